What follows belongs to an exercise in optimizing a design on an open flow for a short achievable clock period and few clock cycles; a production flow would make more cautious choices.
RTL that was checked went through simulation tests only; none was proved equivalent to the original.
The runs stand in the order in which they began. Some may have run side by side, so a run need not build on the results above it, and the first need not be the original design.
Not every run is shown, and edits may drop behaviour that the tests do not exercise.
Function not checked in runs 3 to 5, 7, 8 and 10 to 13: the RTL went through the layout flow alone.
No activity file was given, so power comes from the tool's default toggle rates.

**flow/design.v**
```verilog
module frame_responder (
    input  wire        clk,
    input  wire        rst,           
    input  wire        start,         
    output wire        ready,
    output reg         done,          
    output reg         reply,         
    output reg  [15:0] rx_lat,        
    output wire [1:0]  sess_state,    
    output reg  [10:0] tx_addr,
    input  wire [7:0]  tx_rdata,
    output reg         stg_we,
    output reg  [10:0] stg_addr,
    output reg  [7:0]  stg_wdata,
    output reg         st_req,
    output reg  [1:0]  st_cmd,        
    output reg  [24:0] st_addr,
    output reg  [7:0]  st_wdata,
    output reg  [9:0]  st_name_len,
    input  wire        st_gnt,
    input  wire [7:0]  st_rdata,
    input  wire        st_ok
);
    localparam [15:0] LAT_ARP       = 16'd276;
    localparam [15:0] LAT_TFTP_BASE = 16'd64;
    localparam [1:0] SESS_NONE = 2'd0, SESS_RD = 2'd1, SESS_WR = 2'd2;
    localparam [1:0] CMD_OPEN_RD = 2'd0, CMD_OPEN_WR = 2'd1,
                     CMD_READ    = 2'd2, CMD_WRITE   = 2'd3;
    localparam [2:0] OP_ARP = 3'd0, OP_RRQ = 3'd1, OP_WRQ = 3'd2,
                     OP_DATA = 3'd3, OP_ACK = 3'd4;
    localparam [3:0] S_IDLE     = 4'd0,
                     S_HRD      = 4'd1,    
                     S_HCAP     = 4'd2,    
                     S_CLASS    = 4'd3,    
                     S_NRD      = 4'd4,    
                     S_NCHK     = 4'd5,    
                     S_OPEN     = 4'd6,    
                     S_OPEN_RSP = 4'd7,
                     S_SR_REQ   = 4'd8,    
                     S_SR_RSP   = 4'd9,
                     S_DW_RD    = 4'd10,   
                     S_DW_REQ   = 4'd11,   
                     S_B_RD     = 4'd12,   
                     S_B_WR     = 4'd13,   
                     S_DONE     = 4'd14;
    reg [3:0]  state;
    reg [7:0]  hdr [0:47];      
    reg [9:0]  i;               
    reg [9:0]  k;               
    reg [2:0]  op;
    reg [1:0]  sess;
    reg [1:0]  sess_new;
    reg [9:0]  ndata;           
    reg [9:0]  nrep;            
    reg [15:0] blk_rep;         
    reg [24:0] base;            
    reg        name_bad;
    reg        prev_dot;
    assign ready      = (state == S_IDLE);
    assign sess_state = sess;
    wire [15:0] ethertype = {hdr[14], hdr[15]};
    wire [15:0] arp_oper  = {hdr[22], hdr[23]};
    wire [15:0] udp_dport = {hdr[38], hdr[39]};
    wire [15:0] udp_len   = {hdr[40], hdr[41]};
    wire [15:0] tftp_op   = {hdr[44], hdr[45]};
    wire [15:0] tftp_blk  = {hdr[46], hdr[47]};
    wire ip_ok = (hdr[16] == 8'h45) && (hdr[25] == 8'h11) &&
                 (udp_dport == 16'h0045 || udp_dport == 16'h4A4D);
    wire [15:0] frame_len = 16'd46 + {6'd0, nrep};
    wire [15:0] ip_len    = 16'd32 + {6'd0, nrep};
    wire [15:0] udp_len_r = 16'd12 + {6'd0, nrep};
    wire [15:0] op_rep    = (op == OP_RRQ || op == OP_ACK) ? 16'd3 : 16'd4;
    reg [7:0] hbyte;
    always @(*) begin
        hbyte = hdr[i[5:0]];
        if (op == OP_ARP) begin
            case (i)
                10'd22: hbyte = 8'h00;
                10'd23: hbyte = 8'h02;
                10'd24: hbyte = 8'h00;
                10'd25: hbyte = 8'h11;
                10'd26: hbyte = 8'h22;
                10'd27: hbyte = 8'h33;
                10'd28: hbyte = 8'h44;
                10'd29: hbyte = 8'h55;
                10'd30, 10'd31, 10'd32, 10'd33:
                    hbyte = hdr[i[5:0] + 6'd10];
                10'd34, 10'd35, 10'd36, 10'd37, 10'd38,
                10'd39, 10'd40, 10'd41, 10'd42, 10'd43:
                    hbyte = hdr[i[5:0] - 6'd10];
                default: ;
            endcase
        end else begin
            case (i)
                10'd0:  hbyte = frame_len[7:0];
                10'd1:  hbyte = frame_len[15:8];
                10'd2, 10'd3, 10'd4, 10'd5, 10'd6, 10'd7:
                    hbyte = hdr[i[5:0] + 6'd6];
                10'd8, 10'd9, 10'd10, 10'd11, 10'd12, 10'd13:
                    hbyte = hdr[i[5:0] - 6'd6];
                10'd18: hbyte = ip_len[15:8];
                10'd19: hbyte = ip_len[7:0];
                10'd28, 10'd29, 10'd30, 10'd31:
                    hbyte = hdr[i[5:0] + 6'd4];
                10'd32, 10'd33, 10'd34, 10'd35:
                    hbyte = hdr[i[5:0] - 6'd4];
                10'd36: hbyte = 8'h4A;
                10'd37: hbyte = 8'h4D;
                10'd38, 10'd39:
                    hbyte = hdr[i[5:0] - 6'd2];
                10'd40: hbyte = udp_len_r[15:8];
                10'd41: hbyte = udp_len_r[7:0];
                10'd44: hbyte = op_rep[15:8];
                10'd45: hbyte = op_rep[7:0];
                10'd46: hbyte = blk_rep[15:8];
                10'd47: hbyte = blk_rep[7:0];
                default: ;
            endcase
        end
    end
    always @(posedge clk) begin
        if (rst) begin
            state       <= S_IDLE;
            sess        <= SESS_NONE;
            done        <= 1'b0;
            reply       <= 1'b0;
            rx_lat      <= 16'd0;
            stg_we      <= 1'b0;
            st_req      <= 1'b0;
            tx_addr     <= 11'd0;
            stg_addr    <= 11'd0;
            stg_wdata   <= 8'd0;
            st_cmd      <= 2'd0;
            st_addr     <= 25'd0;
            st_wdata    <= 8'd0;
            st_name_len <= 10'd0;
        end else begin
            done   <= 1'b0;
            stg_we <= 1'b0;
            case (state)
            S_IDLE: begin
                if (start) begin
                    i       <= 10'd0;
                    tx_addr <= 11'd0;
                    state   <= S_HRD;
                end
            end
            S_HRD: begin
                state <= S_HCAP;
            end
            S_HCAP: begin
                hdr[i[5:0]] <= tx_rdata;
                if (i == 10'd47) begin
                    state <= S_CLASS;
                end else begin
                    i       <= i + 10'd1;
                    tx_addr <= {1'b0, i + 10'd1};
                    state   <= S_HRD;
                end
            end
            S_CLASS: begin
                sess_new <= sess;
                nrep     <= 10'd0;
                k        <= 10'd0;
                name_bad <= 1'b0;
                prev_dot <= 1'b0;
                state    <= S_DONE;            
                reply    <= 1'b0;
                if (ethertype == 16'h0806) begin
                    if (arp_oper == 16'd1) begin
                        op     <= OP_ARP;
                        rx_lat <= LAT_ARP;
                        reply  <= 1'b1;
                        i      <= 10'd0;
                        state  <= S_B_RD;
                    end
                end else if (ethertype == 16'h0800 && ip_ok) begin
                    case (tftp_op)
                    16'd1, 16'd2: begin
                        if (sess == SESS_NONE) begin
                            op      <= (tftp_op == 16'd1) ? OP_RRQ : OP_WRQ;
                            i       <= 10'd48;
                            tx_addr <= 11'd48;
                            state   <= S_NRD;
                        end
                    end
                    16'd3: begin
                        if (sess == SESS_WR && udp_len >= 16'd12 &&
                            udp_len <= 16'd524 && tftp_blk != 16'd0) begin
                            op      <= OP_DATA;
                            ndata   <= udp_len[9:0] - 10'd12;
                            blk_rep <= tftp_blk;
                            base    <= {tftp_blk - 16'd1, 9'd0};
                            if (udp_len < 16'd524)
                                sess_new <= SESS_NONE;
                            if (udp_len == 16'd12) begin
                                i     <= 10'd0;
                                state <= S_B_RD;
                            end else begin
                                tx_addr <= 11'd48;
                                state   <= S_DW_RD;
                            end
                        end
                    end
                    16'd4: begin
                        if (sess == SESS_RD) begin
                            op      <= OP_ACK;
                            blk_rep <= tftp_blk + 16'd1;
                            base    <= {tftp_blk, 9'd0};
                            state   <= S_SR_REQ;
                        end
                    end
                    default: ;
                    endcase
                end
            end
            S_NRD: begin
                state <= S_NCHK;
            end
            S_NCHK: begin
                if (tx_rdata == 8'h00) begin
                    st_name_len <= i - 10'd48;
                    state       <= S_OPEN;
                end else begin
                    if (tx_rdata == 8'h2F || tx_rdata == 8'h5C ||
                        (prev_dot && tx_rdata == 8'h2E))
                        name_bad <= 1'b1;
                    prev_dot <= (tx_rdata == 8'h2E);
                    if (i == 10'd559) begin
                        st_name_len <= 10'd512;
                        state       <= S_OPEN;
                    end else begin
                        i       <= i + 10'd1;
                        tx_addr <= {1'b0, i + 10'd1};
                        state   <= S_NRD;
                    end
                end
            end
            S_OPEN: begin
                if (name_bad) begin
                    state <= S_DONE;
                end else if (st_req && st_gnt) begin
                    st_req <= 1'b0;
                    state  <= S_OPEN_RSP;
                end else begin
                    st_req <= 1'b1;
                    st_cmd <= (op == OP_RRQ) ? CMD_OPEN_RD : CMD_OPEN_WR;
                end
            end
            S_OPEN_RSP: begin
                if (!st_ok) begin
                    state <= S_DONE;
                end else if (op == OP_RRQ) begin
                    blk_rep <= 16'd1;
                    base    <= 25'd0;
                    state   <= S_SR_REQ;
                end else begin
                    blk_rep  <= 16'd0;
                    sess_new <= SESS_WR;
                    i        <= 10'd0;
                    state    <= S_B_RD;
                end
            end
            S_SR_REQ: begin
                if (st_req && st_gnt) begin
                    st_req <= 1'b0;
                    state  <= S_SR_RSP;
                end else begin
                    st_req  <= 1'b1;
                    st_cmd  <= CMD_READ;
                    st_addr <= base + {15'd0, k};
                end
            end
            S_SR_RSP: begin
                if (st_ok) begin
                    stg_we    <= 1'b1;
                    stg_addr  <= 11'd48 + {1'b0, k};
                    stg_wdata <= st_rdata;
                    if (k == 10'd511) begin
                        nrep     <= 10'd512;
                        sess_new <= SESS_RD;
                        i        <= 10'd0;
                        state    <= S_B_RD;
                    end else begin
                        k     <= k + 10'd1;
                        state <= S_SR_REQ;
                    end
                end else begin
                    nrep     <= k;
                    sess_new <= SESS_NONE;
                    i        <= 10'd0;
                    state    <= S_B_RD;
                end
            end
            S_DW_RD: begin
                state <= S_DW_REQ;
            end
            S_DW_REQ: begin
                if (st_req && st_gnt) begin
                    st_req <= 1'b0;
                    if (k + 10'd1 == ndata) begin
                        i     <= 10'd0;
                        state <= S_B_RD;
                    end else begin
                        k       <= k + 10'd1;
                        tx_addr <= 11'd49 + {1'b0, k};
                        state   <= S_DW_RD;
                    end
                end else begin
                    st_req   <= 1'b1;
                    st_cmd   <= CMD_WRITE;
                    st_addr  <= base + {15'd0, k};
                    st_wdata <= tx_rdata;
                end
            end
            S_B_RD: begin
                if (op != OP_ARP)
                    rx_lat <= LAT_TFTP_BASE + 16'd4 + {6'd0, nrep};
                reply <= 1'b1;
                state <= S_B_WR;
            end
            S_B_WR: begin
                stg_we    <= 1'b1;
                stg_addr  <= {1'b0, i};
                stg_wdata <= (i < 10'd48) ? hbyte : tx_rdata;
                if (i == 10'd559 || (i == 10'd47 && nrep == 10'd512)) begin
                    state <= S_DONE;
                end else if (i == 10'd47) begin
                    i       <= 10'd48 + nrep;
                    tx_addr <= 11'd48 + {1'b0, nrep};
                    state   <= S_B_RD;
                end else begin
                    i       <= i + 10'd1;
                    tx_addr <= {1'b0, i + 10'd1};
                    state   <= S_B_RD;
                end
            end
            S_DONE: begin
                done  <= 1'b1;
                sess  <= sess_new;
                state <= S_IDLE;
            end
            default: state <= S_IDLE;
            endcase
        end
    end
endmodule
```
**flow/config.mk**
```make
export PLATFORM = sky130hd
export DESIGN_NAME = frame_responder
export DESIGN_NICKNAME = frame_responder
export VERILOG_FILES = /design/flow/design.v
export SDC_FILE = /design/flow/constraint.sdc
export NUM_CORES = 4
export LEC_CHECK = 0
export CAP_MARGIN = 20
export CORE_MARGIN = 2
export CORE_UTILIZATION = 40
export SLEW_MARGIN = 20
```
**flow/constraint.sdc**
```tcl
create_clock -name core_clock -period 7.0 [get_ports {clk}]
set_input_delay 1.4000 -clock core_clock [delete_from_list [all_inputs] [get_ports {clk}]]
set_output_delay 1.4000 -clock core_clock [all_outputs]
set_load 0.01 [all_outputs]
```
**flow/run.sh**
```bash
#!/bin/bash
# synth_recipe.tcl (not shown) runs the flow's synth.tcl, then flattens the netlist and writes it again
# the make line also repeats each setting of config.mk as NAME=value (left out here)
make -C /OpenROAD-flow-scripts/flow DESIGN_CONFIG=/design/flow/config.mk WORK_HOME=/design/flow/orfs CLKGATE_MAP_FILE= SYNTH_SCRIPT=/design/flow/synth_recipe.tcl finish
```
==> impl_metrics.ini, run 1 <==
[power_and_ir_drop]
power_mw = 9.67
ir_drop_v = 0.000155
p_leak_nw = 13.2
seq_power_share_pct = 38.5
p_int_mw = 6.61
p_sw_share_pct = 31.6
p_switching_mw = 3.06
clkPwrFrac_pct = 36.5
p_comb_share_pct = 25.0
powerDensity_nw_per_um2 = 235

[timing]
worstMarginPinSlew_ns = 1.24
setup_viol = 0
timing.fmax_mhz = 197
rsz0062_at_grt = no
finalSetupTns_ns = 0
fin_crit_sh_pct = 72.5
finalHoldViolations = 0
finalCriticalPeriod_ns = 5.08
timing.hold.ws_ns = 0.450
final-max-slew-violation-count = 0
relSlewSlack_pct = 17.2
fin_skew_ns = 0.0576

[setup_path]
critPathLaunchType = register
critPathArrivalTime_ns = 5.63
cp_max_fo = 15
end_kind = register
cp.required_ns = 7.56
critical_path_class = reg2reg

[synthesis]
synth_area_sq_um = 37000
avgSynthCellArea_sq_um = 12.4
synth-edff-count = 463
async_flop_share_pct = 0
netlist_instances = 2976
synth_warnings = 1
synth.distinct_cells = 94
synthFlopType = edfxtp_1
synth_seq_area_share_pct = 43.1
synth-seq-cells = 565

[die]
dieArea_sq_um = 95000
coreArea_sq_um = 91700
num_rows = 111
chipHeight_microns = 308
die_w_microns = 308
initial_utilization_pct = 40.4
ios = 119

[place]
gp_congestion = 1.08
port_buffers = 113
hpwl_mm = 115
placed_cells = 4107

[clocking]
max-clock-path-buffers = 3
cts_root_buf = clkbuf_16
clock-sinks = 565
post_cts_buffers = 0
holdBufCountCts = 0
cts-htree-levels = 3
insertion_delay_ns = 0.66
cts_tree = done
clk_pin_slew_ns = 0.06
cts_resized = 0
cts_buffers = 66

[drt]
wl_per_cell_microns = 36.4
vias = 29600
dr.pass1.iters = 6
wl_mm = 154
drt-initial-drc-count = 5422
ant_nets = 0
post-route-drc-count = 0
avgViaCountPerCell = 6.99

[cells_and_area]
nNetsFinal = 3049
final_cells = 4228
final_common_cell = edfxtp_1
most-common-layout-cells = 463 x edfxtp_1, 347 x mux4_2, 260 x nor2_1, 229 x mux2i_1, 226 x nand2_1
drive_gt1_share_pct = 20.3
utilization_pct = 44.9
syn2layout_area_growth_pct = 11.2

[grt]
grt_max_degree = 104
grt_pass1_vias = 27700
grt.overflow.total = 0
antenna_found_initial = 10
grt_pass1_wl_mm = 216
grt_usage_pct = 32.3

[hold_path]
hp-class = reg2reg

[flow_run]
cap_violations = 0

[outcome]
status = timing/DRC/antenna clean
==> sequential cells by signal, indices dropped and copies added (netlist names), 4 cells and up, named ones only <==
name and cells:
hdr 384, st_addr 25, base 16, blk_rep 16
rx_lat 11, stg_addr 11, tx_addr 11, i 10
k 10, ndata 10, nrep 10, st_name_len 10
st_wdata 8, stg_wdata 8, state 4
==> cells by family (layout without fill, tap and decap cells) <==
| kind of cell | Yosys count | in the layout | synth area share, % |
|---|---|---|---|
| AOI/OAI and AO/OA | 495 | 495 | 8.87 |
| xor gates and xnor gates | 124 | 124 | 3.21 |
| adders and majority gates | 38 | 38 | 1.28 |
| buffers and inverters | 288 | 349 | 4.26 |
| DFF | 565 | 565 | 43.1 |
| muxes | 601 | 601 | 28.3 |
| other | 1 | 6 | 0.0101 |
| and+or+nand+nor | 864 | 864 | 11.0 |
==> worst max-delay path, stage by stage (launching register included) <==
cell and delay [ns]:
edfxtp_1 0.60, inv_1 0.85, ha_1 0.54, xor2_4 0.42, buf_4 0.34, mux4_1 0.29, mux2i_1 0.09, a2111oi_1 0.89
nor3_1 0.10, a2111oi_0 0.43, o211ai_1 0.18, o21a_1 0.23
==> area by class of cell <==
type / instances / area, sq um
tap: 1186 / 1480
clock buffer: 81 / 1800
fill: 8297 / 50500
clock inverter: 38 / 385
inverter: 39 / 146
multi-input combinational: 2127 / 19700
timing repair buffer: 191 / 1720
antenna: 1 / 2.50
sequential: 565 / 16000
==> power groups by stage <==
stage | Sequential, mW | Combinational [mW] | Clock (mW)
6_report | 3.72 | 2.42 | 3.53
5_1_grt | 3.73 | 2.47 | 3.69
4_1_cts | 3.72 | 2.33 | 3.56
3_5_place_dp | 3.79 | 2.32 | 0
3_3_place_gp | 3.79 | 2.33 | 0
2_1_floorplan | 3.74 | 1.54 | 0
==> layer usage <==
layer | track usage [%] | routed length, microns
met5 | 0 | 70
met4 | 12.5 | 6740
met1 | 45.1 | 60900
met3 | 9.61 | 20300
met2 | 47.1 | 65800
==> worst paths after layout <==
| path | cells after the start | start | end | slack, ns |
|---|---|---|---|---|
| max | 11 | i[1] | stg_wdata[0] | 1.92 |
| min | 2 | rx_lat[7] | rx_lat[7] | 0.45 |
| max reg2reg | 11 | i[1] | stg_wdata[0] | 1.92 |
| min reg2reg | 2 | rx_lat[7] | rx_lat[7] | 0.45 |
==> cells in the mapped netlist, types with 40 or more instances <==
library cell	count	share of area, %
edfxtp_1	463	38
mux4_2	347	21
nor2_1	273	2.8
mux2i_1	229	6.2
nand2_1	226	2.3
a21oi_1	130	1.8
clkbuf_1	124	1.3
dfxtp_1	102	5.5
o21ai_0	78	1.1
xnor2_1	74	1.7
nor3_1	73	0.99
nand3_1	72	0.97
a22oi_1	66	1.3
a211oi_1	42	0.85
xor2_1	41	0.97
buf_2	40	0.54
==> stage by stage <==
step                      worst slack [ns]  instance area, sq um
final                                 1.92                 41200
after floorplan                       2.12                 37100
after global placement                1.80                 38900
after CTS                             2.02                 41200
after detailed placement              2.03                 39000
after global routing                  1.72                 41200
Testbench counts, summed over its fixed seeds: cycles 869,730.
==> run 2: changes to the inputs <==
==> flow/design.v (replaced) <==
module frame_responder (
    input  wire        clk,
    input  wire        rst,           
    input  wire        start,         
    output wire        ready,
    output reg         done,          
    output reg         reply,         
    output reg  [15:0] rx_lat,        
    output wire [1:0]  sess_state,    
    output reg  [10:0] tx_addr,
    input  wire [7:0]  tx_rdata,
    output reg         stg_we,
    output reg  [10:0] stg_addr,
    output reg  [7:0]  stg_wdata,
    output reg         st_req,
    output reg  [1:0]  st_cmd,        
    output reg  [24:0] st_addr,
    output reg  [7:0]  st_wdata,
    output reg  [9:0]  st_name_len,
    input  wire        st_gnt,
    input  wire [7:0]  st_rdata,
    input  wire        st_ok
);
    localparam [15:0] LAT_ARP = 16'd276;
    localparam [1:0] SESS_NONE = 2'd0, SESS_RD = 2'd1, SESS_WR = 2'd2;
    localparam [1:0] CMD_OPEN_RD = 2'd0, CMD_OPEN_WR = 2'd1,
                     CMD_READ    = 2'd2, CMD_WRITE   = 2'd3;
    localparam [2:0] OP_ARP = 3'd0, OP_RRQ = 3'd1, OP_WRQ = 3'd2,
                     OP_DATA = 3'd3, OP_ACK = 3'd4;
    localparam [2:0] S_IDLE   = 3'd0,
                     S_CLASS  = 3'd1,    
                     S_NAME   = 3'd2,    
                     S_OPEN   = 3'd3,    
                     S_OPWAIT = 3'd4,    
                     S_RUN    = 3'd5;    
    localparam [10:0] CLASS_FIRST = 11'd14;
    function [5:0] cseq(input [3:0] c);
        case (c)
            4'd0:  cseq = 6'd14;
            4'd1:  cseq = 6'd15;
            4'd2:  cseq = 6'd22;
            4'd3:  cseq = 6'd23;
            4'd4:  cseq = 6'd16;
            4'd5:  cseq = 6'd25;
            4'd6:  cseq = 6'd38;
            4'd7:  cseq = 6'd39;
            4'd8:  cseq = 6'd44;
            4'd9:  cseq = 6'd45;
            4'd10: cseq = 6'd46;
            4'd11: cseq = 6'd47;
            4'd12: cseq = 6'd40;
            4'd13: cseq = 6'd41;
            default: cseq = 6'd0;
        endcase
    endfunction
    function [5:0] lfseq(input [2:0] c);
        case (c)
            3'd0: lfseq = 6'd0;
            3'd1: lfseq = 6'd1;
            3'd2: lfseq = 6'd18;
            3'd3: lfseq = 6'd19;
            3'd4: lfseq = 6'd40;
            default: lfseq = 6'd41;
        endcase
    endfunction
    reg [2:0]  state;
    reg        ready_r;
    reg [1:0]  sess;
    reg [1:0]  sess_new;
    reg [2:0]  op;
    reg [3:0]  cc;
    assign ready      = ready_r;
    assign sess_state = sess;
    reg        f14_08, f15_06, f15_00, f22_00, f23_01, f16_45, f25_11;
    reg        f38_00, f38_4a, f39_45, f39_4d, f44_00;
    reg [7:0]  b45;
    reg [15:0] blk;
    reg [15:0] ulen;
    reg [9:0]  nis;             
    reg        name_bad;
    reg        prev_dot;
    reg [9:0]  nrep;            
    reg [15:0] blk_rep;
    reg        str_on;          
    reg        commit;          
    reg [5:0]  h;               
    reg [9:0]  b;               
    reg        b_en;
    reg [9:0]  pay_end;         
    reg        lf_on;
    reg [2:0]  lf;
    reg        iv0, iv1;        
    reg        ip0, ip1;        
    reg        in0, in1;        
    reg [9:0]  s0, s1;
    reg [9:0]  d1;
    reg        uc1;
    reg [7:0]  cv1;
    reg [17:0] fq [0:3];
    reg [1:0]  fwp, frp;
    reg [2:0]  fcnt;
    reg [7:0]  sq [0:3];
    reg [1:0]  swp, srp;
    reg [2:0]  scnt;
    reg [9:0]  wleft;
    reg        wr_mode;
    reg        rd_mode;
    reg        rd_fin;
    reg        rsp_v;
    reg [8:0]  kiss;
    reg [9:0]  krsp;
    wire [15:0] frame_len = 16'd46 + {6'd0, nrep};
    wire [15:0] ip_len    = 16'd32 + {6'd0, nrep};
    wire [15:0] udp_len_r = 16'd12 + {6'd0, nrep};
    wire [7:0]  op_rep    = (op == OP_RRQ || op == OP_ACK) ? 8'd3 : 8'd4;
    reg [9:0] dmap;
    reg       ucmap;
    reg [7:0] cvmap;
    always @(*) begin
        dmap  = s0;
        ucmap = 1'b0;
        cvmap = 8'h00;
        if (s0 < 10'd48) begin
            if (op == OP_ARP) begin
                case (s0[5:0])
                    6'd22: begin ucmap = 1'b1; cvmap = 8'h00; end
                    6'd23: begin ucmap = 1'b1; cvmap = 8'h02; end
                    6'd24, 6'd25, 6'd26, 6'd27, 6'd28, 6'd29,
                    6'd30, 6'd31, 6'd32, 6'd33:
                        dmap = s0 + 10'd10;
                    6'd34: begin dmap = 10'd24; ucmap = 1'b1; cvmap = 8'h00; end
                    6'd35: begin dmap = 10'd25; ucmap = 1'b1; cvmap = 8'h11; end
                    6'd36: begin dmap = 10'd26; ucmap = 1'b1; cvmap = 8'h22; end
                    6'd37: begin dmap = 10'd27; ucmap = 1'b1; cvmap = 8'h33; end
                    6'd38: begin dmap = 10'd28; ucmap = 1'b1; cvmap = 8'h44; end
                    6'd39: begin dmap = 10'd29; ucmap = 1'b1; cvmap = 8'h55; end
                    6'd40, 6'd41, 6'd42, 6'd43:
                        dmap = s0 - 10'd10;
                    default: ;
                endcase
            end else begin
                case (s0[5:0])
                    6'd0:  begin ucmap = 1'b1; cvmap = frame_len[7:0]; end
                    6'd1:  begin ucmap = 1'b1; cvmap = frame_len[15:8]; end
                    6'd2, 6'd3, 6'd4, 6'd5, 6'd6, 6'd7:
                        dmap = s0 + 10'd6;
                    6'd8, 6'd9, 6'd10, 6'd11, 6'd12, 6'd13:
                        dmap = s0 - 10'd6;
                    6'd18: begin ucmap = 1'b1; cvmap = ip_len[15:8]; end
                    6'd19: begin ucmap = 1'b1; cvmap = ip_len[7:0]; end
                    6'd28, 6'd29, 6'd30, 6'd31:
                        dmap = s0 + 10'd4;
                    6'd32, 6'd33, 6'd34, 6'd35:
                        dmap = s0 - 10'd4;
                    6'd36, 6'd37:
                        dmap = s0 + 10'd2;
                    6'd38: begin dmap = 10'd36; ucmap = 1'b1; cvmap = 8'h4A; end
                    6'd39: begin dmap = 10'd37; ucmap = 1'b1; cvmap = 8'h4D; end
                    6'd40: begin ucmap = 1'b1; cvmap = udp_len_r[15:8]; end
                    6'd41: begin ucmap = 1'b1; cvmap = udp_len_r[7:0]; end
                    6'd44: begin ucmap = 1'b1; cvmap = 8'h00; end
                    6'd45: begin ucmap = 1'b1; cvmap = op_rep; end
                    6'd46: begin ucmap = 1'b1; cvmap = blk_rep[15:8]; end
                    6'd47: begin ucmap = 1'b1; cvmap = blk_rep[7:0]; end
                    default: ;
                endcase
            end
        end
    end
    wire is_arp_et = f14_08 && f15_06;
    wire is_ip     = f14_08 && f15_00 && f16_45 && f25_11 &&
                     ((f38_00 && f39_45) || (f38_4a && f39_4d));
    wire tftp_op1  = f44_00 && (b45 == 8'd1);
    wire tftp_op2  = f44_00 && (b45 == 8'd2);
    wire tftp_op3  = f44_00 && (b45 == 8'd3);
    wire tftp_op4  = f44_00 && (b45 == 8'd4);
    wire data_ok   = (ulen >= 16'd12) && (ulen <= 16'd524) && (blk != 16'd0);
    wire nb_zero   = (tx_rdata == 8'h00);
    wire nb_dot    = (tx_rdata == 8'h2E);
    wire nb_bad    = (tx_rdata == 8'h2F) || (tx_rdata == 8'h5C) || (prev_dot && nb_dot);
    wire [2:0] inflight = {2'b0, iv0} + {2'b0, iv1};
    wire       credit   = (fcnt + inflight) < 3'd4;
    wire [2:0] sinfl    = {2'b0, ip0} + {2'b0, ip1};
    wire       scredit  = (scnt + sinfl) < 3'd4;
    wire       b_left   = b_en && (b != 10'd560);
    wire       b_pay    = (b < pay_end);
    wire       iss_lf   = str_on && credit && lf_on;
    wire       iss_b    = str_on && credit && !lf_on && b_left && (!b_pay || scredit);
    wire       iss_h    = str_on && credit && !lf_on && !iss_b && (h != 6'd48);
    wire       acc      = st_req && st_gnt;
    wire       rd_data  = rd_mode && rsp_v && !rd_fin && st_ok;
    wire       fpush    = iv1;
    wire       fpop     = commit && (fcnt != 3'd0) && !rd_data;
    wire       spush    = ip1;
    wire       sfree    = !st_req || acc;
    wire       spop     = wr_mode && sfree && (scnt != 3'd0);
    wire       stream_idle = (h == 6'd48) && b_en && (b == 10'd560) && !lf_on &&
                             !iv0 && !iv1 && (fcnt == 3'd0);
    wire       wr_idle  = !wr_mode || (wleft == 10'd0) ||
                          (wleft == 10'd1 && acc);
    wire       rd_idle  = !rd_mode || rd_fin;
    wire       run_end  = (state == S_RUN) && stream_idle && wr_idle && rd_idle;
    always @(posedge clk) begin
        if (fpush)
            fq[fwp] <= {d1, uc1 ? cv1 : tx_rdata};
        if (spush)
            sq[swp] <= tx_rdata;
    end
    always @(posedge clk) begin
        if (rst) begin
            state       <= S_IDLE;
            ready_r     <= 1'b1;
            sess        <= SESS_NONE;
            done        <= 1'b0;
            reply       <= 1'b0;
            rx_lat      <= 16'd0;
            stg_we      <= 1'b0;
            st_req      <= 1'b0;
            tx_addr     <= CLASS_FIRST;
            stg_addr    <= 11'd0;
            stg_wdata   <= 8'd0;
            st_cmd      <= 2'd0;
            st_addr     <= 25'd0;
            st_wdata    <= 8'd0;
            st_name_len <= 10'd0;
            str_on      <= 1'b0;
            commit      <= 1'b0;
            lf_on       <= 1'b0;
            iv0 <= 1'b0; iv1 <= 1'b0;
            ip0 <= 1'b0; ip1 <= 1'b0;
            in0 <= 1'b0; in1 <= 1'b0;
            fwp <= 2'd0; frp <= 2'd0; fcnt <= 3'd0;
            swp <= 2'd0; srp <= 2'd0; scnt <= 3'd0;
            wr_mode     <= 1'b0;
            rd_mode     <= 1'b0;
            rd_fin      <= 1'b0;
            rsp_v       <= 1'b0;
        end else begin
            done   <= 1'b0;
            stg_we <= 1'b0;
            iv0 <= 1'b0;
            ip0 <= 1'b0;
            in0 <= 1'b0;
            iv1 <= iv0;
            ip1 <= ip0;
            in1 <= in0;
            s1  <= s0;
            d1  <= dmap;
            uc1 <= ucmap;
            cv1 <= cvmap;
            if (iss_lf) begin
                tx_addr <= {5'd0, lfseq(lf)};
                s0      <= {4'd0, lfseq(lf)};
                iv0     <= 1'b1;
                lf      <= lf + 3'd1;
                if (lf == 3'd5)
                    lf_on <= 1'b0;
            end else if (iss_b) begin
                tx_addr <= {1'b0, b};
                s0      <= b;
                iv0     <= 1'b1;
                ip0     <= b_pay;
                b       <= b + 10'd1;
            end else if (iss_h) begin
                tx_addr <= {5'd0, h};
                s0      <= {4'd0, h};
                iv0     <= 1'b1;
                h       <= h + 6'd1;
            end
            if (fpush)
                fwp <= fwp + 2'd1;
            if (fpop)
                frp <= frp + 2'd1;
            fcnt <= fcnt + {2'b0, fpush} - {2'b0, fpop};
            if (rd_data) begin
                stg_we    <= 1'b1;
                stg_addr  <= 11'd48 + {1'b0, krsp};
                stg_wdata <= st_rdata;
            end else if (fpop) begin
                stg_we    <= 1'b1;
                stg_addr  <= {1'b0, fq[frp][17:8]};
                stg_wdata <= fq[frp][7:0];
            end
            if (spush)
                swp <= swp + 2'd1;
            if (spop)
                srp <= srp + 2'd1;
            scnt <= scnt + {2'b0, spush} - {2'b0, spop};
            if (wr_mode) begin
                if (acc) begin
                    st_addr[8:0] <= st_addr[8:0] + 9'd1;
                    wleft        <= wleft - 10'd1;
                end
                if (sfree) begin
                    st_req <= (scnt != 3'd0);
                    if (scnt != 3'd0)
                        st_wdata <= sq[srp];
                end
            end
            rsp_v <= rd_mode && acc;
            if (rd_mode) begin
                if (acc) begin
                    if (kiss == 9'd511)
                        st_req <= 1'b0;
                    kiss         <= kiss + 9'd1;
                    st_addr[8:0] <= kiss + 9'd1;
                end
                if (rsp_v && !rd_fin) begin
                    if (st_ok) begin
                        krsp <= krsp + 10'd1;
                        if (krsp == 10'd511) begin
                            rd_fin   <= 1'b1;
                            sess_new <= SESS_RD;
                            b_en     <= 1'b1;
                            b        <= 10'd560;
                            rx_lat   <= 16'd68 + 16'd512;
                        end
                    end else begin
                        rd_fin   <= 1'b1;
                        st_req   <= 1'b0;
                        nrep     <= krsp;
                        sess_new <= SESS_NONE;
                        b_en     <= 1'b1;
                        b        <= 10'd48 + krsp;
                        lf_on    <= 1'b1;
                        lf       <= 3'd0;
                        rx_lat   <= 16'd68 + {6'd0, krsp};
                    end
                end
            end
            case (state)
            S_IDLE: begin
                if (start) begin
                    state   <= S_CLASS;
                    ready_r <= 1'b0;
                    cc      <= 4'd0;
                    tx_addr <= {5'd0, cseq(4'd1)};
                end
            end
            S_CLASS: begin
                cc      <= cc + 4'd1;
                tx_addr <= {5'd0, cseq(cc + 4'd2)};
                case (cc)
                    4'd0:  f14_08 <= (tx_rdata == 8'h08);
                    4'd1:  begin f15_06 <= (tx_rdata == 8'h06);
                                 f15_00 <= (tx_rdata == 8'h00); end
                    4'd2:  f22_00 <= (tx_rdata == 8'h00);
                    4'd3:  f23_01 <= (tx_rdata == 8'h01);
                    4'd4:  f16_45 <= (tx_rdata == 8'h45);
                    4'd5:  f25_11 <= (tx_rdata == 8'h11);
                    4'd6:  begin f38_00 <= (tx_rdata == 8'h00);
                                 f38_4a <= (tx_rdata == 8'h4A); end
                    4'd7:  begin f39_45 <= (tx_rdata == 8'h45);
                                 f39_4d <= (tx_rdata == 8'h4D); end
                    4'd8:  f44_00 <= (tx_rdata == 8'h00);
                    4'd9:  b45 <= tx_rdata;
                    4'd10: blk[15:8]  <= tx_rdata;
                    4'd11: blk[7:0]   <= tx_rdata;
                    4'd12: ulen[15:8] <= tx_rdata;
                    4'd13: ulen[7:0]  <= tx_rdata;
                    default: ;
                endcase
                h       <= 6'd0;
                b       <= 10'd48;
                b_en    <= 1'b1;
                pay_end <= 10'd48;
                lf_on   <= 1'b0;
                nrep    <= 10'd0;
                sess_new <= sess;
                rd_fin  <= 1'b0;
                kiss    <= 9'd0;
                krsp    <= 10'd0;
                fwp <= 2'd0; frp <= 2'd0; fcnt <= 3'd0;
                swp <= 2'd0; srp <= 2'd0; scnt <= 3'd0;
                name_bad <= 1'b0;
                prev_dot <= 1'b0;
                if (cc == 4'd4 && is_arp_et) begin
                    if (f22_00 && f23_01) begin
                        op      <= OP_ARP;
                        state   <= S_RUN;
                        str_on  <= 1'b1;
                        commit  <= 1'b1;
                        rx_lat  <= LAT_ARP;
                    end else begin
                        state   <= S_IDLE;
                        ready_r <= 1'b1;
                        done    <= 1'b1;
                        reply   <= 1'b0;
                        tx_addr <= CLASS_FIRST;
                    end
                end else if (cc == 4'd14) begin
                    state   <= S_IDLE;
                    ready_r <= 1'b1;
                    done    <= 1'b1;
                    reply   <= 1'b0;
                    tx_addr <= CLASS_FIRST;
                    if (is_ip) begin
                        if ((tftp_op1 || tftp_op2) && sess == SESS_NONE) begin
                            op      <= tftp_op1 ? OP_RRQ : OP_WRQ;
                            state   <= S_NAME;
                            ready_r <= 1'b0;
                            done    <= 1'b0;
                            tx_addr <= 11'd48;
                            in0     <= 1'b1;
                            s0      <= 10'd48;
                            nis     <= 10'd49;
                        end else if (tftp_op3 && sess == SESS_WR && data_ok) begin
                            op       <= OP_DATA;
                            state    <= S_RUN;
                            ready_r  <= 1'b0;
                            done     <= 1'b0;
                            str_on   <= 1'b1;
                            commit   <= 1'b1;
                            blk_rep  <= blk;
                            pay_end  <= ulen[9:0] + 10'd36;
                            wleft    <= ulen[9:0] - 10'd12;
                            wr_mode  <= 1'b1;
                            st_cmd   <= CMD_WRITE;
                            st_addr  <= {blk - 16'd1, 9'd0};
                            rx_lat   <= 16'd68;
                            if (ulen != 16'd524)
                                sess_new <= SESS_NONE;
                        end else if (tftp_op4 && sess == SESS_RD) begin
                            op       <= OP_ACK;
                            state    <= S_RUN;
                            ready_r  <= 1'b0;
                            done     <= 1'b0;
                            str_on   <= 1'b1;
                            commit   <= 1'b1;
                            blk_rep  <= blk + 16'd1;
                            nrep     <= 10'd512;
                            b_en     <= 1'b0;
                            rd_mode  <= 1'b1;
                            st_req   <= 1'b1;
                            st_cmd   <= CMD_READ;
                            st_addr  <= {blk, 9'd0};
                        end
                    end
                end
            end
            S_NAME: begin
                if (nis != 10'd560) begin
                    tx_addr <= {1'b0, nis};
                    s0      <= nis;
                    in0     <= 1'b1;
                    nis     <= nis + 10'd1;
                end
                if (in1) begin
                    if (!nb_zero) begin
                        prev_dot <= nb_dot;
                        if (nb_bad)
                            name_bad <= 1'b1;
                    end
                    if (nb_zero || s1 == 10'd559) begin
                        in0 <= 1'b0;
                        if (name_bad || (!nb_zero && nb_bad)) begin
                            state   <= S_IDLE;
                            ready_r <= 1'b1;
                            done    <= 1'b1;
                            reply   <= 1'b0;
                            tx_addr <= CLASS_FIRST;
                        end else begin
                            state       <= S_OPEN;
                            st_req      <= 1'b1;
                            st_cmd      <= (op == OP_RRQ) ? CMD_OPEN_RD : CMD_OPEN_WR;
                            st_name_len <= nb_zero ? (s1 - 10'd48) : 10'd512;
                            str_on      <= 1'b1;
                            if (op == OP_RRQ) begin
                                blk_rep <= 16'd1;
                                nrep    <= 10'd512;
                                b_en    <= 1'b0;
                            end else begin
                                blk_rep <= 16'd0;
                                nrep    <= 10'd0;
                            end
                        end
                    end
                end
            end
            S_OPEN: begin
                if (st_gnt) begin
                    st_req <= 1'b0;
                    state  <= S_OPWAIT;
                end
            end
            S_OPWAIT: begin
                if (!st_ok) begin
                    state   <= S_IDLE;
                    ready_r <= 1'b1;
                    done    <= 1'b1;
                    reply   <= 1'b0;
                    str_on  <= 1'b0;
                    tx_addr <= CLASS_FIRST;
                end else begin
                    state  <= S_RUN;
                    commit <= 1'b1;
                    if (op == OP_RRQ) begin
                        rd_mode <= 1'b1;
                        st_req  <= 1'b1;
                        st_cmd  <= CMD_READ;
                        st_addr <= 25'd0;
                    end else begin
                        sess_new <= SESS_WR;
                        rx_lat   <= 16'd68;
                    end
                end
            end
            S_RUN: begin
                if (run_end) begin
                    state   <= S_IDLE;
                    ready_r <= 1'b1;
                    done    <= 1'b1;
                    reply   <= 1'b1;
                    sess    <= sess_new;
                    str_on  <= 1'b0;
                    commit  <= 1'b0;
                    wr_mode <= 1'b0;
                    rd_mode <= 1'b0;
                    tx_addr <= CLASS_FIRST;
                end
            end
            default: begin
                state   <= S_IDLE;
                ready_r <= 1'b1;
            end
            endcase
        end
    end
endmodule
==> impl_metrics.ini, run 2 <==
[outcome]
status = timing/DRC/antenna clean

[power_and_ir_drop]
powerDensity_nw_per_um2 = 275
p_leak_nw = 9.15
power_mw = 7.15
ir_drop_v = 0.000155

[timing]
timing.fmax_mhz = 224
final-max-slew-violation-count = 0
fin_crit_sh_pct = 63.8
finalSetupTns_ns = 0
finalHoldViolations = 0
relSlewSlack_pct = 28.4
finalCriticalPeriod_ns = 4.46
rsz0062_at_grt = no
setup_viol = 0
fin_skew_ns = 0.0333
setup_ws_ns = 2.54
worstMarginPinSlew_ns = 1.07

[clocking]
clock-sinks = 431
cts_buffers = 46
cts-htree-levels = 2
max-clock-path-buffers = 3
clk_pin_slew_ns = 0.06
insertion_delay_ns = 0.59
cts_resized = 0
cts_root_buf = clkbuf_16
holdBufCountCts = 0
cts_tree = done
post_cts_buffers = 0

[drt]
avgViaCountPerCell = 5.76
dr.pass1.iters = 5
wl_per_cell_microns = 22.0
drt-initial-drc-count = 1763
wl_mm = 66.0
post-route-drc-count = 0
vias = 17300
ant_nets = 0

[cells_and_area]
utilization_pct = 46.3
drive_gt1_share_pct = 8.38
syn2layout_area_growth_pct = 14.9
final_cells = 3001
final_common_cell = edfxtp_1
most-common-layout-cells = 301 x edfxtp_1, 234 x nor2_1, 171 x nand2_1, 130 x dfxtp_1, 125 x a21oi_1
largest_register_ffs = 72
nNetsFinal = 2315

[synthesis]
synth-seq-cells = 431
synth_area_sq_um = 22600
yosysTopAreaCell = edfxtp_1
synth_seq_area_share_pct = 51.4
synth_most_common_cell = edfxtp_1
netlist_instances = 2125
synth_common_cells = 301 x edfxtp_1, 235 x nor2_1, 171 x nand2_1
synthFlopType = edfxtp_1
synth_top_area_share_pct = 39.9
synth.distinct_cells = 94
avgSynthCellArea_sq_um = 10.7
synthTopCellsByArea = edfxtp_1 40%, dfxtp_1 11%, ha_1 4.5%
synth_warnings = 1
synth-edff-count = 301
async_flop_share_pct = 0

[hold_path]
hp-class = reg2reg
min_delay_path_depth = 1

[place]
placed_cells = 2915
hpwl_mm = 47.7
gp_congestion = 0.918
preCtsSetupSlack_ns = 2.00
port_buffers = 118

[die]
chipHeight_microns = 242
die_w_microns = 242
num_rows = 87
coreArea_sq_um = 56200
initial_utilization_pct = 40.3
ios = 119
dieArea_sq_um = 58500

[setup_path]
end_kind = register
critPathLaunchType = input pin
critical_path_class = in2reg
cp.required_ns = 7.32
critPathArrivalTime_ns = 4.78
cp_max_fo = 15
worst-r2r-cell-count = 11

[flow_run]
cap_violations = 0

[grt]
grt.overflow.total = 0
grt_pass1_vias = 16500
antenna_found_initial = 0
grt_pass1_wl_mm = 102
grt_max_degree = 72
grt_usage_pct = 22.3
## run 2: cell type report
cell class	instances	area [sq um]
repair buffers	144	1370
inverters	74	279
clock buffers	61	1250
clock inverters	24	226
fillers	5345	30200
well taps	756	946
flip-flops and latches	431	11600
multi-input cells	1510	10300
diodes	1	2.50
## run 2: kinds of logic (layout without fill, tap and decap cells)
group	count (synthesis)	count (layout)	share of synthesized area (%)
buffers and inverters	184	303	3.27
and+or+nand+nor	785	785	17.4
other	0	1	0
muxes	76	76	4.86
DFF	431	431	51.4
xor gates and xnor gates	136	136	5.26
AOI/OAI and AO/OA	426	426	12.9
adders and majority gates	87	87	4.97
## run 2: worst paths after layout
check / start / slack [ns] / end
setup / recovery: tx_rdata[1] / 2.54 / nrep[9]
hold / removal: st_addr[15] / 0.46 / st_addr[15]
setup reg to reg: s0[5] / 2.82 / d1[9]
hold reg to reg: st_addr[15] / 0.46 / st_addr[15]
## run 2: worst max-delay path, stage by stage
cell             delay (ns)
clkdlybuf4s50_1        0.73
or2_2                  0.48
or4_4                  0.53
inv_2                  0.27
o21a_1                 0.25
nand3_1                0.42
nand2_1                0.51
o211ai_1               0.17
## run 2: power breakdown
part / leakage, nW / internal (mW) / total (mW) / switching (mW)
clock: 0.715 / 1.38 / 2.42 / 1.05
sequential: 3.85 / 2.96 / 3.19 / 0.230
combinational: 4.58 / 0.575 / 1.53 / 0.958
## run 2: per-stage QoR
| stage | area, sq um | hold WS (ns) |
|---|---|---|
| 2_1_floorplan | 22600 | 0.414 |
| 3_3_place_gp | 24500 | 0.433 |
| 3_5_place_dp | 24500 | 0.445 |
| 4_1_cts | 26000 | 0.459 |
| 5_1_grt | 26000 | 0.465 |
| 6_report | 26000 | 0.460 |
## run 2: layer usage
| metal | share of wire, % | track usage [%] | vias to the layer above |
|---|---|---|---|
| li1 | - | - | 8019 |
| met3 | 7.3 | 3.70 | 96 |
| met4 | 1.7 | 4.97 | 0 |
| met1 | 46 | 32.5 | 8480 |
| met5 | 0 | 0 | - |
| met2 | 45 | 34.9 | 678 |
Testbench counts for the RTL of run 2, summed over its fixed seeds: cycles 286,675.
==> run 3: changes to the inputs <==
==> flow/design.v (replaced) <==
module frame_responder (
    input  wire        clk,
    input  wire        rst,           
    input  wire        start,         
    output wire        ready,
    output reg         done,          
    output reg         reply,         
    output reg  [15:0] rx_lat,        
    output wire [1:0]  sess_state,    
    output reg  [10:0] tx_addr,
    input  wire [7:0]  tx_rdata,
    output reg         stg_we,
    output reg  [10:0] stg_addr,
    output reg  [7:0]  stg_wdata,
    output reg         st_req,
    output reg  [1:0]  st_cmd,        
    output reg  [24:0] st_addr,
    output reg  [7:0]  st_wdata,
    output reg  [9:0]  st_name_len,
    input  wire        st_gnt,
    input  wire [7:0]  st_rdata,
    input  wire        st_ok
);
    localparam [15:0] LAT_ARP = 16'd276;
    localparam [1:0] SESS_NONE = 2'd0, SESS_RD = 2'd1, SESS_WR = 2'd2;
    localparam [1:0] CMD_OPEN_RD = 2'd0, CMD_OPEN_WR = 2'd1,
                     CMD_READ    = 2'd2, CMD_WRITE   = 2'd3;
    localparam [2:0] OP_ARP = 3'd0, OP_RRQ = 3'd1, OP_WRQ = 3'd2,
                     OP_DATA = 3'd3, OP_ACK = 3'd4;
    localparam [2:0] S_IDLE   = 3'd0,
                     S_CLASS  = 3'd1,    
                     S_NAME   = 3'd2,    
                     S_OPEN   = 3'd3,    
                     S_OPWAIT = 3'd4,    
                     S_RUN    = 3'd5;    
    localparam [1:0] K_NONE = 2'd0, K_CLASS = 2'd1, K_NAME = 2'd2, K_STR = 2'd3;
    function [5:0] cseq(input [1:0] mode, input [3:0] c);
        if (mode == SESS_RD) begin
            case (c)
                4'd0: cseq = 6'd46;  4'd1: cseq = 6'd47;
                4'd2: cseq = 6'd14;  4'd3: cseq = 6'd15;
                4'd4: cseq = 6'd16;  4'd5: cseq = 6'd25;
                4'd6: cseq = 6'd38;  4'd7: cseq = 6'd39;
                4'd8: cseq = 6'd44;  default: cseq = 6'd45;
            endcase
        end else begin
            case (c)
                4'd0: cseq = 6'd14;  4'd1: cseq = 6'd15;
                4'd2: cseq = 6'd16;  4'd3: cseq = 6'd25;
                4'd4: cseq = 6'd38;  4'd5: cseq = 6'd39;
                4'd6: cseq = 6'd44;  4'd7: cseq = 6'd45;
                4'd8: cseq = 6'd46;  4'd9: cseq = 6'd47;
                4'd10: cseq = 6'd40; default: cseq = 6'd41;
            endcase
        end
    endfunction
    function [3:0] clen(input [1:0] mode);
        case (mode)
            SESS_NONE: clen = 4'd8;
            SESS_RD:   clen = 4'd10;
            default:   clen = 4'd12;
        endcase
    endfunction
    function [5:0] hseq(input [5:0] i);
        if (i < 6'd16)       hseq = i + 6'd2;         
        else if (i < 6'd36)  hseq = i + 6'd4;         
        else if (i < 6'd42)  hseq = i + 6'd6;         
        else case (i)
            6'd42: hseq = 6'd0;
            6'd43: hseq = 6'd1;
            6'd44: hseq = 6'd18;
            6'd45: hseq = 6'd19;
            6'd46: hseq = 6'd40;
            default: hseq = 6'd41;
        endcase
    endfunction
    reg [2:0]  state;
    reg        ready_r;
    reg [1:0]  sess;
    reg [1:0]  sess_new;
    reg [2:0]  op;
    assign ready      = ready_r;
    assign sess_state = sess;
    reg [3:0]  ci;              
    reg [1:0]  arp_iss;         
    reg        g_et, g_ip, g_blk, g_ulen, g_arp;
    reg        f14_08, f15_06, f15_00, f22_00, f23_01, f16_45, f25_11;
    reg        f38_00, f38_4a, f39_45, f39_4d, f44_00;
    reg [7:0]  b45;
    reg [15:0] blk;
    reg [15:0] ulen;
    reg [9:0]  nis;             
    reg        nfound;
    reg [9:0]  nlen;
    reg        name_bad;
    reg        prev_dot;
    reg [9:0]  nrep;            
    reg [15:0] blk_rep;
    reg        str_on;          
    reg        commit;          
    reg [5:0]  h;               
    reg [9:0]  b;               
    reg        b_en;
    reg [9:0]  pay_end;         
    reg [1:0]  k0, k1;
    reg        p0, p1;          
    reg [9:0]  s0, s1;
    reg [9:0]  d1;
    reg        uc1;
    reg [7:0]  cv1;
    reg [17:0] fq [0:3];
    reg [1:0]  fwp, frp;
    reg [2:0]  fcnt;
    reg [7:0]  sq [0:3];
    reg [1:0]  swp, srp;
    reg [2:0]  scnt;
    reg [9:0]  wleft;
    reg        wr_mode;
    reg        rd_mode;
    reg        rd_idone;        
    reg        rd_fin;          
    reg        rsp_v;
    reg [8:0]  kiss;
    reg [9:0]  krsp;
    reg [9:0]  kpop;
    reg [7:0]  rq [0:15];
    reg [3:0]  rwp, rrp;
    reg [4:0]  rcnt;
    wire [15:0] frame_len = 16'd46 + {6'd0, nrep};
    wire [15:0] ip_len    = 16'd32 + {6'd0, nrep};
    wire [15:0] udp_len_r = 16'd12 + {6'd0, nrep};
    wire [7:0]  op_rep    = (op == OP_RRQ || op == OP_ACK) ? 8'd3 : 8'd4;
    reg [9:0] dmap;
    reg       ucmap;
    reg [7:0] cvmap;
    always @(*) begin
        dmap  = s0;
        ucmap = 1'b0;
        cvmap = 8'h00;
        if (s0 < 10'd48) begin
            if (op == OP_ARP) begin
                case (s0[5:0])
                    6'd22: begin ucmap = 1'b1; cvmap = 8'h00; end
                    6'd23: begin ucmap = 1'b1; cvmap = 8'h02; end
                    6'd24, 6'd25, 6'd26, 6'd27, 6'd28, 6'd29,
                    6'd30, 6'd31, 6'd32, 6'd33:
                        dmap = s0 + 10'd10;
                    6'd34: begin dmap = 10'd24; ucmap = 1'b1; cvmap = 8'h00; end
                    6'd35: begin dmap = 10'd25; ucmap = 1'b1; cvmap = 8'h11; end
                    6'd36: begin dmap = 10'd26; ucmap = 1'b1; cvmap = 8'h22; end
                    6'd37: begin dmap = 10'd27; ucmap = 1'b1; cvmap = 8'h33; end
                    6'd38: begin dmap = 10'd28; ucmap = 1'b1; cvmap = 8'h44; end
                    6'd39: begin dmap = 10'd29; ucmap = 1'b1; cvmap = 8'h55; end
                    6'd40, 6'd41, 6'd42, 6'd43:
                        dmap = s0 - 10'd10;
                    default: ;
                endcase
            end else begin
                case (s0[5:0])
                    6'd0:  begin ucmap = 1'b1; cvmap = frame_len[7:0]; end
                    6'd1:  begin ucmap = 1'b1; cvmap = frame_len[15:8]; end
                    6'd2, 6'd3, 6'd4, 6'd5, 6'd6, 6'd7:
                        dmap = s0 + 10'd6;
                    6'd8, 6'd9, 6'd10, 6'd11, 6'd12, 6'd13:
                        dmap = s0 - 10'd6;
                    6'd18: begin ucmap = 1'b1; cvmap = ip_len[15:8]; end
                    6'd19: begin ucmap = 1'b1; cvmap = ip_len[7:0]; end
                    6'd28, 6'd29, 6'd30, 6'd31:
                        dmap = s0 + 10'd4;
                    6'd32, 6'd33, 6'd34, 6'd35:
                        dmap = s0 - 10'd4;
                    6'd36, 6'd37:
                        dmap = s0 + 10'd2;
                    6'd38: begin dmap = 10'd36; ucmap = 1'b1; cvmap = 8'h4A; end
                    6'd39: begin dmap = 10'd37; ucmap = 1'b1; cvmap = 8'h4D; end
                    6'd40: begin ucmap = 1'b1; cvmap = udp_len_r[15:8]; end
                    6'd41: begin ucmap = 1'b1; cvmap = udp_len_r[7:0]; end
                    6'd44: begin ucmap = 1'b1; cvmap = 8'h00; end
                    6'd45: begin ucmap = 1'b1; cvmap = op_rep; end
                    6'd46: begin ucmap = 1'b1; cvmap = blk_rep[15:8]; end
                    6'd47: begin ucmap = 1'b1; cvmap = blk_rep[7:0]; end
                    default: ;
                endcase
            end
        end
    end
    wire et_arp    = f14_08 && f15_06;
    wire et_ip     = f14_08 && f15_00;
    wire ip_ok     = f16_45 && f25_11 &&
                     ((f38_00 && f39_45) || (f38_4a && f39_4d));
    wire tftp_op1  = f44_00 && (b45 == 8'd1);
    wire tftp_op2  = f44_00 && (b45 == 8'd2);
    wire tftp_op3  = f44_00 && (b45 == 8'd3);
    wire tftp_op4  = f44_00 && (b45 == 8'd4);
    wire data_ok   = (ulen >= 16'd12) && (ulen <= 16'd524) && (blk != 16'd0);
    wire nb_zero   = (tx_rdata == 8'h00);
    wire nb_dot    = (tx_rdata == 8'h2E);
    wire nb_bad    = (tx_rdata == 8'h2F) || (tx_rdata == 8'h5C) || (prev_dot && nb_dot);
    wire name_ret  = (k1 == K_NAME) && !nfound &&
                     (state == S_CLASS || state == S_NAME);
    wire name_end  = name_ret && (nb_zero || s1 == 10'd559);
    wire name_badf = name_bad || (name_ret && !nb_zero && nb_bad);
    wire       sv0      = (k0 == K_STR);
    wire       sv1      = (k1 == K_STR);
    wire [2:0] inflight = {2'b0, sv0} + {2'b0, sv1};
    wire       credit   = (fcnt + inflight) < 3'd4;
    wire [2:0] sinfl    = {2'b0, p0} + {2'b0, p1};
    wire       scredit  = (scnt + sinfl) < 3'd4;
    wire       b_left   = b_en && (b != 10'd560);
    wire       b_pay    = (b < pay_end);
    wire       iss_b    = str_on && credit && b_left && (!b_pay || scredit);
    wire       iss_h    = str_on && credit && !iss_b && (h != 6'd48);
    wire       acc      = st_req && st_gnt;
    wire       rd_data  = rd_mode && rsp_v && !rd_fin && st_ok;
    wire       rq_pop   = commit && rd_mode && (rcnt != 5'd0);
    wire       rq_byp   = commit && rd_mode && (rcnt == 5'd0) && rd_data;
    wire       rq_push  = rd_data && !rq_byp;
    wire       fpush    = sv1;
    wire       fpop     = commit && (fcnt != 3'd0) && !rq_pop && !rq_byp;
    wire       spush    = p1;
    wire       sfree    = !st_req || acc;
    wire       spop     = wr_mode && sfree && (scnt != 3'd0);
    wire       stream_idle = (h == 6'd48) && b_en && (b == 10'd560) &&
                             !sv0 && !sv1 && (fcnt == 3'd0);
    wire       wr_idle  = !wr_mode || (wleft == 10'd0) ||
                          (wleft == 10'd1 && acc);
    wire       rd_idle  = !rd_mode || (rd_fin && rcnt == 5'd0);
    wire       run_end  = (state == S_RUN) && stream_idle && wr_idle && rd_idle;
    always @(posedge clk) begin
        if (fpush)
            fq[fwp] <= {d1, uc1 ? cv1 : tx_rdata};
        if (spush)
            sq[swp] <= tx_rdata;
        if (rq_push)
            rq[rwp] <= st_rdata;
    end
    task finish(input rep);
        begin
            state   <= S_IDLE;
            ready_r <= 1'b1;
            done    <= 1'b1;
            reply   <= rep;
            str_on  <= 1'b0;
            commit  <= 1'b0;
            wr_mode <= 1'b0;
            rd_mode <= 1'b0;
            st_req  <= 1'b0;
            k0      <= K_CLASS;
            tx_addr <= {5'd0, cseq(rep ? sess_new : sess, 4'd0)};
            s0      <= {4'd0, cseq(rep ? sess_new : sess, 4'd0)};
            if (rep)
                sess <= sess_new;
        end
    endtask
    always @(posedge clk) begin
        if (rst) begin
            state       <= S_IDLE;
            ready_r     <= 1'b1;
            sess        <= SESS_NONE;
            done        <= 1'b0;
            reply       <= 1'b0;
            rx_lat      <= 16'd0;
            stg_we      <= 1'b0;
            st_req      <= 1'b0;
            tx_addr     <= 11'd14;
            stg_addr    <= 11'd0;
            stg_wdata   <= 8'd0;
            st_cmd      <= 2'd0;
            st_addr     <= 25'd0;
            st_wdata    <= 8'd0;
            st_name_len <= 10'd0;
            str_on      <= 1'b0;
            commit      <= 1'b0;
            k0 <= K_CLASS; k1 <= K_NONE;
            s0 <= 10'd14;
            p0 <= 1'b0; p1 <= 1'b0;
            fwp <= 2'd0; frp <= 2'd0; fcnt <= 3'd0;
            swp <= 2'd0; srp <= 2'd0; scnt <= 3'd0;
            rwp <= 4'd0; rrp <= 4'd0; rcnt <= 5'd0;
            wr_mode     <= 1'b0;
            rd_mode     <= 1'b0;
            rd_fin      <= 1'b0;
            rd_idone    <= 1'b0;
            rsp_v       <= 1'b0;
        end else begin
            done   <= 1'b0;
            stg_we <= 1'b0;
            k0  <= K_NONE;
            p0  <= 1'b0;
            k1  <= k0;
            p1  <= p0;
            s1  <= s0;
            d1  <= dmap;
            uc1 <= ucmap;
            cv1 <= cvmap;
            if (iss_b) begin
                tx_addr <= {1'b0, b};
                s0      <= b;
                k0      <= K_STR;
                p0      <= b_pay;
                b       <= b + 10'd1;
            end else if (iss_h) begin
                tx_addr <= {5'd0, hseq(h)};
                s0      <= {4'd0, hseq(h)};
                k0      <= K_STR;
                h       <= h + 6'd1;
            end
            if (fpush)
                fwp <= fwp + 2'd1;
            if (fpop)
                frp <= frp + 2'd1;
            fcnt <= fcnt + {2'b0, fpush} - {2'b0, fpop};
            if (rq_byp) begin
                stg_we    <= 1'b1;
                stg_addr  <= 11'd48 + {1'b0, kpop};
                stg_wdata <= st_rdata;
                kpop      <= kpop + 10'd1;
            end else if (rq_pop) begin
                stg_we    <= 1'b1;
                stg_addr  <= 11'd48 + {1'b0, kpop};
                stg_wdata <= rq[rrp];
                kpop      <= kpop + 10'd1;
            end else if (fpop) begin
                stg_we    <= 1'b1;
                stg_addr  <= {1'b0, fq[frp][17:8]};
                stg_wdata <= fq[frp][7:0];
            end
            if (spush)
                swp <= swp + 2'd1;
            if (spop)
                srp <= srp + 2'd1;
            scnt <= scnt + {2'b0, spush} - {2'b0, spop};
            if (wr_mode) begin
                if (acc) begin
                    st_addr[8:0] <= st_addr[8:0] + 9'd1;
                    wleft        <= wleft - 10'd1;
                end
                if (sfree) begin
                    st_req <= (scnt != 3'd0);
                    if (scnt != 3'd0)
                        st_wdata <= sq[srp];
                end
            end
            rsp_v <= rd_mode && acc;
            if (rq_push)
                rwp <= rwp + 4'd1;
            if (rq_pop)
                rrp <= rrp + 4'd1;
            rcnt <= rcnt + {4'b0, rq_push} - {4'b0, rq_pop};
            if (rd_mode) begin
                if (acc) begin
                    kiss         <= kiss + 9'd1;
                    st_addr[8:0] <= kiss + 9'd1;
                    if (kiss == 9'd511)
                        rd_idone <= 1'b1;
                end
                st_req <= !rd_fin && !rd_idone && !(acc && kiss == 9'd511) &&
                          (rcnt < 5'd12);
                if (rsp_v && !rd_fin) begin
                    if (st_ok) begin
                        krsp <= krsp + 10'd1;
                        if (krsp == 10'd511) begin
                            rd_fin   <= 1'b1;
                            sess_new <= SESS_RD;
                            b_en     <= 1'b1;
                            b        <= 10'd560;
                            rx_lat   <= 16'd68 + 16'd512;
                        end
                    end else begin
                        rd_fin   <= 1'b1;
                        st_req   <= 1'b0;
                        nrep     <= krsp;
                        sess_new <= SESS_NONE;
                        b_en     <= 1'b1;
                        b        <= 10'd48 + krsp;
                        rx_lat   <= 16'd68 + {6'd0, krsp};
                        if (h > 6'd42)
                            h <= 6'd42;
                    end
                end
            end
            if (name_ret) begin
                if (!nb_zero) begin
                    prev_dot <= nb_dot;
                    if (nb_bad)
                        name_bad <= 1'b1;
                end
                if (nb_zero || s1 == 10'd559) begin
                    nfound <= 1'b1;
                    nlen   <= nb_zero ? (s1 - 10'd48) : 10'd512;
                end
            end
            case (state)
            S_IDLE: begin
                k0 <= K_CLASS;
                if (start) begin
                    state    <= S_CLASS;
                    ready_r  <= 1'b0;
                    ci       <= 4'd2;
                    k0       <= K_CLASS;
                    tx_addr  <= {5'd0, cseq(sess, 4'd1)};
                    s0       <= {4'd0, cseq(sess, 4'd1)};
                    arp_iss  <= 2'd0;
                    g_et <= 1'b0; g_ip <= 1'b0; g_blk <= 1'b0;
                    g_ulen <= 1'b0; g_arp <= 1'b0;
                    nis      <= 10'd48;
                    nfound   <= 1'b0;
                    name_bad <= 1'b0;
                    prev_dot <= 1'b0;
                    h        <= 6'd0;
                    b        <= 10'd48;
                    b_en     <= (sess != SESS_RD);
                    pay_end  <= 10'd48;
                    nrep     <= (sess == SESS_RD) ? 10'd512 : 10'd0;
                    sess_new <= sess;
                    rd_fin   <= 1'b0;
                    rd_idone <= 1'b0;
                    kiss     <= 9'd0;
                    krsp     <= 10'd0;
                    kpop     <= 10'd0;
                    fwp <= 2'd0; frp <= 2'd0; fcnt <= 3'd0;
                    swp <= 2'd0; srp <= 2'd0; scnt <= 3'd0;
                    rwp <= 4'd0; rrp <= 4'd0; rcnt <= 5'd0;
                end else begin
                    s0 <= {4'd0, cseq(sess, 4'd0)};
                end
            end
            S_CLASS: begin
                if (k1 == K_CLASS) begin
                    case (s1[5:0])
                        6'd14: f14_08 <= (tx_rdata == 8'h08);
                        6'd15: begin f15_06 <= (tx_rdata == 8'h06);
                                     f15_00 <= (tx_rdata == 8'h00);
                                     g_et   <= 1'b1; end
                        6'd22: f22_00 <= (tx_rdata == 8'h00);
                        6'd23: begin f23_01 <= (tx_rdata == 8'h01);
                                     g_arp  <= 1'b1; end
                        6'd16: f16_45 <= (tx_rdata == 8'h45);
                        6'd25: f25_11 <= (tx_rdata == 8'h11);
                        6'd38: begin f38_00 <= (tx_rdata == 8'h00);
                                     f38_4a <= (tx_rdata == 8'h4A); end
                        6'd39: begin f39_45 <= (tx_rdata == 8'h45);
                                     f39_4d <= (tx_rdata == 8'h4D); end
                        6'd44: f44_00 <= (tx_rdata == 8'h00);
                        6'd45: begin b45 <= tx_rdata; g_ip <= 1'b1; end
                        6'd46: blk[15:8] <= tx_rdata;
                        6'd47: begin blk[7:0] <= tx_rdata; g_blk <= 1'b1; end
                        6'd40: ulen[15:8] <= tx_rdata;
                        6'd41: begin ulen[7:0] <= tx_rdata; g_ulen <= 1'b1; end
                        default: ;
                    endcase
                end
                if (g_et && et_arp && arp_iss != 2'd2) begin
                    tx_addr <= (arp_iss == 2'd0) ? 11'd22 : 11'd23;
                    s0      <= (arp_iss == 2'd0) ? 10'd22 : 10'd23;
                    k0      <= K_CLASS;
                    arp_iss <= arp_iss + 2'd1;
                end else if (ci != clen(sess)) begin
                    tx_addr <= {5'd0, cseq(sess, ci)};
                    s0      <= {4'd0, cseq(sess, ci)};
                    k0      <= K_CLASS;
                    ci      <= ci + 4'd1;
                end else if (sess == SESS_NONE && !nfound && nis != 10'd560) begin
                    tx_addr <= {1'b0, nis};
                    s0      <= nis;
                    k0      <= K_NAME;
                    nis     <= nis + 10'd1;
                end
                if (sess == SESS_RD && g_blk && !rd_mode && !rd_fin) begin
                    rd_mode <= 1'b1;
                    st_req  <= 1'b1;
                    st_cmd  <= CMD_READ;
                    st_addr <= {blk, 9'd0};
                end
                if (g_et && !et_arp && !et_ip) begin
                    finish(1'b0);
                end else if (g_et && et_arp) begin
                    if (g_arp) begin
                        if (f22_00 && f23_01) begin
                            op      <= OP_ARP;
                            state   <= S_RUN;
                            str_on  <= 1'b1;
                            commit  <= 1'b1;
                            b_en    <= 1'b1;
                            b       <= 10'd48;
                            rx_lat  <= LAT_ARP;
                            rd_mode <= 1'b0;
                            st_req  <= 1'b0;
                            rcnt    <= 5'd0;
                            sess_new <= sess;
                        end else begin
                            finish(1'b0);
                        end
                    end
                end else if (g_ip) begin
                    if (!ip_ok) begin
                        finish(1'b0);
                    end else if (tftp_op1 || tftp_op2) begin
                        if (sess == SESS_NONE) begin
                            op    <= tftp_op1 ? OP_RRQ : OP_WRQ;
                            state <= S_NAME;
                        end else begin
                            finish(1'b0);
                        end
                    end else if (tftp_op3) begin
                        if (sess != SESS_WR) begin
                            finish(1'b0);
                        end else if (g_ulen) begin
                            if (data_ok) begin
                                op       <= OP_DATA;
                                state    <= S_RUN;
                                str_on   <= 1'b1;
                                commit   <= 1'b1;
                                blk_rep  <= blk;
                                pay_end  <= ulen[9:0] + 10'd36;
                                wleft    <= ulen[9:0] - 10'd12;
                                wr_mode  <= 1'b1;
                                st_cmd   <= CMD_WRITE;
                                st_addr  <= {blk - 16'd1, 9'd0};
                                rx_lat   <= 16'd68;
                                if (ulen != 16'd524)
                                    sess_new <= SESS_NONE;
                            end else begin
                                finish(1'b0);
                            end
                        end
                    end else if (tftp_op4) begin
                        if (sess != SESS_RD) begin
                            finish(1'b0);
                        end else begin
                            op      <= OP_ACK;
                            state   <= S_RUN;
                            str_on  <= 1'b1;
                            commit  <= 1'b1;
                            blk_rep <= blk + 16'd1;
                        end
                    end else begin
                        finish(1'b0);
                    end
                end
            end
            S_NAME: begin
                if (!nfound && nis != 10'd560) begin
                    tx_addr <= {1'b0, nis};
                    s0      <= nis;
                    k0      <= K_NAME;
                    nis     <= nis + 10'd1;
                end
                if (nfound || name_end) begin
                    if (name_badf) begin
                        finish(1'b0);
                    end else begin
                        state       <= S_OPEN;
                        st_req      <= 1'b1;
                        st_cmd      <= (op == OP_RRQ) ? CMD_OPEN_RD : CMD_OPEN_WR;
                        st_name_len <= nfound ? nlen :
                                       (nb_zero ? (s1 - 10'd48) : 10'd512);
                        str_on      <= 1'b1;
                        k0          <= K_NONE;
                        if (op == OP_RRQ) begin
                            blk_rep <= 16'd1;
                            nrep    <= 10'd512;
                            b_en    <= 1'b0;
                        end else begin
                            blk_rep <= 16'd0;
                            nrep    <= 10'd0;
                        end
                    end
                end
            end
            S_OPEN: begin
                if (st_gnt) begin
                    st_req <= 1'b0;
                    state  <= S_OPWAIT;
                end
            end
            S_OPWAIT: begin
                if (!st_ok) begin
                    finish(1'b0);
                end else begin
                    state  <= S_RUN;
                    commit <= 1'b1;
                    if (op == OP_RRQ) begin
                        rd_mode <= 1'b1;
                        st_req  <= 1'b1;
                        st_cmd  <= CMD_READ;
                        st_addr <= 25'd0;
                    end else begin
                        sess_new <= SESS_WR;
                        rx_lat   <= 16'd68;
                    end
                end
            end
            S_RUN: begin
                if (run_end)
                    finish(1'b1);
            end
            default: begin
                state   <= S_IDLE;
                ready_r <= 1'b1;
            end
            endcase
        end
    end
endmodule
--- a/flow/config.mk
+++ b/flow/config.mk
@@ -7,2 +7,3 @@
 export LEC_CHECK = 0
+export ABC_CLOCK_PERIOD_IN_PS = 3000
 export CAP_MARGIN = 20
@@ -10,2 +11,3 @@
 export CORE_UTILIZATION = 40
+export SETUP_SLACK_MARGIN = 3.5
 export SLEW_MARGIN = 20
==> impl_metrics.ini, run 3 <==
[hold_path]
hp-class = reg2reg

[synthesis]
synth_warnings = 1
synth_most_common_cell = edfxtp_1
yosysTopAreaCell = edfxtp_1
synth_common_cells = 444 x edfxtp_1, 348 x nor2_1, 316 x nand2_1
avgSynthCellArea_sq_um = 10.8
async_flop_share_pct = 0
synth_top_area_share_pct = 42.7
synthFlopType = edfxtp_1
synth.distinct_cells = 93
synth-edff-count = 444
synth-seq-cells = 607
synth_seq_area_share_pct = 53.1
netlist_instances = 2905
synthTopCellsByArea = edfxtp_1 43%, dfxtp_1 10%, mux4_2 4.8%
synth_area_sq_um = 31200

[grt]
grt_pass1_vias = 23500
grt_max_degree = 51
grt_pass1_wl_mm = 146
antenna_found_initial = 6
grt_usage_pct = 23.8
grt.overflow.total = 0

[clocking]
cts_root_buf = clkbuf_16
insertion_delay_ns = 0.63
holdBufCountCts = 0
cts_tree = done
max-clock-path-buffers = 3
cts-htree-levels = 3
cts_buffers = 70
clk_pin_slew_ns = 0.06
clock-sinks = 607

[timing]
timing.hold.ws_ns = 0.448
fin_crit_sh_pct = 48.6
worstMarginPinSlew_ns = 1.09
final-max-slew-violation-count = 0
rsz0062_at_grt = yes
finalSetupTns_ns = 0
relSlewSlack_pct = 27.0
timing.fmax_mhz = 294
setup_viol = 0
finalHoldViolations = 0
fin_skew_ns = 0.0278
finalCriticalPeriod_ns = 3.40

[place]
port_buffers = 118
gp_congestion = 0.998
hpwl_mm = 69.9

[cells_and_area]
final_common_cell = edfxtp_1
most-common-layout-cells = 444 x edfxtp_1, 342 x nor2_1, 304 x nand2_1, 172 x a21oi_1, 160 x dfxtp_1
multiInputGateArea_sq_um = 14200
nNetsFinal = 3145
regArea_sq_um = 16600
largest_register_ffs = 128
drive_gt1_share_pct = 12.2
n_fill_cell = 7079
diodes = 0
syn2layout_area_growth_pct = 17.2

[setup_path]
critPathArrivalTime_ns = 3.96
critPathLaunchType = input pin
cp_max_fo = 6
reg2reg_slack_ns = 3.60
cp.required_ns = 7.56
critical_path_class = in2reg
end_kind = register

[drt]
drt-initial-drc-count = 2382
top_layer = met5
avgViaCountPerCell = 5.86
wl_met2_mm = 45.8
ant_nets = 0
wl_per_cell_microns = 23.8
vias = 24100
wl_mm = 98.1
wl_met1_mm = 41.0
post-route-drc-count = 0
dr.pass1.iters = 9
route.met3.wl_mm = 7.54

[die]
num_rows = 102
chipHeight_microns = 283
die_w_microns = 283
initial_utilization_pct = 40.4
ios = 119
dieArea_sq_um = 80300
coreArea_sq_um = 77300

[flow_run]
cap_violations = 0

[outcome]
status = timing/DRC/antenna clean

[power_and_ir_drop]
ir_drop_v = 0.000177
powerDensity_nw_per_um2 = 314
p_leak_nw = 12.8
-- run 3: changes by cell type after synthesis, moves of 16 or more --
cell       change
xnor2_1       +21
nor2_1       +113
o2bb2ai_1     -17
nand2_1      +145
clkbuf_1      +30
ha_1          +20
a21oi_1       +50
or3_1         -16
o21ai_0       +54
edfxtp_1     +143
dfxtp_1       +33
mux4_2        +40
a31oi_1       +26
-- run 3: final cells by class --
cell class | count | share of cell area (%)
Multi-Input combinational cell | 2056 | 38.8
Clock inverter | 32 | 0.943
Inverter | 87 | 0.940
Clock buffer | 97 | 5.51
Sequential cell | 607 | 45.3
Tap cell | 1040 | 3.55
Timing Repair Buffer | 195 | 4.91
-- run 3: what timing repair did --
item                       CTS  global route
setup endpoints to repair  209            68
pin swaps                   14            12
gates cloned                 0             1
resized for setup           75            46
setup buffers               16            14
-- run 3: path summary, 6_finish.rpt --
check | end | startpoint | depth (start not counted)
setup / recovery | wr_mode | st_gnt | 10
hold / removal | st_addr[22] | st_addr[22] | 2
setup reg to reg | st_addr[24] | ulen[6] | 9
hold reg to reg | st_addr[22] | st_addr[22] | 2
-- run 3: power breakdown --
group	total (mW)	internal, mW	switching, mW
clock network	3.74	2.19	1.56
logic	3.06	1.07	1.99
registers	4.71	4.29	0.417
-- run 3: logic make-up after synthesis --
| logic type | Yosys count | synth area share, % |
|---|---|---|
| compound gates | 598 | 12.3 |
| xor+xnor | 162 | 4.54 |
| simple gates | 1069 | 16.0 |
| fa+ha+maj | 107 | 4.41 |
| mux | 120 | 6.54 |
| flops | 607 | 53.1 |
| buf+inv | 242 | 3.00 |
-- run 3: metrics by stage --
stage               power, mW  std cells  worst slack [ns]  utilization, %  area (sq um)
floorplan                6.49       2905              3.51               -         31300
global placement         7.54       3954              1.78            43.3         33500
detailed placement       7.59       3954              1.59            43.3         33500
CTS                      11.4       4099              3.49            47.0         36300
global route             12.0       4114              3.40            47.3         36600
finish                   11.5       4114              3.60            47.3         36600
-- run 3: worst max-delay path, cell delays in order --
cell and delay (ns):
clkdlybuf4s50_1 0.54, and2_1 0.24, a21oi_1 0.13, o31ai_4 0.35, and3_1 0.27, o21ai_2 0.14
nor4_4 0.23, nand2_1 0.11, or4_1 0.40, a21oi_1 0.14
-- run 3: per-layer routing --
metal	GRT usage, %	up-vias
li1	-	11000
met1	31.3	11900
met4	8.98	6
met3	4.90	223
met5	0	-
met2	38.6	996
==> run 4: changes to the inputs <==
==> flow/design.v (replaced) <==
module frame_responder (
    input  wire        clk,
    input  wire        rst,           
    input  wire        start,         
    output wire        ready,
    output reg         done,          
    output reg         reply,         
    output reg  [15:0] rx_lat,        
    output wire [1:0]  sess_state,    
    output reg  [10:0] tx_addr,
    input  wire [7:0]  tx_rdata,
    output reg         stg_we,
    output reg  [10:0] stg_addr,
    output reg  [7:0]  stg_wdata,
    output reg         st_req,
    output reg  [1:0]  st_cmd,        
    output reg  [24:0] st_addr,
    output reg  [7:0]  st_wdata,
    output reg  [9:0]  st_name_len,
    input  wire        st_gnt,
    input  wire [7:0]  st_rdata,
    input  wire        st_ok
);
    localparam [15:0] LAT_ARP = 16'd276;
    localparam [1:0] SESS_NONE = 2'd0, SESS_RD = 2'd1, SESS_WR = 2'd2;
    localparam [1:0] CMD_OPEN_RD = 2'd0, CMD_OPEN_WR = 2'd1,
                     CMD_READ    = 2'd2, CMD_WRITE   = 2'd3;
    localparam [2:0] S_IDLE   = 3'd0,
                     S_CLASS  = 3'd1,    
                     S_NAME   = 3'd2,    
                     S_OPEN   = 3'd3,    
                     S_OPW1   = 3'd4,    
                     S_OPW2   = 3'd5,    
                     S_RUN    = 3'd6;    
    localparam [1:0] K_NONE = 2'd0, K_CLASS = 2'd1, K_NAME = 2'd2, K_STR = 2'd3;
    function [5:0] cseq(input [1:0] mode, input [3:0] c);
        if (mode == SESS_RD) begin
            case (c)
                4'd0: cseq = 6'd46;  4'd1: cseq = 6'd47;
                4'd2: cseq = 6'd14;  4'd3: cseq = 6'd15;
                4'd4: cseq = 6'd16;  4'd5: cseq = 6'd25;
                4'd6: cseq = 6'd38;  4'd7: cseq = 6'd39;
                4'd8: cseq = 6'd44;  default: cseq = 6'd45;
            endcase
        end else begin
            case (c)
                4'd0: cseq = 6'd14;  4'd1: cseq = 6'd15;
                4'd2: cseq = 6'd16;  4'd3: cseq = 6'd25;
                4'd4: cseq = 6'd38;  4'd5: cseq = 6'd39;
                4'd6: cseq = 6'd44;  4'd7: cseq = 6'd45;
                4'd8: cseq = 6'd46;  4'd9: cseq = 6'd47;
                4'd10: cseq = 6'd40; default: cseq = 6'd41;
            endcase
        end
    endfunction
    function [3:0] clen(input [1:0] mode);
        case (mode)
            SESS_NONE: clen = 4'd8;
            SESS_RD:   clen = 4'd10;
            default:   clen = 4'd12;
        endcase
    endfunction
    function [5:0] hnext(input [5:0] a);
        case (a)
            6'd17:   hnext = 6'd20;
            6'd39:   hnext = 6'd42;
            6'd47:   hnext = 6'd0;
            6'd1:    hnext = 6'd18;
            6'd19:   hnext = 6'd40;
            default: hnext = a + 6'd1;
        endcase
    endfunction
    reg [2:0]  state;
    reg        ready_r;
    reg [1:0]  sess;
    reg [1:0]  sess_new;
    reg        op_arp, op_rrq, op_data, op_ack;    
    assign ready      = ready_r;
    assign sess_state = sess;
    reg [7:0]  tx_q;
    reg [7:0]  rdat_q;
    reg        rok_q;
    reg        rsp_v, rv_q;
    reg [3:0]  ci;              
    reg [1:0]  arp_iss;         
    reg        g_et, g_ip, g_blk, g_ulen, g_arp;
    reg        f14_08, f15_06, f15_00, f22_00, f23_01, f16_45, f25_11;
    reg        f38_00, f38_4a, f39_45, f39_4d, f44_00;
    reg        f45_1, f45_2, f45_3, f45_4;
    reg [15:0] blk;
    reg [15:0] ulen;
    reg [9:0]  nis;             
    reg        nis_end;         
    reg        nfound;
    reg [9:0]  nlen;
    reg        name_bad;
    reg        prev_dot;
    reg [9:0]  nrep;            
    reg [15:0] blk_rep;
    reg [15:0] frame_len, ip_len, udp_len_r;
    reg        str_on;          
    reg        commit;          
    reg [5:0]  h;               
    reg [5:0]  haddr;           
    reg        h_left;
    reg [9:0]  b;               
    reg        b_left;
    reg [9:0]  pay_left;        
    reg        pay_nz;
    reg [1:0]  k0, k1, k2;
    reg        p0, p1, p2;      
    reg [9:0]  s0, s1, s2;
    reg [9:0]  d1, d2;
    reg        uc1, uc2;
    reg [7:0]  cv1, cv2;
    reg [17:0] fq [0:7];
    reg [2:0]  fwp, frp;
    reg [3:0]  fcnt;
    reg [7:0]  sq [0:7];
    reg [2:0]  swp, srp;
    reg [3:0]  scnt;
    reg [9:0]  wleft;
    reg        wzero;
    reg        wr_mode;
    reg        rd_mode;
    reg        rd_idone;        
    reg        rd_fin;          
    reg [9:0]  krsp;
    reg [9:0]  kpop;
    reg [7:0]  rq [0:15];
    reg [3:0]  rwp, rrp;
    reg [4:0]  rcnt;
    reg [9:0] dmap;
    reg       ucmap;
    reg [7:0] cvmap;
    always @(*) begin
        dmap  = s0;
        ucmap = 1'b0;
        cvmap = 8'h00;
        if (s0[9:6] == 4'd0) begin
            if (op_arp) begin
                case (s0[5:0])
                    6'd22: begin ucmap = 1'b1; cvmap = 8'h00; end
                    6'd23: begin ucmap = 1'b1; cvmap = 8'h02; end
                    6'd24, 6'd25, 6'd26, 6'd27, 6'd28, 6'd29,
                    6'd30, 6'd31, 6'd32, 6'd33:
                        dmap = s0 + 10'd10;
                    6'd34: begin dmap = 10'd24; ucmap = 1'b1; cvmap = 8'h00; end
                    6'd35: begin dmap = 10'd25; ucmap = 1'b1; cvmap = 8'h11; end
                    6'd36: begin dmap = 10'd26; ucmap = 1'b1; cvmap = 8'h22; end
                    6'd37: begin dmap = 10'd27; ucmap = 1'b1; cvmap = 8'h33; end
                    6'd38: begin dmap = 10'd28; ucmap = 1'b1; cvmap = 8'h44; end
                    6'd39: begin dmap = 10'd29; ucmap = 1'b1; cvmap = 8'h55; end
                    6'd40, 6'd41, 6'd42, 6'd43:
                        dmap = s0 - 10'd10;
                    default: ;
                endcase
            end else begin
                case (s0[5:0])
                    6'd0:  begin ucmap = 1'b1; cvmap = frame_len[7:0]; end
                    6'd1:  begin ucmap = 1'b1; cvmap = frame_len[15:8]; end
                    6'd2, 6'd3, 6'd4, 6'd5, 6'd6, 6'd7:
                        dmap = s0 + 10'd6;
                    6'd8, 6'd9, 6'd10, 6'd11, 6'd12, 6'd13:
                        dmap = s0 - 10'd6;
                    6'd18: begin ucmap = 1'b1; cvmap = ip_len[15:8]; end
                    6'd19: begin ucmap = 1'b1; cvmap = ip_len[7:0]; end
                    6'd28, 6'd29, 6'd30, 6'd31:
                        dmap = s0 + 10'd4;
                    6'd32, 6'd33, 6'd34, 6'd35:
                        dmap = s0 - 10'd4;
                    6'd36, 6'd37:
                        dmap = s0 + 10'd2;
                    6'd38: begin dmap = 10'd36; ucmap = 1'b1; cvmap = 8'h4A; end
                    6'd39: begin dmap = 10'd37; ucmap = 1'b1; cvmap = 8'h4D; end
                    6'd40: begin ucmap = 1'b1; cvmap = udp_len_r[15:8]; end
                    6'd41: begin ucmap = 1'b1; cvmap = udp_len_r[7:0]; end
                    6'd44: begin ucmap = 1'b1; cvmap = 8'h00; end
                    6'd45: begin ucmap = 1'b1; cvmap = (op_rrq || op_ack) ? 8'd3 : 8'd4; end
                    6'd46: begin ucmap = 1'b1; cvmap = blk_rep[15:8]; end
                    6'd47: begin ucmap = 1'b1; cvmap = blk_rep[7:0]; end
                    default: ;
                endcase
            end
        end
    end
    wire et_arp    = f14_08 && f15_06;
    wire et_ip     = f14_08 && f15_00;
    wire ip_ok     = f16_45 && f25_11 &&
                     ((f38_00 && f39_45) || (f38_4a && f39_4d));
    wire tftp_op1  = f44_00 && f45_1;
    wire tftp_op2  = f44_00 && f45_2;
    wire tftp_op3  = f44_00 && f45_3;
    wire tftp_op4  = f44_00 && f45_4;
    wire data_ok   = (ulen >= 16'd12) && (ulen <= 16'd524) && (blk != 16'd0);
    wire nb_zero   = (tx_q == 8'h00);
    wire nb_dot    = (tx_q == 8'h2E);
    wire nb_bad    = (tx_q == 8'h2F) || (tx_q == 8'h5C) || (prev_dot && nb_dot);
    wire name_ret  = (k2 == K_NAME) && !nfound &&
                     (state == S_CLASS || state == S_NAME);
    wire       credit   = (fcnt < 4'd5);
    wire       scredit  = (scnt < 4'd5);
    wire       iss_b    = str_on && credit && b_left && (!pay_nz || scredit);
    wire       iss_h    = str_on && credit && !iss_b && h_left;
    wire       acc      = st_req && st_gnt;
    wire       rd_resp  = rd_mode && rv_q && !rd_fin;
    wire       rd_data  = rd_resp && rok_q;
    wire       rq_pop   = commit && rd_mode && (rcnt != 5'd0);
    wire       rq_byp   = commit && rd_mode && (rcnt == 5'd0) && rd_data;
    wire       rq_push  = rd_data && !rq_byp;
    wire       fpush    = (k2 == K_STR);
    wire       fpop     = commit && (fcnt != 4'd0) && !rq_pop && !rq_byp;
    wire       spush    = p2;
    wire       sfree    = !st_req || acc;
    wire       spop     = wr_mode && sfree && (scnt != 4'd0);
    wire       stream_idle = !h_left && !b_left && (k0 != K_STR) &&
                             (k1 != K_STR) && (k2 != K_STR) && (fcnt == 4'd0);
    wire       wr_idle  = !wr_mode || wzero;
    wire       rd_idle  = !rd_mode || (rd_fin && rcnt == 5'd0);
    wire       run_end  = (state == S_RUN) && stream_idle && wr_idle && rd_idle;
    always @(posedge clk) begin
        tx_q   <= tx_rdata;
        rdat_q <= st_rdata;
        rok_q  <= st_ok;
        if (fpush)
            fq[fwp] <= {d2, uc2 ? cv2 : tx_q};
        if (spush)
            sq[swp] <= tx_q;
        if (rq_push)
            rq[rwp] <= rdat_q;
        frame_len <= 16'd46 + {6'd0, nrep};
        ip_len    <= 16'd32 + {6'd0, nrep};
        udp_len_r <= 16'd12 + {6'd0, nrep};
    end
    task finish(input rep);
        reg [1:0] m;
        begin
            m = rep ? sess_new : sess;
            state    <= S_IDLE;
            ready_r  <= 1'b1;
            done     <= 1'b1;
            reply    <= rep;
            if (rep)
                sess <= sess_new;
            sess_new <= m;
            str_on   <= 1'b0;
            commit   <= 1'b0;
            wr_mode  <= 1'b0;
            rd_mode  <= 1'b0;
            st_req   <= 1'b0;
            k0       <= K_CLASS;
            k1       <= K_NONE;
            k2       <= K_NONE;
            p0       <= 1'b0;
            p1       <= 1'b0;
            p2       <= 1'b0;
            tx_addr  <= {5'd0, cseq(m, 4'd0)};
            s0       <= {4'd0, cseq(m, 4'd0)};
            ci       <= 4'd1;
            arp_iss  <= 2'd0;
            g_et <= 1'b0; g_ip <= 1'b0; g_blk <= 1'b0;
            g_ulen <= 1'b0; g_arp <= 1'b0;
            nis      <= 10'd48;
            nis_end  <= 1'b0;
            nfound   <= 1'b0;
            name_bad <= 1'b0;
            prev_dot <= 1'b0;
            h        <= 6'd0;
            haddr    <= 6'd2;
            h_left   <= 1'b1;
            b        <= 10'd48;
            b_left   <= (m != SESS_RD);
            pay_left <= 10'd0;
            pay_nz   <= 1'b0;
            nrep     <= (m == SESS_RD) ? 10'd512 : 10'd0;
            rd_fin   <= 1'b0;
            rd_idone <= 1'b0;
            krsp     <= 10'd0;
            kpop     <= 10'd0;
            wzero    <= 1'b1;
            fwp <= 3'd0; frp <= 3'd0; fcnt <= 4'd0;
            swp <= 3'd0; srp <= 3'd0; scnt <= 4'd0;
            rwp <= 4'd0; rrp <= 4'd0; rcnt <= 5'd0;
        end
    endtask
    always @(posedge clk) begin
        if (rst) begin
            sess        <= SESS_NONE;
            done        <= 1'b0;
            reply       <= 1'b0;
            rx_lat      <= 16'd0;
            stg_we      <= 1'b0;
            stg_addr    <= 11'd0;
            stg_wdata   <= 8'd0;
            st_cmd      <= 2'd0;
            st_addr     <= 25'd0;
            st_wdata    <= 8'd0;
            st_name_len <= 10'd0;
            rsp_v       <= 1'b0;
            rv_q        <= 1'b0;
            sess_new    <= SESS_NONE;
            state       <= S_IDLE;
            ready_r     <= 1'b1;
            str_on      <= 1'b0;
            commit      <= 1'b0;
            wr_mode     <= 1'b0;
            rd_mode     <= 1'b0;
            st_req      <= 1'b0;
            k0          <= K_CLASS;
            k1          <= K_NONE;
            k2          <= K_NONE;
            p0          <= 1'b0;
            p1          <= 1'b0;
            p2          <= 1'b0;
            tx_addr     <= 11'd14;
            s0          <= 10'd14;
            ci          <= 4'd1;
            arp_iss     <= 2'd0;
            g_et <= 1'b0; g_ip <= 1'b0; g_blk <= 1'b0;
            g_ulen <= 1'b0; g_arp <= 1'b0;
            nis         <= 10'd48;
            nis_end     <= 1'b0;
            nfound      <= 1'b0;
            name_bad    <= 1'b0;
            prev_dot    <= 1'b0;
            h           <= 6'd0;
            haddr       <= 6'd2;
            h_left      <= 1'b1;
            b           <= 10'd48;
            b_left      <= 1'b1;
            pay_left    <= 10'd0;
            pay_nz      <= 1'b0;
            nrep        <= 10'd0;
            rd_fin      <= 1'b0;
            rd_idone    <= 1'b0;
            krsp        <= 10'd0;
            kpop        <= 10'd0;
            wzero       <= 1'b1;
            fwp <= 3'd0; frp <= 3'd0; fcnt <= 4'd0;
            swp <= 3'd0; srp <= 3'd0; scnt <= 4'd0;
            rwp <= 4'd0; rrp <= 4'd0; rcnt <= 5'd0;
        end else begin
            done   <= 1'b0;
            stg_we <= 1'b0;
            k0  <= K_NONE;
            p0  <= 1'b0;
            k1  <= k0;
            p1  <= p0;
            s1  <= s0;
            d1  <= dmap;
            uc1 <= ucmap;
            cv1 <= cvmap;
            k2  <= k1;
            p2  <= p1;
            s2  <= s1;
            d2  <= d1;
            uc2 <= uc1;
            cv2 <= cv1;
            if (iss_b) begin
                tx_addr <= {1'b0, b};
                s0      <= b;
                k0      <= K_STR;
                p0      <= pay_nz;
                b       <= b + 10'd1;
                b_left  <= (b != 10'd559);
                if (pay_nz) begin
                    pay_left <= pay_left - 10'd1;
                    pay_nz   <= (pay_left != 10'd1);
                end
            end else if (iss_h) begin
                tx_addr <= {5'd0, haddr};
                s0      <= {4'd0, haddr};
                k0      <= K_STR;
                haddr   <= hnext(haddr);
                h       <= h + 6'd1;
                h_left  <= (h != 6'd47);
            end
            if (fpush)
                fwp <= fwp + 3'd1;
            if (fpop)
                frp <= frp + 3'd1;
            fcnt <= fcnt + {3'b0, fpush} - {3'b0, fpop};
            if (rq_byp) begin
                stg_we    <= 1'b1;
                stg_addr  <= 11'd48 + {1'b0, kpop};
                stg_wdata <= rdat_q;
                kpop      <= kpop + 10'd1;
            end else if (rq_pop) begin
                stg_we    <= 1'b1;
                stg_addr  <= 11'd48 + {1'b0, kpop};
                stg_wdata <= rq[rrp];
                kpop      <= kpop + 10'd1;
            end else if (fpop) begin
                stg_we    <= 1'b1;
                stg_addr  <= {1'b0, fq[frp][17:8]};
                stg_wdata <= fq[frp][7:0];
            end
            if (spush)
                swp <= swp + 3'd1;
            if (spop)
                srp <= srp + 3'd1;
            scnt <= scnt + {3'b0, spush} - {3'b0, spop};
            if (wr_mode) begin
                if (acc) begin
                    st_addr[8:0] <= st_addr[8:0] + 9'd1;
                    wleft        <= wleft - 10'd1;
                    wzero        <= (wleft == 10'd1);
                end
                if (sfree) begin
                    st_req <= (scnt != 4'd0);
                    if (scnt != 4'd0)
                        st_wdata <= sq[srp];
                end
            end
            rsp_v <= rd_mode && acc;
            rv_q  <= rsp_v;
            if (rq_push)
                rwp <= rwp + 4'd1;
            if (rq_pop)
                rrp <= rrp + 4'd1;
            rcnt <= rcnt + {4'b0, rq_push} - {4'b0, rq_pop};
            if (rd_mode) begin
                if (acc) begin
                    st_addr[8:0] <= st_addr[8:0] + 9'd1;
                    if (st_addr[8:0] == 9'd511)
                        rd_idone <= 1'b1;
                end
                st_req <= !rd_fin && !rd_idone &&
                          !(acc && st_addr[8:0] == 9'd511) && (rcnt < 5'd12);
                if (rd_resp) begin
                    if (rok_q) begin
                        krsp <= krsp + 10'd1;
                        if (krsp == 10'd511) begin
                            rd_fin   <= 1'b1;
                            sess_new <= SESS_RD;
                            b_left   <= 1'b0;
                            rx_lat   <= 16'd68 + 16'd512;
                        end
                    end else begin
                        rd_fin   <= 1'b1;
                        st_req   <= 1'b0;
                        nrep     <= krsp;
                        sess_new <= SESS_NONE;
                        b        <= 10'd48 + krsp;
                        b_left   <= 1'b1;
                        rx_lat   <= 16'd68 + {6'd0, krsp};
                        if (h >= 6'd42) begin
                            h      <= 6'd42;
                            haddr  <= 6'd0;
                            h_left <= 1'b1;
                        end
                    end
                end
            end
            if (name_ret) begin
                if (!nb_zero) begin
                    prev_dot <= nb_dot;
                    if (nb_bad)
                        name_bad <= 1'b1;
                end
                if (nb_zero || s2 == 10'd559) begin
                    nfound <= 1'b1;
                    nlen   <= nb_zero ? (s2 - 10'd48) : 10'd512;
                end
            end
            case (state)
            S_IDLE: begin
                k0 <= K_CLASS;
                if (start) begin
                    state   <= S_CLASS;
                    ready_r <= 1'b0;
                    k2      <= K_NONE;
                    ci      <= 4'd2;
                    tx_addr <= {5'd0, cseq(sess, 4'd1)};
                    s0      <= {4'd0, cseq(sess, 4'd1)};
                end
            end
            S_CLASS: begin
                if (k2 == K_CLASS) begin
                    case (s2[5:0])
                        6'd14: f14_08 <= (tx_q == 8'h08);
                        6'd15: begin f15_06 <= (tx_q == 8'h06);
                                     f15_00 <= (tx_q == 8'h00);
                                     g_et   <= 1'b1; end
                        6'd22: f22_00 <= (tx_q == 8'h00);
                        6'd23: begin f23_01 <= (tx_q == 8'h01);
                                     g_arp  <= 1'b1; end
                        6'd16: f16_45 <= (tx_q == 8'h45);
                        6'd25: f25_11 <= (tx_q == 8'h11);
                        6'd38: begin f38_00 <= (tx_q == 8'h00);
                                     f38_4a <= (tx_q == 8'h4A); end
                        6'd39: begin f39_45 <= (tx_q == 8'h45);
                                     f39_4d <= (tx_q == 8'h4D); end
                        6'd44: f44_00 <= (tx_q == 8'h00);
                        6'd45: begin f45_1 <= (tx_q == 8'd1);
                                     f45_2 <= (tx_q == 8'd2);
                                     f45_3 <= (tx_q == 8'd3);
                                     f45_4 <= (tx_q == 8'd4);
                                     g_ip  <= 1'b1; end
                        6'd46: blk[15:8] <= tx_q;
                        6'd47: begin blk[7:0] <= tx_q; g_blk <= 1'b1; end
                        6'd40: ulen[15:8] <= tx_q;
                        6'd41: begin ulen[7:0] <= tx_q; g_ulen <= 1'b1; end
                        default: ;
                    endcase
                end
                if (g_et && et_arp && arp_iss != 2'd2) begin
                    tx_addr <= (arp_iss == 2'd0) ? 11'd22 : 11'd23;
                    s0      <= (arp_iss == 2'd0) ? 10'd22 : 10'd23;
                    k0      <= K_CLASS;
                    arp_iss <= arp_iss + 2'd1;
                end else if (ci != clen(sess)) begin
                    tx_addr <= {5'd0, cseq(sess, ci)};
                    s0      <= {4'd0, cseq(sess, ci)};
                    k0      <= K_CLASS;
                    ci      <= ci + 4'd1;
                end else if (sess == SESS_NONE && !nfound && !nis_end) begin
                    tx_addr <= {1'b0, nis};
                    s0      <= nis;
                    k0      <= K_NAME;
                    nis     <= nis + 10'd1;
                    nis_end <= (nis == 10'd559);
                end
                if (sess == SESS_RD && g_blk && !rd_mode && !rd_fin) begin
                    rd_mode <= 1'b1;
                    st_req  <= 1'b1;
                    st_cmd  <= CMD_READ;
                    st_addr <= {blk, 9'd0};
                end
                if (g_et && !et_arp && !et_ip) begin
                    finish(1'b0);
                end else if (g_et && et_arp) begin
                    if (g_arp) begin
                        if (f22_00 && f23_01) begin
                            op_arp   <= 1'b1;
                            op_rrq   <= 1'b0;
                            op_data  <= 1'b0;
                            op_ack   <= 1'b0;
                            state    <= S_RUN;
                            str_on   <= 1'b1;
                            commit   <= 1'b1;
                            b_left   <= 1'b1;
                            rx_lat   <= LAT_ARP;
                            rd_mode  <= 1'b0;
                            st_req   <= 1'b0;
                            rcnt     <= 5'd0;
                            sess_new <= sess;
                        end else begin
                            finish(1'b0);
                        end
                    end
                end else if (g_ip) begin
                    op_arp  <= 1'b0;
                    op_rrq  <= tftp_op1;
                    op_data <= tftp_op3;
                    op_ack  <= tftp_op4;
                    if (!ip_ok) begin
                        finish(1'b0);
                    end else if (tftp_op1 || tftp_op2) begin
                        if (sess == SESS_NONE)
                            state <= S_NAME;
                        else
                            finish(1'b0);
                    end else if (tftp_op3) begin
                        if (sess != SESS_WR) begin
                            finish(1'b0);
                        end else if (g_ulen) begin
                            if (data_ok) begin
                                state    <= S_RUN;
                                str_on   <= 1'b1;
                                commit   <= 1'b1;
                                blk_rep  <= blk;
                                pay_left <= ulen[9:0] - 10'd12;
                                pay_nz   <= (ulen[9:0] != 10'd12);
                                wleft    <= ulen[9:0] - 10'd12;
                                wzero    <= (ulen[9:0] == 10'd12);
                                wr_mode  <= 1'b1;
                                st_cmd   <= CMD_WRITE;
                                st_addr  <= {blk - 16'd1, 9'd0};
                                rx_lat   <= 16'd68;
                                if (ulen != 16'd524)
                                    sess_new <= SESS_NONE;
                            end else begin
                                finish(1'b0);
                            end
                        end
                    end else if (tftp_op4) begin
                        if (sess != SESS_RD) begin
                            finish(1'b0);
                        end else begin
                            state   <= S_RUN;
                            str_on  <= 1'b1;
                            commit  <= 1'b1;
                            blk_rep <= blk + 16'd1;
                        end
                    end else begin
                        finish(1'b0);
                    end
                end
            end
            S_NAME: begin
                if (!nfound && !nis_end) begin
                    tx_addr <= {1'b0, nis};
                    s0      <= nis;
                    k0      <= K_NAME;
                    nis     <= nis + 10'd1;
                    nis_end <= (nis == 10'd559);
                end
                if (nfound) begin
                    if (name_bad) begin
                        finish(1'b0);
                    end else begin
                        state       <= S_OPEN;
                        st_req      <= 1'b1;
                        st_cmd      <= op_rrq ? CMD_OPEN_RD : CMD_OPEN_WR;
                        st_name_len <= nlen;
                        str_on      <= 1'b1;
                        k0          <= K_NONE;
                        if (op_rrq) begin
                            blk_rep <= 16'd1;
                            nrep    <= 10'd512;
                            b_left  <= 1'b0;
                        end else begin
                            blk_rep <= 16'd0;
                            nrep    <= 10'd0;
                        end
                    end
                end
            end
            S_OPEN: begin
                if (st_gnt) begin
                    st_req <= 1'b0;
                    state  <= S_OPW1;
                end
            end
            S_OPW1: begin
                state <= S_OPW2;
            end
            S_OPW2: begin
                if (!rok_q) begin
                    finish(1'b0);
                end else begin
                    state  <= S_RUN;
                    commit <= 1'b1;
                    if (op_rrq) begin
                        rd_mode <= 1'b1;
                        st_req  <= 1'b1;
                        st_cmd  <= CMD_READ;
                        st_addr <= 25'd0;
                    end else begin
                        sess_new <= SESS_WR;
                        rx_lat   <= 16'd68;
                    end
                end
            end
            S_RUN: begin
                if (run_end)
                    finish(1'b1);
            end
            default: begin
                state   <= S_IDLE;
                ready_r <= 1'b1;
            end
            endcase
        end
    end
endmodule
==> impl_metrics.ini, run 4 <==
[outcome]
status = timing/DRC/antenna clean

[timing]
timing.hold.ws_ns = 0.356
timing.fmax_mhz = 294
setup_ws_ns = 3.60
finalCriticalPeriod_ns = 3.40
setup_viol = 0
worstMarginPinSlew_ns = 1.03
fin_skew_ns = 0.0294
finalSetupTns_ns = 0
fin_crit_sh_pct = 48.6
finalHoldViolations = 0
final-max-slew-violation-count = 0
relSlewSlack_pct = 31.0
rsz0062_at_grt = yes

[hold_path]
hp-class = reg2reg
min_delay_path_depth = 0
min-delay-start = nrep[0]

[clocking]
cts_root_buf = clkbuf_16
max-clock-path-buffers = 3
cts_buffers = 87
holdBufCountCts = 0
insertion_delay_ns = 0.67
clock-sinks = 794
cts_tree = done
clk_pin_slew_ns = 0.06
cts-htree-levels = 3

[setup_path]
end_kind = register
critical_path_class = reg2reg
crit_chain = or4_4, o31ai_2, o211ai_1, or2_4, or4_4, a31oi_2, or2_2, nor2_1
critPathMaxStageDelay_ns = 0.59
worst_path_most_repeated_cell = or4_4
cp_max_fo = 9
reg2reg_from = ulen[6]
cp.required_ns = 7.54
startpoint = ulen[6]
worst-r2r-cell-count = 8
cp_num_cells = 8
critPathArrivalTime_ns = 3.94
critPathLaunchType = register
cp.buffers_inverters = 0
crit_family = simple AND/OR/NAND/NOR gates
critPathSlowestCell = or4_4

[cells_and_area]
largest_register_ffs = 144
final_common_cell = edfxtp_1
nNetsFinal = 3490
n_fill_cell = 8169
most-common-layout-cells = 481 x edfxtp_1, 357 x nor2_1, 322 x nand2_1, 307 x dfxtp_1, 210 x a21oi_1
drive_gt1_share_pct = 12.3
syn2layout_area_growth_pct = 16.2
utilization_pct = 47.0

[power_and_ir_drop]
power_mw = 12.9
powerDensity_nw_per_um2 = 304
ir_drop_v = 0.000206
p_leak_nw = 14.2

[drt]
ant_nets = 0
wl_mm = 102
wl_per_cell_microns = 21.9
post-route-drc-count = 0
drt-initial-drc-count = 2603
vias = 26100
dr.pass1.iters = 5
avgViaCountPerCell = 5.64

[synthesis]
netlist_instances = 3276
synthTopCellsByArea = edfxtp_1 40%, dfxtp_1 17%, mux4_2 5.7%
synth.distinct_cells = 86
synth-seq-cells = 794
synth_top_area_share_pct = 39.6
synth_most_common_cell = edfxtp_1
yosysTopAreaCell = edfxtp_1
synth_common_cells = 481 x edfxtp_1, 364 x nor2_1, 325 x nand2_1
synth_area_sq_um = 36500
synth-edff-count = 481
synth_warnings = 1
synthFlopType = edfxtp_1
async_flop_share_pct = 0
synth_seq_area_share_pct = 56.8
avgSynthCellArea_sq_um = 11.1

[die]
initial_utilization_pct = 40.5
die_w_microns = 306
num_rows = 110
chipHeight_microns = 306
coreArea_sq_um = 90100
dieArea_sq_um = 93600
ios = 119

[grt]
grt_usage_pct = 21.4
top_usage_layer = met2
gr-usage-met3_pct = 4.18
grtUsageMet2_pct = 33.3
grt_pass1_wl_mm = 154
grt_pass1_vias = 25000
grt.overflow.total = 0
grtUsageMet1_pct = 30.1
grt_max_degree = 66
antenna_found_initial = 6

[flow_run]
cap_violations = 0

[place]
port_buffers = 118
hpwl_mm = 69.9
preCtsSetupSlack_ns = 2.59
gp_congestion = 0.939
[run 4: cell count changes in the layout (fill, tap and decap cells not counted), moves of 26 or more]
cell | previous run | this run
a21oi_1 | 172 | 210
and3_1 | 52 | 22
dfxtp_1 | 160 | 307
edfxtp_1 | 444 | 481
mux4_2 | 66 | 92
o21ai_0 | 119 | 154
[run 4: kinds of logic (layout without fill, tap and decap cells)]
kind of cell / Yosys count / after routing / synth area share [%]
AND/OR/NAND/NOR: 1118 / 1118 / 14.1
multiplexers: 147 / 147 / 7.25
buffers and inverters: 280 / 457 / 2.98
AO/OA/AOI/OAI: 688 / 688 / 11.9
XOR/XNOR: 159 / 159 / 3.82
other: 0 / 2 / 0
flip-flops: 794 / 794 / 56.8
adder cells (fa/ha/maj): 90 / 90 / 3.21
[run 4: path summary, 6_finish.rpt]
kind,endpoint,slack [ns]
hold / removal,udp_len_r[0],0.36
setup reg to reg,st_addr[0],3.60
setup / recovery,st_addr[0],3.60
hold reg to reg,udp_len_r[0],0.36
[run 4: where the power goes]
| part | total, mW | internal, mW | switching [mW] |
|---|---|---|---|
| Clock | 4.73 | 2.81 | 1.91 |
| Combinational | 2.70 | 0.968 | 1.73 |
| Sequential | 5.46 | 5.21 | 0.250 |
[run 4: cell type report]
type / instances / area (sq um) / share of cell area (%)
clock inverter: 41 / 499 / 1.18
inverter: 96 / 367 / 0.865
timing repair buffer: 198 / 1860 / 4.39
tap: 1176 / 1470 / 3.47
antenna: 2 / 5.00 / 0.0118
multi-input combinational: 2202 / 15000 / 35.4
sequential: 794 / 20700 / 48.9
clock buffer: 122 / 2470 / 5.83
[run 4: metal layers]
metal | up-vias | wire (microns)
met5 | - | 25
li1 | 12200 | -
met1 | 12700 | 45000
met3 | 198 | 7800
met2 | 1030 | 45600
met4 | 4 | 3150
[run 4: through the flow]
stage               cells  cell area [sq um]
floorplan            3276              36500
detailed placement   4447              38900
CTS                  4618              42100
global placement     4447              38900
finish               4631              42400
global route         4629              42400
[run 4: repair_timing]
action	CTS	global route
endpoints found under the setup margin	194	159
cloned	1	0
resized for setup	28	37
pin swaps	5	3
setup buffers	7	11
==> run 5: changes to the inputs <==
--- a/flow/config.mk
+++ b/flow/config.mk
@@ -7,3 +7,3 @@
 export LEC_CHECK = 0
-export ABC_CLOCK_PERIOD_IN_PS = 3000
+export ABC_CLOCK_PERIOD_IN_PS = 2500
 export CAP_MARGIN = 20
@@ -11,3 +11,3 @@
 export CORE_UTILIZATION = 40
-export SETUP_SLACK_MARGIN = 3.5
+export SETUP_SLACK_MARGIN = 5
 export SLEW_MARGIN = 20
==> impl_metrics.ini, run 5 <==
[die]
coreArea_sq_um = 90100
dieArea_sq_um = 93600
die_w_microns = 306
initial_utilization_pct = 40.5
num_rows = 110
ios = 119
chipHeight_microns = 306

[grt]
grt_pass1_wl_mm = 178
antenna_found_initial = 3
grt_pass1_vias = 27700
grt_max_degree = 65
grt.overflow.total = 0
grt_usage_pct = 25.1

[power_and_ir_drop]
clkPwrFrac_pct = 30.5
seq_power_share_pct = 37.4
p_int_mw = 9.86
p_switching_mw = 4.83
ir_drop_v = 0.000226
p_sw_share_pct = 32.9
powerDensity_nw_per_um2 = 296
p_leak_nw = 17.0
p_comb_share_pct = 32.1

[drt]
wl_mm = 121
dr.pass1.iters = 6
wl_per_cell_microns = 24.2
ant_nets = 0
vias = 28900
avgViaCountPerCell = 5.79
drt-initial-drc-count = 2722
post-route-drc-count = 0

[cells_and_area]
final_common_cell = edfxtp_1
diodes = 0
utilization_pct = 55.0
nNetsFinal = 3852
largest_register_ffs = 144
syn2layout_area_growth_pct = 35.9
most-common-layout-cells = 481 x edfxtp_1, 286 x nand2_1, 262 x nor2_1, 258 x buf_4, 208 x buf_6
drive_gt1_share_pct = 39.0
n_fill_cell = 7398

[timing]
worstMarginPinSlew_ns = 1.06
finalCriticalPeriod_ns = 3.24
fin_skew_ns = 0.0397
final-max-slew-violation-count = 0
setup_viol = 0
finalHoldViolations = 0
fin_crit_sh_pct = 46.2
timing.hold.ws_ns = 0.413
relSlewSlack_pct = 28.9
finalSetupTns_ns = 0
rsz0062_at_grt = yes
timing.fmax_mhz = 309

[synthesis]
yosysTopAreaCell = edfxtp_1
synthTopCellsByArea = edfxtp_1 40%, dfxtp_1 17%, mux4_2 5.7%
synth_seq_area_share_pct = 56.8
synthFlopType = edfxtp_1
synth-seq-cells = 794
synth_area_sq_um = 36500
synth_top_area_share_pct = 39.6
synth_most_common_cell = edfxtp_1
synth.distinct_cells = 86
netlist_instances = 3276
avgSynthCellArea_sq_um = 11.1
synth-edff-count = 481
synth_warnings = 1
async_flop_share_pct = 0
synth_common_cells = 481 x edfxtp_1, 364 x nor2_1, 325 x nand2_1

[place]
port_buffers = 118
hpwl_mm = 75.3
gp_congestion = 0.986

[clocking]
cts_root_buf = clkbuf_16
clk_pin_slew_ns = 0.06
max-clock-path-buffers = 3
cts_tree = done
clock-sinks = 794
insertion_delay_ns = 0.68
cts-htree-levels = 3
cts_buffers = 88

[setup_path]
end_kind = register
critPathArrivalTime_ns = 3.78
cp_max_fo = 6
cp.required_ns = 7.55
critPathLaunchType = register
reg2reg_slack_ns = 3.76
critical_path_class = reg2reg

[flow_run]
cap_violations = 0

[outcome]
status = timing/DRC/antenna clean

[hold_path]
hp-class = reg2reg
run 5: final timing paths:
check        cells after the start      to  startpoint
max                             15  swp[1]      blk[0]
min                              0   s2[8]       s1[8]
max reg2reg                     15  swp[1]      blk[0]
min reg2reg                      0   s2[8]       s1[8]
run 5: cells by family (layout without fill, tap and decap cells):
group | after synthesis | count (layout) | share of synthesized area (%)
and+or+nand+nor | 1118 | 1123 | 14.1
DFF | 794 | 794 | 56.8
AOI/OAI and AO/OA | 688 | 691 | 11.9
buffers and inverters | 280 | 809 | 2.98
xor gates and xnor gates | 159 | 159 | 3.82
muxes | 147 | 147 | 7.25
adders and majority gates | 90 | 90 | 3.21
run 5: cell type report:
cell class / count / area [sq um] / share of cell area (%)
repair buffers: 548 / 5790 / 11.7
clock buffers: 119 / 2400 / 4.84
inverters: 96 / 423 / 0.853
flip-flops and latches: 794 / 20900 / 42.2
multi-input cells: 2210 / 18100 / 36.6
well taps: 1176 / 1470 / 2.97
repair inverters: 3 / 25.0 / 0.0505
clock inverters: 43 / 413 / 0.833
run 5: per-layer routing:
layer	track usage [%]	vias up	routed length (microns)
met3	4.39	312	8940
li1	-	13000	-
met4	9.99	0	5690
met1	34.4	14400	51300
met5	0	-	0
met2	39.6	1196	55000
run 5: what timing repair did:
action / in CTS / in global routing
endpoints found under the setup margin: 626 / 605
gates resized for setup: 1085 / 319
pin swaps: 171 / 170
hold buffers: 0 / 0
setup buffers: 276 / 84
gates cloned: 25 / 3
run 5: through the flow:
step | cells | cell area [sq um] | total power, mW | worst slack [ns]
after floorplan | 3276 | 38300 | 7.49 | 3.98
after global placement | 4439 | 40100 | 8.29 | 2.71
after detailed placement | 4439 | 40100 | 8.30 | 2.66
after CTS | 4902 | 47600 | 14.2 | 3.79
after global routing | 4989 | 49600 | 15.2 | 3.70
final | 4989 | 49600 | 14.7 | 3.76
run 5: worst max-delay path, stage by stage (launching register included):
cell and delay, ns:
edfxtp_1 0.44, inv_4 0.09, ha_4 0.13, or4b_4 0.47, or4_4 0.46, nor3_4 0.14, buf_6 0.15, nor2_4 0.06
o21bai_4 0.27, nor2_4 0.08, o21ai_4 0.23, buf_12 0.17, buf_6 0.10, buf_12 0.11, buf_16 0.15, nor2_2 0.04
run 5: power by group through the flow:
| stage | Sequential [mW] | Clock (mW) | Combinational (mW) |
|---|---|---|---|
| 3_3_place_gp | 5.65 | 0 | 2.64 |
| 4_1_cts | 5.48 | 4.56 | 4.11 |
| 2_1_floorplan | 5.45 | 0 | 2.05 |
| 3_5_place_dp | 5.66 | 0 | 2.64 |
| 6_report | 5.49 | 4.48 | 4.72 |
| 5_1_grt | 5.51 | 4.74 | 4.95 |
==> run 6: changes to the inputs <==
--- a/flow/design.v
+++ b/flow/design.v
@@ -91,2 +91,6 @@
     reg [15:0] ulen;
+    reg        blk_nz, ulen_ok, ulen_nz12, ulen_full;
+    reg [15:0] blkm1, blkp1;
+    reg [9:0]  ulen_m12;
+    reg        dec_drop, dec_arp, dec_name, dec_data, dec_ack;
     reg [9:0]  nis;             
@@ -194,3 +198,17 @@
     wire tftp_op4  = f44_00 && f45_4;
-    wire data_ok   = (ulen >= 16'd12) && (ulen <= 16'd524) && (blk != 16'd0);
+    wire data_ok   = ulen_ok && blk_nz;
+    wire tftp_any  = tftp_op1 || tftp_op2 || tftp_op3 || tftp_op4;
+    wire ip_go     = g_et && et_ip && g_ip && ip_ok;
+    wire c_arp     = g_et && et_arp && g_arp && f22_00 && f23_01;
+    wire c_name    = ip_go && (tftp_op1 || tftp_op2) && (sess == SESS_NONE);
+    wire c_data    = ip_go && tftp_op3 && (sess == SESS_WR) && g_ulen && data_ok;
+    wire c_ack     = ip_go && tftp_op4 && (sess == SESS_RD);
+    wire c_drop    = (g_et && !et_arp && !et_ip) ||
+                     (g_et && et_arp && g_arp && !(f22_00 && f23_01)) ||
+                     (g_et && et_ip && g_ip &&
+                      (!ip_ok || !tftp_any ||
+                       ((tftp_op1 || tftp_op2) && sess != SESS_NONE) ||
+                       (tftp_op3 && sess != SESS_WR) ||
+                       (tftp_op3 && g_ulen && !data_ok) ||
+                       (tftp_op4 && sess != SESS_RD)));
     wire nb_zero   = (tx_q == 8'h00);
@@ -244,3 +262,2 @@
                 sess <= sess_new;
-            sess_new <= m;
             str_on   <= 1'b0;
@@ -258,27 +275,2 @@
             s0       <= {4'd0, cseq(m, 4'd0)};
-            ci       <= 4'd1;
-            arp_iss  <= 2'd0;
-            g_et <= 1'b0; g_ip <= 1'b0; g_blk <= 1'b0;
-            g_ulen <= 1'b0; g_arp <= 1'b0;
-            nis      <= 10'd48;
-            nis_end  <= 1'b0;
-            nfound   <= 1'b0;
-            name_bad <= 1'b0;
-            prev_dot <= 1'b0;
-            h        <= 6'd0;
-            haddr    <= 6'd2;
-            h_left   <= 1'b1;
-            b        <= 10'd48;
-            b_left   <= (m != SESS_RD);
-            pay_left <= 10'd0;
-            pay_nz   <= 1'b0;
-            nrep     <= (m == SESS_RD) ? 10'd512 : 10'd0;
-            rd_fin   <= 1'b0;
-            rd_idone <= 1'b0;
-            krsp     <= 10'd0;
-            kpop     <= 10'd0;
-            wzero    <= 1'b1;
-            fwp <= 3'd0; frp <= 3'd0; fcnt <= 4'd0;
-            swp <= 3'd0; srp <= 3'd0; scnt <= 4'd0;
-            rwp <= 4'd0; rrp <= 4'd0; rcnt <= 5'd0;
         end
@@ -300,2 +292,7 @@
             rv_q        <= 1'b0;
+            dec_drop    <= 1'b0;
+            dec_arp     <= 1'b0;
+            dec_name    <= 1'b0;
+            dec_data    <= 1'b0;
+            dec_ack     <= 1'b0;
             sess_new    <= SESS_NONE;
@@ -454,2 +451,7 @@
             end
+            dec_drop <= (state == S_CLASS) && c_drop;
+            dec_arp  <= (state == S_CLASS) && c_arp;
+            dec_name <= (state == S_CLASS) && c_name;
+            dec_data <= (state == S_CLASS) && c_data;
+            dec_ack  <= (state == S_CLASS) && c_ack;
             if (name_ret) begin
@@ -468,2 +470,27 @@
                 k0 <= K_CLASS;
+                sess_new <= sess;
+                arp_iss  <= 2'd0;
+                g_et <= 1'b0; g_ip <= 1'b0; g_blk <= 1'b0;
+                g_ulen <= 1'b0; g_arp <= 1'b0;
+                nis      <= 10'd48;
+                nis_end  <= 1'b0;
+                nfound   <= 1'b0;
+                name_bad <= 1'b0;
+                prev_dot <= 1'b0;
+                h        <= 6'd0;
+                haddr    <= 6'd2;
+                h_left   <= 1'b1;
+                b        <= 10'd48;
+                b_left   <= (sess != SESS_RD);
+                pay_left <= 10'd0;
+                pay_nz   <= 1'b0;
+                nrep     <= (sess == SESS_RD) ? 10'd512 : 10'd0;
+                rd_fin   <= 1'b0;
+                rd_idone <= 1'b0;
+                krsp     <= 10'd0;
+                kpop     <= 10'd0;
+                wzero    <= 1'b1;
+                fwp <= 3'd0; frp <= 3'd0; fcnt <= 4'd0;
+                swp <= 3'd0; srp <= 3'd0; scnt <= 4'd0;
+                rwp <= 4'd0; rrp <= 4'd0; rcnt <= 5'd0;
                 if (start) begin
@@ -500,5 +527,13 @@
                         6'd46: blk[15:8] <= tx_q;
-                        6'd47: begin blk[7:0] <= tx_q; g_blk <= 1'b1; end
+                        6'd47: begin blk[7:0] <= tx_q; g_blk <= 1'b1;
+                                     blk_nz <= (blk[15:8] != 8'd0) || (tx_q != 8'd0);
+                                     blkm1  <= {blk[15:8], tx_q} - 16'd1;
+                                     blkp1  <= {blk[15:8], tx_q} + 16'd1; end
                         6'd40: ulen[15:8] <= tx_q;
-                        6'd41: begin ulen[7:0] <= tx_q; g_ulen <= 1'b1; end
+                        6'd41: begin ulen[7:0] <= tx_q; g_ulen <= 1'b1;
+                                     ulen_ok   <= ({ulen[15:8], tx_q} >= 16'd12) &&
+                                                  ({ulen[15:8], tx_q} <= 16'd524);
+                                     ulen_m12  <= {ulen[9:8], tx_q} - 10'd12;
+                                     ulen_nz12 <= ({ulen[15:8], tx_q} != 16'd12);
+                                     ulen_full <= ({ulen[15:8], tx_q} == 16'd524); end
                         default: ;
@@ -529,71 +564,52 @@
                 end
-                if (g_et && !et_arp && !et_ip) begin
+                if (dec_drop) begin
                     finish(1'b0);
-                end else if (g_et && et_arp) begin
-                    if (g_arp) begin
-                        if (f22_00 && f23_01) begin
-                            op_arp   <= 1'b1;
-                            op_rrq   <= 1'b0;
-                            op_data  <= 1'b0;
-                            op_ack   <= 1'b0;
-                            state    <= S_RUN;
-                            str_on   <= 1'b1;
-                            commit   <= 1'b1;
-                            b_left   <= 1'b1;
-                            rx_lat   <= LAT_ARP;
-                            rd_mode  <= 1'b0;
-                            st_req   <= 1'b0;
-                            rcnt     <= 5'd0;
-                            sess_new <= sess;
-                        end else begin
-                            finish(1'b0);
-                        end
-                    end
-                end else if (g_ip) begin
+                end else if (dec_arp) begin
+                    op_arp   <= 1'b1;
+                    op_rrq   <= 1'b0;
+                    op_data  <= 1'b0;
+                    op_ack   <= 1'b0;
+                    state    <= S_RUN;
+                    str_on   <= 1'b1;
+                    commit   <= 1'b1;
+                    b_left   <= 1'b1;
+                    rx_lat   <= LAT_ARP;
+                    rd_mode  <= 1'b0;
+                    st_req   <= 1'b0;
+                    rcnt     <= 5'd0;
+                    sess_new <= sess;
+                end else if (dec_name) begin
                     op_arp  <= 1'b0;
                     op_rrq  <= tftp_op1;
-                    op_data <= tftp_op3;
-                    op_ack  <= tftp_op4;
-                    if (!ip_ok) begin
-                        finish(1'b0);
-                    end else if (tftp_op1 || tftp_op2) begin
-                        if (sess == SESS_NONE)
-                            state <= S_NAME;
-                        else
-                            finish(1'b0);
-                    end else if (tftp_op3) begin
-                        if (sess != SESS_WR) begin
-                            finish(1'b0);
-                        end else if (g_ulen) begin
-                            if (data_ok) begin
-                                state    <= S_RUN;
-                                str_on   <= 1'b1;
-                                commit   <= 1'b1;
-                                blk_rep  <= blk;
-                                pay_left <= ulen[9:0] - 10'd12;
-                                pay_nz   <= (ulen[9:0] != 10'd12);
-                                wleft    <= ulen[9:0] - 10'd12;
-                                wzero    <= (ulen[9:0] == 10'd12);
-                                wr_mode  <= 1'b1;
-                                st_cmd   <= CMD_WRITE;
-                                st_addr  <= {blk - 16'd1, 9'd0};
-                                rx_lat   <= 16'd68;
-                                if (ulen != 16'd524)
-                                    sess_new <= SESS_NONE;
-                            end else begin
-                                finish(1'b0);
-                            end
-                        end
-                    end else if (tftp_op4) begin
-                        if (sess != SESS_RD) begin
-                            finish(1'b0);
-                        end else begin
-                            state   <= S_RUN;
-                            str_on  <= 1'b1;
-                            commit  <= 1'b1;
-                            blk_rep <= blk + 16'd1;
-                        end
-                    end else begin
-                        finish(1'b0);
-                    end
+                    op_data <= 1'b0;
+                    op_ack  <= 1'b0;
+                    state   <= S_NAME;
+                end else if (dec_data) begin
+                    op_arp   <= 1'b0;
+                    op_rrq   <= 1'b0;
+                    op_data  <= 1'b1;
+                    op_ack   <= 1'b0;
+                    state    <= S_RUN;
+                    str_on   <= 1'b1;
+                    commit   <= 1'b1;
+                    blk_rep  <= blk;
+                    pay_left <= ulen_m12;
+                    pay_nz   <= ulen_nz12;
+                    wleft    <= ulen_m12;
+                    wzero    <= !ulen_nz12;
+                    wr_mode  <= 1'b1;
+                    st_cmd   <= CMD_WRITE;
+                    st_addr  <= {blkm1, 9'd0};
+                    rx_lat   <= 16'd68;
+                    if (!ulen_full)
+                        sess_new <= SESS_NONE;
+                end else if (dec_ack) begin
+                    op_arp  <= 1'b0;
+                    op_rrq  <= 1'b0;
+                    op_data <= 1'b0;
+                    op_ack  <= 1'b1;
+                    state   <= S_RUN;
+                    str_on  <= 1'b1;
+                    commit  <= 1'b1;
+                    blk_rep <= blkp1;
                 end
==> impl_metrics.ini, run 6 <==
[die]
num_rows = 111
ios = 119
coreArea_sq_um = 91900
die_w_microns = 309
initial_utilization_pct = 40.4
chipHeight_microns = 309
dieArea_sq_um = 95400

[synthesis]
synthTopCellsByArea = edfxtp_1 42%, dfxtp_1 17%, mux4_2 5.3%
avgSynthCellArea_sq_um = 11.9
synth_seq_area_share_pct = 59.3
netlist_instances = 3119
synth_most_common_cell = edfxtp_1
synth_top_area_share_pct = 41.8
synth-edff-count = 518
synth_warnings = 1
synth-seq-cells = 843
synth_common_cells = 518 x edfxtp_1, 325 x dfxtp_1, 303 x nor2_1
synth_area_sq_um = 37200
synth.distinct_cells = 94
yosysTopAreaCell = edfxtp_1
synthFlopType = edfxtp_1
async_flop_share_pct = 0

[drt]
dr.pass1.iters = 5
post-route-drc-count = 0
ant_nets = 0
wl_per_cell_microns = 23.4
vias = 27900
drt-initial-drc-count = 2696
wl_mm = 116
avgViaCountPerCell = 5.63

[timing]
fin_crit_sh_pct = 40.1
finalHoldViolations = 0
timing.fmax_mhz = 356
finalCriticalPeriod_ns = 2.81
final-max-slew-violation-count = 0
finalSetupTns_ns = 0
relSlewSlack_pct = 37.4
rsz0062_at_grt = yes
worstMarginPinSlew_ns = 0.938
fin_skew_ns = 0.0502
setup_viol = 0

[clocking]
holdBufCountCts = 0
max-clock-path-buffers = 3
insertion_delay_ns = 0.69
cts_buffers = 89
clk_pin_slew_ns = 0.07
cts_root_buf = clkbuf_16
cts-htree-levels = 3
clock-sinks = 843
cts_tree = done

[cells_and_area]
final_cells = 4956
syn2layout_area_growth_pct = 37.5
drive_gt1_share_pct = 38.6
n_fill_cell = 7559
diodes = 0
most-common-layout-cells = 518 x edfxtp_1, 275 x buf_4, 258 x nor2_1, 244 x nand2_1, 192 x buf_6
nNetsFinal = 3753
final_common_cell = edfxtp_1
largest_register_ffs = 144

[grt]
grt_usage_pct = 23.3
grt_pass1_wl_mm = 168
grt.overflow.total = 0
antenna_found_initial = 2
grt_pass1_vias = 26700
grt_max_degree = 46

[outcome]
status = timing/DRC/antenna clean

[setup_path]
cp_num_cells = 10
worst_path_most_repeated_cell = a21oi_2
cp.buffers_inverters = 1
end_kind = register
cp_max_fo = 3
crit_chain = inv_8, nor4_4, a21oi_2, fa_2, a21oi_2, o211ai_1, o41ai_2, xor2_1, o22ai_1, a221o_1
critPathArrivalTime_ns = 3.20
cp.required_ns = 7.40
crit_family = compound AO/OA/AOI/OAI gates
critical_path_class = reg2reg
critPathSlowestCell = dfxtp_4
critPathMaxStageDelay_ns = 0.46
worst-r2r-cell-count = 10
critPathLaunchType = register

[place]
port_buffers = 118
gp_congestion = 0.919
placed_cells = 4365
hpwl_mm = 66.9

[power_and_ir_drop]
powerDensity_nw_per_um2 = 291
ir_drop_v = 0.000213
p_leak_nw = 17.6

[hold_path]
min_delay_path_depth = 0
hp-class = reg2reg

[flow_run]
cap_violations = 0
[run 6: logic make-up after synthesis]
group	after synthesis	share of synthesized area, %
AO/OA/AOI/OAI	602	10.4
XOR/XNOR	167	3.93
adder cells (fa/ha/maj)	96	3.35
buffers and inverters	258	2.73
flip-flops	843	59.3
multiplexers	168	7.50
AND/OR/NAND/NOR	985	12.8
[run 6: where the power goes]
| part | switching (mW) | internal (mW) |
|---|---|---|
| Combinational | 2.39 | 1.74 |
| Sequential | 0.270 | 5.53 |
| Clock | 2.05 | 2.91 |
[run 6: worst paths after layout]
path	from	end	slack [ns]
hold reg to reg	nrep[0]	udp_len_r[0]	0.36
setup reg to reg	s0[3]	d1[9]	4.19
hold / removal	nrep[0]	udp_len_r[0]	0.36
setup / recovery	s0[3]	d1[9]	4.19
[run 6: area by class of cell]
class / instances / area [sq um] / share of cell area (%)
clock inverter: 45 / 573 / 1.12
multi-input combinational: 2023 / 17200 / 33.6
timing repair buffer: 585 / 6520 / 12.8
inverter: 91 / 413 / 0.808
timing repair inverter: 3 / 28.8 / 0.0563
sequential: 843 / 22300 / 43.7
clock buffer: 123 / 2520 / 4.92
tap: 1243 / 1560 / 3.04
[run 6: repair_timing]
| item | 4_1_cts | 5_1_grt |
|---|---|---|
| resized for setup | 1005 | 272 |
| setup buffers | 264 | 127 |
| pin swaps | 133 | 180 |
| gates cloned | 24 | 8 |
| setup endpoints to repair | 806 | 586 |
[run 6: routing by layer]
| layer | GRT usage (%) | part of all wire, % | vias to the layer above | routed length (microns) |
|---|---|---|---|---|
| li1 | - | - | 12600 | - |
| met1 | 30.6 | 40 | 13700 | 46600 |
| met2 | 38.0 | 47 | 1185 | 54700 |
| met3 | 3.91 | 7.3 | 323 | 8470 |
| met4 | 10.4 | 5.2 | 0 | 6010 |
| met5 | 0 | 0 | - | 0 |
[run 6: through the flow]
step	setup slack (ns)	instance area, sq um	util, %	power (mW)	hold WS (ns)
after floorplan	4.01	38800	-	7.65	0.329
after global placement	3.01	40900	44.4	8.39	0.365
after detailed placement	2.99	40900	44.4	8.40	0.363
after CTS	4.08	48800	53.0	14.3	0.361
after global routing	4.06	51100	55.6	15.4	0.363
final	4.19	51100	55.6	14.9	0.358
Testbench counts for the RTL of run 6, summed over its fixed seeds: cycles 284,714.
==> run 7: changes to the inputs <==
--- a/flow/design.v
+++ b/flow/design.v
@@ -116,2 +116,3 @@
     reg [9:0]  s0, s1, s2;
+    reg        h0;              
     reg [9:0]  d1, d2;
@@ -122,2 +123,3 @@
     reg [3:0]  fcnt;
+    reg        f_empty, f_credit;
     reg [7:0]  sq [0:7];
@@ -125,2 +127,3 @@
     reg [3:0]  scnt;
+    reg        s_empty, s_credit;
     reg [9:0]  wleft;
@@ -136,2 +139,3 @@
     reg [4:0]  rcnt;
+    reg        r_empty, r_room;
     reg [9:0] dmap;
@@ -143,3 +147,4 @@
         cvmap = 8'h00;
-        if (s0[9:6] == 4'd0) begin
+        if (h0) begin
+            dmap[9:6] = 4'd0;
             if (op_arp) begin
@@ -150,3 +155,3 @@
                     6'd30, 6'd31, 6'd32, 6'd33:
-                        dmap = s0 + 10'd10;
+                        dmap[5:0] = s0[5:0] + 6'd10;
                     6'd34: begin dmap = 10'd24; ucmap = 1'b1; cvmap = 8'h00; end
@@ -158,3 +163,3 @@
                     6'd40, 6'd41, 6'd42, 6'd43:
-                        dmap = s0 - 10'd10;
+                        dmap[5:0] = s0[5:0] - 6'd10;
                     default: ;
@@ -166,5 +171,5 @@
                     6'd2, 6'd3, 6'd4, 6'd5, 6'd6, 6'd7:
-                        dmap = s0 + 10'd6;
+                        dmap[5:0] = s0[5:0] + 6'd6;
                     6'd8, 6'd9, 6'd10, 6'd11, 6'd12, 6'd13:
-                        dmap = s0 - 10'd6;
+                        dmap[5:0] = s0[5:0] - 6'd6;
                     6'd18: begin ucmap = 1'b1; cvmap = ip_len[15:8]; end
@@ -172,7 +177,7 @@
                     6'd28, 6'd29, 6'd30, 6'd31:
-                        dmap = s0 + 10'd4;
+                        dmap[5:0] = s0[5:0] + 6'd4;
                     6'd32, 6'd33, 6'd34, 6'd35:
-                        dmap = s0 - 10'd4;
+                        dmap[5:0] = s0[5:0] - 6'd4;
                     6'd36, 6'd37:
-                        dmap = s0 + 10'd2;
+                        dmap[5:0] = s0[5:0] + 6'd2;
                     6'd38: begin dmap = 10'd36; ucmap = 1'b1; cvmap = 8'h4A; end
@@ -218,4 +223,4 @@
                      (state == S_CLASS || state == S_NAME);
-    wire       credit   = (fcnt < 4'd5);
-    wire       scredit  = (scnt < 4'd5);
+    wire       credit   = f_credit;
+    wire       scredit  = s_credit;
     wire       iss_b    = str_on && credit && b_left && (!pay_nz || scredit);
@@ -225,14 +230,17 @@
     wire       rd_data  = rd_resp && rok_q;
-    wire       rq_pop   = commit && rd_mode && (rcnt != 5'd0);
-    wire       rq_byp   = commit && rd_mode && (rcnt == 5'd0) && rd_data;
+    wire       rq_pop   = commit && rd_mode && !r_empty;
+    wire       rq_byp   = commit && rd_mode && r_empty && rd_data;
     wire       rq_push  = rd_data && !rq_byp;
     wire       fpush    = (k2 == K_STR);
-    wire       fpop     = commit && (fcnt != 4'd0) && !rq_pop && !rq_byp;
+    wire       fpop     = commit && !f_empty && !rq_pop && !rq_byp;
     wire       spush    = p2;
     wire       sfree    = !st_req || acc;
-    wire       spop     = wr_mode && sfree && (scnt != 4'd0);
+    wire       spop     = wr_mode && sfree && !s_empty;
     wire       stream_idle = !h_left && !b_left && (k0 != K_STR) &&
-                             (k1 != K_STR) && (k2 != K_STR) && (fcnt == 4'd0);
+                             (k1 != K_STR) && (k2 != K_STR) && f_empty;
     wire       wr_idle  = !wr_mode || wzero;
-    wire       rd_idle  = !rd_mode || (rd_fin && rcnt == 5'd0);
+    wire       rd_idle  = !rd_mode || (rd_fin && r_empty);
+    wire [3:0] fcnt_n   = fcnt + {3'b0, fpush} - {3'b0, fpop};
+    wire [3:0] scnt_n   = scnt + {3'b0, spush} - {3'b0, spop};
+    wire [4:0] rcnt_n   = rcnt + {4'b0, rq_push} - {4'b0, rq_pop};
     wire       run_end  = (state == S_RUN) && stream_idle && wr_idle && rd_idle;
@@ -279,23 +287,8 @@
         if (rst) begin
+            state       <= S_IDLE;
+            ready_r     <= 1'b1;
             sess        <= SESS_NONE;
             done        <= 1'b0;
-            reply       <= 1'b0;
-            rx_lat      <= 16'd0;
             stg_we      <= 1'b0;
-            stg_addr    <= 11'd0;
-            stg_wdata   <= 8'd0;
-            st_cmd      <= 2'd0;
-            st_addr     <= 25'd0;
-            st_wdata    <= 8'd0;
-            st_name_len <= 10'd0;
-            rsp_v       <= 1'b0;
-            rv_q        <= 1'b0;
-            dec_drop    <= 1'b0;
-            dec_arp     <= 1'b0;
-            dec_name    <= 1'b0;
-            dec_data    <= 1'b0;
-            dec_ack     <= 1'b0;
-            sess_new    <= SESS_NONE;
-            state       <= S_IDLE;
-            ready_r     <= 1'b1;
+            st_req      <= 1'b0;
             str_on      <= 1'b0;
@@ -304,36 +297,5 @@
             rd_mode     <= 1'b0;
-            st_req      <= 1'b0;
             k0          <= K_CLASS;
-            k1          <= K_NONE;
-            k2          <= K_NONE;
-            p0          <= 1'b0;
-            p1          <= 1'b0;
-            p2          <= 1'b0;
             tx_addr     <= 11'd14;
             s0          <= 10'd14;
-            ci          <= 4'd1;
-            arp_iss     <= 2'd0;
-            g_et <= 1'b0; g_ip <= 1'b0; g_blk <= 1'b0;
-            g_ulen <= 1'b0; g_arp <= 1'b0;
-            nis         <= 10'd48;
-            nis_end     <= 1'b0;
-            nfound      <= 1'b0;
-            name_bad    <= 1'b0;
-            prev_dot    <= 1'b0;
-            h           <= 6'd0;
-            haddr       <= 6'd2;
-            h_left      <= 1'b1;
-            b           <= 10'd48;
-            b_left      <= 1'b1;
-            pay_left    <= 10'd0;
-            pay_nz      <= 1'b0;
-            nrep        <= 10'd0;
-            rd_fin      <= 1'b0;
-            rd_idone    <= 1'b0;
-            krsp        <= 10'd0;
-            kpop        <= 10'd0;
-            wzero       <= 1'b1;
-            fwp <= 3'd0; frp <= 3'd0; fcnt <= 4'd0;
-            swp <= 3'd0; srp <= 3'd0; scnt <= 4'd0;
-            rwp <= 4'd0; rrp <= 4'd0; rcnt <= 5'd0;
         end else begin
@@ -343,2 +305,3 @@
             p0  <= 1'b0;
+            h0  <= 1'b0;
             k1  <= k0;
@@ -370,2 +333,3 @@
                 k0      <= K_STR;
+                h0      <= 1'b1;
                 haddr   <= hnext(haddr);
@@ -378,3 +342,5 @@
                 frp <= frp + 3'd1;
-            fcnt <= fcnt + {3'b0, fpush} - {3'b0, fpop};
+            fcnt     <= fcnt_n;
+            f_empty  <= (fcnt_n == 4'd0);
+            f_credit <= (fcnt_n < 4'd5);
             if (rq_byp) begin
@@ -398,3 +364,5 @@
                 srp <= srp + 3'd1;
-            scnt <= scnt + {3'b0, spush} - {3'b0, spop};
+            scnt     <= scnt_n;
+            s_empty  <= (scnt_n == 4'd0);
+            s_credit <= (scnt_n < 4'd5);
             if (wr_mode) begin
@@ -406,4 +374,4 @@
                 if (sfree) begin
-                    st_req <= (scnt != 4'd0);
-                    if (scnt != 4'd0)
+                    st_req <= !s_empty;
+                    if (!s_empty)
                         st_wdata <= sq[srp];
@@ -417,3 +385,5 @@
                 rrp <= rrp + 4'd1;
-            rcnt <= rcnt + {4'b0, rq_push} - {4'b0, rq_pop};
+            rcnt     <= rcnt_n;
+            r_empty  <= (rcnt_n == 5'd0);
+            r_room   <= (rcnt_n < 5'd12);
             if (rd_mode) begin
@@ -425,3 +395,3 @@
                 st_req <= !rd_fin && !rd_idone &&
-                          !(acc && st_addr[8:0] == 9'd511) && (rcnt < 5'd12);
+                          !(acc && st_addr[8:0] == 9'd511) && r_room;
                 if (rd_resp) begin
@@ -492,5 +462,5 @@
                 wzero    <= 1'b1;
-                fwp <= 3'd0; frp <= 3'd0; fcnt <= 4'd0;
-                swp <= 3'd0; srp <= 3'd0; scnt <= 4'd0;
-                rwp <= 4'd0; rrp <= 4'd0; rcnt <= 5'd0;
+                fwp <= 3'd0; frp <= 3'd0; fcnt <= 4'd0; f_empty <= 1'b1; f_credit <= 1'b1;
+                swp <= 3'd0; srp <= 3'd0; scnt <= 4'd0; s_empty <= 1'b1; s_credit <= 1'b1;
+                rwp <= 4'd0; rrp <= 4'd0; rcnt <= 5'd0; r_empty <= 1'b1; r_room <= 1'b1;
                 if (start) begin
@@ -579,2 +549,4 @@
                     rcnt     <= 5'd0;
+                    r_empty  <= 1'b1;
+                    r_room   <= 1'b1;
                     sess_new <= sess;
==> impl_metrics.ini, run 7 <==
[setup_path]
crit_chain = buf_2
cp.buffers_inverters = 1
end_kind = primary output
critPathSlowestCell = edfxtp_1
cp.required_ns = 5.60
crit_family = flip-flops
critPathArrivalTime_ns = 1.40
critical_path_class = reg2out
cp_max_fo = 2
critPathMaxStageDelay_ns = 0.53
critPathLaunchType = register

[synthesis]
yosysTopAreaCell = edfxtp_1
synthTopCellsByArea = edfxtp_1 59%, mux4_2 5.4%, dfxtp_1 5.4%
netlist_instances = 2876
synth_common_cells = 748 x edfxtp_1, 294 x nor2_1, 240 x nand2_1
synth-seq-cells = 850
synth_top_area_share_pct = 58.9
async_flop_share_pct = 0
avgSynthCellArea_sq_um = 13.3
synth_area_sq_um = 38100
synth_most_common_cell = edfxtp_1
synth_warnings = 1
synthFlopType = edfxtp_1
synth-edff-count = 748
synth_seq_area_share_pct = 64.3
synth.distinct_cells = 99

[drt]
vias = 26700
ant_nets = 0
wl_per_cell_microns = 23.8
wl_mm = 112
dr.pass1.iters = 10
avgViaCountPerCell = 5.66
drt-initial-drc-count = 2852
post-route-drc-count = 0

[timing]
fin_crit_sh_pct = 39.9
finalSetupTns_ns = 0
worstMarginPinSlew_ns = 0.932
relSlewSlack_pct = 37.9
timing.fmax_mhz = 358
setup_ws_ns = 4.20
rsz0062_at_grt = yes
finalHoldViolations = 0
final-max-slew-violation-count = 0
timing.hold.ws_ns = 0.400
finalCriticalPeriod_ns = 2.80
setup_viol = 0
fin_skew_ns = 0.0240

[cells_and_area]
utilization_pct = 53.7
largest_register_ffs = 144
final_cells = 4715
final_common_cell = edfxtp_1
nNetsFinal = 3472
multiInputGateArea_sq_um = 15700
diodes = 0
most-common-layout-cells = 748 x edfxtp_1, 271 x buf_4, 223 x nor2_1, 196 x nand2_1, 127 x buf_6
syn2layout_area_growth_pct = 33.5
drive_gt1_share_pct = 38.0
regArea_sq_um = 24600
n_fill_cell = 7666
fin_area_sq_um = 50900

[grt]
grt_max_degree = 62
antenna_found_initial = 4
grtUsageMet1_pct = 28.7
grtUsageMet2_pct = 36.1
top_usage_layer = met2
grt_pass1_wl_mm = 163
grt.overflow.total = 0
grt_usage_pct = 21.8
grt_pass1_vias = 26500
gr-usage-met3_pct = 3.19

[die]
die_w_microns = 313
coreArea_sq_um = 94700
dieArea_sq_um = 97800
num_rows = 113
chipHeight_microns = 313
initial_utilization_pct = 40.2
ios = 119

[place]
dpl_cell_area_sq_um = 41500
hpwl_mm = 67.7
placed_cells = 4147
preCtsSetupSlack_ns = 3.18
port_buffers = 118
gp_congestion = 0.902

[clocking]
max-clock-path-buffers = 3
cts_root_buf = clkbuf_16
cts_buffers = 92
clock-sinks = 850
cts-htree-levels = 3
holdBufCountCts = 0
insertion_delay_ns = 0.67
cts_tree = done
clk_pin_slew_ns = 0.06

[power_and_ir_drop]
power_mw = 19.5
powerDensity_nw_per_um2 = 382
ir_drop_v = 0.000263
p_leak_nw = 17.9

[outcome]
status = timing/DRC/antenna clean

[hold_path]
hp-class = reg2reg

[flow_run]
cap_violations = 0
==> run 7: cell count changes after synthesis, sizes merged, moves of 14 or more <==
cell,change
xnor2,-14
a21oi,-85
edfxtp,+230
nand2,-36
dfxtp,-223
mux2i,-18
a311oi,+18
ha,-17
o21ai,-17
a211oi,-22
==> run 7: final timing paths <==
check | cells past startpoint | slack [ns] | end | start
min | 0 | 0.40 | udp_len_r[0] | nrep[0]
max reg2reg | 14 | 4.33 | r_empty | rd_fin
min reg2reg | 0 | 0.40 | udp_len_r[0] | nrep[0]
max | 1 | 4.20 | rx_lat[3] | rx_lat[3]
==> run 7: final cells by class <==
cell class	instances	area share, %
clock buffer	136	5.18
timing repair buffer	562	10.9
sequential	850	48.4
inverter	83	0.762
tap	1265	3.11
clock inverter	34	0.767
timing repair inverter	2	0.0320
multi-input combinational	1783	30.9
==> run 7: repair_timing <==
action	4_1_cts	5_1_grt
cloned	16	12
pin swaps	154	180
setup buffers	256	114
gates resized for setup	852	324
setup endpoints to repair	926	647
hold endpoints to repair	0	0
==> run 7: report_power, final <==
| part | internal (mW) | switching [mW] | total, mW |
|---|---|---|---|
| Combinational | 3.29 | 3.91 | 7.20 |
| Clock | 2.84 | 2.02 | 4.85 |
| Sequential | 6.59 | 0.805 | 7.40 |
| Total | 12.7 | 6.73 | 19.5 |
==> run 7: routing by layer <==
metal,wire length (microns),vias up,part of all wire (%)
met4,5310,0,4.7
met1,45000,13400,40
li1,-,11900,-
met2,54300,1118,48
met3,7730,290,6.9
met5,0,-,0
==> run 7: cells by family after synthesis <==
family / count (synthesis) / synth area share [%]
buffers and inverters: 248 / 2.59
AOI/OAI and AO/OA: 476 / 8.39
xor gates and xnor gates: 146 / 3.35
DFF: 850 / 64.3
and+or+nand+nor: 923 / 11.6
adders and majority gates: 77 / 2.61
muxes: 156 / 7.17
==> run 8: changes to the inputs <==
--- a/flow/design.v
+++ b/flow/design.v
@@ -125,5 +125,3 @@
     reg [7:0]  sq [0:7];
-    reg [2:0]  swp, srp;
-    reg [3:0]  scnt;
-    reg        s_empty, s_credit;
+    reg [3:0]  swp, srp;        
     reg [9:0]  wleft;
@@ -224,3 +222,5 @@
     wire       credit   = f_credit;
-    wire       scredit  = s_credit;
+    wire [3:0] sdiff    = swp - srp;
+    wire       s_empty  = (swp == srp);
+    wire       scredit  = (sdiff < 4'd5);
     wire       iss_b    = str_on && credit && b_left && (!pay_nz || scredit);
@@ -231,4 +231,4 @@
     wire       rq_pop   = commit && rd_mode && !r_empty;
-    wire       rq_byp   = commit && rd_mode && r_empty && rd_data;
-    wire       rq_push  = rd_data && !rq_byp;
+    wire       rq_byp   = 1'b0;
+    wire       rq_push  = rd_data;
     wire       fpush    = (k2 == K_STR);
@@ -243,3 +243,2 @@
     wire [3:0] fcnt_n   = fcnt + {3'b0, fpush} - {3'b0, fpop};
-    wire [3:0] scnt_n   = scnt + {3'b0, spush} - {3'b0, spop};
     wire [4:0] rcnt_n   = rcnt + {4'b0, rq_push} - {4'b0, rq_pop};
@@ -253,3 +252,3 @@
         if (spush)
-            sq[swp] <= tx_q;
+            sq[swp[2:0]] <= tx_q;
         if (rq_push)
@@ -287,8 +286,23 @@
         if (rst) begin
-            state       <= S_IDLE;
-            ready_r     <= 1'b1;
             sess        <= SESS_NONE;
             done        <= 1'b0;
+            reply       <= 1'b0;
+            rx_lat      <= 16'd0;
             stg_we      <= 1'b0;
-            st_req      <= 1'b0;
+            stg_addr    <= 11'd0;
+            stg_wdata   <= 8'd0;
+            st_cmd      <= 2'd0;
+            st_addr     <= 25'd0;
+            st_wdata    <= 8'd0;
+            st_name_len <= 10'd0;
+            rsp_v       <= 1'b0;
+            rv_q        <= 1'b0;
+            dec_drop    <= 1'b0;
+            dec_arp     <= 1'b0;
+            dec_name    <= 1'b0;
+            dec_data    <= 1'b0;
+            dec_ack     <= 1'b0;
+            sess_new    <= SESS_NONE;
+            state       <= S_IDLE;
+            ready_r     <= 1'b1;
             str_on      <= 1'b0;
@@ -297,5 +311,36 @@
             rd_mode     <= 1'b0;
+            st_req      <= 1'b0;
             k0          <= K_CLASS;
+            k1          <= K_NONE;
+            k2          <= K_NONE;
+            p0          <= 1'b0;
+            p1          <= 1'b0;
+            p2          <= 1'b0;
             tx_addr     <= 11'd14;
             s0          <= 10'd14;
+            ci          <= 4'd1;
+            arp_iss     <= 2'd0;
+            g_et <= 1'b0; g_ip <= 1'b0; g_blk <= 1'b0;
+            g_ulen <= 1'b0; g_arp <= 1'b0;
+            nis         <= 10'd48;
+            nis_end     <= 1'b0;
+            nfound      <= 1'b0;
+            name_bad    <= 1'b0;
+            prev_dot    <= 1'b0;
+            h           <= 6'd0;
+            haddr       <= 6'd2;
+            h_left      <= 1'b1;
+            b           <= 10'd48;
+            b_left      <= 1'b1;
+            pay_left    <= 10'd0;
+            pay_nz      <= 1'b0;
+            nrep        <= 10'd0;
+            rd_fin      <= 1'b0;
+            rd_idone    <= 1'b0;
+            krsp        <= 10'd0;
+            kpop        <= 10'd0;
+            wzero       <= 1'b1;
+            fwp <= 3'd0; frp <= 3'd0; fcnt <= 4'd0; f_empty <= 1'b1; f_credit <= 1'b1;
+            swp <= 4'd0; srp <= 4'd0;
+            rwp <= 4'd0; rrp <= 4'd0; rcnt <= 5'd0; r_empty <= 1'b1; r_room <= 1'b1;
         end else begin
@@ -361,8 +406,5 @@
             if (spush)
-                swp <= swp + 3'd1;
+                swp <= swp + 4'd1;
             if (spop)
-                srp <= srp + 3'd1;
-            scnt     <= scnt_n;
-            s_empty  <= (scnt_n == 4'd0);
-            s_credit <= (scnt_n < 4'd5);
+                srp <= srp + 4'd1;
             if (wr_mode) begin
@@ -376,3 +418,3 @@
                     if (!s_empty)
-                        st_wdata <= sq[srp];
+                        st_wdata <= sq[srp[2:0]];
                 end
@@ -463,3 +505,3 @@
                 fwp <= 3'd0; frp <= 3'd0; fcnt <= 4'd0; f_empty <= 1'b1; f_credit <= 1'b1;
-                swp <= 3'd0; srp <= 3'd0; scnt <= 4'd0; s_empty <= 1'b1; s_credit <= 1'b1;
+                swp <= 4'd0; srp <= 4'd0;
                 rwp <= 4'd0; rrp <= 4'd0; rcnt <= 5'd0; r_empty <= 1'b1; r_room <= 1'b1;
==> impl_metrics.ini, run 8 <==
[clocking]
cts-htree-levels = 3
cts_buffers = 92
insertion_delay_ns = 0.68
clk_pin_slew_ns = 0.06
max-clock-path-buffers = 3
clock-sinks = 846
cts_tree = done
holdBufCountCts = 0
cts_root_buf = clkbuf_16

[drt]
wl_per_cell_microns = 23.9
ant_nets = 0
dr.pass1.iters = 6
drt-initial-drc-count = 2341
post-route-drc-count = 0
avgViaCountPerCell = 5.69
wl_mm = 112
vias = 26600

[setup_path]
cp.buffers_inverters = 1
critical_path_class = reg2out
critPathMaxStageDelay_ns = 0.39
critPathLaunchType = register
critPathSlowestCell = dfxtp_4
end_kind = primary output
cp_max_fo = 2
crit_chain = buf_6
cp.required_ns = 5.60
critPathArrivalTime_ns = 1.18
crit_family = flip-flops

[hold_path]
hp-class = reg2reg

[place]
gp_congestion = 0.900
port_buffers = 118
preCtsSetupSlack_ns = 3.05
hpwl_mm = 66.6
placed_cells = 4133

[timing]
final-max-slew-violation-count = 0
setup_ws_ns = 4.42
fin_crit_sh_pct = 36.8
relSlewSlack_pct = 37.4
finalSetupTns_ns = 0
setup_viol = 0
timing.fmax_mhz = 388
fin_skew_ns = 0.0233
finalCriticalPeriod_ns = 2.58
timing.hold.ws_ns = 0.379
finalHoldViolations = 0
rsz0062_at_grt = yes
worstMarginPinSlew_ns = 0.936

[synthesis]
synth_warnings = 1
synth_top_area_share_pct = 43.0
synth_common_cells = 519 x edfxtp_1, 327 x dfxtp_1, 310 x nor2_1
synthFlopType = edfxtp_1
synth.distinct_cells = 90
synthTopCellsByArea = edfxtp_1 43%, dfxtp_1 18%, mux4_2 5.7%
yosysTopAreaCell = edfxtp_1
synth-seq-cells = 846
synth_most_common_cell = edfxtp_1
async_flop_share_pct = 0
synth-edff-count = 519
synth_area_sq_um = 36200
synth_seq_area_share_pct = 61.1
netlist_instances = 2971
avgSynthCellArea_sq_um = 12.2

[cells_and_area]
final_cells = 4680
largest_register_ffs = 144
final_common_cell = edfxtp_1
nNetsFinal = 3520
drive_gt1_share_pct = 37.2
n_fill_cell = 7315
most-common-layout-cells = 519 x edfxtp_1, 260 x nor2_1, 246 x buf_4, 245 x nand2_1, 186 x dfxtp_1
syn2layout_area_growth_pct = 34.7

[die]
initial_utilization_pct = 40.3
coreArea_sq_um = 89900
chipHeight_microns = 305
num_rows = 110
dieArea_sq_um = 93000
die_w_microns = 305
ios = 119

[flow_run]
cap_violations = 0

[grt]
grt.overflow.total = 0
grt_pass1_wl_mm = 163
grt_usage_pct = 23.0
grt_pass1_vias = 26200
antenna_found_initial = 5
grt_max_degree = 42

[outcome]
status = timing/DRC/antenna clean

[power_and_ir_drop]
powerDensity_nw_per_um2 = 292
p_leak_nw = 17.2
power_mw = 14.2
ir_drop_v = 0.000283
run 8: changes by cell type after synthesis, moves of 11 or more:
cell,delta
edfxtp_1,-229
dfxtp_1,+225
a21oi_1,+48
nand2_1,+32
a22o_1,+18
nand3_1,+16
nor2_1,+16
o22ai_1,-13
nor2b_1,-12
a31oi_1,+11
nor4_1,+11
run 8: area by class of cell:
| class | count | area [sq um] | area share (%) |
|---|---|---|---|
| antenna | 2 | 5.00 | 0.0103 |
| timing repair buffer | 506 | 5390 | 11.1 |
| multi-input combinational | 1894 | 15800 | 32.4 |
| inverter | 77 | 392 | 0.803 |
| timing repair inverter | 5 | 43.8 | 0.0898 |
| sequential | 846 | 22400 | 46.0 |
| clock inverter | 53 | 713 | 1.46 |
| tap | 1176 | 1470 | 3.02 |
| clock buffer | 121 | 2520 | 5.18 |
run 8: where the power goes:
group | leakage [nW] | switching, mW | internal [mW]
Combinational | 8.18 | 1.88 | 1.48
Clock | 1.57 | 2.06 | 3.08
Sequential | 7.46 | 0.229 | 5.49
Total | 17.2 | 4.17 | 10.1
run 8: final timing paths:
check | end | depth (start not counted) | start | slack [ns]
max | st_req | 1 | st_req | 4.42
min | udp_len_r[0] | 0 | nrep[0] | 0.38
max reg2reg | s0[2] | 11 | swp[0] | 4.46
min reg2reg | udp_len_r[0] | 0 | nrep[0] | 0.38
run 8: metal layers:
layer  up-vias  part of all wire, %  wire length [microns]  global-route usage [%]
li1      11900                    -                      -                       -
met5         -               0.0098                     11                       0
met3       287                  6.6                   7340                    3.71
met2      1047                   48                  54100                    38.3
met1     13400                   41                  45400                    30.3
met4         2                  4.5                   5040                    8.85
run 8: through the flow:
stage	utilization (%)	cell area, sq um
after floorplan	-	37200
after global placement	43.5	39100
after detailed placement	43.6	39200
after CTS	52.2	46900
after global routing	54.3	48800
final	54.3	48800
run 8: timing repair:
action | in CTS | in global routing
pin swaps | 151 | 136
resized for setup | 1042 | 225
gates cloned | 28 | 9
endpoints found under the setup margin | 804 | 519
endpoints found under the hold margin | 0 | 0
setup buffers | 238 | 96
run 8: logic make-up after synthesis:
kind of cell               share of synthesized area, %
DFF                                                61.1
xor gates and xnor gates                           3.68
AOI/OAI and AO/OA                                  8.91
buffers and inverters                              2.73
adders and majority gates                          2.72
muxes                                              7.82
and+or+nand+nor                                    13.0
==> run 9: changes to the inputs <==
--- a/flow/design.v
+++ b/flow/design.v
@@ -125,3 +125,5 @@
     reg [7:0]  sq [0:7];
-    reg [3:0]  swp, srp;        
+    reg [2:0]  swp, srp;
+    reg [3:0]  scnt;
+    reg        s_empty, s_credit;
     reg [9:0]  wleft;
@@ -222,5 +224,3 @@
     wire       credit   = f_credit;
-    wire [3:0] sdiff    = swp - srp;
-    wire       s_empty  = (swp == srp);
-    wire       scredit  = (sdiff < 4'd5);
+    wire       scredit  = s_credit;
     wire       iss_b    = str_on && credit && b_left && (!pay_nz || scredit);
@@ -231,4 +231,4 @@
     wire       rq_pop   = commit && rd_mode && !r_empty;
-    wire       rq_byp   = 1'b0;
-    wire       rq_push  = rd_data;
+    wire       rq_byp   = commit && rd_mode && r_empty && rd_data;
+    wire       rq_push  = rd_data && !rq_byp;
     wire       fpush    = (k2 == K_STR);
@@ -243,2 +243,3 @@
     wire [3:0] fcnt_n   = fcnt + {3'b0, fpush} - {3'b0, fpop};
+    wire [3:0] scnt_n   = scnt + {3'b0, spush} - {3'b0, spop};
     wire [4:0] rcnt_n   = rcnt + {4'b0, rq_push} - {4'b0, rq_pop};
@@ -252,3 +253,3 @@
         if (spush)
-            sq[swp[2:0]] <= tx_q;
+            sq[swp] <= tx_q;
         if (rq_push)
@@ -343,3 +344,3 @@
             fwp <= 3'd0; frp <= 3'd0; fcnt <= 4'd0; f_empty <= 1'b1; f_credit <= 1'b1;
-            swp <= 4'd0; srp <= 4'd0;
+            swp <= 3'd0; srp <= 3'd0; scnt <= 4'd0; s_empty <= 1'b1; s_credit <= 1'b1;
             rwp <= 4'd0; rrp <= 4'd0; rcnt <= 5'd0; r_empty <= 1'b1; r_room <= 1'b1;
@@ -406,5 +407,8 @@
             if (spush)
-                swp <= swp + 4'd1;
+                swp <= swp + 3'd1;
             if (spop)
-                srp <= srp + 4'd1;
+                srp <= srp + 3'd1;
+            scnt     <= scnt_n;
+            s_empty  <= (scnt_n == 4'd0);
+            s_credit <= (scnt_n < 4'd5);
             if (wr_mode) begin
@@ -418,3 +422,3 @@
                     if (!s_empty)
-                        st_wdata <= sq[srp[2:0]];
+                        st_wdata <= sq[srp];
                 end
@@ -505,3 +509,3 @@
                 fwp <= 3'd0; frp <= 3'd0; fcnt <= 4'd0; f_empty <= 1'b1; f_credit <= 1'b1;
-                swp <= 4'd0; srp <= 4'd0;
+                swp <= 3'd0; srp <= 3'd0; scnt <= 4'd0; s_empty <= 1'b1; s_credit <= 1'b1;
                 rwp <= 4'd0; rrp <= 4'd0; rcnt <= 5'd0; r_empty <= 1'b1; r_room <= 1'b1;
==> impl_metrics.ini, run 9 <==
[synthesis]
avgSynthCellArea_sq_um = 12.2
synth_seq_area_share_pct = 60.5
yosysTopAreaCell = edfxtp_1
synthTopCellsByArea = edfxtp_1 42%, dfxtp_1 18%, mux4_2 5.6%
synth_area_sq_um = 36700
synth_common_cells = 519 x edfxtp_1, 331 x dfxtp_1, 328 x nor2_1
netlist_instances = 3019
synth_warnings = 1
synth.distinct_cells = 100
synth-edff-count = 519
synth_top_area_share_pct = 42.4
synth_most_common_cell = edfxtp_1
synth-seq-cells = 850
synthFlopType = edfxtp_1
async_flop_share_pct = 0

[hold_path]
hp-class = reg2reg
min_delay_path_depth = 0
holdPathEnd = udp_len_r[0]
min-delay-start = nrep[0]

[cells_and_area]
most-common-layout-cells = 519 x edfxtp_1, 268 x nor2_1, 240 x buf_4, 216 x nand2_1, 187 x dfxtp_1
drive_gt1_share_pct = 36.8
n_fill_cell = 7536
final_cells = 4687
utilization_pct = 53.5
nNetsFinal = 3524
multiInputGateArea_sq_um = 16200
largest_register_ffs = 144
final_common_cell = edfxtp_1
syn2layout_area_growth_pct = 33.1
diodes = 0
regArea_sq_um = 22500

[grt]
grt_pass1_wl_mm = 165
grt_pass1_vias = 26400
grt_max_degree = 68
grt.overflow.total = 0
grt_usage_pct = 23.1
antenna_found_initial = 7

[clocking]
clk_pin_slew_ns = 0.06
insertion_delay_ns = 0.67
clock-sinks = 850
cts_root_buf = clkbuf_16
max-clock-path-buffers = 3
cts-htree-levels = 3
cts_tree = done
holdBufCountCts = 0
cts_buffers = 90

[setup_path]
critPathArrivalTime_ns = 1.23
critPathMaxStageDelay_ns = 0.32
cp_max_fo = 2
cp.required_ns = 5.60
worst_path_most_repeated_cell = buf_6
crit_chain = buf_6, buf_6
critical_path_class = reg2out
end_kind = primary output
critPathLaunchType = register
worst-r2r-cell-count = 14
reg2reg_slack_ns = 4.57
r2r_end = rcnt[4]
critPathSlowestCell = dfxtp_2
reg2reg_from = rd_fin

[power_and_ir_drop]
power_mw = 13.4
ir_drop_v = 0.000201
p_leak_nw = 16.8
powerDensity_nw_per_um2 = 274

[place]
placed_cells = 4187
gp_congestion = 0.906
hpwl_mm = 68.9
port_buffers = 118

[timing]
fin_skew_ns = 0.0373
finalSetupTns_ns = 0
worstMarginPinSlew_ns = 0.961
relSlewSlack_pct = 35.3
setup_viol = 0
fin_crit_sh_pct = 37.6
timing.hold.ws_ns = 0.355
final-max-slew-violation-count = 0
rsz0062_at_grt = yes
finalCriticalPeriod_ns = 2.63
finalHoldViolations = 0
timing.fmax_mhz = 380

[drt]
wl_per_cell_microns = 24.2
dr.pass1.iters = 7
drt-initial-drc-count = 2627
ant_nets = 0
avgViaCountPerCell = 5.74
wl_mm = 113
vias = 26900
post-route-drc-count = 0

[outcome]
status = timing/DRC/antenna clean

[die]
initial_utilization_pct = 40.2
num_rows = 111
chipHeight_microns = 307
dieArea_sq_um = 94300
coreArea_sq_um = 91400
die_w_microns = 307
ios = 119

[flow_run]
cap_violations = 0
==> run 9: cell types whose count changed in the layout (fill, tap and decap cells not counted), moves of 12 or more <==
| cell | change |
|---|---|
| nand2_1 | -29 |
| buf_6 | -28 |
| nand3_1 | -20 |
| mux2i_1 | +18 |
| a211oi_1 | +17 |
| o21ai_1 | +17 |
| a22o_1 | -15 |
| nor2_4 | +12 |
==> run 9: power by group <==
part	internal [mW]	switching [mW]
Sequential	5.52	0.258
Combinational	1.10	1.61
Clock	2.88	2.01
Total	9.50	3.88
==> run 9: cell type report <==
cell class	count	area share [%]
multi-input combinational	1911	33.0
clock buffer	134	5.49
timing repair inverter	1	0.0102
clock inverter	33	0.706
sequential	850	46.1
timing repair buffer	485	10.8
tap	1186	3.04
inverter	87	0.839
==> run 9: logic make-up (layout without fill, tap and decap cells) <==
| logic type | count (synthesis) | count (layout) | share of synthesized area (%) |
|---|---|---|---|
| AO/OA/AOI/OAI | 542 | 542 | 9.69 |
| XOR/XNOR | 150 | 150 | 3.60 |
| adder cells (fa/ha/maj) | 77 | 77 | 2.71 |
| buffers and inverters | 264 | 740 | 2.91 |
| flip-flops | 850 | 850 | 60.5 |
| multiplexers | 179 | 179 | 8.05 |
| AND/OR/NAND/NOR | 957 | 963 | 12.6 |
==> run 9: what timing repair did <==
item | in CTS | in global routing
gates cloned | 18 | 11
pin swaps | 119 | 138
gates resized for setup | 1068 | 264
setup endpoints to repair | 831 | 574
setup buffers | 213 | 91
==> run 9: worst max-delay path by stage <==
stage,slack [ns],end,cells after the start,start
2_1_floorplan,3.80,blk[0],4,rst
3_5_place_dp,2.96,s_credit,11,st_gnt
4_1_cts,4.34,sess_state[0],2,sess[0]
3_3_place_gp,3.00,s_credit,11,st_gnt
6_report,4.37,sess_state[0],2,sess[0]
5_1_grt,4.35,sess_state[0],2,sess[0]
==> run 9: critical path: cells and delay by family (launching register included) <==
family	cells	cell delay, ns
buffers and inverters	2	0.24
flip-flops	1	0.32
==> run 9: through the flow <==
stage	setup slack [ns]	instance area [sq um]
final	4.37	48900
after global routing	4.35	48900
after CTS	4.34	46800
after detailed placement	2.96	39600
after global placement	3.00	39600
after floorplan	3.80	37600
==> run 9: layer usage <==
metal  global-route usage (%)  wire (microns)
met3                     3.87            8410
met5                        0              23
met4                     9.52            5160
met1                     30.5           45800
met2                     37.9           54000
Testbench counts for the RTL of run 9, summed over its fixed seeds: cycles 284,714.
==> run 10: changes to the inputs <==
--- a/flow/design.v
+++ b/flow/design.v
@@ -95,2 +95,4 @@
     reg        dec_drop, dec_arp, dec_name, dec_data, dec_ack;
+    reg        pre_ok;          
+    reg [3:0]  npre;            
     reg [9:0]  nis;             
@@ -124,6 +126,4 @@
     reg        f_empty, f_credit;
-    reg [7:0]  sq [0:7];
-    reg [2:0]  swp, srp;
-    reg [3:0]  scnt;
-    reg        s_empty, s_credit;
+    reg [7:0]  sq [0:15];
+    reg [4:0]  swp, srp;        
     reg [9:0]  wleft;
@@ -224,3 +224,7 @@
     wire       credit   = f_credit;
-    wire       scredit  = s_credit;
+    wire [4:0] sdiff    = swp - srp;
+    wire       s_empty  = (swp == srp);
+    reg        s_credit_r;      
+    wire       scredit  = s_credit_r;
+    wire [4:0] swp_n    = swp + {4'b0, p2};
     wire       iss_b    = str_on && credit && b_left && (!pay_nz || scredit);
@@ -231,4 +235,4 @@
     wire       rq_pop   = commit && rd_mode && !r_empty;
-    wire       rq_byp   = commit && rd_mode && r_empty && rd_data;
-    wire       rq_push  = rd_data && !rq_byp;
+    wire       rq_byp   = 1'b0;
+    wire       rq_push  = rd_data;
     wire       fpush    = (k2 == K_STR);
@@ -243,3 +247,2 @@
     wire [3:0] fcnt_n   = fcnt + {3'b0, fpush} - {3'b0, fpop};
-    wire [3:0] scnt_n   = scnt + {3'b0, spush} - {3'b0, spop};
     wire [4:0] rcnt_n   = rcnt + {4'b0, rq_push} - {4'b0, rq_pop};
@@ -253,3 +256,3 @@
         if (spush)
-            sq[swp] <= tx_q;
+            sq[swp[3:0]] <= tx_q;
         if (rq_push)
@@ -344,3 +347,3 @@
             fwp <= 3'd0; frp <= 3'd0; fcnt <= 4'd0; f_empty <= 1'b1; f_credit <= 1'b1;
-            swp <= 3'd0; srp <= 3'd0; scnt <= 4'd0; s_empty <= 1'b1; s_credit <= 1'b1;
+            swp <= 5'd0; srp <= 5'd0; s_credit_r <= 1'b1;
             rwp <= 4'd0; rrp <= 4'd0; rcnt <= 5'd0; r_empty <= 1'b1; r_room <= 1'b1;
@@ -406,9 +409,7 @@
             end
+            s_credit_r <= ((swp_n - srp) < 5'd9);
             if (spush)
-                swp <= swp + 3'd1;
+                swp <= swp + 5'd1;
             if (spop)
-                srp <= srp + 3'd1;
-            scnt     <= scnt_n;
-            s_empty  <= (scnt_n == 4'd0);
-            s_credit <= (scnt_n < 4'd5);
+                srp <= srp + 5'd1;
             if (wr_mode) begin
@@ -422,3 +423,3 @@
                     if (!s_empty)
-                        st_wdata <= sq[srp];
+                        st_wdata <= sq[srp[3:0]];
                 end
@@ -495,2 +496,3 @@
                 prev_dot <= 1'b0;
+                npre     <= 4'd0;
                 h        <= 6'd0;
@@ -509,3 +511,3 @@
                 fwp <= 3'd0; frp <= 3'd0; fcnt <= 4'd0; f_empty <= 1'b1; f_credit <= 1'b1;
-                swp <= 3'd0; srp <= 3'd0; scnt <= 4'd0; s_empty <= 1'b1; s_credit <= 1'b1;
+                swp <= 5'd0; srp <= 5'd0; s_credit_r <= 1'b1;
                 rwp <= 4'd0; rrp <= 4'd0; rcnt <= 5'd0; r_empty <= 1'b1; r_room <= 1'b1;
@@ -544,2 +546,8 @@
                         6'd47: begin blk[7:0] <= tx_q; g_blk <= 1'b1;
+                                     if (sess == SESS_RD) begin
+                                         rd_mode <= 1'b1;
+                                         st_req  <= 1'b1;
+                                         st_cmd  <= CMD_READ;
+                                         st_addr <= {blk[15:8], tx_q, 9'd0};
+                                     end
                                      blk_nz <= (blk[15:8] != 8'd0) || (tx_q != 8'd0);
@@ -553,3 +561,4 @@
                                      ulen_nz12 <= ({ulen[15:8], tx_q} != 16'd12);
-                                     ulen_full <= ({ulen[15:8], tx_q} == 16'd524); end
+                                     ulen_full <= ({ulen[15:8], tx_q} == 16'd524);
+                                     pre_ok    <= ({ulen[15:8], tx_q} >= 16'd24); end
                         default: ;
@@ -573,8 +582,10 @@
                     nis_end <= (nis == 10'd559);
-                end
-                if (sess == SESS_RD && g_blk && !rd_mode && !rd_fin) begin
-                    rd_mode <= 1'b1;
-                    st_req  <= 1'b1;
-                    st_cmd  <= CMD_READ;
-                    st_addr <= {blk, 9'd0};
+                end else if (sess == SESS_WR && !dec_drop && !dec_arp &&
+                             !dec_data && s_credit_r && f_credit && npre != 4'd12) begin
+                    tx_addr <= {1'b0, b};
+                    s0      <= b;
+                    k0      <= K_STR;
+                    p0      <= 1'b1;
+                    b       <= b + 10'd1;
+                    npre    <= npre + 4'd1;
                 end
@@ -613,4 +624,16 @@
                     blk_rep  <= blk;
-                    pay_left <= ulen_m12;
-                    pay_nz   <= ulen_nz12;
+                    if (pre_ok) begin
+                        pay_left <= ulen_m12 - {6'd0, npre};
+                        pay_nz   <= (ulen_m12 != {6'd0, npre});
+                    end else begin
+                        pay_left <= ulen_m12;
+                        pay_nz   <= ulen_nz12;
+                        b        <= 10'd48;
+                        k1       <= K_NONE;
+                        k2       <= K_NONE;
+                        p1       <= 1'b0;
+                        p2       <= 1'b0;
+                        fwp <= 3'd0; frp <= 3'd0; fcnt <= 4'd0; f_empty <= 1'b1; f_credit <= 1'b1;
+                        swp <= 5'd0; srp <= 5'd0; s_credit_r <= 1'b1;
+                    end
                     wleft    <= ulen_m12;
==> impl_metrics.ini, run 10 <==
[outcome]
status = timing/DRC/antenna clean

[cells_and_area]
drive_gt1_share_pct = 34.9
largest_register_ffs = 144
n_fill_cell = 8286
syn2layout_area_growth_pct = 30.4
regArea_sq_um = 24500
nNetsFinal = 3808
most-common-layout-cells = 588 x edfxtp_1, 270 x nor2_1, 246 x buf_4, 242 x nand2_1, 193 x dfxtp_1
multiInputGateArea_sq_um = 17300
final_common_cell = edfxtp_1
diodes = 0

[synthesis]
synth-edff-count = 588
synthTopCellsByArea = edfxtp_1 44%, dfxtp_1 16%, mux4_2 6.5%
avgSynthCellArea_sq_um = 12.2
synth-xor-area-share_pct = 3.67
synth.distinct_cells = 95
synth_comb_area_leader = simple AND/OR/NAND/NOR gates
synth_common_cells = 588 x edfxtp_1, 326 x dfxtp_1, 312 x nor2_1
synth_top_area_share_pct = 44.0
synth_area_sq_um = 40100
netlist_instances = 3282
synth_most_common_cell = edfxtp_1
async_flop_share_pct = 0
synthMuxAreaShare_pct = 8.30
synthSimpleGateAreaFrac_pct = 12.8
synth_compound_area_share_pct = 9.28
synth_warnings = 1
yosysTopAreaCell = edfxtp_1
yosys.area_share.adder_pct = 2.94
synth-seq-cells = 914
synthFlopType = edfxtp_1
synth_seq_area_share_pct = 60.3

[timing]
worstMarginPinSlew_ns = 1.01
final-max-slew-violation-count = 0
rsz0062_at_grt = yes
finalCriticalPeriod_ns = 2.70
relSlewSlack_pct = 32.1
finalHoldViolations = 0
finalSetupTns_ns = 0
setup_viol = 0
fin_crit_sh_pct = 38.5
fin_skew_ns = 0.0559
timing.fmax_mhz = 371

[setup_path]
critPathLaunchType = register
cp_num_cells = 2
cp_max_fo = 2
crit_family = flip-flops
critical_path_class = reg2out
critPathArrivalTime_ns = 1.30
end_kind = primary output
cp.buffers_inverters = 2
crit_chain = buf_8, buf_6
reg2reg_from = sess[1]
startpoint = sess[1]
critPathMaxStageDelay_ns = 0.35
cp.required_ns = 5.60
worst-r2r-cell-count = 12
critPathSlowestCell = dfxtp_4

[power_and_ir_drop]
p_leak_nw = 18.0
p_sw_share_pct = 30.1
seq_power_share_pct = 42.9
p_comb_share_pct = 22.3
clkPwrFrac_pct = 34.8
ir_drop_v = 0.000204
p_int_mw = 10.1
powerDensity_nw_per_um2 = 275
p_switching_mw = 4.33
power_mw = 14.4

[drt]
avgViaCountPerCell = 5.76
drt-initial-drc-count = 3490
post-route-drc-count = 0
vias = 29200
ant_nets = 0
wl_mm = 120
wl_per_cell_microns = 23.6
dr.pass1.iters = 6

[place]
port_buffers = 118
gp_congestion = 0.914
hpwl_mm = 72.5

[grt]
grt_pass1_vias = 27600
grt.overflow.total = 0
grt_max_degree = 65
grt_usage_pct = 22.5
grt_pass1_wl_mm = 176
antenna_found_initial = 0

[die]
die_w_microns = 321
initial_utilization_pct = 40.2
chipHeight_microns = 321
ios = 119
dieArea_sq_um = 103000
coreArea_sq_um = 99700
num_rows = 116

[clocking]
clock-sinks = 914
clk_pin_slew_ns = 0.06
max-clock-path-buffers = 3
cts-htree-levels = 3
holdBufCountCts = 0
cts_root_buf = clkbuf_16
cts_tree = done
insertion_delay_ns = 0.70
cts_buffers = 95

[hold_path]
min-delay-start = nrep[0]
hp-class = reg2reg
min_delay_path_depth = 0

[flow_run]
cap_violations = 0
run 10: cell count changes after synthesis, sizes merged, moves of 24 or more:
cell,previous run,this run
a211oi,51,22
a21oi,155,181
and2,24,49
clkbuf,110,137
edfxtp,519,588
mux2i,76,48
mux4,92,116
nand2,247,274
nor3,59,106
run 10: worst reg2reg max path, cell delays in order, from the launching register on:
cell,delay [ns]
dfxtp_4,0.35
buf_8,0.13
buf_4,0.16
buf_12,0.13
buf_12,0.12
nor4b_4,0.31
a22oi_2,0.12
buf_6,0.15
buf_4,0.16
a2111o_1,0.36
a31oi_1,0.18
o221ai_1,0.13
and3_1,0.19
run 10: per-layer routing:
metal  wire, microns  track usage, %
met2           54500            34.9
met3            9420            3.88
met4            4660            8.66
met1           51200            31.6
met5               0               0
run 10: repair_timing:
action / in CTS / in global routing
setup endpoints to repair: 764 / 533
pin swaps: 129 / 103
cloned: 27 / 5
resized for setup: 1067 / 198
hold endpoints to repair: 0 / 0
setup buffers: 199 / 106
run 10: per-stage QoR:
stage | cell area, sq um | worst slack (ns) | instances | hold WS, ns | utilization [%]
after floorplan | 41100 | 4.08 | 3282 | 0.329 | -
after global placement | 43200 | 3.20 | 4559 | 0.342 | 43.4
after detailed placement | 43200 | 3.16 | 4559 | 0.340 | 43.4
after CTS | 50600 | 4.27 | 4962 | 0.353 | 50.7
after global routing | 52300 | 4.28 | 5073 | 0.365 | 52.5
final | 52300 | 4.30 | 5073 | 0.355 | 52.5
run 10: path summary, 6_finish.rpt:
kind	to	slack (ns)
worst min register to register	udp_len_r[0]	0.35
worst max register to register	s0[0]	4.39
worst max-delay path	sess_state[1]	4.30
worst min-delay path	udp_len_r[0]	0.35
run 10: logic make-up (layout without fill, tap and decap cells):
| family | after synthesis | after routing |
|---|---|---|
| AND/OR/NAND/NOR | 1059 | 1069 |
| adder cells (fa/ha/maj) | 92 | 92 |
| flip-flops | 914 | 914 |
| multiplexers | 185 | 185 |
| XOR/XNOR | 168 | 168 |
| AO/OA/AOI/OAI | 580 | 580 |
| buffers and inverters | 284 | 767 |
run 10: cell type report:
type	instances	area share [%]
inverters	93	0.825
multi-input cells	2094	33.1
flip-flops and latches	914	46.8
repair inverters	3	0.0502
clock inverters	45	0.856
repair buffers	494	10.1
clock buffers	132	5.09
well taps	1298	3.11
run 10: power groups by stage:
| stage | clock network, mW | logic, mW | registers (mW) |
|---|---|---|---|
| finish | 5.02 | 3.22 | 6.17 |
| global route | 5.32 | 3.38 | 6.19 |
| CTS | 5.10 | 2.73 | 6.17 |
| detailed placement | 0 | 2.03 | 6.29 |
| global placement | 0 | 2.03 | 6.29 |
| floorplan | 0 | 1.47 | 6.17 |
==> run 11: changes to the inputs <==
--- a/flow/config.mk
+++ b/flow/config.mk
@@ -11,2 +11,4 @@
 export CORE_UTILIZATION = 40
+export CTS_CLUSTER_DIAMETER = 60
+export CTS_CLUSTER_SIZE = 30
 export SETUP_SLACK_MARGIN = 5
==> impl_metrics.ini, run 11 <==
[clocking]
cts_buffers = 79
holdBufCountCts = 0
insertion_delay_ns = 0.69
max-clock-path-buffers = 3
cts-htree-levels = 3
cts_root_buf = clkbuf_16
clk_pin_slew_ns = 0.08
clock-sinks = 914
cts_tree = done

[drt]
ant_nets = 0
post-route-drc-count = 0
drt-initial-drc-count = 3231
avgViaCountPerCell = 5.77
dr.pass1.iters = 5
vias = 29000
wl_per_cell_microns = 23.5
wl_mm = 118

[timing]
timing.hold.ws_ns = 0.357
fin_crit_sh_pct = 38.3
finalCriticalPeriod_ns = 2.68
final-max-slew-violation-count = 0
rsz0062_at_grt = yes
finalSetupTns_ns = 0
worstMarginPinSlew_ns = 0.951
relSlewSlack_pct = 35.9
setup_ws_ns = 4.32
finalHoldViolations = 0
fin_skew_ns = 0.0451
timing.fmax_mhz = 373
setup_viol = 0

[cells_and_area]
utilization_pct = 51.9
n_fill_cell = 8311
largest_register_ffs = 144
most-common-layout-cells = 588 x edfxtp_1, 265 x nor2_1, 242 x nand2_1, 233 x buf_4, 194 x dfxtp_1
final_common_cell = edfxtp_1
fin_area_sq_um = 51800
syn2layout_area_growth_pct = 29.1
nNetsFinal = 3772
drive_gt1_share_pct = 34.3
final_cells = 5025

[place]
dpl_cell_area_sq_um = 43200
gp_congestion = 0.914
placed_cells = 4559
port_buffers = 118
hpwl_mm = 72.5
preCtsSetupSlack_ns = 3.16

[power_and_ir_drop]
p_leak_nw = 17.7
ir_drop_v = 0.000181
powerDensity_nw_per_um2 = 272
power_mw = 14.1

[synthesis]
synth.distinct_cells = 95
synth-edff-count = 588
netlist_instances = 3282
synth_most_common_cell = edfxtp_1
yosysTopAreaCell = edfxtp_1
synth-seq-cells = 914
synth_seq_area_share_pct = 60.3
synth_warnings = 1
avgSynthCellArea_sq_um = 12.2
synth_common_cells = 588 x edfxtp_1, 326 x dfxtp_1, 312 x nor2_1
synthFlopType = edfxtp_1
synth_top_area_share_pct = 44.0
synth_area_sq_um = 40100
synthTopCellsByArea = edfxtp_1 44%, dfxtp_1 16%, mux4_2 6.5%
async_flop_share_pct = 0

[grt]
antenna_found_initial = 1
grt_max_degree = 65
grt_pass1_wl_mm = 175
grt_pass1_vias = 27300
grt_usage_pct = 22.4
grt.overflow.total = 0

[setup_path]
cp.buffers_inverters = 2
startpoint = sess[1]
crit_chain = buf_8, buf_6
critPathMaxStageDelay_ns = 0.36
crit_family = flip-flops
critPathSlowestCell = dfxtp_4
critical_path_class = reg2out
critPathArrivalTime_ns = 1.28
reg2reg_from = sess[1]
critPathLaunchType = register
end_kind = primary output
cp_max_fo = 2
cp.required_ns = 5.60

[outcome]
status = timing/DRC/antenna clean

[hold_path]
min-delay-start = nrep[0]
hp-class = reg2reg

[die]
coreArea_sq_um = 99700
chipHeight_microns = 321
dieArea_sq_um = 103000
initial_utilization_pct = 40.2
num_rows = 116
ios = 119
die_w_microns = 321

[flow_run]
cap_violations = 0
==> run 11: cell counts after synthesis <==
Identical to the previous run, type by type.
==> run 11: worst paths after layout <==
kind | end | slack, ns | cells after the start
hold reg to reg | udp_len_r[0] | 0.36 | 0
hold / removal | udp_len_r[0] | 0.36 | 0
setup reg to reg | register | 4.52 | 12
setup / recovery | sess_state[1] | 4.32 | 2
==> run 11: layout make-up <==
class	instances	area, sq um	area share [%]
inverters	93	443	0.855
repair inverters	4	35.0	0.0677
well taps	1298	1620	3.14
flip-flops and latches	914	24500	47.3
clock inverters	65	901	1.74
diodes	1	2.50	0.00483
multi-input cells	2094	17200	33.2
repair buffers	473	5040	9.74
clock buffers	83	2010	3.89
==> run 11: timing repair <==
item                                    in CTS  in global routing
pin swaps                                  110                121
endpoints found under the setup margin     756                559
resized for setup                         1041                206
setup buffers                              189                100
cloned                                      27                  1
==> run 11: report_power, final <==
part | internal (mW) | leakage, nW | total, mW | switching (mW)
clock network | 2.41 | 1.39 | 4.82 | 2.41
logic | 1.25 | 8.26 | 3.05 | 1.80
registers | 5.92 | 8.03 | 6.18 | 0.258
==> run 11: kinds of logic (layout without fill, tap and decap cells) <==
kind of cell	after synthesis	after routing	share of synthesized area (%)
fa+ha+maj	92	92	2.94
mux	185	185	8.30
simple gates	1059	1069	12.8
buf+inv	284	718	2.76
xor+xnor	168	168	3.67
other cells	0	1	0
compound gates	580	580	9.28
flops	914	914	60.3
==> run 11: per-layer routing <==
layer | up-vias | track usage, % | share of wire, %
li1 | 13000 | - | -
met1 | 14500 | 31.7 | 43
met2 | 1269 | 34.9 | 46
met3 | 289 | 3.82 | 7.3
met4 | 0 | 7.96 | 3.7
met5 | - | 0 | 0
==> run 12: changes to the inputs <==
--- a/flow/design.v
+++ b/flow/design.v
@@ -250,2 +250,46 @@
     always @(posedge clk) begin
+        s1  <= s0;
+        d1  <= dmap;
+        uc1 <= ucmap;
+        cv1 <= cvmap;
+        s2  <= s1;
+        d2  <= d1;
+        uc2 <= uc1;
+        cv2 <= cv1;
+        if (state == S_CLASS && k2 == K_CLASS) begin
+            case (s2[5:0])
+                6'd14: f14_08 <= (tx_q == 8'h08);
+                6'd15: begin f15_06 <= (tx_q == 8'h06);
+                             f15_00 <= (tx_q == 8'h00); end
+                6'd22: f22_00 <= (tx_q == 8'h00);
+                6'd23: f23_01 <= (tx_q == 8'h01);
+                6'd16: f16_45 <= (tx_q == 8'h45);
+                6'd25: f25_11 <= (tx_q == 8'h11);
+                6'd38: begin f38_00 <= (tx_q == 8'h00);
+                             f38_4a <= (tx_q == 8'h4A); end
+                6'd39: begin f39_45 <= (tx_q == 8'h45);
+                             f39_4d <= (tx_q == 8'h4D); end
+                6'd44: f44_00 <= (tx_q == 8'h00);
+                6'd45: begin f45_1 <= (tx_q == 8'd1);
+                             f45_2 <= (tx_q == 8'd2);
+                             f45_3 <= (tx_q == 8'd3);
+                             f45_4 <= (tx_q == 8'd4); end
+                6'd46: blk[15:8] <= tx_q;
+                6'd47: begin blk[7:0] <= tx_q;
+                             blk_nz <= (blk[15:8] != 8'd0) || (tx_q != 8'd0);
+                             blkm1  <= {blk[15:8], tx_q} - 16'd1;
+                             blkp1  <= {blk[15:8], tx_q} + 16'd1; end
+                6'd40: ulen[15:8] <= tx_q;
+                6'd41: begin ulen[7:0] <= tx_q;
+                             ulen_ok   <= ({ulen[15:8], tx_q} >= 16'd12) &&
+                                          ({ulen[15:8], tx_q} <= 16'd524);
+                             ulen_m12  <= {ulen[9:8], tx_q} - 10'd12;
+                             ulen_nz12 <= ({ulen[15:8], tx_q} != 16'd12);
+                             ulen_full <= ({ulen[15:8], tx_q} == 16'd524);
+                             pre_ok    <= ({ulen[15:8], tx_q} >= 16'd24); end
+                default: ;
+            endcase
+        end
+    end
+    always @(posedge clk) begin
         tx_q   <= tx_rdata;
@@ -357,12 +401,4 @@
             p1  <= p0;
-            s1  <= s0;
-            d1  <= dmap;
-            uc1 <= ucmap;
-            cv1 <= cvmap;
             k2  <= k1;
             p2  <= p1;
-            s2  <= s1;
-            d2  <= d1;
-            uc2 <= uc1;
-            cv2 <= cv1;
             if (iss_b) begin
@@ -525,40 +561,15 @@
                     case (s2[5:0])
-                        6'd14: f14_08 <= (tx_q == 8'h08);
-                        6'd15: begin f15_06 <= (tx_q == 8'h06);
-                                     f15_00 <= (tx_q == 8'h00);
-                                     g_et   <= 1'b1; end
-                        6'd22: f22_00 <= (tx_q == 8'h00);
-                        6'd23: begin f23_01 <= (tx_q == 8'h01);
-                                     g_arp  <= 1'b1; end
-                        6'd16: f16_45 <= (tx_q == 8'h45);
-                        6'd25: f25_11 <= (tx_q == 8'h11);
-                        6'd38: begin f38_00 <= (tx_q == 8'h00);
-                                     f38_4a <= (tx_q == 8'h4A); end
-                        6'd39: begin f39_45 <= (tx_q == 8'h45);
-                                     f39_4d <= (tx_q == 8'h4D); end
-                        6'd44: f44_00 <= (tx_q == 8'h00);
-                        6'd45: begin f45_1 <= (tx_q == 8'd1);
-                                     f45_2 <= (tx_q == 8'd2);
-                                     f45_3 <= (tx_q == 8'd3);
-                                     f45_4 <= (tx_q == 8'd4);
-                                     g_ip  <= 1'b1; end
-                        6'd46: blk[15:8] <= tx_q;
-                        6'd47: begin blk[7:0] <= tx_q; g_blk <= 1'b1;
-                                     if (sess == SESS_RD) begin
-                                         rd_mode <= 1'b1;
-                                         st_req  <= 1'b1;
-                                         st_cmd  <= CMD_READ;
-                                         st_addr <= {blk[15:8], tx_q, 9'd0};
-                                     end
-                                     blk_nz <= (blk[15:8] != 8'd0) || (tx_q != 8'd0);
-                                     blkm1  <= {blk[15:8], tx_q} - 16'd1;
-                                     blkp1  <= {blk[15:8], tx_q} + 16'd1; end
-                        6'd40: ulen[15:8] <= tx_q;
-                        6'd41: begin ulen[7:0] <= tx_q; g_ulen <= 1'b1;
-                                     ulen_ok   <= ({ulen[15:8], tx_q} >= 16'd12) &&
-                                                  ({ulen[15:8], tx_q} <= 16'd524);
-                                     ulen_m12  <= {ulen[9:8], tx_q} - 10'd12;
-                                     ulen_nz12 <= ({ulen[15:8], tx_q} != 16'd12);
-                                     ulen_full <= ({ulen[15:8], tx_q} == 16'd524);
-                                     pre_ok    <= ({ulen[15:8], tx_q} >= 16'd24); end
+                        6'd15: g_et   <= 1'b1;
+                        6'd23: g_arp  <= 1'b1;
+                        6'd45: g_ip   <= 1'b1;
+                        6'd47: begin
+                            g_blk <= 1'b1;
+                            if (sess == SESS_RD) begin
+                                rd_mode <= 1'b1;
+                                st_req  <= 1'b1;
+                                st_cmd  <= CMD_READ;
+                                st_addr <= {blk[15:8], tx_q, 9'd0};
+                            end
+                        end
+                        6'd41: g_ulen <= 1'b1;
                         default: ;
--- a/flow/config.mk
+++ b/flow/config.mk
@@ -11,4 +11,2 @@
 export CORE_UTILIZATION = 40
-export CTS_CLUSTER_DIAMETER = 60
-export CTS_CLUSTER_SIZE = 30
 export SETUP_SLACK_MARGIN = 5
==> impl_metrics.ini, run 12 <==
[outcome]
status = timing/DRC/antenna clean

[synthesis]
synth_warnings = 1
synth_most_common_cell = edfxtp_1
synthTopCellsByArea = edfxtp_1 40%, dfxtp_1 20%, mux4_2 6.6%
avgSynthCellArea_sq_um = 12.3
synthFlopType = edfxtp_1
synth_top_area_share_pct = 40.5
synth_area_sq_um = 39300
netlist_instances = 3204
async_flop_share_pct = 0
synth-seq-cells = 914
synth-edff-count = 530
synth_common_cells = 530 x edfxtp_1, 384 x dfxtp_1, 302 x nor2_1
yosysTopAreaCell = edfxtp_1
synth_seq_area_share_pct = 60.0
synth.distinct_cells = 96

[grt]
grt_pass1_wl_mm = 174
grt_max_degree = 65
grt_usage_pct = 22.6
grt_pass1_vias = 27400
grt.overflow.total = 0
antenna_found_initial = 1

[clocking]
clk_pin_slew_ns = 0.06
clock-sinks = 914
cts_root_buf = clkbuf_16
cts_tree = done
insertion_delay_ns = 0.69
cts_buffers = 99
holdBufCountCts = 0
max-clock-path-buffers = 3
cts-htree-levels = 3

[drt]
ant_nets = 0
post-route-drc-count = 0
drt-initial-drc-count = 2699
avgViaCountPerCell = 5.66
dr.pass1.iters = 7
vias = 28200
wl_per_cell_microns = 23.7
wl_mm = 118

[place]
gp_congestion = 0.951
port_buffers = 118
dpl_cell_area_sq_um = 42400
hpwl_mm = 72.4

[hold_path]
hp-class = reg2reg

[power_and_ir_drop]
p_int_mw = 10.3
clkPwrFrac_pct = 36.7
p_sw_share_pct = 29.4
powerDensity_nw_per_um2 = 282
power_mw = 14.6
p_leak_nw = 17.9
p_comb_share_pct = 20.5
ir_drop_v = 0.000200
p_switching_mw = 4.30
seq_power_share_pct = 42.9

[timing]
finalCriticalPeriod_ns = 2.65
worstMarginPinSlew_ns = 0.704
rsz0062_at_grt = yes
relSlewSlack_pct = 52.6
final-max-slew-violation-count = 0
fin_skew_ns = 0.0192
fin_crit_sh_pct = 37.8
timing.fmax_mhz = 378
finalSetupTns_ns = 0
setup_viol = 0
finalHoldViolations = 0

[cells_and_area]
largest_register_ffs = 144
drive_gt1_share_pct = 35.7
syn2layout_area_growth_pct = 31.8
most-common-layout-cells = 530 x edfxtp_1, 251 x dfxtp_1, 248 x nor2_1, 229 x buf_4, 225 x nand2_1
n_fill_cell = 8163
fin_area_sq_um = 51800
final_common_cell = edfxtp_1
regArea_sq_um = 23900
utilization_pct = 53.0
nNetsFinal = 3724
multiInputGateArea_sq_um = 17200

[setup_path]
cp_max_fo = 2
critical_path_class = reg2out
critPathLaunchType = register
cp.required_ns = 5.60
critPathArrivalTime_ns = 1.25
reg2reg_slack_ns = 4.40
end_kind = primary output

[die]
dieArea_sq_um = 101000
chipHeight_microns = 318
die_w_microns = 318
num_rows = 115
coreArea_sq_um = 97800
ios = 119
initial_utilization_pct = 40.2

[flow_run]
cap_violations = 0
run 12: changes by cell type after synthesis, sizes merged, moves of 18 or more:
cell    change
dfxtp      +58
a21oi      -26
o221ai     +18
nor4       +19
edfxtp     -58
nor3       -48
run 12: layout make-up:
| cell class | instances | share of cell area [%] |
|---|---|---|
| Sequential cell | 914 | 46.0 |
| Multi-Input combinational cell | 2012 | 33.2 |
| Timing Repair Buffer | 488 | 10.2 |
| Clock buffer | 134 | 5.41 |
| Tap cell | 1287 | 3.11 |
| Clock inverter | 53 | 1.08 |
| Inverter | 94 | 0.939 |
| Timing Repair inverter | 2 | 0.0338 |
| Antenna cell | 2 | 0.00966 |
run 12: worst paths after layout:
path                start       endpoint  depth (start not counted)
hold reg to reg     d1[3]          d2[3]                          0
setup reg to reg  sess[1]       register                         12
setup / recovery  sess[1]  sess_state[1]                          2
hold / removal      d1[3]          d2[3]                          0
run 12: per-layer routing:
| metal | global-route usage [%] | vias to the layer above | part of all wire (%) |
|---|---|---|---|
| met5 | 0 | - | 0 |
| met4 | 10.8 | 0 | 5.2 |
| met3 | 4.34 | 343 | 6.7 |
| met2 | 37.3 | 1104 | 48 |
| met1 | 28.6 | 14000 | 40 |
| li1 | - | 12800 | - |
run 12: cell families after synthesis:
family | synth area share (%)
DFF | 60.0
AOI/OAI and AO/OA | 10.0
muxes | 8.34
adders and majority gates | 3.00
buffers and inverters | 2.82
and+or+nand+nor | 12.0
xor gates and xnor gates | 3.74
run 12: stage by stage:
step / hold slack [ns] / std cells / setup WS, ns
final: 0.322 / 4986 / 4.35
after global routing: 0.335 / 4984 / 4.32
after CTS: 0.325 / 4874 / 4.32
after detailed placement: 0.312 / 4468 / 3.32
after global placement: 0.310 / 4468 / 3.35
after floorplan: 0.310 / 3204 / 4.24
run 12: repair_timing:
item	4_1_cts	5_1_grt
pin swaps	109	128
endpoints found under the hold margin	0	0
resized for setup	1062	264
gates cloned	18	11
setup buffers	201	99
endpoints found under the setup margin	833	586
run 12: worst max-delay path: stages, from the launching register on:
cell and delay, ns:
dfxtp_2 0.33, buf_12 0.12, buf_6 0.11
run 12: power by group through the flow:
stage               clock network (mW)  registers (mW)  logic, mW
finish                            5.36            6.27       2.99
CTS                               5.46            6.24       2.49
global placement                     0            6.38       1.83
detailed placement                   0            6.38       1.83
floorplan                            0            6.18       1.38
global route                      5.68            6.29       3.13
==> run 13: changes to the inputs <==
--- a/flow/design.v
+++ b/flow/design.v
@@ -75,2 +75,4 @@
     reg [1:0]  sess;
+    reg [1:0]  mode;            
+    reg [9:0]  pre1;            
     reg [1:0]  sess_new;
@@ -207,5 +209,5 @@
     wire c_arp     = g_et && et_arp && g_arp && f22_00 && f23_01;
-    wire c_name    = ip_go && (tftp_op1 || tftp_op2) && (sess == SESS_NONE);
-    wire c_data    = ip_go && tftp_op3 && (sess == SESS_WR) && g_ulen && data_ok;
-    wire c_ack     = ip_go && tftp_op4 && (sess == SESS_RD);
+    wire c_name    = ip_go && (tftp_op1 || tftp_op2) && (mode == SESS_NONE);
+    wire c_data    = ip_go && tftp_op3 && (mode == SESS_WR) && g_ulen && data_ok;
+    wire c_ack     = ip_go && tftp_op4 && (mode == SESS_RD);
     wire c_drop    = (g_et && !et_arp && !et_ip) ||
@@ -214,6 +216,6 @@
                       (!ip_ok || !tftp_any ||
-                       ((tftp_op1 || tftp_op2) && sess != SESS_NONE) ||
-                       (tftp_op3 && sess != SESS_WR) ||
+                       ((tftp_op1 || tftp_op2) && mode != SESS_NONE) ||
+                       (tftp_op3 && mode != SESS_WR) ||
                        (tftp_op3 && g_ulen && !data_ok) ||
-                       (tftp_op4 && sess != SESS_RD)));
+                       (tftp_op4 && mode != SESS_RD)));
     wire nb_zero   = (tx_q == 8'h00);
@@ -330,2 +332,5 @@
             s0       <= {4'd0, cseq(m, 4'd0)};
+            pre1     <= {4'd0, cseq(m, 4'd1)};
+            b_left   <= (m != SESS_RD);
+            nrep     <= (m == SESS_RD) ? 10'd512 : 10'd0;
         end
@@ -368,2 +373,5 @@
             s0          <= 10'd14;
+            pre1        <= 10'd15;
+            b_left      <= 1'b1;
+            nrep        <= 10'd0;
             ci          <= 4'd1;
@@ -524,2 +532,3 @@
                 sess_new <= sess;
+                mode     <= sess;
                 arp_iss  <= 2'd0;
@@ -537,6 +546,4 @@
                 b        <= 10'd48;
-                b_left   <= (sess != SESS_RD);
                 pay_left <= 10'd0;
                 pay_nz   <= 1'b0;
-                nrep     <= (sess == SESS_RD) ? 10'd512 : 10'd0;
                 rd_fin   <= 1'b0;
@@ -554,4 +561,4 @@
                     ci      <= 4'd2;
-                    tx_addr <= {5'd0, cseq(sess, 4'd1)};
-                    s0      <= {4'd0, cseq(sess, 4'd1)};
+                    tx_addr <= {1'b0, pre1};
+                    s0      <= pre1;
                 end
@@ -566,3 +573,3 @@
                             g_blk <= 1'b1;
-                            if (sess == SESS_RD) begin
+                            if (mode == SESS_RD) begin
                                 rd_mode <= 1'b1;
@@ -582,8 +589,8 @@
                     arp_iss <= arp_iss + 2'd1;
-                end else if (ci != clen(sess)) begin
-                    tx_addr <= {5'd0, cseq(sess, ci)};
-                    s0      <= {4'd0, cseq(sess, ci)};
+                end else if (ci != clen(mode)) begin
+                    tx_addr <= {5'd0, cseq(mode, ci)};
+                    s0      <= {4'd0, cseq(mode, ci)};
                     k0      <= K_CLASS;
                     ci      <= ci + 4'd1;
-                end else if (sess == SESS_NONE && !nfound && !nis_end) begin
+                end else if (mode == SESS_NONE && !nfound && !nis_end) begin
                     tx_addr <= {1'b0, nis};
@@ -593,3 +600,3 @@
                     nis_end <= (nis == 10'd559);
-                end else if (sess == SESS_WR && !dec_drop && !dec_arp &&
+                end else if (mode == SESS_WR && !dec_drop && !dec_arp &&
                              !dec_data && s_credit_r && f_credit && npre != 4'd12) begin
@@ -619,3 +626,3 @@
                     r_room   <= 1'b1;
-                    sess_new <= sess;
+                    sess_new <= mode;
                 end else if (dec_name) begin
--- a/flow/config.mk
+++ b/flow/config.mk
@@ -10,3 +10,3 @@
 export CORE_MARGIN = 2
-export CORE_UTILIZATION = 40
+export CORE_UTILIZATION = 70
 export SETUP_SLACK_MARGIN = 5
==> impl_metrics.ini, run 13 <==
[synthesis]
netlist_instances = 3279
synth_most_common_cell = edfxtp_1
synth.distinct_cells = 98
synth_top_area_share_pct = 40.2
synth_warnings = 1
synth-seq-cells = 917
synthFlopType = edfxtp_1
synth_common_cells = 532 x edfxtp_1, 385 x dfxtp_1, 311 x nor2_1
avgSynthCellArea_sq_um = 12.1
async_flop_share_pct = 0
yosysTopAreaCell = edfxtp_1
synth_seq_area_share_pct = 59.6
synthTopCellsByArea = edfxtp_1 40%, dfxtp_1 19%, mux4_2 6.6%
synth-edff-count = 532
synth_area_sq_um = 39700

[clocking]
max-clock-path-buffers = 3
cts-htree-levels = 3
cts_buffers = 88
cts_root_buf = clkbuf_16
clock-sinks = 917

[die]
chipHeight_microns = 242
num_rows = 87
initial_utilization_pct = 70.6
ios = 119
die_w_microns = 242

[outcome]
firstError = [ERROR GRT-0232] Routing congestion too high. Check the congestion heatmap in the GUI.
haltStage = global routing (5_1_grt)
status = aborted with a tool error

[place]
hpwl_mm = 76.8
gp_congestion = 0.979
port_buffers = 118

[grt]
grt.overflow.total = 1132
grt_usage_pct = 85.3
grt_max_degree = 63
## run 13: changes by cell type after synthesis, sizes merged, moves of 9 or more
cell    previous run  this run
a21oi            155       177
a211oi            16        35
o22ai             25         7
nor3              58        73
nand2            263       276
a22o              12         3
nor2             303       312
## run 13: repair_timing
item                                    4_1_cts
endpoints found under the setup margin      775
pin swaps                                   156
gates resized for setup                    1131
setup buffers                               279
cloned                                       27
hold buffers                                  0
## run 13: worst min-delay path by stage
stage	start	to	depth (start not counted)
3_3_place_gp	d1[9]	d2[9]	0
2_1_floorplan	cv1[0]	cv2[0]	0
4_1_cts	cv1[7]	cv2[7]	0
3_5_place_dp	cv1[7]	cv2[7]	0
## run 13: power by group through the flow
stage | clock [mW] | combinational (mW) | sequential [mW]
3_3_place_gp | 0 | 2.30 | 6.40
3_5_place_dp | 0 | 2.36 | 6.41
2_1_floorplan | 0 | 1.79 | 6.22
4_1_cts | 4.97 | 3.51 | 6.28
## run 13: cell families after synthesis
| logic type | synth area share, % |
|---|---|
| and+or+nand+nor | 12.4 |
| DFF | 59.6 |
| xor gates and xnor gates | 3.71 |
| muxes | 8.21 |
| AOI/OAI and AO/OA | 10.2 |
| adders and majority gates | 2.93 |
| buffers and inverters | 2.87 |
## run 13: stage by stage
stage                     instances  area [sq um]  hold slack [ns]  worst slack [ns]
after CTS                      4476         51000            0.327              4.40
after detailed placement       4004         42400            0.312              3.11
after global placement         4004         42400            0.310              3.13
after floorplan                3279         41400            0.310              4.14
## run 13: per-layer routing
metal  GRT overflow  track usage [%]
met1             16             84.5
met2            655              100
met3             18             69.7
met4            440             92.1
met5              3             33.9
==> run 14: changes to the inputs <==
--- a/flow/design.v
+++ b/flow/design.v
@@ -211,2 +211,8 @@
     wire c_data    = ip_go && tftp_op3 && (mode == SESS_WR) && g_ulen && data_ok;
+    wire cap_last  = (state == S_CLASS) && (k2 == K_CLASS);
+    wire c_data_now = cap_last && (s2[5:0] == 6'd41) && ip_go && tftp_op3 &&
+                      (mode == SESS_WR) && blk_nz &&
+                      ({ulen[15:8], tx_q} >= 16'd12) && ({ulen[15:8], tx_q} <= 16'd524);
+    wire c_arp_now = cap_last && (s2[5:0] == 6'd23) && g_et && et_arp && f22_00 &&
+                     (tx_q == 8'h01);
     wire c_ack     = ip_go && tftp_op4 && (mode == SESS_RD);
@@ -513,5 +519,5 @@
             dec_drop <= (state == S_CLASS) && c_drop;
-            dec_arp  <= (state == S_CLASS) && c_arp;
+            dec_arp  <= (state == S_CLASS) && (c_arp || c_arp_now);
             dec_name <= (state == S_CLASS) && c_name;
-            dec_data <= (state == S_CLASS) && c_data;
+            dec_data <= (state == S_CLASS) && (c_data || c_data_now);
             dec_ack  <= (state == S_CLASS) && c_ack;
@@ -683,3 +689,3 @@
                 end
-                if (nfound) begin
+                if (nfound || (name_ret && nb_zero)) begin
                     if (name_bad) begin
@@ -690,3 +696,3 @@
                         st_cmd      <= op_rrq ? CMD_OPEN_RD : CMD_OPEN_WR;
-                        st_name_len <= nlen;
+                        st_name_len <= nfound ? nlen : (s2 - 10'd48);
                         str_on      <= 1'b1;
@@ -706,4 +712,11 @@
                 if (st_gnt) begin
-                    st_req <= 1'b0;
                     state  <= S_OPW1;
+                    if (op_rrq) begin
+                        rd_mode <= 1'b1;
+                        st_req  <= 1'b1;
+                        st_cmd  <= CMD_READ;
+                        st_addr <= 25'd0;
+                    end else begin
+                        st_req  <= 1'b0;
+                    end
                 end
@@ -719,8 +732,3 @@
                     commit <= 1'b1;
-                    if (op_rrq) begin
-                        rd_mode <= 1'b1;
-                        st_req  <= 1'b1;
-                        st_cmd  <= CMD_READ;
-                        st_addr <= 25'd0;
-                    end else begin
+                    if (!op_rrq) begin
                         sess_new <= SESS_WR;
--- a/flow/config.mk
+++ b/flow/config.mk
@@ -10,3 +10,3 @@
 export CORE_MARGIN = 2
-export CORE_UTILIZATION = 70
+export CORE_UTILIZATION = 40
 export SETUP_SLACK_MARGIN = 5
==> impl_metrics.ini, run 14 <==
[outcome]
status = timing/DRC/antenna clean

[synthesis]
synth_common_cells = 532 x edfxtp_1, 385 x dfxtp_1, 347 x nor2_1
synth_most_common_cell = edfxtp_1
yosysTopAreaCell = edfxtp_1
netlist_instances = 3330
synth-seq-cells = 917
avgSynthCellArea_sq_um = 12.1
synth_seq_area_share_pct = 58.9
synth_top_area_share_pct = 39.7
async_flop_share_pct = 0
synthFlopType = edfxtp_1
synth_warnings = 1
synth_area_sq_um = 40200
synth.distinct_cells = 98
synthTopCellsByArea = edfxtp_1 40%, dfxtp_1 19%, mux4_2 6.5%
synth-edff-count = 532

[setup_path]
crit_chain = buf_6
critPathArrivalTime_ns = 1.21
cp.required_ns = 5.60
critical_path_class = reg2out
crit_family = flip-flops
end_kind = primary output
critPathMaxStageDelay_ns = 0.40
critPathSlowestCell = dfxtp_4
cp_max_fo = 2
cp.buffers_inverters = 1
critPathLaunchType = register

[drt]
post-route-drc-count = 0
vias = 29600
avgViaCountPerCell = 5.79
dr.pass1.iters = 6
drt-initial-drc-count = 3003
wl_mm = 123
wl_per_cell_microns = 24.2
ant_nets = 0

[power_and_ir_drop]
p_leak_nw = 18.1
p_int_mw = 10.2
powerDensity_nw_per_um2 = 275
seq_power_share_pct = 42.4
ir_drop_v = 0.000184
p_switching_mw = 4.43
clkPwrFrac_pct = 35.6
p_comb_share_pct = 21.9
p_sw_share_pct = 30.3

[die]
ios = 119
num_rows = 116
coreArea_sq_um = 99900
initial_utilization_pct = 40.3
die_w_microns = 321
dieArea_sq_um = 103000
chipHeight_microns = 321

[clocking]
holdBufCountCts = 0
cts-htree-levels = 3
max-clock-path-buffers = 3
clock-sinks = 917
cts_tree = done
cts_buffers = 97
cts_root_buf = clkbuf_16
insertion_delay_ns = 0.69
clk_pin_slew_ns = 0.06

[timing]
timing.fmax_mhz = 383
rsz0062_at_grt = yes
fin_crit_sh_pct = 37.3
finalHoldViolations = 0
relSlewSlack_pct = 33.1
setup_viol = 0
finalCriticalPeriod_ns = 2.61
worstMarginPinSlew_ns = 0.997
fin_skew_ns = 0.0245
timing.hold.ws_ns = 0.325
final-max-slew-violation-count = 0
finalSetupTns_ns = 0

[grt]
grt.overflow.total = 0
grt_pass1_wl_mm = 180
antenna_found_initial = 3
grt_usage_pct = 23.0
grt_max_degree = 41
grt_pass1_vias = 28300

[cells_and_area]
drive_gt1_share_pct = 37.7
nNetsFinal = 3831
regArea_sq_um = 24000
syn2layout_area_growth_pct = 32.3
n_fill_cell = 8278
multiInputGateArea_sq_um = 18400
final_common_cell = edfxtp_1
largest_register_ffs = 144
most-common-layout-cells = 532 x edfxtp_1, 273 x nor2_1, 238 x dfxtp_1, 222 x buf_4, 212 x nand2_1

[hold_path]
hp-class = reg2reg

[place]
gp_congestion = 0.899
hpwl_mm = 72.1
port_buffers = 118

[flow_run]
cap_violations = 0
==> run 14: power groups by stage <==
stage / combinational (mW) / clock, mW / sequential (mW)
finish: 3.21 / 5.21 / 6.21
global route: 3.36 / 5.52 / 6.22
CTS: 2.68 / 5.29 / 6.19
detailed placement: 2.01 / 0 / 6.31
global placement: 2.01 / 0 / 6.31
floorplan: 1.54 / 0 / 6.17
==> run 14: worst paths after layout <==
path                       start             end  slack, ns  cells past startpoint
hold / removal             d1[5]           d2[5]       0.32                      0
setup reg to reg         rd_mode         r_empty       4.61                     12
setup / recovery  st_name_len[9]  st_name_len[9]       4.39                      1
hold reg to reg            d1[5]           d2[5]       0.32                      0
==> run 14: layout make-up <==
class / count / area share (%)
inverter: 100 / 0.904
sequential: 917 / 45.1
clock inverter: 50 / 1.04
tap: 1298 / 3.05
antenna: 2 / 0.00941
multi-input combinational: 2116 / 34.7
timing repair buffer: 486 / 10.1
clock buffer: 133 / 5.03
timing repair inverter: 2 / 0.0329
==> run 14: metal layers <==
layer	vias to the layer above	track usage [%]	routed length [microns]
li1	13200	-	-
met1	14800	30.8	51200
met2	1208	36.9	57900
met3	344	4.22	8680
met4	2	9.70	5580
met5	-	0	13
==> run 14: logic make-up after synthesis <==
family          Yosys count  share of synthesized area, %
flops                   917                          58.9
xor+xnor                165                          3.59
simple gates           1025                          12.4
buf+inv                 304                          3.01
compound gates          634                          10.6
fa+ha+maj                90                          2.89
mux                     195                          8.55
==> run 14: timing repair <==
item / CTS / global route
gates resized for setup: 1078 / 287
pin swaps: 146 / 176
cloned: 27 / 6
endpoints found under the setup margin: 677 / 490
setup buffers: 208 / 92
==> run 14: per-stage QoR <==
step / power (mW) / utilization (%) / area, sq um / setup WS [ns] / cells
global route: 15.1 / 53.2 / 53200 / 4.37 / 5102
floorplan: 7.70 / - / 41700 / 4.23 / 3330
global placement: 8.32 / 43.6 / 43500 / 2.46 / 4585
CTS: 14.2 / 51.2 / 51100 / 4.37 / 5003
detailed placement: 8.33 / 43.6 / 43500 / 2.41 / 4585
finish: 14.6 / 53.3 / 53200 / 4.39 / 5104
Testbench counts for the RTL of run 14, summed over its fixed seeds: cycles 283,971.
==> run 15: changes to the inputs <==
--- a/flow/design.v
+++ b/flow/design.v
@@ -77,2 +77,4 @@
     reg [9:0]  pre1;            
+    reg        pre_rd;          
+    reg [15:0] pred_blk;        
     reg [1:0]  sess_new;
@@ -330,2 +332,4 @@
             st_req   <= 1'b0;
+            rsp_v    <= 1'b0;
+            rv_q     <= 1'b0;
             k0       <= K_CLASS;
@@ -339,2 +343,5 @@
             pre1     <= {4'd0, cseq(m, 4'd1)};
+            pre_rd   <= (m == SESS_RD);
+            if (rep)
+                pred_blk <= blk_rep;
             b_left   <= (m != SESS_RD);
@@ -380,2 +387,3 @@
             pre1        <= 10'd15;
+            pre_rd      <= 1'b0;
             b_left      <= 1'b1;
@@ -562,2 +570,4 @@
                 rwp <= 4'd0; rrp <= 4'd0; rcnt <= 5'd0; r_empty <= 1'b1; r_room <= 1'b1;
+                st_cmd  <= CMD_READ;
+                st_addr <= {pred_blk, 9'd0};
                 if (start) begin
@@ -569,2 +579,6 @@
                     s0      <= pre1;
+                    if (pre_rd) begin
+                        rd_mode <= 1'b1;
+                        st_req  <= 1'b1;
+                    end
                 end
@@ -579,7 +593,18 @@
                             g_blk <= 1'b1;
-                            if (mode == SESS_RD) begin
-                                rd_mode <= 1'b1;
-                                st_req  <= 1'b1;
-                                st_cmd  <= CMD_READ;
-                                st_addr <= {blk[15:8], tx_q, 9'd0};
+                            if (mode == SESS_RD && {blk[15:8], tx_q} != pred_blk) begin
+                                rd_mode  <= 1'b1;
+                                st_req   <= 1'b1;
+                                st_cmd   <= CMD_READ;
+                                st_addr  <= {blk[15:8], tx_q, 9'd0};
+                                rsp_v    <= 1'b0;
+                                rv_q     <= 1'b0;
+                                rwp <= 4'd0; rrp <= 4'd0; rcnt <= 5'd0; r_empty <= 1'b1; r_room <= 1'b1;
+                                krsp     <= 10'd0;
+                                kpop     <= 10'd0;
+                                rd_fin   <= 1'b0;
+                                rd_idone <= 1'b0;
+                                nrep     <= 10'd512;
+                                b        <= 10'd48;
+                                b_left   <= 1'b0;
+                                sess_new <= mode;
                             end
--- a/flow/config.mk
+++ b/flow/config.mk
@@ -10,3 +10,3 @@
 export CORE_MARGIN = 2
-export CORE_UTILIZATION = 40
+export CORE_UTILIZATION = 55
 export SETUP_SLACK_MARGIN = 5
==> impl_metrics.ini, run 15 <==
[power_and_ir_drop]
power_mw = 16.6
powerDensity_nw_per_um2 = 294
p_leak_nw = 19.9
ir_drop_v = 0.000235

[setup_path]
critPathLaunchType = register
crit_family = compound AO/OA/AOI/OAI gates
critPathArrivalTime_ns = 3.13
crit_chain = xor2_4, a41o_4, a21oi_2, or4_4, a211o_1, a31o_1
r2r_end = s0[9]
reg2reg_slack_ns = 4.42
worst-r2r-cell-count = 6
reg2reg_from = state[1]
cp_num_cells = 6
cp_max_fo = 12
cp.buffers_inverters = 0
critical_path_class = reg2reg
startpoint = state[1]
cp.required_ns = 7.54
critPathMaxStageDelay_ns = 0.59
end_kind = register
critPathSlowestCell = or4_4

[hold_path]
min_delay_path_depth = 0
min-delay-start = d1[6]
holdPathEnd = d2[6]
hp-class = reg2reg

[synthesis]
synth_area_sq_um = 40700
synth_top_area_share_pct = 40.5
synth-seq-cells = 929
synthSimpleGateAreaFrac_pct = 12.1
avgSynthCellArea_sq_um = 12.1
synth_seq_area_share_pct = 59.2
synth_common_cells = 548 x edfxtp_1, 381 x dfxtp_1, 308 x nor2_1
yosys.area_share.adder_pct = 2.87
synth_comb_area_leader = simple AND/OR/NAND/NOR gates
netlist_instances = 3357
synthMuxAreaShare_pct = 8.57
synth_warnings = 1
synth_compound_area_share_pct = 10.2
synth-xor-area-share_pct = 4.18
synth.distinct_cells = 95
synthFlopType = edfxtp_1
synth_most_common_cell = edfxtp_1
yosysTopAreaCell = edfxtp_1
synthTopCellsByArea = edfxtp_1 40%, dfxtp_1 19%, mux4_2 6.4%
synth-edff-count = 548
async_flop_share_pct = 0

[drt]
wl_per_cell_microns = 27.6
dr.pass1.iters = 23
ant_nets = 0
wl_mm = 138
post-route-drc-count = 0
avgViaCountPerCell = 6.34
vias = 31700
drt-initial-drc-count = 3273

[clocking]
clk_pin_slew_ns = 0.06
cts_buffers = 94
clock-sinks = 929
holdBufCountCts = 0
max-clock-path-buffers = 3
insertion_delay_ns = 0.67
cts-htree-levels = 3
cts_root_buf = clkbuf_16
cts_tree = done

[timing]
finalHoldViolations = 0
worstMarginPinSlew_ns = 0.886
rsz0062_at_grt = yes
fin_skew_ns = 0.0315
timing.fmax_mhz = 387
relSlewSlack_pct = 40.4
fin_crit_sh_pct = 36.9
finalCriticalPeriod_ns = 2.58
setup_viol = 0
finalSetupTns_ns = 0
setup_ws_ns = 4.42
final-max-slew-violation-count = 0

[place]
hpwl_mm = 79.3
placed_cells = 4271
gp_congestion = 1.03
port_buffers = 118
preCtsSetupSlack_ns = 3.34

[cells_and_area]
final_common_cell = edfxtp_1
nNetsFinal = 4060
drive_gt1_share_pct = 41.4
n_fill_cell = 4307
most-common-layout-cells = 548 x edfxtp_1, 339 x buf_4, 226 x nor2_1, 222 x dfxtp_1, 211 x buf_6
largest_register_ffs = 144
syn2layout_area_growth_pct = 38.9
final_cells = 4989

[outcome]
status = timing/DRC/antenna clean

[grt]
grt.overflow.total = 0
grt_pass1_wl_mm = 194
grt_max_degree = 50
grt_usage_pct = 34.3
grt_pass1_vias = 30700
antenna_found_initial = 4

[die]
ios = 119
num_rows = 99
initial_utilization_pct = 55.6
die_w_microns = 276
chipHeight_microns = 276
coreArea_sq_um = 73100
dieArea_sq_um = 76100

[flow_run]
cap_violations = 0
run 15: cell types whose count changed after synthesis, sizes merged, moves of 20 or more:
cell / delta
nor2: -41
xnor2: +30
mux2i: +28
a21o: +22
a222oi: -21
mux2: -21
nor3: +21
a221oi: +20
run 15: report_power, final:
group / internal [mW] / switching (mW) / leakage (nW) / total [mW]
clock: 2.99 / 2.16 / 1.53 / 5.15
combinational: 2.17 / 2.68 / 10.1 / 4.85
sequential: 6.13 / 0.443 / 8.18 / 6.58
total: 11.3 / 5.28 / 19.9 / 16.6
run 15: area by class of cell:
class / instances / area (sq um) / area share (%)
Antenna cell: 1 / 2.50 / 0.00443
Clock buffer: 124 / 2590 / 4.59
Clock inverter: 53 / 582 / 1.03
Inverter: 91 / 448 / 0.793
Multi-Input combinational cell: 2134 / 19200 / 34.0
Sequential cell: 929 / 24400 / 43.3
Tap cell: 959 / 1200 / 2.13
Timing Repair Buffer: 698 / 7990 / 14.2
run 15: cell families (layout without fill, tap and decap cells):
family,count (synthesis),in the layout
and+or+nand+nor,1008,1011
DFF,929,929
AOI/OAI and AO/OA,634,636
buffers and inverters,299,966
muxes,202,202
xor gates and xnor gates,194,194
adders and majority gates,91,91
other,0,1
run 15: what timing repair did:
| action | 4_1_cts | 5_1_grt |
|---|---|---|
| resized for setup | 1248 | 345 |
| endpoints found under the setup margin | 758 | 672 |
| pin swaps | 175 | 204 |
| cloned | 38 | 12 |
| setup buffers | 358 | 132 |
run 15: worst max-delay path by stage:
stage	endpoint
after floorplan	register
after global placement	wleft[7]
after detailed placement	wleft[8]
after CTS	tx_addr[1]
after global routing	s0[9]
final	s0[9]
run 15: per-layer routing:
layer  GRT usage (%)  routed length (microns)  vias to the layer above
li1                -                        -                    13700
met5          0.0627                       20                        -
met3            6.99                    12200                      505
met2            55.1                    64500                     1708
met1            43.6                    51600                    15700
met4            19.2                     9490                        4
run 15: stage by stage:
stage / util [%] / hold slack [ns] / cell area (sq um)
floorplan: - / 0.310 / 42300
global placement: 59.7 / 0.312 / 43700
detailed placement: 59.8 / 0.312 / 43700
CTS: 73.4 / 0.328 / 53600
global route: 77.3 / 0.333 / 56500
finish: 77.3 / 0.326 / 56500
Testbench counts for the RTL of run 15, summed over its fixed seeds: cycles 283,560.
==> run 16: changes to the inputs <==
--- a/flow/config.mk
+++ b/flow/config.mk
@@ -10,3 +10,3 @@
 export CORE_MARGIN = 2
-export CORE_UTILIZATION = 55
+export CORE_UTILIZATION = 62
 export SETUP_SLACK_MARGIN = 5
==> impl_metrics.ini, run 16 <==
[cells_and_area]
largest_register_ffs = 144
final_common_cell = edfxtp_1
final_cells = 4896
syn2layout_area_growth_pct = 37.9
drive_gt1_share_pct = 41.5
nNetsFinal = 4068
most-common-layout-cells = 548 x edfxtp_1, 366 x buf_4, 251 x nor2_1, 221 x dfxtp_1, 214 x buf_6

[synthesis]
avgSynthCellArea_sq_um = 12.1
synth_most_common_cell = edfxtp_1
synth_area_sq_um = 40700
synth_top_area_share_pct = 40.5
synthFlopType = edfxtp_1
synth.distinct_cells = 95
synth-seq-cells = 929
synth_common_cells = 548 x edfxtp_1, 381 x dfxtp_1, 308 x nor2_1
netlist_instances = 3357
synth_warnings = 1
synth_seq_area_share_pct = 59.2
yosysTopAreaCell = edfxtp_1
synthTopCellsByArea = edfxtp_1 40%, dfxtp_1 19%, mux4_2 6.4%
synth-edff-count = 548
async_flop_share_pct = 0

[timing]
finalSetupTns_ns = 0
finalCriticalPeriod_ns = 2.61
fin_crit_sh_pct = 37.3
worstMarginPinSlew_ns = 1.03
relSlewSlack_pct = 30.8
fin_skew_ns = 0.0313
setup_ws_ns = 4.39
timing.fmax_mhz = 383
setup_viol = 0
rsz0062_at_grt = yes
finalHoldViolations = 0
final-max-slew-violation-count = 0

[die]
dieArea_sq_um = 67600
initial_utilization_pct = 62.8
ios = 119
coreArea_sq_um = 64700
chipHeight_microns = 260
die_w_microns = 260
num_rows = 93

[place]
gp_congestion = 1.01
hpwl_mm = 78.7
preCtsSetupSlack_ns = 3.26
port_buffers = 118
placed_cells = 4161

[drt]
drt-initial-drc-count = 4674
ant_nets = 0
wl_per_cell_microns = 30.5
wl_mm = 149
post-route-drc-count = 0
vias = 33800
dr.pass1.iters = 13
avgViaCountPerCell = 6.90

[power_and_ir_drop]
p_leak_nw = 19.8
powerDensity_nw_per_um2 = 293
ir_drop_v = 0.000252

[clocking]
clk_pin_slew_ns = 0.07
cts_root_buf = clkbuf_16
cts-htree-levels = 3
cts_tree = done
cts_buffers = 92
insertion_delay_ns = 0.68
clock-sinks = 929
max-clock-path-buffers = 3
holdBufCountCts = 0

[hold_path]
hp-class = reg2reg

[setup_path]
cp.buffers_inverters = 1
crit_family = flip-flops
critPathArrivalTime_ns = 1.21
cp_max_fo = 2
cp.required_ns = 5.60
end_kind = primary output
critPathMaxStageDelay_ns = 0.40
critical_path_class = reg2out
critPathLaunchType = register
critPathSlowestCell = dfxtp_4
crit_chain = buf_6

[grt]
grt_max_degree = 41
grt_pass1_wl_mm = 200
antenna_found_initial = 4
grt_usage_pct = 39.8
grt.overflow.total = 0
grt_pass1_vias = 31800

[outcome]
status = timing/DRC/antenna clean

[flow_run]
cap_violations = 0
[run 16: cell counts after synthesis]
Identical to the previous run, type by type.
[run 16: layout make-up]
cell class,count,area [sq um]
inverters,91,473
clock inverters,58,606
flip-flops and latches,929,24400
diodes,8,20.0
fillers,2780,8620
repair inverters,1,8.76
clock buffers,113,2440
well taps,855,1070
repair buffers,707,7830
multi-input cells,2134,19200
[run 16: path summary, 6_finish.rpt]
check / start / end / slack, ns / depth (start not counted)
max reg2reg: rd_mode / f_empty / 4.49 / 13
min reg2reg: cv1[0] / cv2[0] / 0.32 / 0
max: st_req / st_req / 4.39 / 1
min: cv1[0] / cv2[0] / 0.32 / 0
[run 16: metrics by stage]
step | instance area (sq um) | util, % | total power [mW] | hold slack, ns
after global placement | 43500 | 67.2 | 9.08 | 0.311
final | 56100 | 86.7 | 16.4 | 0.324
after CTS | 53100 | 82.1 | 15.4 | 0.322
after global routing | 56100 | 86.6 | 16.7 | 0.330
after detailed placement | 43500 | 67.3 | 9.13 | 0.313
after floorplan | 42300 | - | 8.30 | 0.310
[run 16: power by group]
group          switching [mW]  leakage [nW]  internal, mW
Sequential              0.460          8.18          6.13
Combinational            2.66          10.2          2.05
Clock                    2.24          1.47          2.87
[run 16: repair_timing]
| item | 4_1_cts | 5_1_grt |
|---|---|---|
| setup endpoints to repair | 763 | 595 |
| cloned | 33 | 7 |
| pin swaps | 165 | 197 |
| setup buffers | 343 | 173 |
| resized for setup | 1224 | 315 |
[run 16: cells by family (layout without fill, tap and decap cells)]
family                   Yosys count  in the layout  synth area share [%]
buffers and inverters            299            970                  2.82
other                              0              8                     0
XOR/XNOR                         194            194                  4.18
flip-flops                       929            929                  59.2
multiplexers                     202            202                  8.57
AO/OA/AOI/OAI                    634            637                  10.2
AND/OR/NAND/NOR                 1008           1010                  12.1
adder cells (fa/ha/maj)           91             91                  2.87
[run 16: metal layers]
layer  vias up  routed length, microns  global-route usage [%]
met2      2746                   69200                    63.8
met5         -                      11                       0
met1     16500                   50000                    49.5
met4         2                   12700                    23.9
li1      13700                       -                       -
met3       821                   17400                    9.08
==> run 17: changes to the inputs <==
--- a/flow/design.v
+++ b/flow/design.v
@@ -77,4 +77,2 @@
     reg [9:0]  pre1;            
-    reg        pre_rd;          
-    reg [15:0] pred_blk;        
     reg [1:0]  sess_new;
@@ -332,4 +330,2 @@
             st_req   <= 1'b0;
-            rsp_v    <= 1'b0;
-            rv_q     <= 1'b0;
             k0       <= K_CLASS;
@@ -343,5 +339,2 @@
             pre1     <= {4'd0, cseq(m, 4'd1)};
-            pre_rd   <= (m == SESS_RD);
-            if (rep)
-                pred_blk <= blk_rep;
             b_left   <= (m != SESS_RD);
@@ -387,3 +380,2 @@
             pre1        <= 10'd15;
-            pre_rd      <= 1'b0;
             b_left      <= 1'b1;
@@ -570,4 +562,2 @@
                 rwp <= 4'd0; rrp <= 4'd0; rcnt <= 5'd0; r_empty <= 1'b1; r_room <= 1'b1;
-                st_cmd  <= CMD_READ;
-                st_addr <= {pred_blk, 9'd0};
                 if (start) begin
@@ -579,6 +569,2 @@
                     s0      <= pre1;
-                    if (pre_rd) begin
-                        rd_mode <= 1'b1;
-                        st_req  <= 1'b1;
-                    end
                 end
@@ -593,18 +579,7 @@
                             g_blk <= 1'b1;
-                            if (mode == SESS_RD && {blk[15:8], tx_q} != pred_blk) begin
-                                rd_mode  <= 1'b1;
-                                st_req   <= 1'b1;
-                                st_cmd   <= CMD_READ;
-                                st_addr  <= {blk[15:8], tx_q, 9'd0};
-                                rsp_v    <= 1'b0;
-                                rv_q     <= 1'b0;
-                                rwp <= 4'd0; rrp <= 4'd0; rcnt <= 5'd0; r_empty <= 1'b1; r_room <= 1'b1;
-                                krsp     <= 10'd0;
-                                kpop     <= 10'd0;
-                                rd_fin   <= 1'b0;
-                                rd_idone <= 1'b0;
-                                nrep     <= 10'd512;
-                                b        <= 10'd48;
-                                b_left   <= 1'b0;
-                                sess_new <= mode;
+                            if (mode == SESS_RD) begin
+                                rd_mode <= 1'b1;
+                                st_req  <= 1'b1;
+                                st_cmd  <= CMD_READ;
+                                st_addr <= {blk[15:8], tx_q, 9'd0};
                             end
--- a/flow/config.mk
+++ b/flow/config.mk
@@ -10,3 +10,3 @@
 export CORE_MARGIN = 2
-export CORE_UTILIZATION = 62
+export CORE_UTILIZATION = 55
 export SETUP_SLACK_MARGIN = 5
==> impl_metrics.ini, run 17 <==
[drt]
ant_nets = 0
dr.pass1.iters = 8
avgViaCountPerCell = 6.35
wl_mm = 127
post-route-drc-count = 0
wl_per_cell_microns = 26.5
vias = 30500
drt-initial-drc-count = 3150

[synthesis]
synthFlopType = edfxtp_1
async_flop_share_pct = 0
synth_area_sq_um = 40200
synth_common_cells = 532 x edfxtp_1, 385 x dfxtp_1, 347 x nor2_1
synth_seq_area_share_pct = 58.9
synth_top_area_share_pct = 39.7
yosysTopAreaCell = edfxtp_1
synth-seq-cells = 917
synth-edff-count = 532
synthTopCellsByArea = edfxtp_1 40%, dfxtp_1 19%, mux4_2 6.5%
synth.distinct_cells = 98
synth_warnings = 1
avgSynthCellArea_sq_um = 12.1
synth_most_common_cell = edfxtp_1
netlist_instances = 3330

[place]
port_buffers = 118
hpwl_mm = 75.3
gp_congestion = 0.928
dpl_cell_area_sq_um = 43100

[grt]
antenna_found_initial = 5
gr-usage-met3_pct = 5.38
grt_usage_pct = 32.5
grt_pass1_wl_mm = 184
grtUsageMet2_pct = 53.4
grtUsageMet1_pct = 43.5
grt_max_degree = 41
top_usage_layer = met2
grt_pass1_vias = 29300
grt.overflow.total = 0

[clocking]
cts_buffers = 94
cts_tree = done
holdBufCountCts = 0
cts-htree-levels = 3
insertion_delay_ns = 0.64
clock-sinks = 917
cts_root_buf = clkbuf_16
max-clock-path-buffers = 3
clk_pin_slew_ns = 0.06

[power_and_ir_drop]
p_switching_mw = 4.49
seq_power_share_pct = 41.7
p_comb_share_pct = 23.3
ir_drop_v = 0.000234
p_int_mw = 10.4
power_mw = 14.9
powerDensity_nw_per_um2 = 278
clkPwrFrac_pct = 34.9
p_leak_nw = 18.4
p_sw_share_pct = 30.1

[setup_path]
crit_chain = buf_6
critPathLaunchType = register
cp.required_ns = 5.60
critical_path_class = reg2out
critPathMaxStageDelay_ns = 0.42
crit_family = flip-flops
end_kind = primary output
critPathSlowestCell = dfxtp_4
cp_max_fo = 2
critPathArrivalTime_ns = 1.17
cp.buffers_inverters = 1

[timing]
relSlewSlack_pct = 32.6
rsz0062_at_grt = yes
fin_skew_ns = 0.0184
finalSetupTns_ns = 0
finalHoldViolations = 0
finalCriticalPeriod_ns = 2.57
final-max-slew-violation-count = 0
setup_viol = 0
fin_crit_sh_pct = 36.8
worstMarginPinSlew_ns = 1.00
timing.fmax_mhz = 389

[cells_and_area]
nNetsFinal = 3878
final_common_cell = edfxtp_1
syn2layout_area_growth_pct = 33.3
drive_gt1_share_pct = 39.7
largest_register_ffs = 144
n_fill_cell = 4595
most-common-layout-cells = 532 x edfxtp_1, 267 x nor2_1, 256 x buf_4, 238 x dfxtp_1, 211 x nand2_1
fin_area_sq_um = 53600

[die]
ios = 119
dieArea_sq_um = 75300
coreArea_sq_um = 72700
initial_utilization_pct = 55.3
chipHeight_microns = 274
num_rows = 99
die_w_microns = 274

[hold_path]
hp-class = reg2reg

[outcome]
status = timing/DRC/antenna clean

[flow_run]
cap_violations = 0
run 17: cell types whose count changed after synthesis, sizes merged, moves of 12 or more:
cell | before | now
a21o | 37 | 15
a221oi | 26 | 6
a222oi | 3 | 24
buf | 48 | 60
clkbuf | 160 | 144
edfxtp | 548 | 532
mux2 | 8 | 29
mux2i | 78 | 50
nand2b | 22 | 35
nor2 | 308 | 349
nor3 | 77 | 56
o221ai | 10 | 26
xnor2 | 119 | 89
run 17: worst paths after layout:
path	from	cells after the start	end	slack, ns
worst min register to register	d1[5]	0	d2[5]	0.33
worst min-delay path	d1[5]	0	d2[5]	0.33
worst max-delay path	st_cmd[0]	1	st_cmd[0]	4.43
worst max register to register	ci[3]	9	s0[5]	4.52
run 17: metrics by stage:
step | hold slack, ns | std cells | utilization (%) | worst slack (ns)
2_1_floorplan | 0.310 | 3330 | - | 4.23
3_3_place_gp | 0.311 | 4249 | 59.3 | 2.68
3_5_place_dp | 0.312 | 4249 | 59.3 | 2.53
4_1_cts | 0.325 | 4701 | 70.5 | 4.42
5_1_grt | 0.330 | 4804 | 73.7 | 4.42
6_report | 0.326 | 4807 | 73.7 | 4.43
run 17: logic make-up after synthesis:
family,synth area share (%)
flip-flops,58.9
XOR/XNOR,3.59
AO/OA/AOI/OAI,10.6
multiplexers,8.55
buffers and inverters,3.01
adder cells (fa/ha/maj),2.89
AND/OR/NAND/NOR,12.4
run 17: metal layers:
layer  wire, microns  part of all wire, %
met1           50000                   39
met2           61100                   48
met3           10700                  8.4
met4            5670                  4.4
met5               7               0.0055
run 17: worst register-to-register path, delay by kind of cell (launching register included):
| kind | cells | cell delay [ns] |
|---|---|---|
| AOI/OAI and AO/OA | 5 | 1.06 |
| DFF | 1 | 0.50 |
| and+or+nand+nor | 1 | 0.39 |
| buffers and inverters | 3 | 0.39 |
run 17: timing repair:
item / in CTS / in global routing
gates resized for setup: 1149 / 299
setup buffers: 257 / 93
pin swaps: 193 / 159
cloned: 21 / 10
endpoints found under the setup margin: 741 / 558
run 17: layout make-up:
cell class | instances | area, sq um | area share, %
Inverter | 100 | 488 | 0.910
Multi-Input combinational cell | 2115 | 18900 | 35.2
Tap cell | 959 | 1200 | 2.24
Timing Repair Buffer | 536 | 5820 | 10.9
Sequential cell | 917 | 24000 | 44.7
Clock buffer | 119 | 2620 | 4.89
Clock inverter | 55 | 611 | 1.14
Antenna cell | 3 | 7.51 | 0.0140
Timing Repair inverter | 3 | 26.3 | 0.0490
run 17: power by group through the flow:
stage                     sequential (mW)  clock [mW]  combinational, mW
after floorplan                      6.17           0               1.54
after global placement               6.30           0               2.03
after detailed placement             6.31           0               2.05
after CTS                            6.19        5.27               2.91
after global routing                 6.22        5.47               3.60
final                                6.21        5.20               3.47
Testbench counts for the RTL of run 17, summed over its fixed seeds: cycles 283,971.
==> run 18: changes to the inputs <==
--- a/flow/design.v
+++ b/flow/design.v
@@ -33,3 +33,4 @@
                      S_OPW2   = 3'd5,    
-                     S_RUN    = 3'd6;    
+                     S_RUN    = 3'd6,    
+                     S_DROP   = 3'd7;    
     localparam [1:0] K_NONE = 2'd0, K_CLASS = 2'd1, K_NAME = 2'd2, K_STR = 2'd3;
@@ -240,2 +241,4 @@
     wire       acc      = st_req && st_gnt;
+    wire       pend     = st_req && !st_gnt;
+    wire       can_end  = !pend;
     wire       rd_resp  = rd_mode && rv_q && !rd_fin;
@@ -256,3 +259,3 @@
     wire [4:0] rcnt_n   = rcnt + {4'b0, rq_push} - {4'b0, rq_pop};
-    wire       run_end  = (state == S_RUN) && stream_idle && wr_idle && rd_idle;
+    wire       run_end  = (state == S_RUN) && stream_idle && wr_idle && rd_idle && can_end;
     always @(posedge clk) begin
@@ -410,2 +413,3 @@
             stg_we <= 1'b0;
+            st_req <= pend;
             k0  <= K_NONE;
@@ -491,3 +495,3 @@
                 end
-                st_req <= !rd_fin && !rd_idone &&
+                st_req <= pend || !rd_fin && !rd_idone &&
                           !(acc && st_addr[8:0] == 9'd511) && r_room;
@@ -504,3 +508,3 @@
                         rd_fin   <= 1'b1;
-                        st_req   <= 1'b0;
+                        st_req   <= pend;
                         nrep     <= krsp;
@@ -616,3 +620,7 @@
                 if (dec_drop) begin
-                    finish(1'b0);
+                    rd_mode <= 1'b0;
+                    if (can_end)
+                        finish(1'b0);
+                    else
+                        state <= S_DROP;
                 end else if (dec_arp) begin
@@ -628,3 +636,2 @@
                     rd_mode  <= 1'b0;
-                    st_req   <= 1'b0;
                     rcnt     <= 5'd0;
@@ -728,3 +735,7 @@
                 if (!rok_q) begin
-                    finish(1'b0);
+                    rd_mode <= 1'b0;
+                    if (can_end)
+                        finish(1'b0);
+                    else
+                        state <= S_DROP;
                 end else begin
@@ -742,2 +753,6 @@
             end
+            S_DROP: begin
+                if (can_end)
+                    finish(1'b0);
+            end
             default: begin
@@ -747,2 +762,4 @@
             endcase
+            if (pend)
+                st_req <= 1'b1;
         end
==> impl_metrics.ini, run 18 <==
[die]
initial_utilization_pct = 55.8
coreArea_sq_um = 71900
die_w_microns = 274
ios = 119
chipHeight_microns = 274
dieArea_sq_um = 75000
num_rows = 98

[timing]
finalCriticalPeriod_ns = 2.72
final-max-slew-violation-count = 0
rsz0062_at_grt = yes
fin_crit_sh_pct = 38.8
timing.hold.ws_ns = 0.326
timing.fmax_mhz = 368
relSlewSlack_pct = 32.0
setup_ws_ns = 4.28
fin_skew_ns = 0.0217
finalSetupTns_ns = 0
finalHoldViolations = 0
worstMarginPinSlew_ns = 1.01
setup_viol = 0

[clocking]
holdBufCountCts = 0
insertion_delay_ns = 0.66
cts_buffers = 93
max-clock-path-buffers = 3
cts_root_buf = clkbuf_16
clk_pin_slew_ns = 0.07
cts_tree = done
cts-htree-levels = 3
clock-sinks = 917

[grt]
antenna_found_initial = 10
grt.overflow.total = 0
grt_usage_pct = 33.8
grt_max_degree = 55
grt_pass1_wl_mm = 190
grt_pass1_vias = 30100

[synthesis]
synth_warnings = 1
synth_seq_area_share_pct = 59.1
async_flop_share_pct = 0
synth.distinct_cells = 91
synth_area_sq_um = 40100
netlist_instances = 3317
synth_top_area_share_pct = 39.9
synth_common_cells = 532 x edfxtp_1, 385 x dfxtp_1, 307 x nor2_1
synthTopCellsByArea = edfxtp_1 40%, dfxtp_1 19%, mux4_2 6.5%
synth_most_common_cell = edfxtp_1
synthFlopType = edfxtp_1
synth-seq-cells = 917
avgSynthCellArea_sq_um = 12.1
synth-edff-count = 532
yosysTopAreaCell = edfxtp_1

[drt]
vias = 30800
wl_per_cell_microns = 27.3
avgViaCountPerCell = 6.43
dr.pass1.iters = 7
wl_mm = 131
post-route-drc-count = 0
drt-initial-drc-count = 3772
ant_nets = 0

[cells_and_area]
nNetsFinal = 3872
drive_gt1_share_pct = 38.4
most-common-layout-cells = 532 x edfxtp_1, 245 x dfxtp_1, 241 x nor2_1, 228 x buf_4, 214 x nand2_1
fin_area_sq_um = 53700
final_common_cell = edfxtp_1
largest_register_ffs = 144
utilization_pct = 74.8
syn2layout_area_growth_pct = 34.1

[place]
port_buffers = 118
preCtsSetupSlack_ns = 2.96
dpl_cell_area_sq_um = 43100
hpwl_mm = 76.5
gp_congestion = 0.945

[setup_path]
critPathLaunchType = register
startpoint = state[0]
critical_path_class = reg2reg
cp.buffers_inverters = 1
reg2reg_from = state[0]
crit_family = simple AND/OR/NAND/NOR gates
end_kind = register
critPathArrivalTime_ns = 3.26
critPathSlowestCell = o311ai_1
critPathMaxStageDelay_ns = 0.77
crit_chain = buf_12, nor2b_2, nand2_1, o311ai_1, nor3_4, mux2i_1, nor2_1
cp.required_ns = 7.54
cp_max_fo = 28

[power_and_ir_drop]
powerDensity_nw_per_um2 = 298
seq_power_share_pct = 39.5
p_sw_share_pct = 31.0
p_leak_nw = 18.7
p_int_mw = 11.1
p_comb_share_pct = 26.8
p_switching_mw = 4.98
ir_drop_v = 0.000248
clkPwrFrac_pct = 33.7

[hold_path]
hp-class = reg2reg
min-delay-start = s1[1]

[flow_run]
cap_violations = 0

[outcome]
status = timing/DRC/antenna clean
-- run 18: cell types whose count changed after synthesis, moves of 10 or more --
cell	change
nor2_1	-40
a221oi_1	+27
buf_2	-26
clkbuf_1	+25
nand3_1	+20
xor2_1	-18
o21ai_0	-17
inv_1	+15
xnor2_1	+14
a21oi_1	-12
a211oi_1	-10
nor2b_1	-10
o32ai_1	+10
-- run 18: repair_timing --
item | 4_1_cts | 5_1_grt
pin swaps | 169 | 109
setup endpoints to repair | 782 | 595
gates resized for setup | 1179 | 212
gates cloned | 40 | 5
setup buffers | 288 | 57
-- run 18: cell type report --
cell class,count,area [sq um]
Tap cell,950,1190
Fill cell,4505,18100
Clock inverter,51,656
Inverter,115,527
Antenna cell,4,10.0
Timing Repair inverter,1,8.76
Timing Repair Buffer,542,6190
Sequential cell,917,24000
Clock buffer,122,2700
Multi-Input combinational cell,2090,18500
-- run 18: logic make-up (layout without fill, tap and decap cells) --
kind of cell,after synthesis,after routing,share of synthesized area [%]
xor gates and xnor gates,161,161,3.52
DFF,917,917,59.1
buffers and inverters,324,831,3.10
AOI/OAI and AO/OA,621,623,10.6
muxes,193,193,8.51
other,0,4,0
adders and majority gates,91,91,2.92
and+or+nand+nor,1010,1022,12.2
-- run 18: worst paths after layout --
| check | end | slack [ns] | cells past startpoint |
|---|---|---|---|
| max | commit | 4.28 | 7 |
| min | s2[1] | 0.33 | 0 |
| max reg2reg | commit | 4.28 | 7 |
| min reg2reg | s2[1] | 0.33 | 0 |
-- run 18: power groups by stage --
stage          combinational [mW]  sequential [mW]  clock, mW
2_1_floorplan                1.83             6.26          0
3_3_place_gp                 2.40             6.45          0
3_5_place_dp                 2.43             6.46          0
4_1_cts                      3.76             6.32       5.42
5_1_grt                      4.45             6.36       5.65
6_report                     4.30             6.34       5.40
-- run 18: metrics by stage --
step	std cells	power, mW
finish	4792	16.0
global route	4789	16.5
CTS	4726	15.5
detailed placement	4225	8.89
global placement	4225	8.85
floorplan	3317	8.10
-- run 18: per-layer routing --
metal  vias up  routed length [microns]  GRT usage [%]
met2      1645                    62700           54.5
li1      13400                        -              -
met4        13                     5760           14.1
met1     15400                    49900           44.4
met3       436                    12100           7.60
met5         -                      189              0
Testbench counts for the RTL of run 18, summed over its fixed seeds: cycles 283,971.
==> run 19: changes to the inputs <==
--- a/flow/config.mk
+++ b/flow/config.mk
@@ -10,3 +10,3 @@
 export CORE_MARGIN = 2
-export CORE_UTILIZATION = 55
+export CORE_UTILIZATION = 45
 export SETUP_SLACK_MARGIN = 5
==> impl_metrics.ini, run 19 <==
[setup_path]
critical_path_class = reg2out
cp_max_fo = 2
cp.required_ns = 5.60
crit_family = flip-flops
critPathMaxStageDelay_ns = 0.39
critPathArrivalTime_ns = 1.19
critPathSlowestCell = dfxtp_4
crit_chain = buf_6
critPathLaunchType = register
end_kind = primary output
cp.buffers_inverters = 1

[die]
initial_utilization_pct = 45.3
die_w_microns = 302
chipHeight_microns = 302
num_rows = 109
ios = 119
coreArea_sq_um = 88400
dieArea_sq_um = 91500

[synthesis]
avgSynthCellArea_sq_um = 12.1
synthTopCellsByArea = edfxtp_1 40%, dfxtp_1 19%, mux4_2 6.5%
synth-edff-count = 532
synth.distinct_cells = 91
async_flop_share_pct = 0
synth_seq_area_share_pct = 59.1
synthFlopType = edfxtp_1
synth-seq-cells = 917
synth_most_common_cell = edfxtp_1
synth_warnings = 1
yosysTopAreaCell = edfxtp_1
synth_top_area_share_pct = 39.9
synth_area_sq_um = 40100
synth_common_cells = 532 x edfxtp_1, 385 x dfxtp_1, 307 x nor2_1
netlist_instances = 3317

[cells_and_area]
nNetsFinal = 3965
regArea_sq_um = 24000
most-common-layout-cells = 532 x edfxtp_1, 294 x buf_4, 245 x nor2_1, 233 x dfxtp_1, 216 x nand2_1
largest_register_ffs = 144
n_fill_cell = 6551
syn2layout_area_growth_pct = 37.6
final_common_cell = edfxtp_1
drive_gt1_share_pct = 40.9
multiInputGateArea_sq_um = 18800

[power_and_ir_drop]
clkPwrFrac_pct = 32.6
p_int_mw = 11.0
p_comb_share_pct = 27.7
powerDensity_nw_per_um2 = 292
p_switching_mw = 5.09
p_leak_nw = 19.3
seq_power_share_pct = 39.6
ir_drop_v = 0.000236
p_sw_share_pct = 31.6

[grt]
grt_pass1_vias = 30400
grt_pass1_wl_mm = 193
antenna_found_initial = 7
grt_max_degree = 48
grt_usage_pct = 28.3
grt.overflow.total = 0

[hold_path]
hp-class = reg2reg

[clocking]
clk_pin_slew_ns = 0.06
insertion_delay_ns = 0.69
cts_root_buf = clkbuf_16
clock-sinks = 917
cts-htree-levels = 3
cts_buffers = 99
max-clock-path-buffers = 3
cts_tree = done

[drt]
wl_mm = 134
drt-initial-drc-count = 3005
post-route-drc-count = 0
avgViaCountPerCell = 6.07
dr.pass1.iters = 7
ant_nets = 0
wl_per_cell_microns = 26.3
vias = 31000

[place]
hpwl_mm = 79.7
port_buffers = 118
gp_congestion = 0.944
preCtsSetupSlack_ns = 2.85

[timing]
relSlewSlack_pct = 35.4
rsz0062_at_grt = yes
fin_crit_sh_pct = 37.1
timing.fmax_mhz = 385
finalCriticalPeriod_ns = 2.59
setup_viol = 0
finalSetupTns_ns = 0
finalHoldViolations = 0
fin_skew_ns = 0.0210
setup_ws_ns = 4.41
final-max-slew-violation-count = 0
worstMarginPinSlew_ns = 0.961

[flow_run]
cap_violations = 0

[outcome]
status = timing/DRC/antenna clean
run 19: per-stage QoR:
stage | utilization [%] | power, mW | instance area [sq um] | hold WS [ns] | cells
floorplan | - | 8.10 | 41800 | 0.310 | 3317
global placement | 49.2 | 8.94 | 43400 | 0.312 | 4448
detailed placement | 49.2 | 8.97 | 43400 | 0.312 | 4448
CTS | 59.2 | 15.5 | 52400 | 0.326 | 4954
global route | 62.4 | 16.6 | 55100 | 0.328 | 5104
finish | 62.4 | 16.1 | 55100 | 0.325 | 5108
run 19: layer usage:
layer / GRT usage (%) / share of wire (%)
met1: 36.2 / 39
met2: 46.9 / 48
met5: 0 / 0.055
met3: 5.64 / 7.6
met4: 12.0 / 5.0
run 19: area by class of cell:
| cell class | count | share of cell area, % |
|---|---|---|
| antenna | 4 | 0.0182 |
| timing repair inverter | 2 | 0.0318 |
| inverter | 115 | 0.987 |
| clock buffer | 145 | 5.32 |
| multi-input combinational | 2091 | 34.1 |
| clock inverter | 42 | 0.685 |
| sequential | 917 | 43.5 |
| tap | 1165 | 2.64 |
| timing repair buffer | 627 | 12.7 |
run 19: path summary, 6_finish.rpt:
| kind | start | endpoint | slack, ns | cells past startpoint |
|---|---|---|---|---|
| max | st_cmd[1] | st_cmd[1] | 4.41 | 1 |
| min | s1[4] | s2[4] | 0.32 | 0 |
| max reg2reg | tx_q[5] | s0[0] | 4.44 | 9 |
| min reg2reg | s1[4] | s2[4] | 0.32 | 0 |
run 19: cell families (layout without fill, tap and decap cells):
family | after synthesis | after routing | synth area share [%]
AND/OR/NAND/NOR | 1010 | 1022 | 12.2
flip-flops | 917 | 917 | 59.1
AO/OA/AOI/OAI | 621 | 624 | 10.6
buffers and inverters | 324 | 931 | 3.10
multiplexers | 193 | 193 | 8.51
XOR/XNOR | 161 | 161 | 3.52
adder cells (fa/ha/maj) | 91 | 91 | 2.92
other | 0 | 4 | 0
run 19: power by group through the flow:
stage,Sequential (mW),Clock (mW),Combinational (mW)
after floorplan,6.26,0,1.83
after global placement,6.47,0,2.46
after detailed placement,6.48,0,2.49
after CTS,6.37,5.35,3.76
after global routing,6.40,5.56,4.62
final,6.39,5.26,4.47
run 19: timing repair:
action	4_1_cts	5_1_grt
gates resized for setup	1198	308
setup endpoints to repair	781	540
gates cloned	41	8
hold buffers	0	0
pin swaps	150	176
setup buffers	278	142
==> run 20: changes to the inputs <==
--- a/flow/config.mk
+++ b/flow/config.mk
@@ -10,3 +10,3 @@
 export CORE_MARGIN = 2
-export CORE_UTILIZATION = 45
+export CORE_UTILIZATION = 40
 export SETUP_SLACK_MARGIN = 5
==> impl_metrics.ini, run 20 <==
[setup_path]
end_kind = primary output
crit_family = flip-flops
crit_chain = buf_6
cp.buffers_inverters = 1
critPathLaunchType = register
cp_max_fo = 2
critPathSlowestCell = dfxtp_4
critical_path_class = reg2out
cp.required_ns = 5.60
critPathMaxStageDelay_ns = 0.39
critPathArrivalTime_ns = 1.22

[grt]
grt.overflow.total = 0
grt_max_degree = 41
grt_pass1_vias = 28900
antenna_found_initial = 3
grt_usage_pct = 24.4
grt_pass1_wl_mm = 189

[cells_and_area]
syn2layout_area_growth_pct = 36.9
final_common_cell = edfxtp_1
drive_gt1_share_pct = 39.5
nNetsFinal = 3897
utilization_pct = 55.0
fin_area_sq_um = 54900
largest_register_ffs = 144
n_fill_cell = 7915
final_cells = 5172
regArea_sq_um = 24000
multiInputGateArea_sq_um = 18800
most-common-layout-cells = 532 x edfxtp_1, 251 x buf_4, 241 x nor2_1, 236 x dfxtp_1, 212 x nand2_1

[die]
ios = 119
num_rows = 116
coreArea_sq_um = 99700
die_w_microns = 321
initial_utilization_pct = 40.2
chipHeight_microns = 321
dieArea_sq_um = 103000

[clocking]
holdBufCountCts = 0
cts_root_buf = clkbuf_16
clock-sinks = 917
cts_tree = done
clk_pin_slew_ns = 0.06
cts-htree-levels = 3
cts_buffers = 98
insertion_delay_ns = 0.71
max-clock-path-buffers = 3

[power_and_ir_drop]
power_mw = 15.9
ir_drop_v = 0.000212
p_sw_share_pct = 31.3
p_leak_nw = 18.9
clkPwrFrac_pct = 33.7
p_int_mw = 10.9
seq_power_share_pct = 40.1
p_switching_mw = 4.96
powerDensity_nw_per_um2 = 289
p_comb_share_pct = 26.2

[synthesis]
synth_common_cells = 532 x edfxtp_1, 385 x dfxtp_1, 307 x nor2_1
synthFlopType = edfxtp_1
netlist_instances = 3317
synth_area_sq_um = 40100
yosysTopAreaCell = edfxtp_1
synthTopCellsByArea = edfxtp_1 40%, dfxtp_1 19%, mux4_2 6.5%
synth_most_common_cell = edfxtp_1
async_flop_share_pct = 0
avgSynthCellArea_sq_um = 12.1
synth_seq_area_share_pct = 59.1
synth-seq-cells = 917
synth_warnings = 1
synth.distinct_cells = 91
synth_top_area_share_pct = 39.9
synth-edff-count = 532

[timing]
finalHoldViolations = 0
timing.fmax_mhz = 382
fin_crit_sh_pct = 37.4
final-max-slew-violation-count = 0
timing.hold.ws_ns = 0.321
setup_viol = 0
rsz0062_at_grt = yes
setup_ws_ns = 4.38
fin_skew_ns = 0.0482
finalSetupTns_ns = 0
relSlewSlack_pct = 34.0
finalCriticalPeriod_ns = 2.62
worstMarginPinSlew_ns = 0.979

[drt]
post-route-drc-count = 0
avgViaCountPerCell = 5.88
dr.pass1.iters = 6
wl_per_cell_microns = 25.3
vias = 30400
drt-initial-drc-count = 3321
wl_mm = 131
ant_nets = 0

[place]
placed_cells = 4573
dpl_cell_area_sq_um = 43600
gp_congestion = 0.934
port_buffers = 118
hpwl_mm = 74.9
preCtsSetupSlack_ns = 2.73

[outcome]
status = timing/DRC/antenna clean

[flow_run]
cap_violations = 0

[hold_path]
hp-class = reg2reg
[run 20: repair_timing]
action / 4_1_cts / 5_1_grt
pin swaps: 125 / 174
gates cloned: 42 / 12
setup buffers: 252 / 104
resized for setup: 1120 / 310
setup endpoints to repair: 781 / 532
[run 20: layout make-up]
type	count	area share [%]
Timing Repair inverter	3	0.0479
Sequential cell	917	43.7
Clock buffer	148	5.25
Tap cell	1298	2.96
Inverter	115	0.969
Clock inverter	38	0.858
Multi-Input combinational cell	2091	34.3
Antenna cell	3	0.0137
Timing Repair Buffer	559	11.8
[run 20: cell families (layout without fill, tap and decap cells)]
logic type,count (synthesis),in the layout,share of synthesized area [%]
multiplexers,193,193,8.51
XOR/XNOR,161,161,3.52
buffers and inverters,324,863,3.10
AO/OA/AOI/OAI,621,625,10.6
adder cells (fa/ha/maj),91,91,2.92
flip-flops,917,917,59.1
AND/OR/NAND/NOR,1010,1021,12.2
other,0,3,0
[run 20: power by group through the flow]
stage,Sequential (mW),Combinational [mW],Clock [mW]
after global routing,6.38,4.31,5.66
after detailed placement,6.43,2.44,0
after floorplan,6.26,1.83,0
final,6.36,4.16,5.35
after CTS,6.32,3.56,5.43
after global placement,6.44,2.44,0
[run 20: worst paths after layout]
path / startpoint / cells past startpoint / slack [ns] / to
max: st_addr[10] / 1 / 4.38 / st_addr[10]
max reg2reg: tx_q[6] / 9 / 4.45 / p1
min: cv1[3] / 0 / 0.32 / cv2[3]
min reg2reg: cv1[3] / 0 / 0.32 / cv2[3]
[run 20: routing by layer]
| layer | share of wire, % | wire, microns | GRT usage (%) | vias up |
|---|---|---|---|---|
| met3 | 8.8 | 11500 | 5.41 | 369 |
| met2 | 46 | 60700 | 38.8 | 1514 |
| met4 | 3.7 | 4900 | 8.25 | 8 |
| met5 | 0.035 | 46 | 0 | - |
| met1 | 41 | 53600 | 32.8 | 15100 |
| li1 | - | - | - | 13400 |
==> run 21: changes to the inputs <==
--- a/flow/config.mk
+++ b/flow/config.mk
@@ -7,7 +7,7 @@
 export LEC_CHECK = 0
-export ABC_CLOCK_PERIOD_IN_PS = 2500
+export ABC_CLOCK_PERIOD_IN_PS = 2200
 export CAP_MARGIN = 20
 export CORE_MARGIN = 2
-export CORE_UTILIZATION = 40
-export SETUP_SLACK_MARGIN = 5
+export CORE_UTILIZATION = 45
+export SETUP_SLACK_MARGIN = 4.6
 export SLEW_MARGIN = 20
==> impl_metrics.ini, run 21 <==
[timing]
finalSetupTns_ns = 0
worstMarginPinSlew_ns = 1.02
fin_crit_sh_pct = 37.4
rsz0062_at_grt = yes
finalCriticalPeriod_ns = 2.62
setup_viol = 0
relSlewSlack_pct = 31.9
fin_skew_ns = 0.0537
final-max-slew-violation-count = 0
timing.hold.ws_ns = 0.313
finalHoldViolations = 0
timing.fmax_mhz = 382

[clocking]
insertion_delay_ns = 0.69
cts-htree-levels = 3
clock-sinks = 917
max-clock-path-buffers = 3
cts_buffers = 98
clk_pin_slew_ns = 0.06
holdBufCountCts = 0
cts_tree = done
cts_root_buf = clkbuf_16

[synthesis]
synth-xor-area-share_pct = 3.52
synth-seq-cells = 917
synth_seq_area_share_pct = 59.1
synthTopCellsByArea = edfxtp_1 40%, dfxtp_1 19%, mux4_2 6.5%
netlist_instances = 3317
yosysTopAreaCell = edfxtp_1
synthMuxAreaShare_pct = 8.51
yosys.area_share.adder_pct = 2.92
synth_warnings = 1
synth_most_common_cell = edfxtp_1
synthSimpleGateAreaFrac_pct = 12.2
synthFlopType = edfxtp_1
synth_common_cells = 532 x edfxtp_1, 385 x dfxtp_1, 307 x nor2_1
synth-edff-count = 532
synth_compound_area_share_pct = 10.6
synth_top_area_share_pct = 39.9
async_flop_share_pct = 0
synth.distinct_cells = 91
synth_area_sq_um = 40100
synth_comb_area_leader = simple AND/OR/NAND/NOR gates
avgSynthCellArea_sq_um = 12.1

[grt]
top_usage_layer = met2
grt.overflow.total = 0
gr-usage-met3_pct = 4.84
grtUsageMet1_pct = 34.9
grt_max_degree = 67
grtUsageMet2_pct = 41.3
grt_pass1_vias = 28300
grt_usage_pct = 25.7
grt_pass1_wl_mm = 178
antenna_found_initial = 3

[cells_and_area]
most-common-layout-cells = 532 x edfxtp_1, 278 x nor2_1, 264 x dfxtp_1, 240 x nand2_1, 183 x buf_4
regArea_sq_um = 23900
syn2layout_area_growth_pct = 24.1
multiInputGateArea_sq_um = 16800
n_fill_cell = 7125
nNetsFinal = 3683
drive_gt1_share_pct = 28.3
utilization_pct = 56.3
final_common_cell = edfxtp_1
diodes = 0
largest_register_ffs = 144

[place]
port_buffers = 118
gp_congestion = 0.933
hpwl_mm = 77.6

[drt]
wl_per_cell_microns = 24.8
dr.pass1.iters = 6
ant_nets = 0
drt-initial-drc-count = 3059
avgViaCountPerCell = 6.01
post-route-drc-count = 0
vias = 29000
wl_mm = 119

[hold_path]
hp-class = reg2reg

[die]
die_w_microns = 302
coreArea_sq_um = 88400
num_rows = 109
initial_utilization_pct = 45.3
ios = 119
chipHeight_microns = 302
dieArea_sq_um = 91500

[setup_path]
critPathArrivalTime_ns = 3.09
critical_path_class = reg2reg
cp_max_fo = 7
critPathLaunchType = register
cp.required_ns = 7.48
end_kind = register

[flow_run]
cap_violations = 0

[power_and_ir_drop]
powerDensity_nw_per_um2 = 301
ir_drop_v = 0.000219
p_leak_nw = 17.1

[outcome]
status = timing/DRC/antenna clean
-- run 21: kinds of logic (layout without fill, tap and decap cells) --
family,Yosys count,count (layout)
AOI/OAI and AO/OA,621,622
xor gates and xnor gates,161,161
adders and majority gates,91,91
buffers and inverters,324,655
DFF,917,917
muxes,193,193
and+or+nand+nor,1010,1017
-- run 21: through the flow --
step	area, sq um	setup slack (ns)	cells	total power [mW]
CTS	48800	4.39	4756	14.7
finish	49700	4.38	4821	15.0
global placement	43100	2.88	4452	8.80
floorplan	41000	4.08	3317	7.98
detailed placement	43100	2.78	4452	8.84
global route	49700	4.34	4821	15.5
-- run 21: path summary, 6_finish.rpt --
kind,startpoint,to,slack [ns],cells past startpoint
hold / removal,s1[8],s2[8],0.31,0
setup / recovery,tx_q[5],wr_mode,4.38,9
setup reg to reg,tx_q[5],wr_mode,4.38,9
hold reg to reg,s1[8],s2[8],0.31,0
-- run 21: critical path, cell delays in order (launching register included) --
cell and delay, ns:
dfxtp_4 0.35, buf_12 0.13, or4_4 0.55, o41ai_4 0.36
buf_6 0.19, o21ai_4 0.11, buf_6 0.16, buf_6 0.12
o41ai_2 0.30, a21oi_1 0.12
-- run 21: cell type report --
type                            instances  share of cell area [%]
Timing Repair Buffer                  353                    7.22
Clock inverter                         60                    1.60
Clock buffer                          125                    5.33
Tap cell                             1165                    2.93
Sequential cell                       917                    48.1
Timing Repair inverter                  2                  0.0226
Inverter                              115                    1.00
Multi-Input combinational cell       2084                    33.8
-- run 21: report_power, final --
part	internal (mW)	switching, mW	total, mW	leakage (nW)
registers	5.99	0.325	6.32	7.98
clock network	3.23	2.24	5.47	1.69
logic	1.21	1.96	3.17	7.45
-- run 21: repair_timing --
item | in CTS | in global routing
setup buffers | 105 | 61
cloned | 14 | 4
setup endpoints to repair | 577 | 321
pin swaps | 52 | 36
gates resized for setup | 841 | 95
-- run 21: layer usage --
layer  up-vias  routed length, microns
li1      12900                       -
met1     14600                   49800
met2      1246                   55800
met3       266                    9110
met4         2                    4670
met5         -                      10
==> run 22: changes to the inputs <==
--- a/flow/config.mk
+++ b/flow/config.mk
@@ -7,7 +7,7 @@
 export LEC_CHECK = 0
-export ABC_CLOCK_PERIOD_IN_PS = 2200
+export ABC_CLOCK_PERIOD_IN_PS = 2500
 export CAP_MARGIN = 20
 export CORE_MARGIN = 2
-export CORE_UTILIZATION = 45
-export SETUP_SLACK_MARGIN = 4.6
+export CORE_UTILIZATION = 50
+export SETUP_SLACK_MARGIN = 5
 export SLEW_MARGIN = 20
==> impl_metrics.ini, run 22 <==
[timing]
worstMarginPinSlew_ns = 0.927
finalSetupTns_ns = 0
rsz0062_at_grt = yes
fin_skew_ns = 0.0238
setup_ws_ns = 4.41
final-max-slew-violation-count = 0
relSlewSlack_pct = 37.5
finalHoldViolations = 0
finalCriticalPeriod_ns = 2.59
timing.fmax_mhz = 386
fin_crit_sh_pct = 37.0
timing.hold.ws_ns = 0.324
setup_viol = 0

[grt]
grt_pass1_vias = 29500
grt.overflow.total = 0
grt_max_degree = 54
grt_usage_pct = 30.8
grt_pass1_wl_mm = 189
antenna_found_initial = 6

[drt]
dr.pass1.iters = 6
avgViaCountPerCell = 6.21
vias = 30600
wl_mm = 132
drt-initial-drc-count = 3112
wl_per_cell_microns = 26.8
post-route-drc-count = 0
ant_nets = 0

[setup_path]
end_kind = primary output
critPathArrivalTime_ns = 1.19
endpoint = st_cmd[1]
r2r_end = s0[0]
reg2reg_from = name_bad
cp.buffers_inverters = 1
critPathLaunchType = register
critPathMaxStageDelay_ns = 0.40
cp_max_fo = 2
worst-r2r-cell-count = 6
crit_chain = buf_6
cp.required_ns = 5.60
critPathSlowestCell = dfxtp_4
crit_family = flip-flops
startpoint = st_cmd[1]
cp_num_cells = 1
reg2reg_slack_ns = 4.43
critical_path_class = reg2out

[clocking]
insertion_delay_ns = 0.67
max-clock-path-buffers = 3
clk_pin_slew_ns = 0.06
cts_root_buf = clkbuf_16
cts-htree-levels = 3
clock-sinks = 917
holdBufCountCts = 0
cts_buffers = 95
cts_tree = done

[power_and_ir_drop]
p_leak_nw = 18.9
ir_drop_v = 0.000271
powerDensity_nw_per_um2 = 290

[die]
initial_utilization_pct = 50.6
chipHeight_microns = 287
coreArea_sq_um = 79100
die_w_microns = 287
dieArea_sq_um = 82400
ios = 119
num_rows = 103

[synthesis]
synth-edff-count = 532
synth_most_common_cell = edfxtp_1
synth_top_area_share_pct = 39.9
synth_area_sq_um = 40100
synthFlopType = edfxtp_1
async_flop_share_pct = 0
synth_warnings = 1
netlist_instances = 3317
synthTopCellsByArea = edfxtp_1 40%, dfxtp_1 19%, mux4_2 6.5%
synth.distinct_cells = 91
yosysTopAreaCell = edfxtp_1
synth_seq_area_share_pct = 59.1
synth-seq-cells = 917
avgSynthCellArea_sq_um = 12.1
synth_common_cells = 532 x edfxtp_1, 385 x dfxtp_1, 307 x nor2_1

[cells_and_area]
diodes = 0
largest_register_ffs = 144
fin_area_sq_um = 54300
final_cells = 4930
most-common-layout-cells = 532 x edfxtp_1, 271 x buf_4, 248 x nor2_1, 240 x dfxtp_1, 211 x nand2_1
final_common_cell = edfxtp_1
nNetsFinal = 3909
syn2layout_area_growth_pct = 35.5
drive_gt1_share_pct = 40.1

[flow_run]
cap_violations = 0

[hold_path]
hp-class = reg2reg

[place]
preCtsSetupSlack_ns = 2.81
gp_congestion = 0.945
hpwl_mm = 78.6
dpl_cell_area_sq_um = 43300
placed_cells = 4332
port_buffers = 118

[outcome]
status = timing/DRC/antenna clean
[run 22: worst min-delay path by stage]
stage           start      to  cells after the start
2_1_floorplan  cv1[0]  cv2[0]                      0
3_3_place_gp    s1[7]   s2[7]                      0
3_5_place_dp    s1[1]   s2[1]                      0
4_1_cts         s1[8]   s2[8]                      0
5_1_grt        cv1[1]  cv2[1]                      0
6_report        d1[2]   d2[2]                      0
[run 22: report_power, final]
part | switching (mW) | total [mW] | leakage [nW] | internal (mW)
registers | 0.365 | 6.37 | 7.99 | 6.01
clock network | 2.17 | 5.14 | 1.58 | 2.97
logic | 2.43 | 4.22 | 9.29 | 1.79
[run 22: per-stage QoR]
stage	power, mW	util [%]
3_5_place_dp	8.93	54.7
5_1_grt	16.2	68.6
6_report	15.7	68.6
3_3_place_gp	8.91	54.7
2_1_floorplan	8.10	-
4_1_cts	15.2	65.6
[run 22: layout make-up]
class,count,area (sq um)
Fill cell,5604,24800
Sequential cell,917,24000
Multi-Input combinational cell,2092,18900
Timing Repair Buffer,574,6350
Clock buffer,136,2780
Tap cell,1050,1310
Inverter,115,543
Clock inverter,44,440
Timing Repair inverter,2,17.5
[run 22: kinds of logic after synthesis]
kind of cell | Yosys count | synth area share, %
buffers and inverters | 324 | 3.10
multiplexers | 193 | 8.51
adder cells (fa/ha/maj) | 91 | 2.92
XOR/XNOR | 161 | 3.52
AND/OR/NAND/NOR | 1010 | 12.2
flip-flops | 917 | 59.1
AO/OA/AOI/OAI | 621 | 10.6
[run 22: repair_timing]
action                     4_1_cts  5_1_grt
gates cloned                    30       18
pin swaps                      136      159
setup buffers                  275       95
setup endpoints to repair      829      569
resized for setup             1155      277
[run 22: layer usage]
metal | track usage (%) | share of wire (%) | vias to the layer above
met2 | 49.1 | 47 | 1404
li1 | - | - | 13400
met5 | 0 | 0.033 | -
met4 | 10.7 | 4.1 | 6
met1 | 42.4 | 41 | 15500
met3 | 5.65 | 8.5 | 315
[run 22: worst register-to-register path, delay by kind of cell (launching register included)]
family / cells / cell delay, ns
buf+inv: 1 / 0.34
compound gates: 3 / 0.83
flops: 1 / 0.80
simple gates: 2 / 0.47

-- afterwards: timing with drivers on the ports --
The flow's constraints put no driver on any port. The routed layouts listed below were extracted and timed again, unchanged, in two steps.
Step 1 assumes that a clkbuf_16 drives the clock port and a buf_2 every other input.
Step 2 times the ports against the registers' clock, not the clock port: input delays grow and output delays shrink by t, the midpoint of the rising clock arrivals with the driver on.
Slacks: no drivers / after step 1 / after step 2; pairs: no drivers / after step 1.
run	shift t [ns]	setup WS [ns]	worst setup path at the end	worst slew at a driven data input, ns
run 1	0.712	1.923 / 1.923 / 1.923	register to register	0.04
run 2	0.637	2.537 / 2.573 / 1.936	input to register	0.05
run 3	0.681	3.597 / 3.562 / 2.881	input to register	0.10
run 4	0.720	3.599 / 3.567 / 2.962	input to register	0.06
run 5	0.733	3.763 / 3.763 / 3.609	input to register	0.13
run 6	0.734	4.193 / 4.193 / 3.734	input to register	0.34
run 7	0.722	4.204 / 4.137 / 3.535	input to register	0.09
run 8	0.732	4.425 / 4.359 / 3.808	input to register	0.31
run 9	0.718	4.368 / 4.303 / 3.853	input to register	0.29
run 10	0.745	4.304 / 4.234 / 3.999	input to register	0.20
run 11	0.748	4.322 / 4.249 / 3.947	input to register	0.17
run 12	0.750	4.354 / 4.283 / 3.946	input to register	0.09
run 14	0.754	4.390 / 4.313 / 3.952	input to register	0.25
run 15	0.724	4.416 / 4.364 / 3.783	input to register	0.26
run 16	0.733	4.391 / 4.321 / 3.944	input to register	0.17
run 17	0.706	4.427 / 4.356 / 4.135	input to register	0.27
run 18	0.717	4.284 / 4.284 / 3.758	input to register	0.12
run 19	0.752	4.405 / 4.334 / 3.719	input to register	0.17
run 20	0.762	4.384 / 4.310 / 3.777	input to register	0.29
run 21	0.724	4.385 / 4.343 / 3.804	input to register	0.06
run 22	0.730	4.410 / 4.339 / 3.817	input to register	0.10
After both steps every run listed still meets setup and hold. For run 3, which loses most, drivers alone change the setup slack by -0.035 ns; drivers and shift together by -0.716 ns.
